Source: an optimization exercise on an open RTL-to-GDS flow (aim: small area, a short achievable clock period and few clock cycles per item). Production flows keep margins and buffers that such runs may drop. RTL that was checked went through simulation tests only; none was proved equivalent to the original. The runs stand in the order in which they began. Some may have run side by side, so a run need not build on the results above it, and the first need not be the original design. The series may have gaps, and a smaller design here may also do less where the tests do not look. No functional check of the RTL was part of run 1.

$ cat config.mk
export PLATFORM = sky130hd
export DESIGN_NAME = fft_butterfly
export DESIGN_NICKNAME = fft_butterfly
export VERILOG_FILES = /design/flow/design.v
export SDC_FILE = /design/flow/constraint.sdc
export NUM_CORES = 4
export LEC_CHECK = 0
export ABC_CLOCK_PERIOD_IN_PS = 16000
export CAP_MARGIN = 20
export CORE_MARGIN = 2
export CORE_UTILIZATION = 40
export SETUP_SLACK_MARGIN = 0.2
export SLEW_MARGIN = 20
$ cat constraint.sdc
create_clock -name core_clock -period 20.0 [get_ports {clk}]
set_input_delay 4.0000 -clock core_clock [delete_from_list [all_inputs] [get_ports {clk}]]
set_output_delay 4.0000 -clock core_clock [all_outputs]
set_load 0.01 [all_outputs]
$ cat design.v
module fp32_mul (
    input  wire [31:0] a,
    input  wire [31:0] b,
    output reg  [31:0] y
);
    wire        sa = a[31];
    wire        sb = b[31];
    wire [7:0]  ea = a[30:23];
    wire [7:0]  eb = b[30:23];
    wire [22:0] fa = a[22:0];
    wire [22:0] fb = b[22:0];
    wire        sy = sa ^ sb;
    wire a_nan  = (ea == 8'hFF) && (fa != 23'd0);
    wire b_nan  = (eb == 8'hFF) && (fb != 23'd0);
    wire a_inf  = (ea == 8'hFF) && (fa == 23'd0);
    wire b_inf  = (eb == 8'hFF) && (fb == 23'd0);
    wire a_zero = (ea == 8'h00) && (fa == 23'd0);
    wire b_zero = (eb == 8'h00) && (fb == 23'd0);
    wire [23:0] ma = {(ea != 8'h00), fa};
    wire [23:0] mb = {(eb != 8'h00), fb};
    wire [9:0]  xa = (ea == 8'h00) ? 10'd1 : {2'b00, ea};
    wire [9:0]  xb = (eb == 8'h00) ? 10'd1 : {2'b00, eb};
    wire [47:0] prod = ma * mb;
    reg [5:0] lz;
    integer   i;
    always @(*) begin
        lz = 6'd48;
        for (i = 0; i < 48; i = i + 1)
            if (prod[i]) lz = 6'd47 - i[5:0];
    end
    reg signed [11:0] e;         
    reg        [47:0] pn;        
    reg        [47:0] ps;        
    reg               sticky;
    reg        [11:0] sh;
    reg        [23:0] m;
    reg               g, st, rnd;
    reg        [31:0] mag;
    always @(*) begin
        pn     = prod << lz;
        e      = $signed({2'b00, xa}) + $signed({2'b00, xb}) - 12'sd126 - $signed({6'd0, lz});
        sticky = 1'b0;
        ps     = pn;
        if (e < 12'sd1) begin
            sh = 12'd1 - e;
            if (sh > 12'd48) sh = 12'd48;
            sticky = |(pn & ((48'd1 << sh) - 48'd1));
            ps = pn >> sh;
            e  = 12'sd1;
        end
        m   = ps[47:24];
        g   = ps[23];
        st  = (|ps[22:0]) | sticky;
        rnd = g & (st | m[0]);
        mag = {e[8:0] - 9'd1, 23'd0} + {8'd0, m} + {31'd0, rnd};
        if (a_nan || b_nan || (a_inf && b_zero) || (a_zero && b_inf))
            y = 32'h7FC00000;
        else if (a_inf || b_inf)
            y = {sy, 8'hFF, 23'd0};
        else if (a_zero || b_zero)
            y = {sy, 31'd0};
        else if (e > 12'sd254)
            y = {sy, 8'hFF, 23'd0};
        else if (mag[31:23] >= 9'd255)
            y = {sy, 8'hFF, 23'd0};
        else
            y = {sy, mag[30:0]};
    end
endmodule
module fp32_add (
    input  wire [31:0] a,
    input  wire [31:0] b,
    input  wire        sub,
    output reg  [31:0] y
);
    wire [31:0] bb = {b[31] ^ sub, b[30:0]};
    wire a_nan = (a[30:23] == 8'hFF) && (a[22:0] != 23'd0);
    wire b_nan = (bb[30:23] == 8'hFF) && (bb[22:0] != 23'd0);
    wire a_inf = (a[30:23] == 8'hFF) && (a[22:0] == 23'd0);
    wire b_inf = (bb[30:23] == 8'hFF) && (bb[22:0] == 23'd0);
    wire        swap = (bb[30:0] > a[30:0]);
    wire [31:0] x    = swap ? bb : a;
    wire [31:0] z    = swap ? a  : bb;
    wire        sx = x[31];
    wire        sz = z[31];
    wire [7:0]  ex = (x[30:23] == 8'h00) ? 8'd1 : x[30:23];
    wire [7:0]  ez = (z[30:23] == 8'h00) ? 8'd1 : z[30:23];
    wire [23:0] mx = {(x[30:23] != 8'h00), x[22:0]};
    wire [23:0] mz = {(z[30:23] != 8'h00), z[22:0]};
    wire [7:0]  d  = ex - ez;
    reg [26:0] ax, az, mz3, mask;
    reg [27:0] s;
    reg        stk;
    reg [4:0]  lz;
    reg [9:0]  e;
    reg [23:0] m;
    reg        g, st, rnd;
    reg [31:0] mag;
    integer    i;
    always @(*) begin
        ax  = {mx, 3'b000};
        mz3 = {mz, 3'b000};
        if (d >= 8'd27) begin
            mask = 27'h7FFFFFF;
            az   = 27'd0;
        end else begin
            mask = (27'd1 << d) - 27'd1;
            az   = mz3 >> d;
        end
        stk   = |(mz3 & mask);    
        az[0] = az[0] | stk;
        if (sx == sz) s = {1'b0, ax} + {1'b0, az};
        else          s = {1'b0, ax} - {1'b0, az};
        e = {2'b00, ex};
        if (s[27]) begin
            s = {1'b0, s[27:2], s[1] | s[0]};
            e = e + 10'd1;
        end else begin
            lz = 5'd27;
            for (i = 0; i < 27; i = i + 1)
                if (s[i]) lz = 5'd26 - i[4:0];
            if ({5'd0, lz} >= e) begin
                s = s << (e - 10'd1);
                e = 10'd1;
            end else begin
                s = s << lz;
                e = e - {5'd0, lz};
            end
        end
        m   = s[26:3];
        g   = s[2];
        st  = s[1] | s[0];
        rnd = g & (st | m[0]);
        mag = {e[8:0] - 9'd1, 23'd0} + {8'd0, m} + {31'd0, rnd};
        if (a_nan || b_nan || (a_inf && b_inf && (a[31] != bb[31])))
            y = 32'h7FC00000;
        else if (a_inf)
            y = a;
        else if (b_inf)
            y = bb;
        else if (s == 28'd0)
            y = {sx & sz, 31'd0};
        else if (e > 10'd254 || mag[31:23] >= 9'd255)
            y = {sx, 8'hFF, 23'd0};
        else
            y = {sx, mag[30:0]};
    end
endmodule
module fft_butterfly (
    input  wire        clk,
    input  wire        rst,         
    input  wire        in_valid,
    output wire        in_ready,
    input  wire [31:0] w_re,
    input  wire [31:0] w_im,
    input  wire [31:0] a_re,
    input  wire [31:0] a_im,
    input  wire [31:0] b_re,
    input  wire [31:0] b_im,
    output wire        out_valid,
    output wire [31:0] y0_re,
    output wire [31:0] y0_im,
    output wire [31:0] y1_re,
    output wire [31:0] y1_im
);
    assign in_ready = 1'b1;
    reg        v1;
    reg [31:0] wr1, wi1, ar1, ai1, br1, bi1;
    always @(posedge clk) begin
        if (rst) v1 <= 1'b0;
        else     v1 <= in_valid;
        wr1 <= w_re;
        wi1 <= w_im;
        ar1 <= a_re;
        ai1 <= a_im;
        br1 <= b_re;
        bi1 <= b_im;
    end
    wire [31:0] p_rr, p_ii, p_ri, p_ir;
    fp32_mul u_mul_rr (.a(wr1), .b(br1), .y(p_rr));    
    fp32_mul u_mul_ii (.a(wi1), .b(bi1), .y(p_ii));    
    fp32_mul u_mul_ri (.a(wr1), .b(bi1), .y(p_ri));    
    fp32_mul u_mul_ir (.a(wi1), .b(br1), .y(p_ir));    
    reg        v2;
    reg [31:0] p_rr2, p_ii2, p_ri2, p_ir2, ar2, ai2;
    always @(posedge clk) begin
        if (rst) v2 <= 1'b0;
        else     v2 <= v1;
        p_rr2 <= p_rr;
        p_ii2 <= p_ii;
        p_ri2 <= p_ri;
        p_ir2 <= p_ir;
        ar2   <= ar1;
        ai2   <= ai1;
    end
    wire [31:0] tr, ti;
    fp32_add u_add_tr (.a(p_rr2), .b(p_ii2), .sub(1'b1), .y(tr));
    fp32_add u_add_ti (.a(p_ri2), .b(p_ir2), .sub(1'b0), .y(ti));
    reg        v3;
    reg [31:0] tr3, ti3, ar3, ai3;
    always @(posedge clk) begin
        if (rst) v3 <= 1'b0;
        else     v3 <= v2;
        tr3 <= tr;
        ti3 <= ti;
        ar3 <= ar2;
        ai3 <= ai2;
    end
    wire [31:0] s0r, s0i, s1r, s1i;
    fp32_add u_add_y0r (.a(ar3), .b(tr3), .sub(1'b0), .y(s0r));
    fp32_add u_add_y0i (.a(ai3), .b(ti3), .sub(1'b0), .y(s0i));
    fp32_add u_add_y1r (.a(ar3), .b(tr3), .sub(1'b1), .y(s1r));
    fp32_add u_add_y1i (.a(ai3), .b(ti3), .sub(1'b1), .y(s1i));
    reg        v4;
    reg [31:0] y0r4, y0i4, y1r4, y1i4;
    always @(posedge clk) begin
        if (rst) v4 <= 1'b0;
        else     v4 <= v3;
        y0r4 <= s0r;
        y0i4 <= s0i;
        y1r4 <= s1r;
        y1i4 <= s1i;
    end
    assign out_valid = v4;
    assign y0_re     = y0r4;
    assign y0_im     = y0i4;
    assign y1_re     = y1r4;
    assign y1_im     = y1i4;
endmodule
$ cat run.sh
#!/bin/bash
# synth_recipe.tcl (not shown) runs the flow's synth.tcl, then flattens the netlist and writes it again
# the make line also repeats each setting of config.mk as NAME=value (left out here)
make -C /OpenROAD-flow-scripts/flow DESIGN_CONFIG=/design/flow/config.mk WORK_HOME=/design/flow/orfs CLKGATE_MAP_FILE= SYNTH_SCRIPT=/design/flow/synth_recipe.tcl finish
==> results of run 1 <==
cells in the final DEF (no fill, tap or decap), types with 200 or more instances in the layout:
cell / instances
nand2_1: 3651
inv_1: 2633
nor2_1: 2163
fa_1: 1948
a21oi_1: 1613
o21ai_0: 1336
ha_1: 1206
buf_4: 1043
and2_1: 976
nor3_1: 789
nand3_1: 771
mux2i_1: 558
dfxtp_1: 552
xnor2_1: 528
a211oi_1: 406
o211ai_1: 384
a31oi_1: 339
clkdlybuf4s50_1: 323
a21o_1: 300
nand4_1: 283
nor4_1: 280
xor2_1: 262
o22ai_1: 227
and3_1: 225
o31ai_1: 200
through the flow:
step                std cells  setup slack [ns]  area (um2)  utilization, %  hold slack [ns]
floorplan               27100              2.87      196000               -            0.310
global placement        33200             0.342      209000            42.8            0.311
detailed placement      33200             0.420      209000            42.8            0.312
CTS                     33300             0.358      212000            43.4            0.323
global route            33400             0.184      212000            43.4            0.326
finish                  33400              1.06      212000            43.5            0.322
layout make-up:
class | count | area (um2) | area share [%]
Multi-Input combinational cell | 22100 | 167000 | 78.8
Sequential cell | 644 | 13000 | 6.13
Timing Repair Buffer | 1374 | 11200 | 5.26
Inverter | 2664 | 10000 | 4.71
Tap cell | 6475 | 8100 | 3.81
Clock buffer | 100 | 2190 | 1.03
Clock inverter | 41 | 492 | 0.232
Antenna cell | 22 | 55.1 | 0.0259
worst max path at each step:
stage | start | endpoint | slack (ns) | cells past startpoint
2_1_floorplan | ar3[12] | y1r4[20] | 2.87 | 77
3_3_place_gp | p_rr2[13] | tr3[3] | 0.34 | 62
3_5_place_dp | ar3[28] | y1r4[18] | 0.42 | 63
4_1_cts | p_rr2[13] | tr3[3] | 0.36 | 63
5_1_grt | p_rr2[13] | tr3[3] | 0.18 | 61
6_report | bi1[8] | p_ri2[3] | 1.06 | 50
cell families (layout without fill, tap and decap cells):
logic type | after synthesis | in the layout | synth area share (%)
compound gates | 7068 | 7068 | 24.3
simple gates | 10200 | 10200 | 24.5
mux | 807 | 807 | 4.77
xor+xnor | 813 | 813 | 3.63
buf+inv | 4383 | 4179 | 8.46
flops | 644 | 644 | 6.58
other cells | 1 | 23 | 0.00191
fa+ha+maj | 3163 | 3163 | 27.7
per-layer routing:
layer	vias up	part of all wire (%)	track usage, %	wire [um]
li1	94600	-	-	-
met1	105000	40	47.3	377000
met2	12100	44	57.1	411000
met3	2576	9.5	6.66	88700
met4	24	6.0	18.1	55900
met5	-	0.021	0	199
worst register-to-register path, delay by kind of cell (launching register included):
family,cells,cell delay [ns]
buffers and inverters,5,1.07
and+or+nand+nor,15,5.52
muxes,1,0.43
xor gates and xnor gates,3,1.02
DFF,1,0.82
AOI/OAI and AO/OA,16,5.80
adders and majority gates,10,4.21
timing repair:
item                                    4_1_cts  5_1_grt
endpoints found under the setup margin        0      178
gates resized for setup                       0       32
hold endpoints to repair                      0        0
setup buffers                                 0       11
==> flow_summary.ini, run 1 <==
[synthesis]
synth-edff-count = 0
synth_area_leaders = fa_1 20%, ha_1 7.7%, nand2_1 7.0%, dfxtp_1 6.6%, inv_1 5.0%
synth_area_um2 = 196000
synth_ff_type = dfxtp_1
synth_cells = 27100
synthDistinctLibCells = 121
synth_top_cell_area_share_pct = 19.9
yosysWarnings = 3
synth_most_common_cell = nand2_1
synth-async-reset-ratio_pct = 0
avgSynthCellArea_um2 = 7.23
synth.top_cells.by_count = 3661 x nand2_1, 2635 x inv_1, 2176 x nor2_1, 1950 x fa_1, 1628 x a21oi_1
synth_area_leader_cell = fa_1
synth_seq_area_share_pct = 6.58
syn_nets = 30400
synth.ff_latch_count = 644

[grt]
grt_overflow = 0
grt_max_degree = 82
grtUsageTotal_pct = 36.2
grt_pass1_vias = 208000
antenna_found_initial = 42
grt_first_pass_wirelength_mm = 1380

[clock_network]
cts_buffer_depth = 4
numCtsBuffers = 80
numClockSinks = 644
cts-root-buf = clkbuf_16
cts-htree-levels = 3
cts.clk_slew.worst_paths_ns = 0.07
hold_buffers = 0
clk_latency_ns = 0.92
cts_tree = built

[route]
vias = 214000
wire_per_inst_um = 27.9
vias_per_cell = 6.42
ant_nets = 0
drtIter0Drc = 26300
drc = 0
dr.pass1.iters = 9
drt-total-wl_mm = 933

[sta]
setup_tns_ns = 0
finalCritPeriodShare_pct = 94.7
setup_viol = 0
fmax_mhz = 52.8
finClkSkew_ns = 0.0933
period_minus_slack_ns = 18.94
worst_slew_margin_rel_pct = 14.6
slew_violations = 0
worstMarginPinSlew_ns = 1.28
rsz0062_at_grt = false
hold_viol_final = 0

[critical_path]
crit_type = reg2reg
cpMostUsedCell = fa_1
reg2reg_slack_ns = 1.06
cpPeakStageDelay_ns = 1.09
crit_arrival_ns = 19.72
path_buf_inv = 5
critPathCaptureType = register
worst-r2r-cell-count = 50
cp_top_family = compound AO/OA/AOI/OAI gates
timing.rr.start = bi1[8]
crit_path_start_kind = register
path_max_fanout = 31
r2r-end = p_ri2[3]
critical_path.slowest_cell = nor4_2
cp.required_ns = 20.78

[die]
dieArea_um2 = 495000
io_pins = 325
initial_utilization_pct = 40.1
row_count = 257
coreArea_um2 = 489000
die_w_um = 704
fp.dieH_um = 704

[finish]
fillCellCount = 50700
area_growth_pct = 8.43
drive_gt1_share_pct = 7.42
fin_nets = 30200

[placement]
port_buffers = 323
hpwl_mm = 742
place_congestion = 1.04

[job]
drv_cap = 0

[hold_path]
hp-class = reg2reg
holdPathStages = 0
min_from = ar2[0]
whs_endpoint = ar3[0]

[run_status]
status = finished clean
Power of run 1 is left out: the tool's default activity adds up to more than one toggle a clock period on the data nets, which glitch-free logic cannot reach.
==> run 2: changes to the inputs <==
==> design.v (replaced) <==
module fpm_pre (
    input  wire [31:0] x,
    output wire        s,
    output wire        nan,
    output wire        inf,
    output wire        zero,
    output reg  [9:0]  ex,
    output reg  [23:0] m
);
    wire [7:0]  e = x[30:23];
    wire [22:0] f = x[22:0];
    assign s    = x[31];
    assign nan  = (e == 8'hFF) && (f != 23'd0);
    assign inf  = (e == 8'hFF) && (f == 23'd0);
    assign zero = (e == 8'h00) && (f == 23'd0);
    wire [5:0] lz6;
    lzc32 u_lz (.x({1'b0, f, 8'd0}), .n(lz6));
    wire [4:0] lz = lz6[4:0];
    always @(*) begin
        if (e != 8'h00) begin
            m  = {1'b1, f};
            ex = {2'b00, e};
        end else begin
            m  = {1'b0, f} << lz;
            ex = 10'd1 - {5'd0, lz};
        end
    end
endmodule
module fpm_prod (
    input  wire        sa, na, ia, za,
    input  wire [9:0]  ea,
    input  wire [23:0] ma,
    input  wire        sb, nb, ib, zb,
    input  wire [9:0]  eb,
    input  wire [23:0] mb,
    output wire        s,
    output wire        nan,
    output wire        inf,
    output wire        zero,
    output wire [9:0]  e46,
    output wire [25:0] p,
    output wire        sticky
);
    wire [47:0] prod = ma * mb;
    assign p      = prod[47:22];
    assign sticky = |prod[21:0];
    assign e46    = ea + eb - 10'd127;
    assign s      = sa ^ sb;
    assign nan    = na | nb | (ia & zb) | (za & ib);
    assign inf    = ia | ib;
    assign zero   = za | zb;
endmodule
module fpm_round (
    input  wire        s_in,
    input  wire        nan_in,
    input  wire        inf_in,
    input  wire        zero_in,
    input  wire [9:0]  e46,
    input  wire [25:0] p,
    input  wire        sticky,
    output wire        s,
    output wire        nan,
    output reg         inf,
    output reg  [7:0]  e,
    output reg  [23:0] m
);
    assign s   = s_in;
    assign nan = nan_in;
    wire [26:0] n0  = p[25] ? {p, sticky} : {p[24:0], sticky, 1'b0};
    wire [9:0]  ex0 = e46 + {9'd0, p[25]};
    wire        uf  = ex0[9] || (ex0 == 10'd0);
    wire [9:0]  sh  = 10'd1 - ex0;
    wire [26:0] nsh;
    shr_sticky27 u_sh (.x(n0), .sh(sh[4:0]), .y(nsh));
    wire [26:0] n   = !uf ? n0 : (sh[9:5] != 5'd0) ? {26'd0, |n0} : nsh;
    wire [9:0]  ex  = uf ? 10'd1 : ex0;
    wire        rnd = n[2] & (n[1] | n[0] | n[3]);
    wire [24:0] mr  = {1'b0, n[26:3]} + {24'd0, rnd};
    wire [9:0]  ef  = ex + {9'd0, mr[24]};
    always @(*) begin
        inf = inf_in | (!zero_in && (ef[9:8] != 2'b00 || ef[7:0] == 8'hFF));
        e   = zero_in ? 8'd1 : ef[7:0];
        m   = zero_in ? 24'd0 : {mr[24] | mr[23], mr[22:0]};
    end
endmodule
module fadd_align (
    input  wire [7:0]  ea,
    input  wire [23:0] ma,
    input  wire [7:0]  eb,
    input  wire [23:0] mb,
    output wire        swap,        
    output wire [7:0]  ex,
    output wire [26:0] xs,
    output wire [26:0] zs
);
    assign swap = {eb, mb} > {ea, ma};
    assign ex   = swap ? eb : ea;
    wire [23:0] mx = swap ? mb : ma;
    wire [23:0] mz = swap ? ma : mb;
    wire [8:0]  dab = {1'b0, ea} - {1'b0, eb};
    wire [8:0]  dba = {1'b0, eb} - {1'b0, ea};
    wire [7:0]  d   = dab[8] ? dba[7:0] : dab[7:0];
    assign xs = {mx, 3'b000};
    wire [26:0] zsh;
    shr_sticky27 u_sh (.x({mz, 3'b000}), .sh(d[4:0]), .y(zsh));
    assign zs = (d[7:5] != 3'd0) ? {26'd0, |mz} : zsh;
endmodule
module fadd_norm #(
    parameter NOLEFT = 0          
) (
    input  wire [7:0]  ex,
    input  wire [27:0] s,
    output reg  [9:0]  e,         
    output reg  [23:0] m,
    output wire        is_zero
);
    assign is_zero = (s == 28'd0);
    reg  [26:0] lim;
    integer     j;
    always @(*) begin
        for (j = 0; j < 27; j = j + 1)
            lim[j] = (ex == 8'd27 - j[7:0]);
    end
    wire [5:0] lz;
    lzc32 u_lz (.x({s[26:0] | lim, 5'b10000}), .n(lz));
    wire [4:0] sh = NOLEFT ? 5'd0 : lz[4:0];
    reg [26:0] n;
    reg [9:0]  en;
    reg        rnd;
    reg [24:0] mr;
    always @(*) begin
        if (s[27]) begin
            n  = {s[27:2], s[1] | s[0]};
            en = {2'b00, ex} + 10'd1;
        end else begin
            n  = s[26:0] << sh;
            en = {2'b00, ex} - {5'd0, sh};
        end
        rnd = n[2] & (n[1] | n[0] | n[3]);
        mr  = {1'b0, n[26:3]} + {24'd0, rnd};
        e   = en + {9'd0, mr[24]};
        m   = {mr[24] | mr[23], mr[22:0]};
    end
endmodule
module fadd_a (
    input  wire        sa, na, ia,
    input  wire [7:0]  ea,
    input  wire [23:0] ma,
    input  wire        sb, nb, ib,
    input  wire [7:0]  eb,
    input  wire [23:0] mb,
    output wire        s,           
    output wire        zs_sign,     
    output wire        nan,
    output wire        inf,
    output wire        inf_sign,
    output wire [7:0]  ex,
    output wire [27:0] sum
);
    wire        swap;
    wire [26:0] xs, zs;
    fadd_align u_al (.ea(ea), .ma(ma), .eb(eb), .mb(mb), .swap(swap), .ex(ex), .xs(xs), .zs(zs));
    wire eff_sub = sa ^ sb;
    assign sum      = eff_sub ? ({1'b0, xs} - {1'b0, zs}) : ({1'b0, xs} + {1'b0, zs});
    assign s        = swap ? sb : sa;
    assign zs_sign  = sa & sb;
    assign nan      = na | nb | (ia & ib & eff_sub);
    assign inf      = ia | ib;
    assign inf_sign = ia ? sa : sb;
endmodule
module fadd_b (
    input  wire        s_in,
    input  wire        zs_sign,
    input  wire        nan_in,
    input  wire        inf_in,
    input  wire        inf_sign,
    input  wire [7:0]  ex,
    input  wire [27:0] sum,
    output wire        s,
    output wire        nan,
    output wire        inf,
    output wire [7:0]  e,
    output wire [23:0] m
);
    wire [9:0]  en;
    wire [23:0] mn;
    wire        z;
    fadd_norm u_n (.ex(ex), .s(sum), .e(en), .m(mn), .is_zero(z));
    wire ovf = (en[9:8] != 2'b00) || (en[7:0] == 8'hFF);
    assign nan = nan_in;
    assign inf = inf_in | ovf;
    assign s   = inf_in ? inf_sign : (z ? zs_sign : s_in);
    assign e   = z ? 8'd1 : en[7:0];
    assign m   = mn;
endmodule
module fdual_a (
    input  wire        sa, na, ia,
    input  wire [7:0]  ea,
    input  wire [23:0] ma,
    input  wire        st, nt, it,
    input  wire [7:0]  et,
    input  wire [23:0] mt,
    output wire        sgn_add,     
    output wire        sgn_sub,     
    output wire        sub0,        
    output wire        nan0, nan1,
    output wire        inf0, inf1,
    output wire        isg0, isg1,  
    output wire [7:0]  ex,
    output wire [27:0] sum,
    output wire [26:0] dif
);
    wire        swap;
    wire [26:0] xs, zs;
    fadd_align u_al (.ea(ea), .ma(ma), .eb(et), .mb(mt), .swap(swap), .ex(ex), .xs(xs), .zs(zs));
    assign sum     = {1'b0, xs} + {1'b0, zs};
    assign dif     = xs - zs;
    assign sub0    = sa ^ st;
    assign sgn_add = sa;
    assign sgn_sub = swap ? ~sa : sa;
    assign nan0    = na | nt | (ia & it & (sa ^ st));
    assign nan1    = na | nt | (ia & it & ~(sa ^ st));
    assign inf0    = ia | it;
    assign inf1    = ia | it;
    assign isg0    = ia ? sa : st;
    assign isg1    = ia ? sa : ~st;
endmodule
module fdual_b (
    input  wire        sgn_add,
    input  wire        sgn_sub,
    input  wire        sub0,
    input  wire        nan0, nan1,
    input  wire        inf0, inf1,
    input  wire        isg0, isg1,
    input  wire [7:0]  ex,
    input  wire [27:0] sum,
    input  wire [26:0] dif,
    output wire [31:0] y0,
    output wire [31:0] y1
);
    wire [9:0]  ea, ed;
    wire [23:0] mad, mdf;
    wire        za, zd;
    fadd_norm #(.NOLEFT(1)) u_na (.ex(ex), .s(sum),          .e(ea), .m(mad), .is_zero(za));
    fadd_norm u_nd (.ex(ex), .s({1'b0, dif}),  .e(ed), .m(mdf), .is_zero(zd));
    wire        ovf_a = (ea[9:8] != 2'b00) || (ea[7:0] == 8'hFF);
    wire [31:0] r_add = ovf_a ? {sgn_add, 8'hFF, 23'd0}
                              : {sgn_add, mad[23] ? ea[7:0] : 8'd0, mad[22:0]};
    wire [31:0] r_dif = {sgn_sub & ~zd, mdf[23] ? ed[7:0] : 8'd0, mdf[22:0]};
    wire [31:0] q0 = sub0 ? r_dif : r_add;
    wire [31:0] q1 = sub0 ? r_add : r_dif;
    assign y0 = nan0 ? 32'h7FC00000 : inf0 ? {isg0, 8'hFF, 23'd0} : q0;
    assign y1 = nan1 ? 32'h7FC00000 : inf1 ? {isg1, 8'hFF, 23'd0} : q1;
endmodule
module lzc32 (
    input  wire [31:0] x,
    output wire [5:0]  n
);
    wire [15:0] z1;
    wire [15:0] c1;
    genvar i;
    generate for (i = 0; i < 16; i = i + 1) begin : l1
        assign z1[i] = ~(x[2*i+1] | x[2*i]);
        assign c1[i] = ~x[2*i+1];
    end endgenerate
    wire [7:0]  z2;
    wire [15:0] c2;
    generate for (i = 0; i < 8; i = i + 1) begin : l2
        assign z2[i]        = z1[2*i+1] & z1[2*i];
        assign c2[2*i+1 -: 2] = z1[2*i+1] ? {1'b1, c1[2*i]} : {1'b0, c1[2*i+1]};
    end endgenerate
    wire [3:0]  z3;
    wire [11:0] c3;
    generate for (i = 0; i < 4; i = i + 1) begin : l3
        assign z3[i]          = z2[2*i+1] & z2[2*i];
        assign c3[3*i+2 -: 3] = z2[2*i+1] ? {1'b1, c2[2*(2*i)+1 -: 2]} : {1'b0, c2[2*(2*i+1)+1 -: 2]};
    end endgenerate
    wire [1:0]  z4;
    wire [7:0]  c4;
    generate for (i = 0; i < 2; i = i + 1) begin : l4
        assign z4[i]          = z3[2*i+1] & z3[2*i];
        assign c4[4*i+3 -: 4] = z3[2*i+1] ? {1'b1, c3[3*(2*i)+2 -: 3]} : {1'b0, c3[3*(2*i+1)+2 -: 3]};
    end endgenerate
    assign n = (z4[1] & z4[0]) ? 6'd32 :
               z4[1] ? {2'b01, c4[3:0]} : {2'b00, c4[7:4]};
endmodule
module shr_sticky27 (
    input  wire [26:0] x,
    input  wire [4:0]  sh,
    output wire [26:0] y
);
    wire [26:0] l4 = sh[4] ? {16'd0, x[26:16]}  : x;
    wire        s4 = sh[4] & (|x[15:0]);
    wire [26:0] l3 = sh[3] ? {8'd0, l4[26:8]}   : l4;
    wire        s3 = sh[3] & (|l4[7:0]);
    wire [26:0] l2 = sh[2] ? {4'd0, l3[26:4]}   : l3;
    wire        s2 = sh[2] & (|l3[3:0]);
    wire [26:0] l1 = sh[1] ? {2'd0, l2[26:2]}   : l2;
    wire        s1 = sh[1] & (|l2[1:0]);
    wire [26:0] l0 = sh[0] ? {1'd0, l1[26:1]}   : l1;
    wire        s0 = sh[0] & l1[0];
    assign y = {l0[26:1], l0[0] | s0 | s1 | s2 | s3 | s4};
endmodule
module fft_butterfly #(
    parameter PRE_IN = 1,
    parameter C2 = 1,
    parameter C3 = 1,
    parameter C4 = 1,
    parameter C5 = 1
) (
    input  wire        clk,
    input  wire        rst,         
    input  wire        in_valid,
    output wire        in_ready,
    input  wire [31:0] w_re,
    input  wire [31:0] w_im,
    input  wire [31:0] a_re,
    input  wire [31:0] a_im,
    input  wire [31:0] b_re,
    input  wire [31:0] b_im,
    output wire        out_valid,
    output wire [31:0] y0_re,
    output wire [31:0] y0_im,
    output wire [31:0] y1_re,
    output wire [31:0] y1_im
);
    assign in_ready = 1'b1;
    localparam OPW = 38;
    wire [OPW-1:0] u_wr, u_wi, u_br, u_bi;
    wire [OPW-1:0] q_wr, q_wi, q_br, q_bi;
    wire [63:0]    a0;
    wire           v0;
    pipev c0v (.clk(clk), .rst(rst), .d(in_valid), .q(v0));
    pipe #(.W(64)) c0a (.clk(clk), .d({a_re, a_im}), .q(a0));
    generate if (PRE_IN) begin : g_pre_in
        fpm_pre p_wr (.x(w_re), .s(u_wr[37]), .nan(u_wr[36]), .inf(u_wr[35]), .zero(u_wr[34]), .ex(u_wr[33:24]), .m(u_wr[23:0]));
        fpm_pre p_wi (.x(w_im), .s(u_wi[37]), .nan(u_wi[36]), .inf(u_wi[35]), .zero(u_wi[34]), .ex(u_wi[33:24]), .m(u_wi[23:0]));
        fpm_pre p_br (.x(b_re), .s(u_br[37]), .nan(u_br[36]), .inf(u_br[35]), .zero(u_br[34]), .ex(u_br[33:24]), .m(u_br[23:0]));
        fpm_pre p_bi (.x(b_im), .s(u_bi[37]), .nan(u_bi[36]), .inf(u_bi[35]), .zero(u_bi[34]), .ex(u_bi[33:24]), .m(u_bi[23:0]));
        pipe #(.W(4*OPW)) c0 (.clk(clk), .d({u_wr, u_wi, u_br, u_bi}), .q({q_wr, q_wi, q_br, q_bi}));
    end else begin : g_pre_out
        wire [127:0] r;
        pipe #(.W(128)) c0 (.clk(clk), .d({w_re, w_im, b_re, b_im}), .q(r));
        fpm_pre p_wr (.x(r[127:96]), .s(q_wr[37]), .nan(q_wr[36]), .inf(q_wr[35]), .zero(q_wr[34]), .ex(q_wr[33:24]), .m(q_wr[23:0]));
        fpm_pre p_wi (.x(r[95:64]),  .s(q_wi[37]), .nan(q_wi[36]), .inf(q_wi[35]), .zero(q_wi[34]), .ex(q_wi[33:24]), .m(q_wi[23:0]));
        fpm_pre p_br (.x(r[63:32]),  .s(q_br[37]), .nan(q_br[36]), .inf(q_br[35]), .zero(q_br[34]), .ex(q_br[33:24]), .m(q_br[23:0]));
        fpm_pre p_bi (.x(r[31:0]),   .s(q_bi[37]), .nan(q_bi[36]), .inf(q_bi[35]), .zero(q_bi[34]), .ex(q_bi[33:24]), .m(q_bi[23:0]));
    end endgenerate
    localparam PW = 41;
    wire [PW-1:0] x_rr, x_ii, x_ri, x_ir;
    wire [PW-1:0] y_rr, y_ii, y_ri, y_ir;
    fpm_prod m_rr (.sa(q_wr[37]), .na(q_wr[36]), .ia(q_wr[35]), .za(q_wr[34]), .ea(q_wr[33:24]), .ma(q_wr[23:0]),
                   .sb(q_br[37]), .nb(q_br[36]), .ib(q_br[35]), .zb(q_br[34]), .eb(q_br[33:24]), .mb(q_br[23:0]),
                   .s(x_rr[40]), .nan(x_rr[39]), .inf(x_rr[38]), .zero(x_rr[37]), .e46(x_rr[36:27]), .p(x_rr[26:1]), .sticky(x_rr[0]));
    fpm_prod m_ii (.sa(q_wi[37]), .na(q_wi[36]), .ia(q_wi[35]), .za(q_wi[34]), .ea(q_wi[33:24]), .ma(q_wi[23:0]),
                   .sb(q_bi[37]), .nb(q_bi[36]), .ib(q_bi[35]), .zb(q_bi[34]), .eb(q_bi[33:24]), .mb(q_bi[23:0]),
                   .s(x_ii[40]), .nan(x_ii[39]), .inf(x_ii[38]), .zero(x_ii[37]), .e46(x_ii[36:27]), .p(x_ii[26:1]), .sticky(x_ii[0]));
    fpm_prod m_ri (.sa(q_wr[37]), .na(q_wr[36]), .ia(q_wr[35]), .za(q_wr[34]), .ea(q_wr[33:24]), .ma(q_wr[23:0]),
                   .sb(q_bi[37]), .nb(q_bi[36]), .ib(q_bi[35]), .zb(q_bi[34]), .eb(q_bi[33:24]), .mb(q_bi[23:0]),
                   .s(x_ri[40]), .nan(x_ri[39]), .inf(x_ri[38]), .zero(x_ri[37]), .e46(x_ri[36:27]), .p(x_ri[26:1]), .sticky(x_ri[0]));
    fpm_prod m_ir (.sa(q_wi[37]), .na(q_wi[36]), .ia(q_wi[35]), .za(q_wi[34]), .ea(q_wi[33:24]), .ma(q_wi[23:0]),
                   .sb(q_br[37]), .nb(q_br[36]), .ib(q_br[35]), .zb(q_br[34]), .eb(q_br[33:24]), .mb(q_br[23:0]),
                   .s(x_ir[40]), .nan(x_ir[39]), .inf(x_ir[38]), .zero(x_ir[37]), .e46(x_ir[36:27]), .p(x_ir[26:1]), .sticky(x_ir[0]));
    wire        v1;
    wire [63:0] a1;
    pipev c1v (.clk(clk), .rst(rst), .d(v0), .q(v1));
    pipe #(.W(64 + 4*PW)) c1 (.clk(clk), .d({a0, x_rr, x_ii, x_ri, x_ir}), .q({a1, y_rr, y_ii, y_ri, y_ir}));
    localparam UW = 35;
    wire [UW-1:0] r_rr, r_ii, r_ri, r_ir;
    wire [UW-1:0] t_rr, t_ii, t_ri, t_ir;
    fpm_round o_rr (.s_in(y_rr[40]), .nan_in(y_rr[39]), .inf_in(y_rr[38]), .zero_in(y_rr[37]), .e46(y_rr[36:27]), .p(y_rr[26:1]), .sticky(y_rr[0]),
                    .s(r_rr[34]), .nan(r_rr[33]), .inf(r_rr[32]), .e(r_rr[31:24]), .m(r_rr[23:0]));
    fpm_round o_ii (.s_in(y_ii[40]), .nan_in(y_ii[39]), .inf_in(y_ii[38]), .zero_in(y_ii[37]), .e46(y_ii[36:27]), .p(y_ii[26:1]), .sticky(y_ii[0]),
                    .s(r_ii[34]), .nan(r_ii[33]), .inf(r_ii[32]), .e(r_ii[31:24]), .m(r_ii[23:0]));
    fpm_round o_ri (.s_in(y_ri[40]), .nan_in(y_ri[39]), .inf_in(y_ri[38]), .zero_in(y_ri[37]), .e46(y_ri[36:27]), .p(y_ri[26:1]), .sticky(y_ri[0]),
                    .s(r_ri[34]), .nan(r_ri[33]), .inf(r_ri[32]), .e(r_ri[31:24]), .m(r_ri[23:0]));
    fpm_round o_ir (.s_in(y_ir[40]), .nan_in(y_ir[39]), .inf_in(y_ir[38]), .zero_in(y_ir[37]), .e46(y_ir[36:27]), .p(y_ir[26:1]), .sticky(y_ir[0]),
                    .s(r_ir[34]), .nan(r_ir[33]), .inf(r_ir[32]), .e(r_ir[31:24]), .m(r_ir[23:0]));
    wire        v2;
    wire [63:0] a2;
    pipev #(.EN(C2)) c2v (.clk(clk), .rst(rst), .d(v1), .q(v2));
    pipe #(.W(64 + 4*UW), .EN(C2)) c2 (.clk(clk), .d({a1, r_rr, r_ii, r_ri, r_ir}), .q({a2, t_rr, t_ii, t_ri, t_ir}));
    localparam SW = 41;
    wire [SW-1:0] s_tr, s_ti, h_tr, h_ti;
    fadd_a ad_tr (.sa(t_rr[34]),  .na(t_rr[33]), .ia(t_rr[32]), .ea(t_rr[31:24]), .ma(t_rr[23:0]),
                  .sb(~t_ii[34]), .nb(t_ii[33]), .ib(t_ii[32]), .eb(t_ii[31:24]), .mb(t_ii[23:0]),
                  .s(s_tr[40]), .zs_sign(s_tr[39]), .nan(s_tr[38]), .inf(s_tr[37]), .inf_sign(s_tr[36]),
                  .ex(s_tr[35:28]), .sum(s_tr[27:0]));
    fadd_a ad_ti (.sa(t_ri[34]),  .na(t_ri[33]), .ia(t_ri[32]), .ea(t_ri[31:24]), .ma(t_ri[23:0]),
                  .sb(t_ir[34]),  .nb(t_ir[33]), .ib(t_ir[32]), .eb(t_ir[31:24]), .mb(t_ir[23:0]),
                  .s(s_ti[40]), .zs_sign(s_ti[39]), .nan(s_ti[38]), .inf(s_ti[37]), .inf_sign(s_ti[36]),
                  .ex(s_ti[35:28]), .sum(s_ti[27:0]));
    wire        v3;
    wire [63:0] a3;
    pipev #(.EN(C3)) c3v (.clk(clk), .rst(rst), .d(v2), .q(v3));
    pipe #(.W(64 + 2*SW), .EN(C3)) c3 (.clk(clk), .d({a2, s_tr, s_ti}), .q({a3, h_tr, h_ti}));
    wire [UW-1:0] u_tr, u_ti, k_tr, k_ti;
    fadd_b nb_tr (.s_in(h_tr[40]), .zs_sign(h_tr[39]), .nan_in(h_tr[38]), .inf_in(h_tr[37]), .inf_sign(h_tr[36]),
                  .ex(h_tr[35:28]), .sum(h_tr[27:0]),
                  .s(u_tr[34]), .nan(u_tr[33]), .inf(u_tr[32]), .e(u_tr[31:24]), .m(u_tr[23:0]));
    fadd_b nb_ti (.s_in(h_ti[40]), .zs_sign(h_ti[39]), .nan_in(h_ti[38]), .inf_in(h_ti[37]), .inf_sign(h_ti[36]),
                  .ex(h_ti[35:28]), .sum(h_ti[27:0]),
                  .s(u_ti[34]), .nan(u_ti[33]), .inf(u_ti[32]), .e(u_ti[31:24]), .m(u_ti[23:0]));
    wire        v4;
    wire [63:0] a4;
    pipev #(.EN(C4)) c4v (.clk(clk), .rst(rst), .d(v3), .q(v4));
    pipe #(.W(64 + 2*UW), .EN(C4)) c4 (.clk(clk), .d({a3, u_tr, u_ti}), .q({a4, k_tr, k_ti}));
    wire [UW-1:0] k_ar, k_ai;
    assign k_ar = {a4[63], (a4[62:55] == 8'hFF) && (a4[54:32] != 23'd0), (a4[62:55] == 8'hFF) && (a4[54:32] == 23'd0),
                   (a4[62:55] == 8'h00) ? 8'd1 : a4[62:55], (a4[62:55] != 8'h00), a4[54:32]};
    assign k_ai = {a4[31], (a4[30:23] == 8'hFF) && (a4[22:0] != 23'd0), (a4[30:23] == 8'hFF) && (a4[22:0] == 23'd0),
                   (a4[30:23] == 8'h00) ? 8'd1 : a4[30:23], (a4[30:23] != 8'h00), a4[22:0]};
    localparam DW = 72;
    wire [DW-1:0] d_re, d_im, e_re, e_im;
    fdual_a da_re (.sa(k_ar[34]), .na(k_ar[33]), .ia(k_ar[32]), .ea(k_ar[31:24]), .ma(k_ar[23:0]),
                   .st(k_tr[34]), .nt(k_tr[33]), .it(k_tr[32]), .et(k_tr[31:24]), .mt(k_tr[23:0]),
                   .sgn_add(d_re[71]), .sgn_sub(d_re[70]), .sub0(d_re[69]), .nan0(d_re[68]), .nan1(d_re[67]),
                   .inf0(d_re[66]), .inf1(d_re[65]), .isg0(d_re[64]), .isg1(d_re[63]),
                   .ex(d_re[62:55]), .sum(d_re[54:27]), .dif(d_re[26:0]));
    fdual_a da_im (.sa(k_ai[34]), .na(k_ai[33]), .ia(k_ai[32]), .ea(k_ai[31:24]), .ma(k_ai[23:0]),
                   .st(k_ti[34]), .nt(k_ti[33]), .it(k_ti[32]), .et(k_ti[31:24]), .mt(k_ti[23:0]),
                   .sgn_add(d_im[71]), .sgn_sub(d_im[70]), .sub0(d_im[69]), .nan0(d_im[68]), .nan1(d_im[67]),
                   .inf0(d_im[66]), .inf1(d_im[65]), .isg0(d_im[64]), .isg1(d_im[63]),
                   .ex(d_im[62:55]), .sum(d_im[54:27]), .dif(d_im[26:0]));
    wire v5;
    pipev #(.EN(C5)) c5v (.clk(clk), .rst(rst), .d(v4), .q(v5));
    pipe #(.W(2*DW), .EN(C5)) c5 (.clk(clk), .d({d_re, d_im}), .q({e_re, e_im}));
    wire [31:0] s0r, s1r, s0i, s1i;
    fdual_b db_re (.sgn_add(e_re[71]), .sgn_sub(e_re[70]), .sub0(e_re[69]), .nan0(e_re[68]), .nan1(e_re[67]),
                   .inf0(e_re[66]), .inf1(e_re[65]), .isg0(e_re[64]), .isg1(e_re[63]),
                   .ex(e_re[62:55]), .sum(e_re[54:27]), .dif(e_re[26:0]), .y0(s0r), .y1(s1r));
    fdual_b db_im (.sgn_add(e_im[71]), .sgn_sub(e_im[70]), .sub0(e_im[69]), .nan0(e_im[68]), .nan1(e_im[67]),
                   .inf0(e_im[66]), .inf1(e_im[65]), .isg0(e_im[64]), .isg1(e_im[63]),
                   .ex(e_im[62:55]), .sum(e_im[54:27]), .dif(e_im[26:0]), .y0(s0i), .y1(s1i));
    wire v6;
    pipev c6v (.clk(clk), .rst(rst), .d(v5), .q(v6));
    pipe #(.W(128)) c6 (.clk(clk), .d({s0r, s0i, s1r, s1i}), .q({y0_re, y0_im, y1_re, y1_im}));
    assign out_valid = v6;
endmodule
module pipe #(
    parameter W  = 1,
    parameter EN = 1
) (
    input  wire         clk,
    input  wire [W-1:0] d,
    output wire [W-1:0] q
);
    generate if (EN) begin : g_reg
        reg [W-1:0] r;
        always @(posedge clk) r <= d;
        assign q = r;
    end else begin : g_wire
        assign q = d;
    end endgenerate
endmodule
module pipev #(
    parameter EN = 1
) (
    input  wire clk,
    input  wire rst,
    input  wire d,
    output wire q
);
    generate if (EN) begin : g_reg
        reg r;
        always @(posedge clk) begin
            if (rst) r <= 1'b0;
            else     r <= d;
        end
        assign q = r;
    end else begin : g_wire
        assign q = d;
    end endgenerate
endmodule
==> run 2 against run 1 <==
  * Wire length down 45%
  * First-iteration DRC count shrank 61%
  * Fmax increased by 100%
  * Still clean on timing, DRC and antenna
  * Count of clock-buffer cells in the layout increased by 84
  * Area after synthesis is 18% lower
  * Synthesized cell count is 28% lower
  * Cell area shrank 18%
  * Register-to-register slack gained 9.5 ns
  * Sequential cell count increased by 555
  * Setup slack improved by 9.5 ns
==> flow_summary.ini, run 2 <==
[run_status]
status = finished clean

[route]
dr.pass1.iters = 8
wire_per_inst_um = 21.1
drtIter0Drc = 10200
drt-total-wl_mm = 516
ant_nets = 0
vias = 134000
vias_per_cell = 5.49
drc = 0

[sta]
fmax_mhz = 106
worstMarginPinSlew_ns = 1.22
setup_ws_ns = 10.52
period_minus_slack_ns = 9.48
hold_viol_final = 0
setup_viol = 0
setup_tns_ns = 0
slew_violations = 0
rsz0062_at_grt = false
finalCritPeriodShare_pct = 47.4
worst_slew_margin_rel_pct = 17.8
finClkSkew_ns = 0.0605

[die]
row_count = 232
die_w_um = 638
initial_utilization_pct = 40.2
fp.dieH_um = 638
coreArea_um2 = 400000
dieArea_um2 = 407000
io_pins = 325

[clock_network]
cts.clk_slew.worst_paths_ns = 0.06
clk_latency_ns = 0.88
cts-htree-levels = 4
cts_buffer_depth = 4
cts_resized = 0
post_cts_buffers = 0
cts_tree = built
cts-root-buf = clkbuf_16
numClockSinks = 1199
hold_buffers = 0
numCtsBuffers = 146

[job]
drv_cap = 0

[finish]
fin_nets = 22400
area_growth_pct = 7.80
max_flop_register = c1.g_reg.r
reg.largest.list = c1.g_reg.r: 228 flops, c2.g_reg.r: 204 flops, g_pre_in.c0.g_reg.r: 148 flops
largest_reg_flops = 228
layout_common_cells = 2812 x inv_1, 2294 x nand2_1, 1948 x fa_1
layout_commonest_cell = inv_1
fillCellCount = 40000
drive_gt1_share_pct = 5.44

[critical_path]
crit_type = reg2reg
path_max_fanout = 92
critPathCaptureType = register
crit_arrival_ns = 10.19
cpPeakStageDelay_ns = 0.88
cpMostUsedCell = a21oi_1
crit_path_start_kind = register
cp.required_ns = 20.71
critical_path.slowest_cell = a21o_4

[synthesis]
synth_cells = 19400
synth_area_leaders = fa_1 24%, dfxtp_1 15%, ha_1 9.5%, inv_1 6.6%, nand2_1 5.4%
synth.top_cells.by_count = 2812 x inv_1, 2294 x nand2_1, 1948 x fa_1, 1274 x and2_1, 1222 x ha_1
syn_nets = 22800
synthDistinctLibCells = 132
synth.ff_latch_count = 1199
synth_area_leader_cell = fa_1
avgSynthCellArea_um2 = 8.28
synth-edff-count = 0
synth_most_common_cell = inv_1
synth_ff_type = dfxtp_1
synth_area_um2 = 161000
synth_top_cell_area_share_pct = 24.3
synth_seq_area_share_pct = 14.9
synth-async-reset-ratio_pct = 0
yosysWarnings = 14

[placement]
post-place-ws_ns = 10.67
place_congestion = 0.940
port_buffers = 323
hpwl_mm = 397

[grt]
antenna_found_initial = 31
grt_max_degree = 93
grtUsageTotal_pct = 24.9
grt_first_pass_wirelength_mm = 799
grt_overflow = 0
grt_pass1_vias = 133000

[hold_path]
hp-class = reg2reg
-- run 2: cells by family (layout without fill, tap and decap cells) --
logic type / after synthesis / count (layout) / synth area share [%]
and+or+nand+nor: 6313 / 6313 / 19.1
buffers and inverters: 3927 / 3641 / 9.30
AOI/OAI and AO/OA: 3173 / 3173 / 12.8
adders and majority gates: 3170 / 3170 / 33.8
DFF: 1199 / 1199 / 14.9
muxes: 923 / 923 / 6.19
xor gates and xnor gates: 696 / 696 / 3.87
other: 1 / 25 / 0.00233
-- run 2: stage by stage --
step	cells	hold WS, ns	area, um2	utilization (%)
2_1_floorplan	19400	0.310	161000	-
3_3_place_gp	24100	0.310	168000	42.1
3_5_place_dp	24100	0.312	168000	42.1
4_1_cts	24400	0.314	173000	43.3
5_1_grt	24400	0.322	173000	43.3
6_report	24400	0.312	173000	43.3
-- run 2: worst paths after layout --
check / start / to / slack (ns) / depth (start not counted)
worst max-delay path: c4.g_reg.r[130] / c5.g_reg.r[125] / 10.52 / 41
worst min-delay path: c3.g_reg.r[88] / c4.g_reg.r[76] / 0.31 / 0
worst max register to register: c4.g_reg.r[130] / c5.g_reg.r[125] / 10.52 / 41
worst min register to register: c3.g_reg.r[88] / c4.g_reg.r[76] / 0.31 / 0
-- run 2: worst max-delay path: cells and delay by family, from the launching register on --
family	cells	cell delay, ns
and+or+nand+nor	10	1.83
muxes	2	0.37
adders and majority gates	3	0.82
AOI/OAI and AO/OA	24	5.71
DFF	1	0.35
buffers and inverters	2	0.24
-- run 2: cell type report --
| class | count | area [um2] | area share [%] |
|---|---|---|---|
| antenna | 24 | 60.1 | 0.0347 |
| clock buffer | 184 | 4030 | 2.33 |
| clock inverter | 73 | 835 | 0.482 |
| inverter | 2836 | 10600 | 6.15 |
| multi-input combinational | 14300 | 122000 | 70.4 |
| sequential | 1199 | 24100 | 13.9 |
| tap | 5265 | 6590 | 3.80 |
| timing repair buffer | 548 | 4930 | 2.84 |
-- run 2: per-layer routing --
layer	global-route usage (%)	vias to the layer above	wire length, um
met5	0	-	92
met4	8.54	14	19700
met3	3.80	807	37200
met2	40.5	4744	234000
met1	33.8	65800	225000
li1	-	62600	-
Testbench counts for the RTL of run 2, summed over its fixed seeds: cycles 18,042, items 18,000.
Power of run 2 is left out for the same reason.
==> run 3: too many edits to list; what changed since run 2 <==
design.v: 474 -> 4928 lines; modules unchanged: 10
  fpm_prod: edited, 24 -> 27 lines
  mul24_cs: new, 3279 lines, shown in part
  padd_sk48: new, 762 lines, not shown
  padd_sk28: new, 406 lines
  fadd_norm: edited, 37 -> 37 lines
  fadd_a: edited, 26 -> 27 lines
  fdual_a: edited, 32 -> 35 lines
==> module fpm_prod, changes in run 3 <==
@@ -13,7 +13,10 @@
     output wire [25:0] p,
     output wire        sticky
 );
-    wire [47:0] prod = ma * mb;
+    wire [47:0] ps, pc, prod;
+    wire        pco;
+    mul24_cs  u_mul (.a(ma), .b(mb), .s(ps), .c(pc));
+    padd_sk48 u_cpa (.a(ps), .b(pc), .ci(1'b0), .s(prod), .co(pco));
     assign p      = prod[47:22];
     assign sticky = |prod[21:0];
     assign e46    = ea + eb - 10'd127;
==> module mul24_cs as of run 3, first 107 of 3279 lines <==
module mul24_cs (
    input  wire [23:0] a,
    input  wire [23:0] b,
    output wire [47:0] s,
    output wire [47:0] c
);
    wire pp0_0;
    wire pp0_1;
    wire pp0_2;
    wire pp0_3;
    wire pp0_4;
    wire pp0_5;
    wire pp0_6;
    wire pp0_7;
    wire pp0_8;
    wire pp0_9;
    wire pp0_10;
    wire pp0_11;
    wire pp0_12;
    wire pp0_13;
    wire pp0_14;
    wire pp0_15;
    wire pp0_16;
    wire pp0_17;
    wire pp0_18;
    wire pp0_19;
    wire pp0_20;
    wire pp0_21;
    wire pp0_22;
    wire pp0_23;
    wire pp1_0;
    wire pp1_1;
    wire pp1_2;
    wire pp1_3;
    wire pp1_4;
    wire pp1_5;
    wire pp1_6;
    wire pp1_7;
    wire pp1_8;
    wire pp1_9;
    wire pp1_10;
    wire pp1_11;
    wire pp1_12;
    wire pp1_13;
    wire pp1_14;
    wire pp1_15;
    wire pp1_16;
    wire pp1_17;
    wire pp1_18;
    wire pp1_19;
    wire pp1_20;
    wire pp1_21;
    wire pp1_22;
    wire pp1_23;
    wire pp2_0;
    wire pp2_1;
    wire pp2_2;
    wire pp2_3;
    wire pp2_4;
    wire pp2_5;
    wire pp2_6;
    wire pp2_7;
    wire pp2_8;
    wire pp2_9;
    wire pp2_10;
    wire pp2_11;
    wire pp2_12;
    wire pp2_13;
    wire pp2_14;
    wire pp2_15;
    wire pp2_16;
    wire pp2_17;
    wire pp2_18;
    wire pp2_19;
    wire pp2_20;
    wire pp2_21;
    wire pp2_22;
    wire pp2_23;
    wire pp3_0;
    wire pp3_1;
    wire pp3_2;
    wire pp3_3;
    wire pp3_4;
    wire pp3_5;
    wire pp3_6;
    wire pp3_7;
    wire pp3_8;
    wire pp3_9;
    wire pp3_10;
    wire pp3_11;
    wire pp3_12;
    wire pp3_13;
    wire pp3_14;
    wire pp3_15;
    wire pp3_16;
    wire pp3_17;
    wire pp3_18;
    wire pp3_19;
    wire pp3_20;
    wire pp3_21;
    wire pp3_22;
    wire pp3_23;
    wire pp4_0;
    wire pp4_1;
    wire pp4_2;
    wire pp4_3;
    wire pp4_4;
==> module padd_sk28 as of run 3 <==
module padd_sk28 (
    input  wire [27:0] a,
    input  wire [27:0] b,
    input  wire        ci,
    output wire [27:0] s,
    output wire        co
);
    wire g0_0;
    wire p0_0;
    wire g1_1;
    wire p1_1;
    wire g2_2;
    wire p2_2;
    wire g3_3;
    wire p3_3;
    wire g4_4;
    wire p4_4;
    wire g5_5;
    wire p5_5;
    wire g6_6;
    wire p6_6;
    wire g7_7;
    wire p7_7;
    wire g8_8;
    wire p8_8;
    wire g9_9;
    wire p9_9;
    wire g10_10;
    wire p10_10;
    wire g11_11;
    wire p11_11;
    wire g12_12;
    wire p12_12;
    wire g13_13;
    wire p13_13;
    wire g14_14;
    wire p14_14;
    wire g15_15;
    wire p15_15;
    wire g16_16;
    wire p16_16;
    wire g17_17;
    wire p17_17;
    wire g18_18;
    wire p18_18;
    wire g19_19;
    wire p19_19;
    wire g20_20;
    wire p20_20;
    wire g21_21;
    wire p21_21;
    wire g22_22;
    wire p22_22;
    wire g23_23;
    wire p23_23;
    wire g24_24;
    wire p24_24;
    wire g25_25;
    wire p25_25;
    wire g26_26;
    wire p26_26;
    wire g27_27;
    wire p27_27;
    wire g1_0;
    wire p1_0;
    wire g3_2;
    wire p3_2;
    wire g5_4;
    wire p5_4;
    wire g7_6;
    wire p7_6;
    wire g9_8;
    wire p9_8;
    wire g11_10;
    wire p11_10;
    wire g13_12;
    wire p13_12;
    wire g15_14;
    wire p15_14;
    wire g17_16;
    wire p17_16;
    wire g19_18;
    wire p19_18;
    wire g21_20;
    wire p21_20;
    wire g23_22;
    wire p23_22;
    wire g25_24;
    wire p25_24;
    wire g27_26;
    wire p27_26;
    wire g2_0;
    wire p2_0;
    wire g3_0;
    wire p3_0;
    wire g6_4;
    wire p6_4;
    wire g7_4;
    wire p7_4;
    wire g10_8;
    wire p10_8;
    wire g11_8;
    wire p11_8;
    wire g14_12;
    wire p14_12;
    wire g15_12;
    wire p15_12;
    wire g18_16;
    wire p18_16;
    wire g19_16;
    wire p19_16;
    wire g22_20;
    wire p22_20;
    wire g23_20;
    wire p23_20;
    wire g26_24;
    wire p26_24;
    wire g27_24;
    wire p27_24;
    wire g4_0;
    wire p4_0;
    wire g5_0;
    wire p5_0;
    wire g6_0;
    wire p6_0;
    wire g7_0;
    wire p7_0;
    wire g12_8;
    wire p12_8;
    wire g13_8;
    wire p13_8;
    wire g14_8;
    wire p14_8;
    wire g15_8;
    wire p15_8;
    wire g20_16;
    wire p20_16;
    wire g21_16;
    wire p21_16;
    wire g22_16;
    wire p22_16;
    wire g23_16;
    wire p23_16;
    wire g8_0;
    wire p8_0;
    wire g9_0;
    wire p9_0;
    wire g10_0;
    wire p10_0;
    wire g11_0;
    wire p11_0;
    wire g12_0;
    wire p12_0;
    wire g13_0;
    wire p13_0;
    wire g14_0;
    wire p14_0;
    wire g15_0;
    wire p15_0;
    wire g24_16;
    wire p24_16;
    wire g25_16;
    wire p25_16;
    wire g26_16;
    wire p26_16;
    wire g27_16;
    wire p27_16;
    wire g16_0;
    wire p16_0;
    wire g17_0;
    wire p17_0;
    wire g18_0;
    wire p18_0;
    wire g19_0;
    wire p19_0;
    wire g20_0;
    wire p20_0;
    wire g21_0;
    wire p21_0;
    wire g22_0;
    wire p22_0;
    wire g23_0;
    wire p23_0;
    wire g24_0;
    wire p24_0;
    wire g25_0;
    wire p25_0;
    wire g26_0;
    wire p26_0;
    wire g27_0;
    wire p27_0;
    assign g0_0 = a[0] & b[0];
    assign p0_0 = a[0] ^ b[0];
    assign g1_1 = a[1] & b[1];
    assign p1_1 = a[1] ^ b[1];
    assign g2_2 = a[2] & b[2];
    assign p2_2 = a[2] ^ b[2];
    assign g3_3 = a[3] & b[3];
    assign p3_3 = a[3] ^ b[3];
    assign g4_4 = a[4] & b[4];
    assign p4_4 = a[4] ^ b[4];
    assign g5_5 = a[5] & b[5];
    assign p5_5 = a[5] ^ b[5];
    assign g6_6 = a[6] & b[6];
    assign p6_6 = a[6] ^ b[6];
    assign g7_7 = a[7] & b[7];
    assign p7_7 = a[7] ^ b[7];
    assign g8_8 = a[8] & b[8];
    assign p8_8 = a[8] ^ b[8];
    assign g9_9 = a[9] & b[9];
    assign p9_9 = a[9] ^ b[9];
    assign g10_10 = a[10] & b[10];
    assign p10_10 = a[10] ^ b[10];
    assign g11_11 = a[11] & b[11];
    assign p11_11 = a[11] ^ b[11];
    assign g12_12 = a[12] & b[12];
    assign p12_12 = a[12] ^ b[12];
    assign g13_13 = a[13] & b[13];
    assign p13_13 = a[13] ^ b[13];
    assign g14_14 = a[14] & b[14];
    assign p14_14 = a[14] ^ b[14];
    assign g15_15 = a[15] & b[15];
    assign p15_15 = a[15] ^ b[15];
    assign g16_16 = a[16] & b[16];
    assign p16_16 = a[16] ^ b[16];
    assign g17_17 = a[17] & b[17];
    assign p17_17 = a[17] ^ b[17];
    assign g18_18 = a[18] & b[18];
    assign p18_18 = a[18] ^ b[18];
    assign g19_19 = a[19] & b[19];
    assign p19_19 = a[19] ^ b[19];
    assign g20_20 = a[20] & b[20];
    assign p20_20 = a[20] ^ b[20];
    assign g21_21 = a[21] & b[21];
    assign p21_21 = a[21] ^ b[21];
    assign g22_22 = a[22] & b[22];
    assign p22_22 = a[22] ^ b[22];
    assign g23_23 = a[23] & b[23];
    assign p23_23 = a[23] ^ b[23];
    assign g24_24 = a[24] & b[24];
    assign p24_24 = a[24] ^ b[24];
    assign g25_25 = a[25] & b[25];
    assign p25_25 = a[25] ^ b[25];
    assign g26_26 = a[26] & b[26];
    assign p26_26 = a[26] ^ b[26];
    assign g27_27 = a[27] & b[27];
    assign p27_27 = a[27] ^ b[27];
    wire gc0 = g0_0 | (p0_0 & ci);
    assign g1_0 = g1_1 | (p1_1 & gc0);
    assign p1_0 = p1_1 & p0_0;
    assign g3_2 = g3_3 | (p3_3 & g2_2);
    assign p3_2 = p3_3 & p2_2;
    assign g5_4 = g5_5 | (p5_5 & g4_4);
    assign p5_4 = p5_5 & p4_4;
    assign g7_6 = g7_7 | (p7_7 & g6_6);
    assign p7_6 = p7_7 & p6_6;
    assign g9_8 = g9_9 | (p9_9 & g8_8);
    assign p9_8 = p9_9 & p8_8;
    assign g11_10 = g11_11 | (p11_11 & g10_10);
    assign p11_10 = p11_11 & p10_10;
    assign g13_12 = g13_13 | (p13_13 & g12_12);
    assign p13_12 = p13_13 & p12_12;
    assign g15_14 = g15_15 | (p15_15 & g14_14);
    assign p15_14 = p15_15 & p14_14;
    assign g17_16 = g17_17 | (p17_17 & g16_16);
    assign p17_16 = p17_17 & p16_16;
    assign g19_18 = g19_19 | (p19_19 & g18_18);
    assign p19_18 = p19_19 & p18_18;
    assign g21_20 = g21_21 | (p21_21 & g20_20);
    assign p21_20 = p21_21 & p20_20;
    assign g23_22 = g23_23 | (p23_23 & g22_22);
    assign p23_22 = p23_23 & p22_22;
    assign g25_24 = g25_25 | (p25_25 & g24_24);
    assign p25_24 = p25_25 & p24_24;
    assign g27_26 = g27_27 | (p27_27 & g26_26);
    assign p27_26 = p27_27 & p26_26;
    assign g2_0 = g2_2 | (p2_2 & g1_0);
    assign p2_0 = p2_2 & p1_0;
    assign g3_0 = g3_2 | (p3_2 & g1_0);
    assign p3_0 = p3_2 & p1_0;
    assign g6_4 = g6_6 | (p6_6 & g5_4);
    assign p6_4 = p6_6 & p5_4;
    assign g7_4 = g7_6 | (p7_6 & g5_4);
    assign p7_4 = p7_6 & p5_4;
    assign g10_8 = g10_10 | (p10_10 & g9_8);
    assign p10_8 = p10_10 & p9_8;
    assign g11_8 = g11_10 | (p11_10 & g9_8);
    assign p11_8 = p11_10 & p9_8;
    assign g14_12 = g14_14 | (p14_14 & g13_12);
    assign p14_12 = p14_14 & p13_12;
    assign g15_12 = g15_14 | (p15_14 & g13_12);
    assign p15_12 = p15_14 & p13_12;
    assign g18_16 = g18_18 | (p18_18 & g17_16);
    assign p18_16 = p18_18 & p17_16;
    assign g19_16 = g19_18 | (p19_18 & g17_16);
    assign p19_16 = p19_18 & p17_16;
    assign g22_20 = g22_22 | (p22_22 & g21_20);
    assign p22_20 = p22_22 & p21_20;
    assign g23_20 = g23_22 | (p23_22 & g21_20);
    assign p23_20 = p23_22 & p21_20;
    assign g26_24 = g26_26 | (p26_26 & g25_24);
    assign p26_24 = p26_26 & p25_24;
    assign g27_24 = g27_26 | (p27_26 & g25_24);
    assign p27_24 = p27_26 & p25_24;
    assign g4_0 = g4_4 | (p4_4 & g3_0);
    assign p4_0 = p4_4 & p3_0;
    assign g5_0 = g5_4 | (p5_4 & g3_0);
    assign p5_0 = p5_4 & p3_0;
    assign g6_0 = g6_4 | (p6_4 & g3_0);
    assign p6_0 = p6_4 & p3_0;
    assign g7_0 = g7_4 | (p7_4 & g3_0);
    assign p7_0 = p7_4 & p3_0;
    assign g12_8 = g12_12 | (p12_12 & g11_8);
    assign p12_8 = p12_12 & p11_8;
    assign g13_8 = g13_12 | (p13_12 & g11_8);
    assign p13_8 = p13_12 & p11_8;
    assign g14_8 = g14_12 | (p14_12 & g11_8);
    assign p14_8 = p14_12 & p11_8;
    assign g15_8 = g15_12 | (p15_12 & g11_8);
    assign p15_8 = p15_12 & p11_8;
    assign g20_16 = g20_20 | (p20_20 & g19_16);
    assign p20_16 = p20_20 & p19_16;
    assign g21_16 = g21_20 | (p21_20 & g19_16);
    assign p21_16 = p21_20 & p19_16;
    assign g22_16 = g22_20 | (p22_20 & g19_16);
    assign p22_16 = p22_20 & p19_16;
    assign g23_16 = g23_20 | (p23_20 & g19_16);
    assign p23_16 = p23_20 & p19_16;
    assign g8_0 = g8_8 | (p8_8 & g7_0);
    assign p8_0 = p8_8 & p7_0;
    assign g9_0 = g9_8 | (p9_8 & g7_0);
    assign p9_0 = p9_8 & p7_0;
    assign g10_0 = g10_8 | (p10_8 & g7_0);
    assign p10_0 = p10_8 & p7_0;
    assign g11_0 = g11_8 | (p11_8 & g7_0);
    assign p11_0 = p11_8 & p7_0;
    assign g12_0 = g12_8 | (p12_8 & g7_0);
    assign p12_0 = p12_8 & p7_0;
    assign g13_0 = g13_8 | (p13_8 & g7_0);
    assign p13_0 = p13_8 & p7_0;
    assign g14_0 = g14_8 | (p14_8 & g7_0);
    assign p14_0 = p14_8 & p7_0;
    assign g15_0 = g15_8 | (p15_8 & g7_0);
    assign p15_0 = p15_8 & p7_0;
    assign g24_16 = g24_24 | (p24_24 & g23_16);
    assign p24_16 = p24_24 & p23_16;
    assign g25_16 = g25_24 | (p25_24 & g23_16);
    assign p25_16 = p25_24 & p23_16;
    assign g26_16 = g26_24 | (p26_24 & g23_16);
    assign p26_16 = p26_24 & p23_16;
    assign g27_16 = g27_24 | (p27_24 & g23_16);
    assign p27_16 = p27_24 & p23_16;
    assign g16_0 = g16_16 | (p16_16 & g15_0);
    assign p16_0 = p16_16 & p15_0;
    assign g17_0 = g17_16 | (p17_16 & g15_0);
    assign p17_0 = p17_16 & p15_0;
    assign g18_0 = g18_16 | (p18_16 & g15_0);
    assign p18_0 = p18_16 & p15_0;
    assign g19_0 = g19_16 | (p19_16 & g15_0);
    assign p19_0 = p19_16 & p15_0;
    assign g20_0 = g20_16 | (p20_16 & g15_0);
    assign p20_0 = p20_16 & p15_0;
    assign g21_0 = g21_16 | (p21_16 & g15_0);
    assign p21_0 = p21_16 & p15_0;
    assign g22_0 = g22_16 | (p22_16 & g15_0);
    assign p22_0 = p22_16 & p15_0;
    assign g23_0 = g23_16 | (p23_16 & g15_0);
    assign p23_0 = p23_16 & p15_0;
    assign g24_0 = g24_16 | (p24_16 & g15_0);
    assign p24_0 = p24_16 & p15_0;
    assign g25_0 = g25_16 | (p25_16 & g15_0);
    assign p25_0 = p25_16 & p15_0;
    assign g26_0 = g26_16 | (p26_16 & g15_0);
    assign p26_0 = p26_16 & p15_0;
    assign g27_0 = g27_16 | (p27_16 & g15_0);
    assign p27_0 = p27_16 & p15_0;
    assign s[0] = p0_0 ^ ci;
    assign s[1] = p1_1 ^ gc0;
    assign s[2] = p2_2 ^ g1_0;
    assign s[3] = p3_3 ^ g2_0;
    assign s[4] = p4_4 ^ g3_0;
    assign s[5] = p5_5 ^ g4_0;
    assign s[6] = p6_6 ^ g5_0;
    assign s[7] = p7_7 ^ g6_0;
    assign s[8] = p8_8 ^ g7_0;
    assign s[9] = p9_9 ^ g8_0;
    assign s[10] = p10_10 ^ g9_0;
    assign s[11] = p11_11 ^ g10_0;
    assign s[12] = p12_12 ^ g11_0;
    assign s[13] = p13_13 ^ g12_0;
    assign s[14] = p14_14 ^ g13_0;
    assign s[15] = p15_15 ^ g14_0;
    assign s[16] = p16_16 ^ g15_0;
    assign s[17] = p17_17 ^ g16_0;
    assign s[18] = p18_18 ^ g17_0;
    assign s[19] = p19_19 ^ g18_0;
    assign s[20] = p20_20 ^ g19_0;
    assign s[21] = p21_21 ^ g20_0;
    assign s[22] = p22_22 ^ g21_0;
    assign s[23] = p23_23 ^ g22_0;
    assign s[24] = p24_24 ^ g23_0;
    assign s[25] = p25_25 ^ g24_0;
    assign s[26] = p26_26 ^ g25_0;
    assign s[27] = p27_27 ^ g26_0;
    assign co = g27_0;
endmodule
==> module fadd_norm as of run 3 <==
module fadd_norm #(
    parameter NOLEFT = 0          
) (
    input  wire [7:0]  ex,
    input  wire [27:0] s,
    output reg  [9:0]  e,         
    output reg  [23:0] m,
    output wire        is_zero
);
    assign is_zero = (s == 28'd0);
    reg  [26:0] lim;
    integer     j;
    always @(*) begin
        for (j = 0; j < 27; j = j + 1)
            lim[j] = (ex == 8'd27 - j[7:0]);
    end
    wire [5:0] lz;
    lzc32 u_lz (.x({s[26:0] | lim, 5'b10000}), .n(lz));
    wire [4:0] sh = NOLEFT ? 5'd0 : lz[4:0];
    wire [9:0] ex0 = {2'b00, ex};
    wire [9:0] ex1 = ex0 + 10'd1;
    wire [9:0] ex2 = ex0 + 10'd2;
    wire [9:0] el0 = ex0 - {5'd0, sh};
    wire [9:0] el1 = ex1 - {5'd0, sh};
    wire [26:0] n   = s[27] ? {s[27:2], s[1] | s[0]} : (s[26:0] << sh);
    wire        rnd = n[2] & (n[1] | n[0] | n[3]);
    wire [24:0] mr  = {1'b0, n[26:3]} + {24'd0, rnd};
    always @(*) begin
        case ({s[27], mr[24]})
            2'b00:   e = el0;
            2'b01:   e = el1;
            2'b10:   e = ex1;
            default: e = ex2;
        endcase
        m = {mr[24] | mr[23], mr[22:0]};
    end
endmodule
==> module fadd_a, changes in run 3 <==
@@ -17,7 +17,8 @@
     wire [26:0] xs, zs;
     fadd_align u_al (.ea(ea), .ma(ma), .eb(eb), .mb(mb), .swap(swap), .ex(ex), .xs(xs), .zs(zs));
     wire eff_sub = sa ^ sb;
-    assign sum      = eff_sub ? ({1'b0, xs} - {1'b0, zs}) : ({1'b0, xs} + {1'b0, zs});
+    wire        co;
+    padd_sk28 u_add (.a({1'b0, xs}), .b({1'b0, zs} ^ {28{eff_sub}}), .ci(eff_sub), .s(sum), .co(co));
     assign s        = swap ? sb : sa;
     assign zs_sign  = sa & sb;
     assign nan      = na | nb | (ia & ib & eff_sub);
==> module fdual_a, changes in run 3 <==
@@ -18,8 +18,11 @@
     wire        swap;
     wire [26:0] xs, zs;
     fadd_align u_al (.ea(ea), .ma(ma), .eb(et), .mb(mt), .swap(swap), .ex(ex), .xs(xs), .zs(zs));
-    assign sum     = {1'b0, xs} + {1'b0, zs};
-    assign dif     = xs - zs;
+    wire        co_s, co_d;
+    wire [27:0] dif28;
+    padd_sk28 u_sum (.a({1'b0, xs}), .b({1'b0, zs}),  .ci(1'b0), .s(sum),   .co(co_s));
+    padd_sk28 u_dif (.a({1'b0, xs}), .b(~{1'b0, zs}), .ci(1'b1), .s(dif28), .co(co_d));
+    assign dif     = dif28[26:0];
     assign sub0    = sa ^ st;
     assign sgn_add = sa;
     assign sgn_sub = swap ? ~sa : sa;
--- a/config.mk
+++ b/config.mk
@@ -8,6 +8,6 @@
 export ABC_CLOCK_PERIOD_IN_PS = 16000
 export CAP_MARGIN = 20
 export CORE_MARGIN = 2
-export CORE_UTILIZATION = 40
+export CORE_UTILIZATION = 50
 export SETUP_SLACK_MARGIN = 0.2
 export SLEW_MARGIN = 20
==> run 3 against run 2 <==
  * Still clean
  * Clock skew down 0.0039 ns
  * Setup slack worse by 0.22 ns
  * Synthesized cell count decreased by 5.4%
  * Utilization grew 11 points
  * Non-clock buffer count increased by 28
  * Critical path depth fell by 14
  * Wire length down 2.2%
  * Die area shrank 23%
  * Sequential share of layout area up 0.68 points
  * Via count down 4.2%
  * Global-route usage rose by 7.2 points
  * Count of clock-buffer cells in the layout grew 1
  * Critical path type unchanged
  * Largest cell class unchanged
==> flow_summary.ini, run 3 <==
[finish]
max_flop_register = c1.g_reg.r
largest_reg_flops = 228
area_growth_pct = 7.52
fin_nets = 20900
layout_commonest_cell = inv_1
fillCellCount = 29200
drive_gt1_share_pct = 5.92
reg.largest.list = c1.g_reg.r: 228 flops, c2.g_reg.r: 204 flops, g_pre_in.c0.g_reg.r: 148 flops
postLayoutCoreUtil_pct = 54.1
layout_common_cells = 2638 x inv_1, 1988 x fa_1, 1895 x nand2_1

[die]
initial_utilization_pct = 50.3
die_w_um = 558
coreArea_um2 = 306000
fp.dieH_um = 558
io_pins = 325
row_count = 203
dieArea_um2 = 312000

[clock_network]
cts.clk_slew.worst_paths_ns = 0.06
cts_tree = built
post_cts_buffers = 0
numCtsBuffers = 147
cts-htree-levels = 4
clk_latency_ns = 0.85
cts-root-buf = clkbuf_16
cts_buffer_depth = 4
cts_resized = 0
hold_buffers = 0
numClockSinks = 1199

[synthesis]
synth_top_cell_area_share_pct = 25.9
synthDistinctLibCells = 135
synth-edff-count = 0
synth.ff_latch_count = 1199
synth_area_um2 = 154000
syn_nets = 21300
synth_area_leaders = fa_1 26%, dfxtp_1 16%, and2_1 7.0%, inv_1 6.4%, ha_1 6.2%
synth_seq_area_share_pct = 15.6
synth-async-reset-ratio_pct = 0
yosysWarnings = 14
synth_area_leader_cell = fa_1
avgSynthCellArea_um2 = 8.38
synth_most_common_cell = inv_1
synth.top_cells.by_count = 2639 x inv_1, 1988 x fa_1, 1896 x nand2_1, 1722 x and2_1, 1199 x dfxtp_1
synth_cells = 18400
synth_ff_type = dfxtp_1

[sta]
fmax_mhz = 103
finalCritPeriodShare_pct = 48.5
setup_tns_ns = 0
hold_viol_final = 0
worstMarginPinSlew_ns = 1.28
worst_slew_margin_rel_pct = 13.7
finClkSkew_ns = 0.0566
slew_violations = 0
period_minus_slack_ns = 9.69
rsz0062_at_grt = false
setup_viol = 0
setup_ws_ns = 10.31

[route]
ant_nets = 0
drtIter0Drc = 11000
drc = 0
wire_per_inst_um = 22.7
dr.pass1.iters = 7
vias = 128000
drt-total-wl_mm = 505
vias_per_cell = 5.77

[grt]
grt_pass1_vias = 128000
grtUsageTotal_pct = 32.1
grt_max_degree = 96
grt_overflow = 0
antenna_found_initial = 34
grt_first_pass_wirelength_mm = 775

[hold_path]
hp-class = reg2reg

[run_status]
status = finished clean

[placement]
post-place-ws_ns = 10.49
hpwl_mm = 378
port_buffers = 323
place_congestion = 0.973

[critical_path]
crit_path_start_kind = register
path_max_fanout = 36
crit_arrival_ns = 10.42
crit_type = reg2reg
critPathCaptureType = register
cp.required_ns = 20.72

[job]
drv_cap = 0
==> run 3: critical path, cell delays in order, from the launching register on <==
cell and delay, ns:
dfxtp_2 0.89, ha_1 0.37, ha_1 0.59, clkinv_1 0.86, ha_1 0.53, xor2_1 0.31
xor2_2 0.15, buf_4 0.30, mux2_2 0.38, mux4_2 0.47, mux4_2 0.47, o41ai_1 0.74
nand4bb_1 0.29, nor4b_1 0.59, nand4_1 0.18, or2_1 0.25, nor2b_1 0.20, nand3_1 0.17
nor4_1 0.40, ha_1 0.25, ha_1 0.23, nand3_1 0.15, nor3_1 0.21, xor2_1 0.21
nor2_1 0.07, nand2_1 0.07, o31ai_1 0.06, a21o_1 0.21
==> run 3: cells by family after synthesis <==
kind of cell / count (synthesis) / share of synthesized area [%]
AOI/OAI and AO/OA: 2878 / 12.3
xor gates and xnor gates: 642 / 3.66
adders and majority gates: 2746 / 32.1
buffers and inverters: 3747 / 9.33
DFF: 1199 / 15.6
muxes: 941 / 6.66
other: 1 / 0.00244
and+or+nand+nor: 6201 / 20.4
==> run 3: final timing paths <==
kind	slack (ns)	end	from	cells after the start
setup / recovery	10.31	c2.g_reg.r[67]	c1.g_reg.r[67]	27
hold reg to reg	0.28	c4.g_reg.r[101]	c3.g_reg.r[113]	0
setup reg to reg	10.31	c2.g_reg.r[67]	c1.g_reg.r[67]	27
hold / removal	0.28	c4.g_reg.r[101]	c3.g_reg.r[113]	0
==> run 3: layout make-up <==
class / count / area [um2] / area share, %
clock inverters: 80 / 1030 / 0.622
multi-input cells: 13400 / 116000 / 70.0
diodes: 16 / 40.0 / 0.0242
flip-flops and latches: 1199 / 24100 / 14.6
inverters: 2667 / 10000 / 6.06
clock buffers: 185 / 4150 / 2.51
repair buffers: 576 / 5130 / 3.11
well taps: 4100 / 5130 / 3.10
==> run 3: layer usage <==
metal	global-route usage (%)	vias to the layer above	share of wire, %
li1	-	58900	-
met2	51.5	5041	45
met3	4.79	1037	7.3
met5	0	-	0.0052
met1	43.3	63300	43
met4	13.4	4	4.8
==> run 3: through the flow <==
stage                     std cells  instance area [um2]  hold WS, ns
after global routing          22200               165000        0.289
after floorplan               18400               154000        0.310
after global placement        22000               160000        0.310
after detailed placement      22000               160000        0.312
after CTS                     22200               165000        0.282
final                         22200               165000        0.278
Testbench counts for the RTL of run 3, summed over its fixed seeds: cycles 18,042, items 18,000.
Power of run 3 is left out for the same reason.
==> run 4: changes to the inputs <==
==> flow/run.sh (new file) <==
#!/bin/bash
set -euo pipefail
REPAIR_MARGIN=12
bash standard.sh synth > synth.log 2>&1
bash standard.sh SETUP_SLACK_MARGIN=$REPAIR_MARGIN finish > layout.log 2>&1
==> standard.sh (new file) <==
#!/bin/bash
# synth_recipe.tcl (not shown) runs the flow's synth.tcl, then flattens the netlist and writes it again
# the make line also repeats each setting of config.mk as NAME=value (left out here)
make -C /OpenROAD-flow-scripts/flow DESIGN_CONFIG=/design/flow/config.mk WORK_HOME=/design/flow/orfs CLKGATE_MAP_FILE= SYNTH_SCRIPT=/design/flow/synth_recipe.tcl "${@:-finish}"
--- a/config.mk
+++ b/config.mk
@@ -9,5 +9,5 @@
 export CAP_MARGIN = 20
 export CORE_MARGIN = 2
 export CORE_UTILIZATION = 50
-export SETUP_SLACK_MARGIN = 0.2
 export SLEW_MARGIN = 20
+export TNS_END_PERCENT = 10
removed: run.sh
==> run 4 against run 3 <==
  * Cell area is 1.6% higher
  * Hold slack worse by 0.0016 ns
  * Critical path depth fell by 6
  * Fmax increased by 22%
  * First-iteration DRC count is 3.6% higher
  * Register-to-register slack improved by 1.7 ns
  * Via count is 0.89% higher
  * Critical path type unchanged
==> flow_summary.ini, run 4 <==
[run_status]
status = finished clean

[route]
vias = 129000
drt-total-wl_mm = 513
vias_per_cell = 5.80
wire_per_inst_um = 23.0
ant_nets = 0
drc = 0
dr.pass1.iters = 8
drtIter0Drc = 11400

[finish]
drive_gt1_share_pct = 7.04
layout_common_cells = 2636 x inv_1, 1988 x fa_1, 1891 x nand2_1
largest_reg_flops = 228
reg.largest.list = c1.g_reg.r: 228 flops, c2.g_reg.r: 204 flops, g_pre_in.c0.g_reg.r: 148 flops
layout_commonest_cell = inv_1
max_flop_register = c1.g_reg.r
fin_nets = 21000
area_growth_pct = 9.20

[synthesis]
yosysWarnings = 14
synth-async-reset-ratio_pct = 0
synth_area_leader_cell = fa_1
synth.ff_latch_count = 1199
syn_nets = 21300
synth_area_leaders = fa_1 26%, dfxtp_1 16%, and2_1 7.0%, inv_1 6.4%, ha_1 6.2%
synth_most_common_cell = inv_1
synth_seq_area_share_pct = 15.6
synth_cells = 18400
synth_top_cell_area_share_pct = 25.9
synth-edff-count = 0
avgSynthCellArea_um2 = 8.38
synth_area_um2 = 154000
synth.top_cells.by_count = 2639 x inv_1, 1988 x fa_1, 1896 x nand2_1, 1722 x and2_1, 1199 x dfxtp_1
synth_ff_type = dfxtp_1
synthDistinctLibCells = 135

[critical_path]
r2r-end = c1.g_reg.r[66]
worst-r2r-cell-count = 21
crit_arrival_ns = 8.66
critPathCaptureType = register
critical_path.slowest_cell = dfxtp_2
cpMostUsedCell = fa_1
startpoint = g_pre_in.c0.g_reg.r[19]
path_max_fanout = 18
crit_type = reg2reg
crit_path_start_kind = register
cpPeakStageDelay_ns = 0.91
cp_top_family = adder cells
crit_chain = nand2_1 > fa_1 > inv_1 > fa_1 > fa_1 > fa_1 > inv_1 > fa_1 > fa_1 > fa_1 > inv_1 > ha_1 > nand4_1 > nor4_1 > o21ai_0 > a31oi_2 > a41oi_1 > or3_1 > a31oi_1 > a21oi_1 > xnor2_1
reg2reg_slack_ns = 12.04
cp.required_ns = 20.70
path_buf_inv = 3
timing.rr.start = g_pre_in.c0.g_reg.r[19]

[die]
die_w_um = 558
initial_utilization_pct = 50.3
row_count = 203
coreArea_um2 = 306000
dieArea_um2 = 312000
fp.dieH_um = 558
io_pins = 325

[job]
drv_cap = 0

[grt]
grt_first_pass_wirelength_mm = 776
grt_max_degree = 96
grtUsageTotal_pct = 32.2
grt_pass1_vias = 128000
antenna_found_initial = 34
grt_overflow = 0

[clock_network]
cts.clk_slew.worst_paths_ns = 0.06
cts-htree-levels = 4
cts-root-buf = clkbuf_16
clk_latency_ns = 0.85
numClockSinks = 1199
cts_buffer_depth = 4
cts_tree = built
hold_buffers = 0
numCtsBuffers = 147

[placement]
port_buffers = 323
place_congestion = 0.973
hpwl_mm = 378

[sta]
finalCritPeriodShare_pct = 39.8
setup_viol = 0
setup_tns_ns = 0
worst_slew_margin_rel_pct = 10.4
fmax_mhz = 126
hold_viol_final = 0
worstMarginPinSlew_ns = 1.33
period_minus_slack_ns = 7.96
rsz0062_at_grt = true
finClkSkew_ns = 0.0559
slew_violations = 0

[hold_path]
whs_endpoint = c4.g_reg.r[101]
holdPathStages = 0
min_from = c3.g_reg.r[113]
hp-class = reg2reg
run 4: cell counts after synthesis:
Identical to the previous run, type by type.
run 4: worst reg2reg max path, delay by kind of cell, from the launching register on:
family | cells | cell delay, ns
flip-flops | 1 | 0.91
adder cells (fa/ha/maj) | 8 | 3.89
XOR/XNOR | 1 | 0.13
AO/OA/AOI/OAI | 5 | 1.40
buffers and inverters | 3 | 0.15
AND/OR/NAND/NOR | 4 | 1.39
run 4: how the worst max path moves through the flow:
stage | end | slack, ns | cells after the start
4_1_cts | c2.g_reg.r[32] | 11.81 | 29
3_5_place_dp | c2.g_reg.r[67] | 10.49 | 27
2_1_floorplan | c5.g_reg.r[53] | 12.15 | 34
5_1_grt | c5.g_reg.r[51] | 11.82 | 37
6_report | c1.g_reg.r[66] | 12.04 | 21
3_3_place_gp | c2.g_reg.r[67] | 10.63 | 27
run 4: logic make-up after synthesis:
| group | Yosys count | share of synthesized area, % |
|---|---|---|
| other cells | 1 | 0.00244 |
| simple gates | 6201 | 20.4 |
| compound gates | 2878 | 12.3 |
| xor+xnor | 642 | 3.66 |
| flops | 1199 | 15.6 |
| mux | 941 | 6.66 |
| buf+inv | 3747 | 9.33 |
| fa+ha+maj | 2746 | 32.1 |
run 4: timing repair:
item,4_1_cts,5_1_grt
setup buffers,8,59
resized for setup,111,303
gates cloned,0,18
pin swaps,7,33
setup endpoints to repair,105,136
endpoints found under the hold margin,0,0
run 4: final cells by class:
type / count / area (um2)
well taps: 4100 / 5130
clock inverters: 80 / 1030
multi-input cells: 13400 / 117000
fillers: 28900 / 138000
flip-flops and latches: 1199 / 24200
diodes: 17 / 42.5
repair inverters: 1 / 5.00
clock buffers: 185 / 4150
inverters: 2667 / 10100
repair buffers: 658 / 6690
run 4: through the flow:
| step | instance area [um2] | cells | worst slack, ns | utilization [%] | hold slack (ns) |
|---|---|---|---|---|---|
| global placement | 160000 | 22000 | 10.63 | 52.3 | 0.310 |
| finish | 168000 | 22300 | 12.04 | 54.9 | 0.276 |
| floorplan | 154000 | 18400 | 12.15 | - | 0.310 |
| detailed placement | 160000 | 22000 | 10.49 | 52.3 | 0.312 |
| global route | 168000 | 22300 | 11.82 | 54.9 | 0.291 |
| CTS | 166000 | 22200 | 11.81 | 54.2 | 0.282 |
run 4: layer usage:
layer	vias to the layer above	part of all wire [%]	track usage (%)
met5	-	0.0045	0
met4	4	5.0	13.2
met3	1103	7.7	4.69
met2	5372	45	51.7
met1	63800	42	43.5
li1	59200	-	-
Power of run 4 is left out for the same reason.
==> run 5: changes to the inputs <==
--- a/design.v
+++ b/design.v
@@ -38,15 +38,20 @@
     output wire        inf,
     output wire        zero,
     output wire [9:0]  e46,
-    output wire [25:0] p,
+    output wire [25:0] hs,
+    output wire [25:0] hc,
+    output wire        cin,
     output wire        sticky
 );
-    wire [47:0] ps, pc, prod;
-    wire        pco;
+    wire [47:0] ps, pc;
+    wire [21:0] lo;
     mul24_cs  u_mul (.a(ma), .b(mb), .s(ps), .c(pc));
-    padd_sk48 u_cpa (.a(ps), .b(pc), .ci(1'b0), .s(prod), .co(pco));
-    assign p      = prod[47:22];
-    assign sticky = |prod[21:0];
+    padd_sk22 u_lo  (.a(ps[21:0]), .b(pc[21:0]), .ci(1'b0), .s(lo), .co(cin));
+    assign hs     = ps[47:22];
+    assign hc     = pc[47:22];
+    wire [21:0] hx = ps[21:0] ^ pc[21:0];
+    wire [21:0] ho = {ps[20:0] | pc[20:0], 1'b0};
+    assign sticky = |(hx ^ ho);
     assign e46    = ea + eb - 10'd127;
     assign s      = sa ^ sb;
     assign nan    = na | nb | (ia & zb) | (za & ib);
@@ -59,7 +64,9 @@
     input  wire        inf_in,
     input  wire        zero_in,
     input  wire [9:0]  e46,
-    input  wire [25:0] p,
+    input  wire [25:0] hs,
+    input  wire [25:0] hc,
+    input  wire        cin,
     input  wire        sticky,
     output wire        s,
     output wire        nan,
@@ -69,19 +76,26 @@
 );
     assign s   = s_in;
     assign nan = nan_in;
+    wire [25:0] p;
+    wire        pco;
+    padd_sk26 u_hi (.a(hs), .b(hc), .ci(cin), .s(p), .co(pco));
     wire [26:0] n0  = p[25] ? {p, sticky} : {p[24:0], sticky, 1'b0};
-    wire [9:0]  ex0 = e46 + {9'd0, p[25]};
-    wire        uf  = ex0[9] || (ex0 == 10'd0);
-    wire [9:0]  sh  = 10'd1 - ex0;
+    wire [9:0]  e47 = e46 + 10'd1;
+    wire        uf  = e46[9] || (e46 == 10'd0);
+    wire [9:0]  sh  = 10'd0 - e46;
     wire [26:0] nsh;
-    shr_sticky27 u_sh (.x(n0), .sh(sh[4:0]), .y(nsh));
-    wire [26:0] n   = !uf ? n0 : (sh[9:5] != 5'd0) ? {26'd0, |n0} : nsh;
-    wire [9:0]  ex  = uf ? 10'd1 : ex0;
+    shr_sticky27 u_sh (.x({p, sticky}), .sh(sh[4:0]), .y(nsh));
+    wire [26:0] n   = !uf ? n0 : (sh[9:5] != 5'd0) ? {26'd0, |{p, sticky}} : nsh;
+    wire [9:0]  ex  = uf ? 10'd1 : (p[25] ? e47 : e46);
+    wire [9:0]  ex1 = p[25] ? e47 + 10'd1 : e47;
     wire        rnd = n[2] & (n[1] | n[0] | n[3]);
     wire [24:0] mr  = {1'b0, n[26:3]} + {24'd0, rnd};
-    wire [9:0]  ef  = ex + {9'd0, mr[24]};
+    wire        ov0 = (ex[9:8]  != 2'b00) || (ex[7:0]  == 8'hFF);
+    wire        ov1 = (ex1[9:8] != 2'b00) || (ex1[7:0] == 8'hFF);
+    wire [9:0]  ef  = mr[24] ? ex1 : ex;
+    wire        ovf = mr[24] ? ov1 : ov0;
     always @(*) begin
-        inf = inf_in | (!zero_in && (ef[9:8] != 2'b00 || ef[7:0] == 8'hFF));
+        inf = inf_in | (!zero_in && ovf);
         e   = zero_in ? 8'd1 : ef[7:0];
         m   = zero_in ? 24'd0 : {mr[24] | mr[23], mr[22:0]};
     end
@@ -3365,11 +3379,11 @@
     assign s[47] = 1'b0;
     assign c[47] = 1'b0;
 endmodule
-module padd_sk48 (
-    input  wire [47:0] a,
-    input  wire [47:0] b,
+module padd_sk28 (
+    input  wire [27:0] a,
+    input  wire [27:0] b,
     input  wire        ci,
-    output wire [47:0] s,
+    output wire [27:0] s,
     output wire        co
 );
     wire g0_0;
@@ -3428,46 +3442,6 @@
     wire p26_26;
     wire g27_27;
     wire p27_27;
-    wire g28_28;
-    wire p28_28;
-    wire g29_29;
-    wire p29_29;
-    wire g30_30;
-    wire p30_30;
-    wire g31_31;
-    wire p31_31;
-    wire g32_32;
-    wire p32_32;
-    wire g33_33;
-    wire p33_33;
-    wire g34_34;
-    wire p34_34;
-    wire g35_35;
-    wire p35_35;
-    wire g36_36;
-    wire p36_36;
-    wire g37_37;
-    wire p37_37;
-    wire g38_38;
-    wire p38_38;
-    wire g39_39;
-    wire p39_39;
-    wire g40_40;
-    wire p40_40;
-    wire g41_41;
-    wire p41_41;
-    wire g42_42;
-    wire p42_42;
-    wire g43_43;
-    wire p43_43;
-    wire g44_44;
-    wire p44_44;
-    wire g45_45;
-    wire p45_45;
-    wire g46_46;
-    wire p46_46;
-    wire g47_47;
-    wire p47_47;
     wire g1_0;
     wire p1_0;
     wire g3_2;
@@ -3496,26 +3470,6 @@
     wire p25_24;
     wire g27_26;
     wire p27_26;
-    wire g29_28;
-    wire p29_28;
-    wire g31_30;
-    wire p31_30;
-    wire g33_32;
-    wire p33_32;
-    wire g35_34;
-    wire p35_34;
-    wire g37_36;
-    wire p37_36;
-    wire g39_38;
-    wire p39_38;
-    wire g41_40;
-    wire p41_40;
-    wire g43_42;
-    wire p43_42;
-    wire g45_44;
-    wire p45_44;
-    wire g47_46;
-    wire p47_46;
     wire g2_0;
     wire p2_0;
     wire g3_0;
@@ -3544,26 +3498,6 @@
     wire p26_24;
     wire g27_24;
     wire p27_24;
-    wire g30_28;
-    wire p30_28;
-    wire g31_28;
-    wire p31_28;
-    wire g34_32;
-    wire p34_32;
-    wire g35_32;
-    wire p35_32;
-    wire g38_36;
-    wire p38_36;
-    wire g39_36;
-    wire p39_36;
-    wire g42_40;
-    wire p42_40;
-    wire g43_40;
-    wire p43_40;
-    wire g46_44;
-    wire p46_44;
-    wire g47_44;
-    wire p47_44;
     wire g4_0;
     wire p4_0;
     wire g5_0;
@@ -3588,30 +3522,6 @@
     wire p22_16;
     wire g23_16;
     wire p23_16;
-    wire g28_24;
-    wire p28_24;
-    wire g29_24;
-    wire p29_24;
-    wire g30_24;
-    wire p30_24;
-    wire g31_24;
-    wire p31_24;
-    wire g36_32;
-    wire p36_32;
-    wire g37_32;
-    wire p37_32;
-    wire g38_32;
-    wire p38_32;
-    wire g39_32;
-    wire p39_32;
-    wire g44_40;
-    wire p44_40;
-    wire g45_40;
-    wire p45_40;
-    wire g46_40;
-    wire p46_40;
-    wire g47_40;
-    wire p47_40;
     wire g8_0;
     wire p8_0;
     wire g9_0;
@@ -3636,30 +3546,6 @@
     wire p26_16;
     wire g27_16;
     wire p27_16;
-    wire g28_16;
-    wire p28_16;
-    wire g29_16;
-    wire p29_16;
-    wire g30_16;
-    wire p30_16;
-    wire g31_16;
-    wire p31_16;
-    wire g40_32;
-    wire p40_32;
-    wire g41_32;
-    wire p41_32;
-    wire g42_32;
-    wire p42_32;
-    wire g43_32;
-    wire p43_32;
-    wire g44_32;
-    wire p44_32;
-    wire g45_32;
-    wire p45_32;
-    wire g46_32;
-    wire p46_32;
-    wire g47_32;
-    wire p47_32;
     wire g16_0;
     wire p16_0;
     wire g17_0;
@@ -3684,46 +3570,6 @@
     wire p26_0;
     wire g27_0;
     wire p27_0;
-    wire g28_0;
-    wire p28_0;
-    wire g29_0;
-    wire p29_0;
-    wire g30_0;
-    wire p30_0;
-    wire g31_0;
-    wire p31_0;
-    wire g32_0;
-    wire p32_0;
-    wire g33_0;
-    wire p33_0;
-    wire g34_0;
-    wire p34_0;
-    wire g35_0;
-    wire p35_0;
-    wire g36_0;
-    wire p36_0;
-    wire g37_0;
-    wire p37_0;
-    wire g38_0;
-    wire p38_0;
-    wire g39_0;
-    wire p39_0;
-    wire g40_0;
-    wire p40_0;
-    wire g41_0;
-    wire p41_0;
-    wire g42_0;
-    wire p42_0;
-    wire g43_0;
-    wire p43_0;
-    wire g44_0;
-    wire p44_0;
-    wire g45_0;
-    wire p45_0;
-    wire g46_0;
-    wire p46_0;
-    wire g47_0;
-    wire p47_0;
     assign g0_0 = a[0] & b[0];
     assign p0_0 = a[0] ^ b[0];
     assign g1_1 = a[1] & b[1];
@@ -3780,46 +3626,6 @@
     assign p26_26 = a[26] ^ b[26];
     assign g27_27 = a[27] & b[27];
     assign p27_27 = a[27] ^ b[27];
-    assign g28_28 = a[28] & b[28];
-    assign p28_28 = a[28] ^ b[28];
-    assign g29_29 = a[29] & b[29];
-    assign p29_29 = a[29] ^ b[29];
-    assign g30_30 = a[30] & b[30];
-    assign p30_30 = a[30] ^ b[30];
-    assign g31_31 = a[31] & b[31];
-    assign p31_31 = a[31] ^ b[31];
-    assign g32_32 = a[32] & b[32];
-    assign p32_32 = a[32] ^ b[32];
-    assign g33_33 = a[33] & b[33];
-    assign p33_33 = a[33] ^ b[33];
-    assign g34_34 = a[34] & b[34];
-    assign p34_34 = a[34] ^ b[34];
-    assign g35_35 = a[35] & b[35];
-    assign p35_35 = a[35] ^ b[35];
-    assign g36_36 = a[36] & b[36];
-    assign p36_36 = a[36] ^ b[36];
-    assign g37_37 = a[37] & b[37];
-    assign p37_37 = a[37] ^ b[37];
-    assign g38_38 = a[38] & b[38];
-    assign p38_38 = a[38] ^ b[38];
-    assign g39_39 = a[39] & b[39];
-    assign p39_39 = a[39] ^ b[39];
-    assign g40_40 = a[40] & b[40];
-    assign p40_40 = a[40] ^ b[40];
-    assign g41_41 = a[41] & b[41];
-    assign p41_41 = a[41] ^ b[41];
-    assign g42_42 = a[42] & b[42];
-    assign p42_42 = a[42] ^ b[42];
-    assign g43_43 = a[43] & b[43];
-    assign p43_43 = a[43] ^ b[43];
-    assign g44_44 = a[44] & b[44];
-    assign p44_44 = a[44] ^ b[44];
-    assign g45_45 = a[45] & b[45];
-    assign p45_45 = a[45] ^ b[45];
-    assign g46_46 = a[46] & b[46];
-    assign p46_46 = a[46] ^ b[46];
-    assign g47_47 = a[47] & b[47];
-    assign p47_47 = a[47] ^ b[47];
     wire gc0 = g0_0 | (p0_0 & ci);
     assign g1_0 = g1_1 | (p1_1 & gc0);
     assign p1_0 = p1_1 & p0_0;
@@ -3849,26 +3655,6 @@
     assign p25_24 = p25_25 & p24_24;
     assign g27_26 = g27_27 | (p27_27 & g26_26);
     assign p27_26 = p27_27 & p26_26;
-    assign g29_28 = g29_29 | (p29_29 & g28_28);
-    assign p29_28 = p29_29 & p28_28;
-    assign g31_30 = g31_31 | (p31_31 & g30_30);
-    assign p31_30 = p31_31 & p30_30;
-    assign g33_32 = g33_33 | (p33_33 & g32_32);
-    assign p33_32 = p33_33 & p32_32;
-    assign g35_34 = g35_35 | (p35_35 & g34_34);
-    assign p35_34 = p35_35 & p34_34;
-    assign g37_36 = g37_37 | (p37_37 & g36_36);
-    assign p37_36 = p37_37 & p36_36;
-    assign g39_38 = g39_39 | (p39_39 & g38_38);
-    assign p39_38 = p39_39 & p38_38;
-    assign g41_40 = g41_41 | (p41_41 & g40_40);
-    assign p41_40 = p41_41 & p40_40;
-    assign g43_42 = g43_43 | (p43_43 & g42_42);
-    assign p43_42 = p43_43 & p42_42;
-    assign g45_44 = g45_45 | (p45_45 & g44_44);
-    assign p45_44 = p45_45 & p44_44;
-    assign g47_46 = g47_47 | (p47_47 & g46_46);
-    assign p47_46 = p47_47 & p46_46;
     assign g2_0 = g2_2 | (p2_2 & g1_0);
     assign p2_0 = p2_2 & p1_0;
     assign g3_0 = g3_2 | (p3_2 & g1_0);
@@ -3897,26 +3683,6 @@
     assign p26_24 = p26_26 & p25_24;
     assign g27_24 = g27_26 | (p27_26 & g25_24);
     assign p27_24 = p27_26 & p25_24;
-    assign g30_28 = g30_30 | (p30_30 & g29_28);
-    assign p30_28 = p30_30 & p29_28;
-    assign g31_28 = g31_30 | (p31_30 & g29_28);
-    assign p31_28 = p31_30 & p29_28;
-    assign g34_32 = g34_34 | (p34_34 & g33_32);
-    assign p34_32 = p34_34 & p33_32;
-    assign g35_32 = g35_34 | (p35_34 & g33_32);
-    assign p35_32 = p35_34 & p33_32;
-    assign g38_36 = g38_38 | (p38_38 & g37_36);
-    assign p38_36 = p38_38 & p37_36;
-    assign g39_36 = g39_38 | (p39_38 & g37_36);
-    assign p39_36 = p39_38 & p37_36;
-    assign g42_40 = g42_42 | (p42_42 & g41_40);
-    assign p42_40 = p42_42 & p41_40;
-    assign g43_40 = g43_42 | (p43_42 & g41_40);
-    assign p43_40 = p43_42 & p41_40;
-    assign g46_44 = g46_46 | (p46_46 & g45_44);
-    assign p46_44 = p46_46 & p45_44;
-    assign g47_44 = g47_46 | (p47_46 & g45_44);
-    assign p47_44 = p47_46 & p45_44;
     assign g4_0 = g4_4 | (p4_4 & g3_0);
     assign p4_0 = p4_4 & p3_0;
     assign g5_0 = g5_4 | (p5_4 & g3_0);
@@ -3941,30 +3707,6 @@
     assign p22_16 = p22_20 & p19_16;
     assign g23_16 = g23_20 | (p23_20 & g19_16);
     assign p23_16 = p23_20 & p19_16;
-    assign g28_24 = g28_28 | (p28_28 & g27_24);
-    assign p28_24 = p28_28 & p27_24;
-    assign g29_24 = g29_28 | (p29_28 & g27_24);
-    assign p29_24 = p29_28 & p27_24;
-    assign g30_24 = g30_28 | (p30_28 & g27_24);
-    assign p30_24 = p30_28 & p27_24;
-    assign g31_24 = g31_28 | (p31_28 & g27_24);
-    assign p31_24 = p31_28 & p27_24;
-    assign g36_32 = g36_36 | (p36_36 & g35_32);
-    assign p36_32 = p36_36 & p35_32;
-    assign g37_32 = g37_36 | (p37_36 & g35_32);
-    assign p37_32 = p37_36 & p35_32;
-    assign g38_32 = g38_36 | (p38_36 & g35_32);
-    assign p38_32 = p38_36 & p35_32;
-    assign g39_32 = g39_36 | (p39_36 & g35_32);
-    assign p39_32 = p39_36 & p35_32;
-    assign g44_40 = g44_44 | (p44_44 & g43_40);
-    assign p44_40 = p44_44 & p43_40;
-    assign g45_40 = g45_44 | (p45_44 & g43_40);
-    assign p45_40 = p45_44 & p43_40;
-    assign g46_40 = g46_44 | (p46_44 & g43_40);
-    assign p46_40 = p46_44 & p43_40;
-    assign g47_40 = g47_44 | (p47_44 & g43_40);
-    assign p47_40 = p47_44 & p43_40;
     assign g8_0 = g8_8 | (p8_8 & g7_0);
     assign p8_0 = p8_8 & p7_0;
     assign g9_0 = g9_8 | (p9_8 & g7_0);
@@ -3989,30 +3731,6 @@
     assign p26_16 = p26_24 & p23_16;
     assign g27_16 = g27_24 | (p27_24 & g23_16);
     assign p27_16 = p27_24 & p23_16;
-    assign g28_16 = g28_24 | (p28_24 & g23_16);
-    assign p28_16 = p28_24 & p23_16;
-    assign g29_16 = g29_24 | (p29_24 & g23_16);
-    assign p29_16 = p29_24 & p23_16;
-    assign g30_16 = g30_24 | (p30_24 & g23_16);
-    assign p30_16 = p30_24 & p23_16;
-    assign g31_16 = g31_24 | (p31_24 & g23_16);
-    assign p31_16 = p31_24 & p23_16;
-    assign g40_32 = g40_40 | (p40_40 & g39_32);
-    assign p40_32 = p40_40 & p39_32;
-    assign g41_32 = g41_40 | (p41_40 & g39_32);
-    assign p41_32 = p41_40 & p39_32;
-    assign g42_32 = g42_40 | (p42_40 & g39_32);
-    assign p42_32 = p42_40 & p39_32;
-    assign g43_32 = g43_40 | (p43_40 & g39_32);
-    assign p43_32 = p43_40 & p39_32;
-    assign g44_32 = g44_40 | (p44_40 & g39_32);
-    assign p44_32 = p44_40 & p39_32;
-    assign g45_32 = g45_40 | (p45_40 & g39_32);
-    assign p45_32 = p45_40 & p39_32;
-    assign g46_32 = g46_40 | (p46_40 & g39_32);
-    assign p46_32 = p46_40 & p39_32;
-    assign g47_32 = g47_40 | (p47_40 & g39_32);
-    assign p47_32 = p47_40 & p39_32;
     assign g16_0 = g16_16 | (p16_16 & g15_0);
     assign p16_0 = p16_16 & p15_0;
     assign g17_0 = g17_16 | (p17_16 & g15_0);
@@ -4037,46 +3755,6 @@
     assign p26_0 = p26_16 & p15_0;
     assign g27_0 = g27_16 | (p27_16 & g15_0);
     assign p27_0 = p27_16 & p15_0;
-    assign g28_0 = g28_16 | (p28_16 & g15_0);
-    assign p28_0 = p28_16 & p15_0;
-    assign g29_0 = g29_16 | (p29_16 & g15_0);
-    assign p29_0 = p29_16 & p15_0;
-    assign g30_0 = g30_16 | (p30_16 & g15_0);
-    assign p30_0 = p30_16 & p15_0;
-    assign g31_0 = g31_16 | (p31_16 & g15_0);
-    assign p31_0 = p31_16 & p15_0;
-    assign g32_0 = g32_32 | (p32_32 & g31_0);
-    assign p32_0 = p32_32 & p31_0;
-    assign g33_0 = g33_32 | (p33_32 & g31_0);
-    assign p33_0 = p33_32 & p31_0;
-    assign g34_0 = g34_32 | (p34_32 & g31_0);
-    assign p34_0 = p34_32 & p31_0;
-    assign g35_0 = g35_32 | (p35_32 & g31_0);
-    assign p35_0 = p35_32 & p31_0;
-    assign g36_0 = g36_32 | (p36_32 & g31_0);
-    assign p36_0 = p36_32 & p31_0;
-    assign g37_0 = g37_32 | (p37_32 & g31_0);
-    assign p37_0 = p37_32 & p31_0;
-    assign g38_0 = g38_32 | (p38_32 & g31_0);
-    assign p38_0 = p38_32 & p31_0;
-    assign g39_0 = g39_32 | (p39_32 & g31_0);
-    assign p39_0 = p39_32 & p31_0;
-    assign g40_0 = g40_32 | (p40_32 & g31_0);
-    assign p40_0 = p40_32 & p31_0;
-    assign g41_0 = g41_32 | (p41_32 & g31_0);
-    assign p41_0 = p41_32 & p31_0;
-    assign g42_0 = g42_32 | (p42_32 & g31_0);
-    assign p42_0 = p42_32 & p31_0;
-    assign g43_0 = g43_32 | (p43_32 & g31_0);
-    assign p43_0 = p43_32 & p31_0;
-    assign g44_0 = g44_32 | (p44_32 & g31_0);
-    assign p44_0 = p44_32 & p31_0;
-    assign g45_0 = g45_32 | (p45_32 & g31_0);
-    assign p45_0 = p45_32 & p31_0;
-    assign g46_0 = g46_32 | (p46_32 & g31_0);
-    assign p46_0 = p46_32 & p31_0;
-    assign g47_0 = g47_32 | (p47_32 & g31_0);
-    assign p47_0 = p47_32 & p31_0;
     assign s[0] = p0_0 ^ ci;
     assign s[1] = p1_1 ^ gc0;
     assign s[2] = p2_2 ^ g1_0;
@@ -4105,33 +3783,13 @@
     assign s[25] = p25_25 ^ g24_0;
     assign s[26] = p26_26 ^ g25_0;
     assign s[27] = p27_27 ^ g26_0;
-    assign s[28] = p28_28 ^ g27_0;
-    assign s[29] = p29_29 ^ g28_0;
-    assign s[30] = p30_30 ^ g29_0;
-    assign s[31] = p31_31 ^ g30_0;
-    assign s[32] = p32_32 ^ g31_0;
-    assign s[33] = p33_33 ^ g32_0;
-    assign s[34] = p34_34 ^ g33_0;
-    assign s[35] = p35_35 ^ g34_0;
-    assign s[36] = p36_36 ^ g35_0;
-    assign s[37] = p37_37 ^ g36_0;
-    assign s[38] = p38_38 ^ g37_0;
-    assign s[39] = p39_39 ^ g38_0;
-    assign s[40] = p40_40 ^ g39_0;
-    assign s[41] = p41_41 ^ g40_0;
-    assign s[42] = p42_42 ^ g41_0;
-    assign s[43] = p43_43 ^ g42_0;
-    assign s[44] = p44_44 ^ g43_0;
-    assign s[45] = p45_45 ^ g44_0;
-    assign s[46] = p46_46 ^ g45_0;
-    assign s[47] = p47_47 ^ g46_0;
-    assign co = g47_0;
+    assign co = g27_0;
 endmodule
-module padd_sk28 (
-    input  wire [27:0] a,
-    input  wire [27:0] b,
+module padd_sk26 (
+    input  wire [25:0] a,
+    input  wire [25:0] b,
     input  wire        ci,
-    output wire [27:0] s,
+    output wire [25:0] s,
     output wire        co
 );
     wire g0_0;
@@ -4186,10 +3844,6 @@
     wire p24_24;
     wire g25_25;
     wire p25_25;
-    wire g26_26;
-    wire p26_26;
-    wire g27_27;
-    wire p27_27;
     wire g1_0;
     wire p1_0;
     wire g3_2;
@@ -4216,8 +3870,6 @@
     wire p23_22;
     wire g25_24;
     wire p25_24;
-    wire g27_26;
-    wire p27_26;
     wire g2_0;
     wire p2_0;
     wire g3_0;
@@ -4242,10 +3894,6 @@
     wire p22_20;
     wire g23_20;
     wire p23_20;
-    wire g26_24;
-    wire p26_24;
-    wire g27_24;
-    wire p27_24;
     wire g4_0;
     wire p4_0;
     wire g5_0;
@@ -4290,10 +3938,6 @@
     wire p24_16;
     wire g25_16;
     wire p25_16;
-    wire g26_16;
-    wire p26_16;
-    wire g27_16;
-    wire p27_16;
     wire g16_0;
     wire p16_0;
     wire g17_0;
@@ -4314,10 +3958,6 @@
     wire p24_0;
     wire g25_0;
     wire p25_0;
-    wire g26_0;
-    wire p26_0;
-    wire g27_0;
-    wire p27_0;
     assign g0_0 = a[0] & b[0];
     assign p0_0 = a[0] ^ b[0];
     assign g1_1 = a[1] & b[1];
@@ -4370,10 +4010,6 @@
     assign p24_24 = a[24] ^ b[24];
     assign g25_25 = a[25] & b[25];
     assign p25_25 = a[25] ^ b[25];
-    assign g26_26 = a[26] & b[26];
-    assign p26_26 = a[26] ^ b[26];
-    assign g27_27 = a[27] & b[27];
-    assign p27_27 = a[27] ^ b[27];
     wire gc0 = g0_0 | (p0_0 & ci);
     assign g1_0 = g1_1 | (p1_1 & gc0);
     assign p1_0 = p1_1 & p0_0;
@@ -4401,8 +4037,6 @@
     assign p23_22 = p23_23 & p22_22;
     assign g25_24 = g25_25 | (p25_25 & g24_24);
     assign p25_24 = p25_25 & p24_24;
-    assign g27_26 = g27_27 | (p27_27 & g26_26);
-    assign p27_26 = p27_27 & p26_26;
     assign g2_0 = g2_2 | (p2_2 & g1_0);
     assign p2_0 = p2_2 & p1_0;
     assign g3_0 = g3_2 | (p3_2 & g1_0);
@@ -4427,10 +4061,6 @@
     assign p22_20 = p22_22 & p21_20;
     assign g23_20 = g23_22 | (p23_22 & g21_20);
     assign p23_20 = p23_22 & p21_20;
-    assign g26_24 = g26_26 | (p26_26 & g25_24);
-    assign p26_24 = p26_26 & p25_24;
-    assign g27_24 = g27_26 | (p27_26 & g25_24);
-    assign p27_24 = p27_26 & p25_24;
     assign g4_0 = g4_4 | (p4_4 & g3_0);
     assign p4_0 = p4_4 & p3_0;
     assign g5_0 = g5_4 | (p5_4 & g3_0);
@@ -4475,10 +4105,6 @@
     assign p24_16 = p24_24 & p23_16;
     assign g25_16 = g25_24 | (p25_24 & g23_16);
     assign p25_16 = p25_24 & p23_16;
-    assign g26_16 = g26_24 | (p26_24 & g23_16);
-    assign p26_16 = p26_24 & p23_16;
-    assign g27_16 = g27_24 | (p27_24 & g23_16);
-    assign p27_16 = p27_24 & p23_16;
     assign g16_0 = g16_16 | (p16_16 & g15_0);
     assign p16_0 = p16_16 & p15_0;
     assign g17_0 = g17_16 | (p17_16 & g15_0);
@@ -4499,10 +4125,6 @@
     assign p24_0 = p24_16 & p15_0;
     assign g25_0 = g25_16 | (p25_16 & g15_0);
     assign p25_0 = p25_16 & p15_0;
-    assign g26_0 = g26_16 | (p26_16 & g15_0);
-    assign p26_0 = p26_16 & p15_0;
-    assign g27_0 = g27_16 | (p27_16 & g15_0);
-    assign p27_0 = p27_16 & p15_0;
     assign s[0] = p0_0 ^ ci;
     assign s[1] = p1_1 ^ gc0;
     assign s[2] = p2_2 ^ g1_0;
@@ -4529,9 +4151,307 @@
     assign s[23] = p23_23 ^ g22_0;
     assign s[24] = p24_24 ^ g23_0;
     assign s[25] = p25_25 ^ g24_0;
-    assign s[26] = p26_26 ^ g25_0;
-    assign s[27] = p27_27 ^ g26_0;
-    assign co = g27_0;
+    assign co = g25_0;
+endmodule
+module padd_sk22 (
+    input  wire [21:0] a,
+    input  wire [21:0] b,
+    input  wire        ci,
+    output wire [21:0] s,
+    output wire        co
+);
+    wire g0_0;
+    wire p0_0;
+    wire g1_1;
+    wire p1_1;
+    wire g2_2;
+    wire p2_2;
+    wire g3_3;
+    wire p3_3;
+    wire g4_4;
+    wire p4_4;
+    wire g5_5;
+    wire p5_5;
+    wire g6_6;
+    wire p6_6;
+    wire g7_7;
+    wire p7_7;
+    wire g8_8;
+    wire p8_8;
+    wire g9_9;
+    wire p9_9;
+    wire g10_10;
+    wire p10_10;
+    wire g11_11;
+    wire p11_11;
+    wire g12_12;
+    wire p12_12;
+    wire g13_13;
+    wire p13_13;
+    wire g14_14;
+    wire p14_14;
+    wire g15_15;
+    wire p15_15;
+    wire g16_16;
+    wire p16_16;
+    wire g17_17;
+    wire p17_17;
+    wire g18_18;
+    wire p18_18;
+    wire g19_19;
+    wire p19_19;
+    wire g20_20;
+    wire p20_20;
+    wire g21_21;
+    wire p21_21;
+    wire g1_0;
+    wire p1_0;
+    wire g3_2;
+    wire p3_2;
+    wire g5_4;
+    wire p5_4;
+    wire g7_6;
+    wire p7_6;
+    wire g9_8;
+    wire p9_8;
+    wire g11_10;
+    wire p11_10;
+    wire g13_12;
+    wire p13_12;
+    wire g15_14;
+    wire p15_14;
+    wire g17_16;
+    wire p17_16;
+    wire g19_18;
+    wire p19_18;
+    wire g21_20;
+    wire p21_20;
+    wire g2_0;
+    wire p2_0;
+    wire g3_0;
+    wire p3_0;
+    wire g6_4;
+    wire p6_4;
+    wire g7_4;
+    wire p7_4;
+    wire g10_8;
+    wire p10_8;
+    wire g11_8;
+    wire p11_8;
+    wire g14_12;
+    wire p14_12;
+    wire g15_12;
+    wire p15_12;
+    wire g18_16;
+    wire p18_16;
+    wire g19_16;
+    wire p19_16;
+    wire g4_0;
+    wire p4_0;
+    wire g5_0;
+    wire p5_0;
+    wire g6_0;
+    wire p6_0;
+    wire g7_0;
+    wire p7_0;
+    wire g12_8;
+    wire p12_8;
+    wire g13_8;
+    wire p13_8;
+    wire g14_8;
+    wire p14_8;
+    wire g15_8;
+    wire p15_8;
+    wire g20_16;
+    wire p20_16;
+    wire g21_16;
+    wire p21_16;
+    wire g8_0;
+    wire p8_0;
+    wire g9_0;
+    wire p9_0;
+    wire g10_0;
+    wire p10_0;
+    wire g11_0;
+    wire p11_0;
+    wire g12_0;
+    wire p12_0;
+    wire g13_0;
+    wire p13_0;
+    wire g14_0;
+    wire p14_0;
+    wire g15_0;
+    wire p15_0;
+    wire g16_0;
+    wire p16_0;
+    wire g17_0;
+    wire p17_0;
+    wire g18_0;
+    wire p18_0;
+    wire g19_0;
+    wire p19_0;
+    wire g20_0;
+    wire p20_0;
+    wire g21_0;
+    wire p21_0;
+    assign g0_0 = a[0] & b[0];
+    assign p0_0 = a[0] ^ b[0];
+    assign g1_1 = a[1] & b[1];
+    assign p1_1 = a[1] ^ b[1];
+    assign g2_2 = a[2] & b[2];
+    assign p2_2 = a[2] ^ b[2];
+    assign g3_3 = a[3] & b[3];
+    assign p3_3 = a[3] ^ b[3];
+    assign g4_4 = a[4] & b[4];
+    assign p4_4 = a[4] ^ b[4];
+    assign g5_5 = a[5] & b[5];
+    assign p5_5 = a[5] ^ b[5];
+    assign g6_6 = a[6] & b[6];
+    assign p6_6 = a[6] ^ b[6];
+    assign g7_7 = a[7] & b[7];
+    assign p7_7 = a[7] ^ b[7];
+    assign g8_8 = a[8] & b[8];
+    assign p8_8 = a[8] ^ b[8];
+    assign g9_9 = a[9] & b[9];
+    assign p9_9 = a[9] ^ b[9];
+    assign g10_10 = a[10] & b[10];
+    assign p10_10 = a[10] ^ b[10];
+    assign g11_11 = a[11] & b[11];
+    assign p11_11 = a[11] ^ b[11];
+    assign g12_12 = a[12] & b[12];
+    assign p12_12 = a[12] ^ b[12];
+    assign g13_13 = a[13] & b[13];
+    assign p13_13 = a[13] ^ b[13];
+    assign g14_14 = a[14] & b[14];
+    assign p14_14 = a[14] ^ b[14];
+    assign g15_15 = a[15] & b[15];
+    assign p15_15 = a[15] ^ b[15];
+    assign g16_16 = a[16] & b[16];
+    assign p16_16 = a[16] ^ b[16];
+    assign g17_17 = a[17] & b[17];
+    assign p17_17 = a[17] ^ b[17];
+    assign g18_18 = a[18] & b[18];
+    assign p18_18 = a[18] ^ b[18];
+    assign g19_19 = a[19] & b[19];
+    assign p19_19 = a[19] ^ b[19];
+    assign g20_20 = a[20] & b[20];
+    assign p20_20 = a[20] ^ b[20];
+    assign g21_21 = a[21] & b[21];
+    assign p21_21 = a[21] ^ b[21];
+    wire gc0 = g0_0 | (p0_0 & ci);
+    assign g1_0 = g1_1 | (p1_1 & gc0);
+    assign p1_0 = p1_1 & p0_0;
+    assign g3_2 = g3_3 | (p3_3 & g2_2);
+    assign p3_2 = p3_3 & p2_2;
+    assign g5_4 = g5_5 | (p5_5 & g4_4);
+    assign p5_4 = p5_5 & p4_4;
+    assign g7_6 = g7_7 | (p7_7 & g6_6);
+    assign p7_6 = p7_7 & p6_6;
+    assign g9_8 = g9_9 | (p9_9 & g8_8);
+    assign p9_8 = p9_9 & p8_8;
+    assign g11_10 = g11_11 | (p11_11 & g10_10);
+    assign p11_10 = p11_11 & p10_10;
+    assign g13_12 = g13_13 | (p13_13 & g12_12);
+    assign p13_12 = p13_13 & p12_12;
+    assign g15_14 = g15_15 | (p15_15 & g14_14);
+    assign p15_14 = p15_15 & p14_14;
+    assign g17_16 = g17_17 | (p17_17 & g16_16);
+    assign p17_16 = p17_17 & p16_16;
+    assign g19_18 = g19_19 | (p19_19 & g18_18);
+    assign p19_18 = p19_19 & p18_18;
+    assign g21_20 = g21_21 | (p21_21 & g20_20);
+    assign p21_20 = p21_21 & p20_20;
+    assign g2_0 = g2_2 | (p2_2 & g1_0);
+    assign p2_0 = p2_2 & p1_0;
+    assign g3_0 = g3_2 | (p3_2 & g1_0);
+    assign p3_0 = p3_2 & p1_0;
+    assign g6_4 = g6_6 | (p6_6 & g5_4);
+    assign p6_4 = p6_6 & p5_4;
+    assign g7_4 = g7_6 | (p7_6 & g5_4);
+    assign p7_4 = p7_6 & p5_4;
+    assign g10_8 = g10_10 | (p10_10 & g9_8);
+    assign p10_8 = p10_10 & p9_8;
+    assign g11_8 = g11_10 | (p11_10 & g9_8);
+    assign p11_8 = p11_10 & p9_8;
+    assign g14_12 = g14_14 | (p14_14 & g13_12);
+    assign p14_12 = p14_14 & p13_12;
+    assign g15_12 = g15_14 | (p15_14 & g13_12);
+    assign p15_12 = p15_14 & p13_12;
+    assign g18_16 = g18_18 | (p18_18 & g17_16);
+    assign p18_16 = p18_18 & p17_16;
+    assign g19_16 = g19_18 | (p19_18 & g17_16);
+    assign p19_16 = p19_18 & p17_16;
+    assign g4_0 = g4_4 | (p4_4 & g3_0);
+    assign p4_0 = p4_4 & p3_0;
+    assign g5_0 = g5_4 | (p5_4 & g3_0);
+    assign p5_0 = p5_4 & p3_0;
+    assign g6_0 = g6_4 | (p6_4 & g3_0);
+    assign p6_0 = p6_4 & p3_0;
+    assign g7_0 = g7_4 | (p7_4 & g3_0);
+    assign p7_0 = p7_4 & p3_0;
+    assign g12_8 = g12_12 | (p12_12 & g11_8);
+    assign p12_8 = p12_12 & p11_8;
+    assign g13_8 = g13_12 | (p13_12 & g11_8);
+    assign p13_8 = p13_12 & p11_8;
+    assign g14_8 = g14_12 | (p14_12 & g11_8);
+    assign p14_8 = p14_12 & p11_8;
+    assign g15_8 = g15_12 | (p15_12 & g11_8);
+    assign p15_8 = p15_12 & p11_8;
+    assign g20_16 = g20_20 | (p20_20 & g19_16);
+    assign p20_16 = p20_20 & p19_16;
+    assign g21_16 = g21_20 | (p21_20 & g19_16);
+    assign p21_16 = p21_20 & p19_16;
+    assign g8_0 = g8_8 | (p8_8 & g7_0);
+    assign p8_0 = p8_8 & p7_0;
+    assign g9_0 = g9_8 | (p9_8 & g7_0);
+    assign p9_0 = p9_8 & p7_0;
+    assign g10_0 = g10_8 | (p10_8 & g7_0);
+    assign p10_0 = p10_8 & p7_0;
+    assign g11_0 = g11_8 | (p11_8 & g7_0);
+    assign p11_0 = p11_8 & p7_0;
+    assign g12_0 = g12_8 | (p12_8 & g7_0);
+    assign p12_0 = p12_8 & p7_0;
+    assign g13_0 = g13_8 | (p13_8 & g7_0);
+    assign p13_0 = p13_8 & p7_0;
+    assign g14_0 = g14_8 | (p14_8 & g7_0);
+    assign p14_0 = p14_8 & p7_0;
+    assign g15_0 = g15_8 | (p15_8 & g7_0);
+    assign p15_0 = p15_8 & p7_0;
+    assign g16_0 = g16_16 | (p16_16 & g15_0);
+    assign p16_0 = p16_16 & p15_0;
+    assign g17_0 = g17_16 | (p17_16 & g15_0);
+    assign p17_0 = p17_16 & p15_0;
+    assign g18_0 = g18_16 | (p18_16 & g15_0);
+    assign p18_0 = p18_16 & p15_0;
+    assign g19_0 = g19_16 | (p19_16 & g15_0);
+    assign p19_0 = p19_16 & p15_0;
+    assign g20_0 = g20_16 | (p20_16 & g15_0);
+    assign p20_0 = p20_16 & p15_0;
+    assign g21_0 = g21_16 | (p21_16 & g15_0);
+    assign p21_0 = p21_16 & p15_0;
+    assign s[0] = p0_0 ^ ci;
+    assign s[1] = p1_1 ^ gc0;
+    assign s[2] = p2_2 ^ g1_0;
+    assign s[3] = p3_3 ^ g2_0;
+    assign s[4] = p4_4 ^ g3_0;
+    assign s[5] = p5_5 ^ g4_0;
+    assign s[6] = p6_6 ^ g5_0;
+    assign s[7] = p7_7 ^ g6_0;
+    assign s[8] = p8_8 ^ g7_0;
+    assign s[9] = p9_9 ^ g8_0;
+    assign s[10] = p10_10 ^ g9_0;
+    assign s[11] = p11_11 ^ g10_0;
+    assign s[12] = p12_12 ^ g11_0;
+    assign s[13] = p13_13 ^ g12_0;
+    assign s[14] = p14_14 ^ g13_0;
+    assign s[15] = p15_15 ^ g14_0;
+    assign s[16] = p16_16 ^ g15_0;
+    assign s[17] = p17_17 ^ g16_0;
+    assign s[18] = p18_18 ^ g17_0;
+    assign s[19] = p19_19 ^ g18_0;
+    assign s[20] = p20_20 ^ g19_0;
+    assign s[21] = p21_21 ^ g20_0;
+    assign co = g21_0;
 endmodule
 module fadd_align (
     input  wire [7:0]  ea,
@@ -4555,16 +4475,11 @@
     shr_sticky27 u_sh (.x({mz, 3'b000}), .sh(d[4:0]), .y(zsh));
     assign zs = (d[7:5] != 3'd0) ? {26'd0, |mz} : zsh;
 endmodule
-module fadd_norm #(
-    parameter NOLEFT = 0          
-) (
+module fadd_lz (
     input  wire [7:0]  ex,
     input  wire [27:0] s,
-    output reg  [9:0]  e,         
-    output reg  [23:0] m,
-    output wire        is_zero
+    output wire [4:0]  sh
 );
-    assign is_zero = (s == 28'd0);
     reg  [26:0] lim;
     integer     j;
     always @(*) begin
@@ -4573,13 +4488,27 @@
     end
     wire [5:0] lz;
     lzc32 u_lz (.x({s[26:0] | lim, 5'b10000}), .n(lz));
-    wire [4:0] sh = NOLEFT ? 5'd0 : lz[4:0];
+    assign sh = lz[4:0];
+endmodule
+module fadd_norm #(
+    parameter NOLEFT = 0,         
+    parameter SHIFTED = 0         
+) (
+    input  wire [7:0]  ex,
+    input  wire [27:0] s,
+    input  wire [4:0]  sh_in,
+    output reg  [9:0]  e,         
+    output reg  [23:0] m,
+    output wire        is_zero
+);
+    assign is_zero = (s == 28'd0);
+    wire [4:0] sh = NOLEFT ? 5'd0 : sh_in;
     wire [9:0] ex0 = {2'b00, ex};
     wire [9:0] ex1 = ex0 + 10'd1;
     wire [9:0] ex2 = ex0 + 10'd2;
     wire [9:0] el0 = ex0 - {5'd0, sh};
     wire [9:0] el1 = ex1 - {5'd0, sh};
-    wire [26:0] n   = s[27] ? {s[27:2], s[1] | s[0]} : (s[26:0] << sh);
+    wire [26:0] n   = SHIFTED ? s[26:0] : s[27] ? {s[27:2], s[1] | s[0]} : (s[26:0] << sh);
     wire        rnd = n[2] & (n[1] | n[0] | n[3]);
     wire [24:0] mr  = {1'b0, n[26:3]} + {24'd0, rnd};
     always @(*) begin
@@ -4592,7 +4521,7 @@
         m = {mr[24] | mr[23], mr[22:0]};
     end
 endmodule
-module fadd_a (
+module fadd_a1 (
     input  wire        sa, na, ia,
     input  wire [7:0]  ea,
     input  wire [23:0] ma,
@@ -4604,21 +4533,32 @@
     output wire        nan,
     output wire        inf,
     output wire        inf_sign,
+    output wire        eff_sub,
     output wire [7:0]  ex,
-    output wire [27:0] sum
+    output wire [26:0] xs,
+    output wire [26:0] zs
 );
-    wire        swap;
-    wire [26:0] xs, zs;
+    wire swap;
     fadd_align u_al (.ea(ea), .ma(ma), .eb(eb), .mb(mb), .swap(swap), .ex(ex), .xs(xs), .zs(zs));
-    wire eff_sub = sa ^ sb;
-    wire        co;
-    padd_sk28 u_add (.a({1'b0, xs}), .b({1'b0, zs} ^ {28{eff_sub}}), .ci(eff_sub), .s(sum), .co(co));
+    assign eff_sub  = sa ^ sb;
     assign s        = swap ? sb : sa;
     assign zs_sign  = sa & sb;
     assign nan      = na | nb | (ia & ib & eff_sub);
     assign inf      = ia | ib;
     assign inf_sign = ia ? sa : sb;
 endmodule
+module fadd_a2 (
+    input  wire        eff_sub,
+    input  wire [7:0]  ex,
+    input  wire [26:0] xs,
+    input  wire [26:0] zs,
+    output wire [27:0] sum,
+    output wire [4:0]  sh
+);
+    wire co;
+    padd_sk28 u_add (.a({1'b0, xs}), .b({1'b0, zs} ^ {28{eff_sub}}), .ci(eff_sub), .s(sum), .co(co));
+    fadd_lz   u_lz  (.ex(ex), .s(sum), .sh(sh));
+endmodule
 module fadd_b (
     input  wire        s_in,
     input  wire        zs_sign,
@@ -4627,6 +4567,7 @@
     input  wire        inf_sign,
     input  wire [7:0]  ex,
     input  wire [27:0] sum,
+    input  wire [4:0]  sh,
     output wire        s,
     output wire        nan,
     output wire        inf,
@@ -4636,7 +4577,7 @@
     wire [9:0]  en;
     wire [23:0] mn;
     wire        z;
-    fadd_norm u_n (.ex(ex), .s(sum), .e(en), .m(mn), .is_zero(z));
+    fadd_norm u_n (.ex(ex), .s(sum), .sh_in(sh), .e(en), .m(mn), .is_zero(z));
     wire ovf = (en[9:8] != 2'b00) || (en[7:0] == 8'hFF);
     assign nan = nan_in;
     assign inf = inf_in | ovf;
@@ -4644,7 +4585,7 @@
     assign e   = z ? 8'd1 : en[7:0];
     assign m   = mn;
 endmodule
-module fdual_a (
+module fdual_a1 (
     input  wire        sa, na, ia,
     input  wire [7:0]  ea,
     input  wire [23:0] ma,
@@ -4658,17 +4599,11 @@
     output wire        inf0, inf1,
     output wire        isg0, isg1,  
     output wire [7:0]  ex,
-    output wire [27:0] sum,
-    output wire [26:0] dif
+    output wire [26:0] xs,
+    output wire [26:0] zs
 );
-    wire        swap;
-    wire [26:0] xs, zs;
+    wire swap;
     fadd_align u_al (.ea(ea), .ma(ma), .eb(et), .mb(mt), .swap(swap), .ex(ex), .xs(xs), .zs(zs));
-    wire        co_s, co_d;
-    wire [27:0] dif28;
-    padd_sk28 u_sum (.a({1'b0, xs}), .b({1'b0, zs}),  .ci(1'b0), .s(sum),   .co(co_s));
-    padd_sk28 u_dif (.a({1'b0, xs}), .b(~{1'b0, zs}), .ci(1'b1), .s(dif28), .co(co_d));
-    assign dif     = dif28[26:0];
     assign sub0    = sa ^ st;
     assign sgn_add = sa;
     assign sgn_sub = swap ? ~sa : sa;
@@ -4679,6 +4614,23 @@
     assign isg0    = ia ? sa : st;
     assign isg1    = ia ? sa : ~st;
 endmodule
+module fdual_a2 (
+    input  wire [7:0]  ex,
+    input  wire [26:0] xs,
+    input  wire [26:0] zs,
+    output wire [27:0] sum,
+    output wire [26:0] dif,
+    output wire [4:0]  sh
+);
+    wire        co_s, co_d;
+    wire [27:0] dif28;
+    wire [27:0] sum28;
+    padd_sk28 u_sum (.a({1'b0, xs}), .b({1'b0, zs}),  .ci(1'b0), .s(sum28), .co(co_s));
+    assign sum = {sum28[27], sum28[27] ? {sum28[27:2], sum28[1] | sum28[0]} : sum28[26:0]};
+    padd_sk28 u_dif (.a({1'b0, xs}), .b(~{1'b0, zs}), .ci(1'b1), .s(dif28), .co(co_d));
+    fadd_lz   u_lz  (.ex(ex), .s(dif28), .sh(sh));
+    assign dif = dif28[26:0] << sh;
+endmodule
 module fdual_b (
     input  wire        sgn_add,
     input  wire        sgn_sub,
@@ -4689,14 +4641,15 @@
     input  wire [7:0]  ex,
     input  wire [27:0] sum,
     input  wire [26:0] dif,
+    input  wire [4:0]  sh,
     output wire [31:0] y0,
     output wire [31:0] y1
 );
     wire [9:0]  ea, ed;
     wire [23:0] mad, mdf;
     wire        za, zd;
-    fadd_norm #(.NOLEFT(1)) u_na (.ex(ex), .s(sum),          .e(ea), .m(mad), .is_zero(za));
-    fadd_norm u_nd (.ex(ex), .s({1'b0, dif}),  .e(ed), .m(mdf), .is_zero(zd));
+    fadd_norm #(.NOLEFT(1), .SHIFTED(1)) u_na (.ex(ex), .s(sum),         .sh_in(5'd0), .e(ea), .m(mad), .is_zero(za));
+    fadd_norm #(.SHIFTED(1)) u_nd (.ex(ex), .s({1'b0, dif}), .sh_in(sh), .e(ed), .m(mdf), .is_zero(zd));
     wire        ovf_a = (ea[9:8] != 2'b00) || (ea[7:0] == 8'hFF);
     wire [31:0] r_add = ovf_a ? {sgn_add, 8'hFF, 23'd0}
                               : {sgn_add, mad[23] ? ea[7:0] : 8'd0, mad[22:0]};
@@ -4756,11 +4709,7 @@
     assign y = {l0[26:1], l0[0] | s0 | s1 | s2 | s3 | s4};
 endmodule
 module fft_butterfly #(
-    parameter PRE_IN = 1,
-    parameter C2 = 1,
-    parameter C3 = 1,
-    parameter C4 = 1,
-    parameter C5 = 1
+    parameter PRE_IN = 1
 ) (
     input  wire        clk,
     input  wire        rst,         
@@ -4800,21 +4749,25 @@
         fpm_pre p_br (.x(r[63:32]),  .s(q_br[37]), .nan(q_br[36]), .inf(q_br[35]), .zero(q_br[34]), .ex(q_br[33:24]), .m(q_br[23:0]));
         fpm_pre p_bi (.x(r[31:0]),   .s(q_bi[37]), .nan(q_bi[36]), .inf(q_bi[35]), .zero(q_bi[34]), .ex(q_bi[33:24]), .m(q_bi[23:0]));
     end endgenerate
-    localparam PW = 41;
+    localparam PW = 68;
     wire [PW-1:0] x_rr, x_ii, x_ri, x_ir;
     wire [PW-1:0] y_rr, y_ii, y_ri, y_ir;
     fpm_prod m_rr (.sa(q_wr[37]), .na(q_wr[36]), .ia(q_wr[35]), .za(q_wr[34]), .ea(q_wr[33:24]), .ma(q_wr[23:0]),
                    .sb(q_br[37]), .nb(q_br[36]), .ib(q_br[35]), .zb(q_br[34]), .eb(q_br[33:24]), .mb(q_br[23:0]),
-                   .s(x_rr[40]), .nan(x_rr[39]), .inf(x_rr[38]), .zero(x_rr[37]), .e46(x_rr[36:27]), .p(x_rr[26:1]), .sticky(x_rr[0]));
+                   .s(x_rr[67]), .nan(x_rr[66]), .inf(x_rr[65]), .zero(x_rr[64]), .e46(x_rr[63:54]),
+                   .hs(x_rr[53:28]), .hc(x_rr[27:2]), .cin(x_rr[1]), .sticky(x_rr[0]));
     fpm_prod m_ii (.sa(q_wi[37]), .na(q_wi[36]), .ia(q_wi[35]), .za(q_wi[34]), .ea(q_wi[33:24]), .ma(q_wi[23:0]),
                    .sb(q_bi[37]), .nb(q_bi[36]), .ib(q_bi[35]), .zb(q_bi[34]), .eb(q_bi[33:24]), .mb(q_bi[23:0]),
-                   .s(x_ii[40]), .nan(x_ii[39]), .inf(x_ii[38]), .zero(x_ii[37]), .e46(x_ii[36:27]), .p(x_ii[26:1]), .sticky(x_ii[0]));
+                   .s(x_ii[67]), .nan(x_ii[66]), .inf(x_ii[65]), .zero(x_ii[64]), .e46(x_ii[63:54]),
+                   .hs(x_ii[53:28]), .hc(x_ii[27:2]), .cin(x_ii[1]), .sticky(x_ii[0]));
     fpm_prod m_ri (.sa(q_wr[37]), .na(q_wr[36]), .ia(q_wr[35]), .za(q_wr[34]), .ea(q_wr[33:24]), .ma(q_wr[23:0]),
                    .sb(q_bi[37]), .nb(q_bi[36]), .ib(q_bi[35]), .zb(q_bi[34]), .eb(q_bi[33:24]), .mb(q_bi[23:0]),
-                   .s(x_ri[40]), .nan(x_ri[39]), .inf(x_ri[38]), .zero(x_ri[37]), .e46(x_ri[36:27]), .p(x_ri[26:1]), .sticky(x_ri[0]));
+                   .s(x_ri[67]), .nan(x_ri[66]), .inf(x_ri[65]), .zero(x_ri[64]), .e46(x_ri[63:54]),
+                   .hs(x_ri[53:28]), .hc(x_ri[27:2]), .cin(x_ri[1]), .sticky(x_ri[0]));
     fpm_prod m_ir (.sa(q_wi[37]), .na(q_wi[36]), .ia(q_wi[35]), .za(q_wi[34]), .ea(q_wi[33:24]), .ma(q_wi[23:0]),
                    .sb(q_br[37]), .nb(q_br[36]), .ib(q_br[35]), .zb(q_br[34]), .eb(q_br[33:24]), .mb(q_br[23:0]),
-                   .s(x_ir[40]), .nan(x_ir[39]), .inf(x_ir[38]), .zero(x_ir[37]), .e46(x_ir[36:27]), .p(x_ir[26:1]), .sticky(x_ir[0]));
+                   .s(x_ir[67]), .nan(x_ir[66]), .inf(x_ir[65]), .zero(x_ir[64]), .e46(x_ir[63:54]),
+                   .hs(x_ir[53:28]), .hc(x_ir[27:2]), .cin(x_ir[1]), .sticky(x_ir[0]));
     wire        v1;
     wire [63:0] a1;
     pipev c1v (.clk(clk), .rst(rst), .d(v0), .q(v1));
@@ -4822,74 +4775,99 @@
     localparam UW = 35;
     wire [UW-1:0] r_rr, r_ii, r_ri, r_ir;
     wire [UW-1:0] t_rr, t_ii, t_ri, t_ir;
-    fpm_round o_rr (.s_in(y_rr[40]), .nan_in(y_rr[39]), .inf_in(y_rr[38]), .zero_in(y_rr[37]), .e46(y_rr[36:27]), .p(y_rr[26:1]), .sticky(y_rr[0]),
+    fpm_round o_rr (.s_in(y_rr[67]), .nan_in(y_rr[66]), .inf_in(y_rr[65]), .zero_in(y_rr[64]), .e46(y_rr[63:54]),
+                    .hs(y_rr[53:28]), .hc(y_rr[27:2]), .cin(y_rr[1]), .sticky(y_rr[0]),
                     .s(r_rr[34]), .nan(r_rr[33]), .inf(r_rr[32]), .e(r_rr[31:24]), .m(r_rr[23:0]));
-    fpm_round o_ii (.s_in(y_ii[40]), .nan_in(y_ii[39]), .inf_in(y_ii[38]), .zero_in(y_ii[37]), .e46(y_ii[36:27]), .p(y_ii[26:1]), .sticky(y_ii[0]),
+    fpm_round o_ii (.s_in(y_ii[67]), .nan_in(y_ii[66]), .inf_in(y_ii[65]), .zero_in(y_ii[64]), .e46(y_ii[63:54]),
+                    .hs(y_ii[53:28]), .hc(y_ii[27:2]), .cin(y_ii[1]), .sticky(y_ii[0]),
                     .s(r_ii[34]), .nan(r_ii[33]), .inf(r_ii[32]), .e(r_ii[31:24]), .m(r_ii[23:0]));
-    fpm_round o_ri (.s_in(y_ri[40]), .nan_in(y_ri[39]), .inf_in(y_ri[38]), .zero_in(y_ri[37]), .e46(y_ri[36:27]), .p(y_ri[26:1]), .sticky(y_ri[0]),
+    fpm_round o_ri (.s_in(y_ri[67]), .nan_in(y_ri[66]), .inf_in(y_ri[65]), .zero_in(y_ri[64]), .e46(y_ri[63:54]),
+                    .hs(y_ri[53:28]), .hc(y_ri[27:2]), .cin(y_ri[1]), .sticky(y_ri[0]),
                     .s(r_ri[34]), .nan(r_ri[33]), .inf(r_ri[32]), .e(r_ri[31:24]), .m(r_ri[23:0]));
-    fpm_round o_ir (.s_in(y_ir[40]), .nan_in(y_ir[39]), .inf_in(y_ir[38]), .zero_in(y_ir[37]), .e46(y_ir[36:27]), .p(y_ir[26:1]), .sticky(y_ir[0]),
+    fpm_round o_ir (.s_in(y_ir[67]), .nan_in(y_ir[66]), .inf_in(y_ir[65]), .zero_in(y_ir[64]), .e46(y_ir[63:54]),
+                    .hs(y_ir[53:28]), .hc(y_ir[27:2]), .cin(y_ir[1]), .sticky(y_ir[0]),
                     .s(r_ir[34]), .nan(r_ir[33]), .inf(r_ir[32]), .e(r_ir[31:24]), .m(r_ir[23:0]));
     wire        v2;
     wire [63:0] a2;
-    pipev #(.EN(C2)) c2v (.clk(clk), .rst(rst), .d(v1), .q(v2));
-    pipe #(.W(64 + 4*UW), .EN(C2)) c2 (.clk(clk), .d({a1, r_rr, r_ii, r_ri, r_ir}), .q({a2, t_rr, t_ii, t_ri, t_ir}));
-    localparam SW = 41;
-    wire [SW-1:0] s_tr, s_ti, h_tr, h_ti;
-    fadd_a ad_tr (.sa(t_rr[34]),  .na(t_rr[33]), .ia(t_rr[32]), .ea(t_rr[31:24]), .ma(t_rr[23:0]),
-                  .sb(~t_ii[34]), .nb(t_ii[33]), .ib(t_ii[32]), .eb(t_ii[31:24]), .mb(t_ii[23:0]),
-                  .s(s_tr[40]), .zs_sign(s_tr[39]), .nan(s_tr[38]), .inf(s_tr[37]), .inf_sign(s_tr[36]),
-                  .ex(s_tr[35:28]), .sum(s_tr[27:0]));
-    fadd_a ad_ti (.sa(t_ri[34]),  .na(t_ri[33]), .ia(t_ri[32]), .ea(t_ri[31:24]), .ma(t_ri[23:0]),
-                  .sb(t_ir[34]),  .nb(t_ir[33]), .ib(t_ir[32]), .eb(t_ir[31:24]), .mb(t_ir[23:0]),
-                  .s(s_ti[40]), .zs_sign(s_ti[39]), .nan(s_ti[38]), .inf(s_ti[37]), .inf_sign(s_ti[36]),
-                  .ex(s_ti[35:28]), .sum(s_ti[27:0]));
+    pipev c2v (.clk(clk), .rst(rst), .d(v1), .q(v2));
+    pipe #(.W(64 + 4*UW)) c2 (.clk(clk), .d({a1, r_rr, r_ii, r_ri, r_ir}), .q({a2, t_rr, t_ii, t_ri, t_ir}));
+    localparam AW = 68;
+    wire [AW-1:0] g_tr, g_ti, h_tr, h_ti;
+    fadd_a1 al_tr (.sa(t_rr[34]),  .na(t_rr[33]), .ia(t_rr[32]), .ea(t_rr[31:24]), .ma(t_rr[23:0]),
+                   .sb(~t_ii[34]), .nb(t_ii[33]), .ib(t_ii[32]), .eb(t_ii[31:24]), .mb(t_ii[23:0]),
+                   .s(g_tr[67]), .zs_sign(g_tr[66]), .nan(g_tr[65]), .inf(g_tr[64]), .inf_sign(g_tr[63]),
+                   .eff_sub(g_tr[62]), .ex(g_tr[61:54]), .xs(g_tr[53:27]), .zs(g_tr[26:0]));
+    fadd_a1 al_ti (.sa(t_ri[34]),  .na(t_ri[33]), .ia(t_ri[32]), .ea(t_ri[31:24]), .ma(t_ri[23:0]),
+                   .sb(t_ir[34]),  .nb(t_ir[33]), .ib(t_ir[32]), .eb(t_ir[31:24]), .mb(t_ir[23:0]),
+                   .s(g_ti[67]), .zs_sign(g_ti[66]), .nan(g_ti[65]), .inf(g_ti[64]), .inf_sign(g_ti[63]),
+                   .eff_sub(g_ti[62]), .ex(g_ti[61:54]), .xs(g_ti[53:27]), .zs(g_ti[26:0]));
     wire        v3;
     wire [63:0] a3;
-    pipev #(.EN(C3)) c3v (.clk(clk), .rst(rst), .d(v2), .q(v3));
-    pipe #(.W(64 + 2*SW), .EN(C3)) c3 (.clk(clk), .d({a2, s_tr, s_ti}), .q({a3, h_tr, h_ti}));
+    pipev c3v (.clk(clk), .rst(rst), .d(v2), .q(v3));
+    pipe #(.W(64 + 2*AW)) c3 (.clk(clk), .d({a2, g_tr, g_ti}), .q({a3, h_tr, h_ti}));
+    localparam SW = 46;
+    wire [SW-1:0] s_tr, s_ti, j_tr, j_ti;
+    assign s_tr[45:41] = h_tr[67:63];
+    assign s_tr[40:33] = h_tr[61:54];
+    fadd_a2 ad_tr (.eff_sub(h_tr[62]), .ex(h_tr[61:54]), .xs(h_tr[53:27]), .zs(h_tr[26:0]), .sum(s_tr[32:5]), .sh(s_tr[4:0]));
+    assign s_ti[45:41] = h_ti[67:63];
+    assign s_ti[40:33] = h_ti[61:54];
+    fadd_a2 ad_ti (.eff_sub(h_ti[62]), .ex(h_ti[61:54]), .xs(h_ti[53:27]), .zs(h_ti[26:0]), .sum(s_ti[32:5]), .sh(s_ti[4:0]));
+    wire        v4;
+    wire [63:0] a4;
+    pipev c4v (.clk(clk), .rst(rst), .d(v3), .q(v4));
+    pipe #(.W(64 + 2*SW)) c4 (.clk(clk), .d({a3, s_tr, s_ti}), .q({a4, j_tr, j_ti}));
     wire [UW-1:0] u_tr, u_ti, k_tr, k_ti;
-    fadd_b nb_tr (.s_in(h_tr[40]), .zs_sign(h_tr[39]), .nan_in(h_tr[38]), .inf_in(h_tr[37]), .inf_sign(h_tr[36]),
-                  .ex(h_tr[35:28]), .sum(h_tr[27:0]),
+    fadd_b nb_tr (.s_in(j_tr[45]), .zs_sign(j_tr[44]), .nan_in(j_tr[43]), .inf_in(j_tr[42]), .inf_sign(j_tr[41]),
+                  .ex(j_tr[40:33]), .sum(j_tr[32:5]), .sh(j_tr[4:0]),
                   .s(u_tr[34]), .nan(u_tr[33]), .inf(u_tr[32]), .e(u_tr[31:24]), .m(u_tr[23:0]));
-    fadd_b nb_ti (.s_in(h_ti[40]), .zs_sign(h_ti[39]), .nan_in(h_ti[38]), .inf_in(h_ti[37]), .inf_sign(h_ti[36]),
-                  .ex(h_ti[35:28]), .sum(h_ti[27:0]),
+    fadd_b nb_ti (.s_in(j_ti[45]), .zs_sign(j_ti[44]), .nan_in(j_ti[43]), .inf_in(j_ti[42]), .inf_sign(j_ti[41]),
+                  .ex(j_ti[40:33]), .sum(j_ti[32:5]), .sh(j_ti[4:0]),
                   .s(u_ti[34]), .nan(u_ti[33]), .inf(u_ti[32]), .e(u_ti[31:24]), .m(u_ti[23:0]));
-    wire        v4;
-    wire [63:0] a4;
-    pipev #(.EN(C4)) c4v (.clk(clk), .rst(rst), .d(v3), .q(v4));
-    pipe #(.W(64 + 2*UW), .EN(C4)) c4 (.clk(clk), .d({a3, u_tr, u_ti}), .q({a4, k_tr, k_ti}));
+    wire        v5;
+    wire [63:0] a5;
+    pipev c5v (.clk(clk), .rst(rst), .d(v4), .q(v5));
+    pipe #(.W(64 + 2*UW)) c5 (.clk(clk), .d({a4, u_tr, u_ti}), .q({a5, k_tr, k_ti}));
     wire [UW-1:0] k_ar, k_ai;
-    assign k_ar = {a4[63], (a4[62:55] == 8'hFF) && (a4[54:32] != 23'd0), (a4[62:55] == 8'hFF) && (a4[54:32] == 23'd0),
-                   (a4[62:55] == 8'h00) ? 8'd1 : a4[62:55], (a4[62:55] != 8'h00), a4[54:32]};
-    assign k_ai = {a4[31], (a4[30:23] == 8'hFF) && (a4[22:0] != 23'd0), (a4[30:23] == 8'hFF) && (a4[22:0] == 23'd0),
-                   (a4[30:23] == 8'h00) ? 8'd1 : a4[30:23], (a4[30:23] != 8'h00), a4[22:0]};
-    localparam DW = 72;
+    assign k_ar = {a5[63], (a5[62:55] == 8'hFF) && (a5[54:32] != 23'd0), (a5[62:55] == 8'hFF) && (a5[54:32] == 23'd0),
+                   (a5[62:55] == 8'h00) ? 8'd1 : a5[62:55], (a5[62:55] != 8'h00), a5[54:32]};
+    assign k_ai = {a5[31], (a5[30:23] == 8'hFF) && (a5[22:0] != 23'd0), (a5[30:23] == 8'hFF) && (a5[22:0] == 23'd0),
+                   (a5[30:23] == 8'h00) ? 8'd1 : a5[30:23], (a5[30:23] != 8'h00), a5[22:0]};
+    localparam DW = 71;
     wire [DW-1:0] d_re, d_im, e_re, e_im;
-    fdual_a da_re (.sa(k_ar[34]), .na(k_ar[33]), .ia(k_ar[32]), .ea(k_ar[31:24]), .ma(k_ar[23:0]),
-                   .st(k_tr[34]), .nt(k_tr[33]), .it(k_tr[32]), .et(k_tr[31:24]), .mt(k_tr[23:0]),
-                   .sgn_add(d_re[71]), .sgn_sub(d_re[70]), .sub0(d_re[69]), .nan0(d_re[68]), .nan1(d_re[67]),
-                   .inf0(d_re[66]), .inf1(d_re[65]), .isg0(d_re[64]), .isg1(d_re[63]),
-                   .ex(d_re[62:55]), .sum(d_re[54:27]), .dif(d_re[26:0]));
-    fdual_a da_im (.sa(k_ai[34]), .na(k_ai[33]), .ia(k_ai[32]), .ea(k_ai[31:24]), .ma(k_ai[23:0]),
-                   .st(k_ti[34]), .nt(k_ti[33]), .it(k_ti[32]), .et(k_ti[31:24]), .mt(k_ti[23:0]),
-                   .sgn_add(d_im[71]), .sgn_sub(d_im[70]), .sub0(d_im[69]), .nan0(d_im[68]), .nan1(d_im[67]),
-                   .inf0(d_im[66]), .inf1(d_im[65]), .isg0(d_im[64]), .isg1(d_im[63]),
-                   .ex(d_im[62:55]), .sum(d_im[54:27]), .dif(d_im[26:0]));
-    wire v5;
-    pipev #(.EN(C5)) c5v (.clk(clk), .rst(rst), .d(v4), .q(v5));
-    pipe #(.W(2*DW), .EN(C5)) c5 (.clk(clk), .d({d_re, d_im}), .q({e_re, e_im}));
-    wire [31:0] s0r, s1r, s0i, s1i;
-    fdual_b db_re (.sgn_add(e_re[71]), .sgn_sub(e_re[70]), .sub0(e_re[69]), .nan0(e_re[68]), .nan1(e_re[67]),
-                   .inf0(e_re[66]), .inf1(e_re[65]), .isg0(e_re[64]), .isg1(e_re[63]),
-                   .ex(e_re[62:55]), .sum(e_re[54:27]), .dif(e_re[26:0]), .y0(s0r), .y1(s1r));
-    fdual_b db_im (.sgn_add(e_im[71]), .sgn_sub(e_im[70]), .sub0(e_im[69]), .nan0(e_im[68]), .nan1(e_im[67]),
-                   .inf0(e_im[66]), .inf1(e_im[65]), .isg0(e_im[64]), .isg1(e_im[63]),
-                   .ex(e_im[62:55]), .sum(e_im[54:27]), .dif(e_im[26:0]), .y0(s0i), .y1(s1i));
+    fdual_a1 da_re (.sa(k_ar[34]), .na(k_ar[33]), .ia(k_ar[32]), .ea(k_ar[31:24]), .ma(k_ar[23:0]),
+                    .st(k_tr[34]), .nt(k_tr[33]), .it(k_tr[32]), .et(k_tr[31:24]), .mt(k_tr[23:0]),
+                    .sgn_add(d_re[70]), .sgn_sub(d_re[69]), .sub0(d_re[68]), .nan0(d_re[67]), .nan1(d_re[66]),
+                    .inf0(d_re[65]), .inf1(d_re[64]), .isg0(d_re[63]), .isg1(d_re[62]),
+                    .ex(d_re[61:54]), .xs(d_re[53:27]), .zs(d_re[26:0]));
+    fdual_a1 da_im (.sa(k_ai[34]), .na(k_ai[33]), .ia(k_ai[32]), .ea(k_ai[31:24]), .ma(k_ai[23:0]),
+                    .st(k_ti[34]), .nt(k_ti[33]), .it(k_ti[32]), .et(k_ti[31:24]), .mt(k_ti[23:0]),
+                    .sgn_add(d_im[70]), .sgn_sub(d_im[69]), .sub0(d_im[68]), .nan0(d_im[67]), .nan1(d_im[66]),
+                    .inf0(d_im[65]), .inf1(d_im[64]), .isg0(d_im[63]), .isg1(d_im[62]),
+                    .ex(d_im[61:54]), .xs(d_im[53:27]), .zs(d_im[26:0]));
     wire v6;
     pipev c6v (.clk(clk), .rst(rst), .d(v5), .q(v6));
-    pipe #(.W(128)) c6 (.clk(clk), .d({s0r, s0i, s1r, s1i}), .q({y0_re, y0_im, y1_re, y1_im}));
-    assign out_valid = v6;
+    pipe #(.W(2*DW)) c6 (.clk(clk), .d({d_re, d_im}), .q({e_re, e_im}));
+    localparam EW = 77;
+    wire [EW-1:0] f_re, f_im, l_re, l_im;
+    assign f_re[76:60] = e_re[70:54];
+    fdual_a2 dd_re (.ex(e_re[61:54]), .xs(e_re[53:27]), .zs(e_re[26:0]), .sum(f_re[59:32]), .dif(f_re[31:5]), .sh(f_re[4:0]));
+    assign f_im[76:60] = e_im[70:54];
+    fdual_a2 dd_im (.ex(e_im[61:54]), .xs(e_im[53:27]), .zs(e_im[26:0]), .sum(f_im[59:32]), .dif(f_im[31:5]), .sh(f_im[4:0]));
+    wire v7;
+    pipev c7v (.clk(clk), .rst(rst), .d(v6), .q(v7));
+    pipe #(.W(2*EW)) c7 (.clk(clk), .d({f_re, f_im}), .q({l_re, l_im}));
+    wire [31:0] s0r, s1r, s0i, s1i;
+    fdual_b db_re (.sgn_add(l_re[76]), .sgn_sub(l_re[75]), .sub0(l_re[74]), .nan0(l_re[73]), .nan1(l_re[72]),
+                   .inf0(l_re[71]), .inf1(l_re[70]), .isg0(l_re[69]), .isg1(l_re[68]),
+                   .ex(l_re[67:60]), .sum(l_re[59:32]), .dif(l_re[31:5]), .sh(l_re[4:0]), .y0(s0r), .y1(s1r));
+    fdual_b db_im (.sgn_add(l_im[76]), .sgn_sub(l_im[75]), .sub0(l_im[74]), .nan0(l_im[73]), .nan1(l_im[72]),
+                   .inf0(l_im[71]), .inf1(l_im[70]), .isg0(l_im[69]), .isg1(l_im[68]),
+                   .ex(l_im[67:60]), .sum(l_im[59:32]), .dif(l_im[31:5]), .sh(l_im[4:0]), .y0(s0i), .y1(s1i));
+    wire v8;
+    pipev c8v (.clk(clk), .rst(rst), .d(v7), .q(v8));
+    pipe #(.W(128)) c8 (.clk(clk), .d({s0r, s0i, s1r, s1i}), .q({y0_re, y0_im, y1_re, y1_im}));
+    assign out_valid = v8;
 endmodule
 module pipe #(
     parameter W  = 1,
==> flow/run.sh (replaced) <==
#!/bin/bash
set -euo pipefail
REPAIR_MARGIN=13.5
bash standard.sh synth > synth.log 2>&1
bash standard.sh SETUP_SLACK_MARGIN=$REPAIR_MARGIN finish > layout.log 2>&1
==> run 5 against run 4 <==
  * Still clean on timing, DRC and antenna
  * Sequential share of layout area increased by 3.9 points
  * Critical path depth decreased by 9
  * Die area increased by 8.1%
  * Sequential cell count increased by 452
  * Register-to-register slack improved by 1.5 ns
  * Via count increased by 5.1%
  * Synthesized cell count increased by 6.6%
  * Highest routed layer unchanged
  * Utilization decreased by 0.19 points
  * Count of clock-buffer cells in the layout increased by 61
  * Clock skew increased by 0.035 ns
  * Wire length increased by 5.5%
==> flow_summary.ini, run 5 <==
[sta]
rsz0062_at_grt = true
hold_viol_final = 0
setup_ws_ns = 13.49
finClkSkew_ns = 0.0906
fmax_mhz = 154
period_minus_slack_ns = 6.51
worst_slew_margin_rel_pct = 21.2
slew_violations = 0
setup_viol = 0
worstMarginPinSlew_ns = 1.17
finalCritPeriodShare_pct = 32.5
setup_tns_ns = 0

[critical_path]
critPathCaptureType = register
cpMostUsedCell = a21oi_1
cp.required_ns = 20.68
reg2reg_slack_ns = 13.53
crit_path_start_kind = input port
crit_arrival_ns = 7.18
crit_type = in2reg
r2r-end = c1.g_reg.r[205]
critical_path.slowest_cell = clkdlybuf4s50_1
path_max_fanout = 27
worst-r2r-cell-count = 16
cpPeakStageDelay_ns = 0.56
timing.rr.start = g_pre_in.c0.g_reg.r[116]
crit_chain = clkdlybuf4s50_1 > nor4_2 > nand2_1 > nor4_1 > o32a_1 > buf_8 > mux2_2 > and3_1 > a21oi_1 > nor2_1 > a21oi_1 > o21ai_0

[run_status]
status = finished clean

[synthesis]
synth.ff_latch_count = 1651
synth_area_leaders = fa_1 24%, dfxtp_1 20%, inv_1 6.8%, and2_1 6.7%, ha_1 6.1%
synth_area_leader_cell = fa_1
synth-async-reset-ratio_pct = 0
syn_nets = 22600
synthAdderAreaFrac_pct = 30.1
synth_seq_area_share_pct = 19.9
synth_most_common_cell = inv_1
synth.top_cells.by_count = 3032 x inv_1, 1992 x fa_1, 1797 x nand2_1, 1780 x and2_1, 1651 x dfxtp_1
avgSynthCellArea_um2 = 8.50
synthDistinctLibCells = 122
synth_xor_area_share_pct = 3.92
synth-edff-count = 0
synth-compound-area-share_pct = 12.1
yosys.area_share.simple_pct = 19.4
synth_ff_type = dfxtp_1
synth_cells = 19600
synthMuxAreaShare_pct = 5.23
yosysWarnings = 17
synth_top_cell_area_share_pct = 24.0
synth_area_um2 = 166000
synth_comb_area_leader = adder cells

[finish]
postLayoutCoreUtil_pct = 54.7
multi_input_area_um2 = 118000
max_flop_register = c1.g_reg.r
area_growth_pct = 8.77
drive_gt1_share_pct = 5.92
reg.largest.list = c1.g_reg.r: 328 flops, c2.g_reg.r: 204 flops, c3.g_reg.r: 194 flops
area.sequential_um2 = 33200
layout_common_cells = 3029 x inv_1, 1990 x fa_1, 1795 x nand2_1
largest_reg_flops = 328
layout_commonest_cell = inv_1
fillCellCount = 31200
fin_nets = 22300

[placement]
place_congestion = 1.00
port_buffers = 323
post-place-ws_ns = 11.75
hpwl_mm = 400

[route]
wl_met3_mm = 41.3
vias = 136000
drc = 0
wl_met1_mm = 226
drtIter0Drc = 11200
drt-total-wl_mm = 541
dr.pass1.iters = 10
top_layer = met5
dr_wl_met2_mm = 246
ant_nets = 0
wire_per_inst_um = 22.7
vias_per_cell = 5.70

[clock_network]
clk_latency_ns = 0.89
hold_buffers = 0
cts_buffer_depth = 4
cts_tree = built
cts.clk_slew.worst_paths_ns = 0.06
numCtsBuffers = 186
cts-root-buf = clkbuf_16
numClockSinks = 1651
cts-htree-levels = 4

[die]
coreArea_um2 = 331000
io_pins = 325
fp.dieH_um = 581
initial_utilization_pct = 50.3
row_count = 211
die_w_um = 581
dieArea_um2 = 337000

[grt]
grt_overflow = 0
grtUsageTotal_pct = 31.8
antenna_found_initial = 23
grt_pass1_vias = 137000
grt_max_degree = 126
grt_first_pass_wirelength_mm = 834

[hold_path]
holdPathStages = 0
min_from = c3.g_reg.r[169]
hp-class = reg2reg
whs_endpoint = c4.g_reg.r[125]

[job]
drv_cap = 0
-- run 5: layer usage --
layer	vias to the layer above	track usage, %
li1	62800	-
met1	66800	41.9
met2	5336	51.1
met3	1127	5.29
met4	4	14.3
met5	-	0
-- run 5: metrics by stage --
| step | instances | hold slack, ns | instance area [um2] |
|---|---|---|---|
| floorplan | 19600 | 0.310 | 166000 |
| global route | 23800 | 0.321 | 181000 |
| CTS | 23800 | 0.320 | 180000 |
| detailed placement | 23500 | 0.312 | 173000 |
| finish | 23900 | 0.315 | 181000 |
| global placement | 23500 | 0.310 | 173000 |
-- run 5: kinds of logic after synthesis --
family                     after synthesis
and+or+nand+nor                       6412
buffers and inverters                 4126
muxes                                  756
other                                    1
xor gates and xnor gates               744
AOI/OAI and AO/OA                     3073
DFF                                   1651
adders and majority gates             2802
-- run 5: worst max path at each step --
stage	endpoint	from	slack [ns]	cells after the start
floorplan	g_pre_in.c0.g_reg.r[131]	w_re[12]	13.50	14
global placement	g_pre_in.c0.g_reg.r[20]	b_im[13]	11.72	12
detailed placement	g_pre_in.c0.g_reg.r[20]	b_im[13]	11.75	12
CTS	g_pre_in.c0.g_reg.r[92]	w_im[16]	13.31	12
global route	g_pre_in.c0.g_reg.r[57]	b_re[12]	13.25	13
finish	g_pre_in.c0.g_reg.r[51]	b_re[12]	13.49	12
-- run 5: cell type report --
type	count	area share [%]
antenna	17	0.0235
timing repair buffer	642	3.18
clock inverter	91	0.721
inverter	3053	6.35
multi-input combinational	13800	65.4
clock buffer	246	2.91
tap	4366	3.02
sequential	1651	18.4
-- run 5: worst max-delay path: cells and delay by family --
kind	cells	cell delay (ns)
mux	1	0.43
buf+inv	2	0.81
compound gates	4	0.73
simple gates	5	1.19
-- run 5: repair_timing --
action	in CTS	in global routing
gates cloned	2	2
gates resized for setup	25	90
pin swaps	2	8
endpoints found under the setup margin	151	208
setup buffers	2	35
Testbench counts for the RTL of run 5, summed over its fixed seeds: cycles 18,054, items 18,000.
Power of run 5 is not shown: the default activity estimate is doubtful for this run.
==> run 6: changes to the inputs <==
==> run.sh (new file) <==
#!/bin/bash
# synth_recipe.tcl (not shown) runs the flow's synth.tcl, then flattens the netlist and writes it again
# the make line also repeats each setting of config.mk as NAME=value (left out here)
make -C /OpenROAD-flow-scripts/flow DESIGN_CONFIG=/design/flow/config.mk WORK_HOME=/design/flow/orfs CLKGATE_MAP_FILE= SYNTH_SCRIPT=/design/flow/synth_recipe.tcl finish
--- a/config.mk
+++ b/config.mk
@@ -9,5 +9,5 @@
 export CAP_MARGIN = 20
 export CORE_MARGIN = 2
 export CORE_UTILIZATION = 50
+export SETUP_SLACK_MARGIN = 5
 export SLEW_MARGIN = 20
-export TNS_END_PERCENT = 10
removed: flow/run.sh
removed: standard.sh
==> run 6 against run 5 <==
  * Still clean
  * Via count hardly changed
  * Die area unchanged
  * Cell area is 0.48% lower
  * Sequential share of layout area up 0.087 points
  * First-iteration DRC count decreased by 5.6%
  * Register-to-register slack got worse by 0.68 ns
  * Global-route usage decreased by 0.069 points
  * Critical path type unchanged
  * Highest routed layer unchanged
==> flow_summary.ini, run 6 <==
[finish]
layout_commonest_cell = inv_1
reg.largest.list = c1.g_reg.r: 328 flops, c2.g_reg.r: 204 flops, c3.g_reg.r: 194 flops
area_growth_pct = 8.25
multi_input_area_um2 = 118000
largest_reg_flops = 328
fillCellCount = 31100
drive_gt1_share_pct = 5.36
layout_common_cells = 3032 x inv_1, 1992 x fa_1, 1797 x nand2_1
max_flop_register = c1.g_reg.r
area.sequential_um2 = 33200
postLayoutCoreUtil_pct = 54.4
fin_nets = 22300

[grt]
grtUsageTotal_pct = 31.7
grt_pass1_vias = 136000
grt_first_pass_wirelength_mm = 831
grt_max_degree = 126
antenna_found_initial = 23
grt_overflow = 0

[clock_network]
cts_buffer_depth = 4
hold_buffers = 0
cts_tree = built
post_cts_buffers = 0
numClockSinks = 1651
cts-root-buf = clkbuf_16
cts-htree-levels = 4
numCtsBuffers = 190
clk_latency_ns = 0.91
cts_resized = 0
cts.clk_slew.worst_paths_ns = 0.06

[route]
drt-total-wl_mm = 539
drc = 0
dr.pass1.iters = 8
vias_per_cell = 5.71
drtIter0Drc = 10600
vias = 136000
wire_per_inst_um = 22.6
ant_nets = 0

[sta]
rsz0062_at_grt = false
setup_tns_ns = 0
worstMarginPinSlew_ns = 1.11
finalCritPeriodShare_pct = 37.6
finClkSkew_ns = 0.0968
holdWs_ns = 0.307
period_minus_slack_ns = 7.51
setup_ws_ns = 12.49
fmax_mhz = 133
setup_viol = 0
hold_viol_final = 0
worst_slew_margin_rel_pct = 24.1
slew_violations = 0

[synthesis]
synthDistinctLibCells = 122
synth_area_leader_cell = fa_1
synth_area_um2 = 166000
synth_top_cell_area_share_pct = 24.0
synth_seq_area_share_pct = 19.9
synth_area_leaders = fa_1 24%, dfxtp_1 20%, inv_1 6.8%, and2_1 6.7%, ha_1 6.1%
synth_cells = 19600
synth.ff_latch_count = 1651
avgSynthCellArea_um2 = 8.50
synth_ff_type = dfxtp_1
synth.top_cells.by_count = 3032 x inv_1, 1992 x fa_1, 1797 x nand2_1, 1780 x and2_1, 1651 x dfxtp_1
syn_nets = 22600
synth-edff-count = 0
synth-async-reset-ratio_pct = 0
yosysWarnings = 17
synth_most_common_cell = inv_1

[run_status]
status = finished clean

[hold_path]
hp-class = reg2reg

[critical_path]
timing.rr.start = c1.g_reg.r[138]
cp_top_family = simple AND/OR/NAND/NOR gates
startpoint = w_re[13]
crit_chain = clkdlybuf4s50_1 > nor4_1 > and2_1 > nor2b_1 > nor2b_1 > a22o_1 > inv_1 > nor3_1 > a21oi_1 > o211ai_1 > o21ai_0 > o21ai_0
critPathCaptureType = register
cpPeakStageDelay_ns = 0.80
worst-r2r-cell-count = 25
crit_path_start_kind = input port
critical_path.slowest_cell = a22o_1
path_buf_inv = 2
reg2reg_slack_ns = 12.85
worstSetupEndpoint = g_pre_in.c0.g_reg.r[134]
path_max_fanout = 22
cp.depth = 12
r2r-end = c2.g_reg.r[102]
cp.required_ns = 20.73
crit_arrival_ns = 8.24
crit_type = in2reg

[placement]
post-place-ws_ns = 11.73
place_congestion = 0.983
port_buffers = 323
hpwl_mm = 401

[die]
io_pins = 325
die_w_um = 581
coreArea_um2 = 331000
fp.dieH_um = 581
initial_utilization_pct = 50.3
row_count = 211
dieArea_um2 = 337000

[job]
drv_cap = 0
run 6: changes by cell type in the layout (fill, tap and decap cells not counted), moves of 9 or more:
cell / change
buf_4: -35
clkdlybuf4s50_1: +11
dlymetal6s2s_1: -11
nor4_1: +11
nor4_2: -10
clkbuf_8: +9
run 6: worst reg2reg max path: stages, from the launching register on:
cell and delay [ns]:
dfxtp_1 0.31, fa_1 0.41, inv_1 0.08, fa_1 0.26
nor2b_1 0.10, o2111ai_1 0.55, nand3_1 0.63, and3_1 0.45
nor2_1 0.15, fa_1 0.61, nand2_1 0.12, a31oi_1 0.11
a22oi_1 0.19, o2bb2ai_1 0.15, nand2_1 0.10, o32ai_1 0.37
o32ai_1 0.25, inv_1 0.10, ha_1 0.20, inv_1 0.05
nor4b_1 0.83, nand3_1 0.17, nor3_1 0.28, buf_4 0.25
mux2i_1 0.21, o21bai_1 0.08
run 6: how the worst min path moves through the flow:
stage	start	end	slack, ns	depth (start not counted)
after global routing	c2.g_reg.r[175]	c3.g_reg.r[171]	0.31	0
after global placement	c6.g_reg.r[68]	c7.g_reg.r[74]	0.31	0
final	c1.g_reg.r[305]	c2.g_reg.r[173]	0.31	0
after floorplan	c0a.g_reg.r[0]	c1.g_reg.r[272]	0.31	0
after CTS	c2.g_reg.r[175]	c3.g_reg.r[171]	0.31	0
after detailed placement	c0a.g_reg.r[17]	c1.g_reg.r[289]	0.31	0
run 6: kinds of logic (layout without fill, tap and decap cells):
family | Yosys count | in the layout | share of synthesized area [%]
other | 1 | 17 | 0.00226
adder cells (fa/ha/maj) | 2802 | 2802 | 30.1
buffers and inverters | 4126 | 3995 | 9.40
XOR/XNOR | 744 | 744 | 3.92
multiplexers | 756 | 756 | 5.23
flip-flops | 1651 | 1651 | 19.9
AND/OR/NAND/NOR | 6412 | 6412 | 19.4
AO/OA/AOI/OAI | 3073 | 3073 | 12.1
run 6: cell type report:
cell class | count | share of cell area, %
multi-input cells | 13800 | 65.5
clock buffers | 259 | 3.04
inverters | 3053 | 6.37
well taps | 4366 | 3.04
repair buffers | 600 | 2.97
clock inverters | 83 | 0.635
flip-flops and latches | 1651 | 18.4
diodes | 16 | 0.0222
run 6: through the flow:
step	std cells	instance area [um2]
after detailed placement	23500	173000
after CTS	23800	180000
after floorplan	19600	166000
after global placement	23500	173000
after global routing	23800	180000
final	23800	180000
run 6: per-layer routing:
layer	global-route usage (%)	up-vias	wire (um)
li1	-	62700	-
met1	41.9	67100	227000
met2	51.5	5111	246000
met3	5.06	1146	39100
met4	13.4	10	26200
met5	0	-	76
Power of run 6 is not shown: the default activity estimate is doubtful for this run.
==> run 7: changes to the inputs <==
--- a/design.v
+++ b/design.v
@@ -16,12 +16,14 @@
     wire [5:0] lz6;
     lzc32 u_lz (.x({1'b0, f, 8'd0}), .n(lz6));
     wire [4:0] lz = lz6[4:0];
+    wire [26:0] msh;
+    shl27 u_shl (.x({1'b0, f, 3'b000}), .sh(lz), .y(msh));
     always @(*) begin
         if (e != 8'h00) begin
             m  = {1'b1, f};
             ex = {2'b00, e};
         end else begin
-            m  = {1'b0, f} << lz;
+            m  = msh[26:3];
             ex = 10'd1 - {5'd0, lz};
         end
     end
@@ -4508,7 +4510,9 @@
     wire [9:0] ex2 = ex0 + 10'd2;
     wire [9:0] el0 = ex0 - {5'd0, sh};
     wire [9:0] el1 = ex1 - {5'd0, sh};
-    wire [26:0] n   = SHIFTED ? s[26:0] : s[27] ? {s[27:2], s[1] | s[0]} : (s[26:0] << sh);
+    wire [26:0] nl;
+    shl27 u_shl (.x(s[26:0]), .sh(sh), .y(nl));
+    wire [26:0] n   = SHIFTED ? s[26:0] : s[27] ? {s[27:2], s[1] | s[0]} : nl;
     wire        rnd = n[2] & (n[1] | n[0] | n[3]);
     wire [24:0] mr  = {1'b0, n[26:3]} + {24'd0, rnd};
     always @(*) begin
@@ -4629,7 +4633,7 @@
     assign sum = {sum28[27], sum28[27] ? {sum28[27:2], sum28[1] | sum28[0]} : sum28[26:0]};
     padd_sk28 u_dif (.a({1'b0, xs}), .b(~{1'b0, zs}), .ci(1'b1), .s(dif28), .co(co_d));
     fadd_lz   u_lz  (.ex(ex), .s(dif28), .sh(sh));
-    assign dif = dif28[26:0] << sh;
+    shl27     u_shl (.x(dif28[26:0]), .sh(sh), .y(dif));
 endmodule
 module fdual_b (
     input  wire        sgn_add,
@@ -4708,6 +4712,17 @@
     wire        s0 = sh[0] & l1[0];
     assign y = {l0[26:1], l0[0] | s0 | s1 | s2 | s3 | s4};
 endmodule
+module shl27 (
+    input  wire [26:0] x,
+    input  wire [4:0]  sh,
+    output wire [26:0] y
+);
+    wire [26:0] l4 = sh[4] ? {x[10:0],  16'd0} : x;
+    wire [26:0] l3 = sh[3] ? {l4[18:0],  8'd0} : l4;
+    wire [26:0] l2 = sh[2] ? {l3[22:0],  4'd0} : l3;
+    wire [26:0] l1 = sh[1] ? {l2[24:0],  2'd0} : l2;
+    assign      y  = sh[0] ? {l1[25:0],  1'd0} : l1;
+endmodule
 module fft_butterfly #(
     parameter PRE_IN = 1
 ) (
==> flow/run.sh (new file) <==
#!/bin/bash
set -euo pipefail
REPAIR_MARGIN=14
bash standard.sh synth > synth.log 2>&1
bash standard.sh SETUP_SLACK_MARGIN=$REPAIR_MARGIN finish > layout.log 2>&1
==> standard.sh (new file) <==
#!/bin/bash
# synth_recipe.tcl (not shown) runs the flow's synth.tcl, then flattens the netlist and writes it again
# the make line also repeats each setting of config.mk as NAME=value (left out here)
make -C /OpenROAD-flow-scripts/flow DESIGN_CONFIG=/design/flow/config.mk WORK_HOME=/design/flow/orfs CLKGATE_MAP_FILE= SYNTH_SCRIPT=/design/flow/synth_recipe.tcl "${@:-finish}"
--- a/config.mk
+++ b/config.mk
@@ -9,5 +9,5 @@
 export CAP_MARGIN = 20
 export CORE_MARGIN = 2
 export CORE_UTILIZATION = 50
-export SETUP_SLACK_MARGIN = 5
 export SLEW_MARGIN = 20
+export TNS_END_PERCENT = 10
removed: run.sh
==> run 7 against run 6 <==
  * Wire length is 0.43% higher
  * Highest routed layer unchanged
  * Global-route usage rose by 0.064 points
  * Largest cell class unchanged
  * Critical endpoint is now c2.g_reg.r[35]
  * Critical path type is now reg2reg
  * Still clean
  * Die area about the same
==> flow_summary.ini, run 7 <==
[run_status]
status = finished clean

[sta]
slew_violations = 0
setup_viol = 0
finClkSkew_ns = 0.0883
finalCritPeriodShare_pct = 30.4
setup_tns_ns = 0
rsz0062_at_grt = true
worstMarginPinSlew_ns = 1.27
period_minus_slack_ns = 6.08
fmax_mhz = 164
worst_slew_margin_rel_pct = 15.4
hold_viol_final = 0

[synthesis]
synth.top_cells.by_count = 3012 x inv_1, 1992 x fa_1, 1764 x and2_1, 1752 x nand2_1, 1651 x dfxtp_1
yosysWarnings = 17
synth_area_leaders = fa_1 24%, dfxtp_1 20%, inv_1 6.8%, and2_1 6.6%, ha_1 6.1%
synth_seq_area_share_pct = 19.9
syn_nets = 22600
synthDistinctLibCells = 121
synth-edff-count = 0
synth_cells = 19600
synth_ff_type = dfxtp_1
synth_area_um2 = 166000
synth-async-reset-ratio_pct = 0
synth_top_cell_area_share_pct = 24.0
synth_most_common_cell = inv_1
synth.ff_latch_count = 1651
synth_area_leader_cell = fa_1
avgSynthCellArea_um2 = 8.48

[grt]
antenna_found_initial = 56
grt_first_pass_wirelength_mm = 833
grt_max_degree = 128
grt_overflow = 0
grtUsageTotal_pct = 31.8
grt_pass1_vias = 136000

[die]
die_w_um = 581
coreArea_um2 = 331000
fp.dieH_um = 581
initial_utilization_pct = 50.3
dieArea_um2 = 337000
io_pins = 325
row_count = 211

[finish]
reg.largest.list = c1.g_reg.r: 328 flops, c2.g_reg.r: 204 flops, c3.g_reg.r: 194 flops
largest_reg_flops = 328
layout_common_cells = 3010 x inv_1, 1988 x fa_1, 1763 x and2_1
layout_commonest_cell = inv_1
drive_gt1_share_pct = 6.30
max_flop_register = c1.g_reg.r
fin_nets = 22300
area_growth_pct = 8.70

[job]
drv_cap = 0

[route]
vias = 136000
vias_per_cell = 5.71
dr.pass1.iters = 8
wire_per_inst_um = 22.7
ant_nets = 0
drt-total-wl_mm = 541
drtIter0Drc = 11300
drc = 0

[critical_path]
critPathCaptureType = register
cp.required_ns = 20.73
path_max_fanout = 5
crit_path_start_kind = register
crit_arrival_ns = 6.81
crit_type = reg2reg

[clock_network]
hold_buffers = 0
cts.clk_slew.worst_paths_ns = 0.06
cts_tree = built
numCtsBuffers = 192
numClockSinks = 1651
cts_buffer_depth = 4
clk_latency_ns = 0.96
cts-root-buf = clkbuf_16
cts-htree-levels = 4

[placement]
port_buffers = 323
hpwl_mm = 400
place_congestion = 0.980

[hold_path]
hp-class = reg2reg
==> run 7: logic make-up after synthesis <==
logic type | share of synthesized area, %
XOR/XNOR | 3.80
flip-flops | 19.9
AO/OA/AOI/OAI | 12.5
adder cells (fa/ha/maj) | 30.1
other | 0.00226
AND/OR/NAND/NOR | 19.1
multiplexers | 5.22
buffers and inverters | 9.42
==> run 7: area by class of cell <==
cell class / count / area (um2)
tap: 4366 / 5460
clock inverter: 102 / 1400
fill: 31200 / 150000
inverter: 3029 / 11400
multi-input combinational: 13800 / 118000
timing repair buffer: 601 / 5450
sequential: 1651 / 33200
antenna: 33 / 82.6
clock buffer: 249 / 5270
==> run 7: metrics by stage <==
step	hold slack, ns	utilization [%]	area (um2)	setup slack (ns)	std cells
global route	0.316	54.6	181000	13.76	23800
detailed placement	0.312	52.3	173000	12.11	23400
finish	0.312	54.7	181000	13.92	23800
CTS	0.308	54.4	180000	13.72	23800
floorplan	0.310	-	166000	13.91	19600
global placement	0.310	52.3	173000	12.10	23400
==> run 7: per-layer routing <==
layer | GRT usage (%) | routed length, um | share of wire, %
met1 | 42.3 | 226000 | 42
met2 | 51.1 | 245000 | 45
met3 | 5.19 | 42900 | 7.9
met4 | 13.5 | 26700 | 4.9
met5 | 0 | 197 | 0.036
==> run 7: what timing repair did <==
| action | in CTS | in global routing |
|---|---|---|
| gates resized for setup | 25 | 109 |
| pin swaps | 6 | 23 |
| setup buffers | 9 | 23 |
| cloned | 2 | 5 |
| endpoints found under the setup margin | 217 | 277 |
==> run 7: worst paths after layout <==
| path | end | slack (ns) | depth (start not counted) | from |
|---|---|---|---|---|
| min | c4.g_reg.r[113] | 0.31 | 0 | c3.g_reg.r[157] |
| max | c2.g_reg.r[35] | 13.92 | 18 | c1.g_reg.r[70] |
| max reg2reg | c2.g_reg.r[35] | 13.92 | 18 | c1.g_reg.r[70] |
| min reg2reg | c4.g_reg.r[113] | 0.31 | 0 | c3.g_reg.r[157] |
==> run 7: worst max-delay path, cell delays in order (launching register included) <==
cell	delay, ns
dfxtp_1	0.34
fa_1	0.18
inv_1	0.10
fa_1	0.41
nor2b_1	0.13
o21ai_1	0.10
and2_1	0.19
fa_1	0.37
xor2_1	0.88
nand2_1	0.42
nor4_1	0.52
nand4_1	0.15
or4b_2	0.63
nor3_1	0.27
a21oi_1	0.12
a2111oi_0	0.45
o221ai_1	0.20
a31oi_1	0.30
o22ai_1	0.18
Testbench counts for the RTL of run 7, summed over its fixed seeds: cycles 18,054, items 18,000.
Power of run 7 is not shown: the default activity estimate is doubtful for this run.
==> run 8: changes to the inputs <==
==> flow/run.sh (replaced) <==
#!/bin/bash
set -euo pipefail
REPAIR_MARGIN=14
bash standard.sh synth > synth.log 2>&1
bash standard.sh SETUP_SLACK_MARGIN=$REPAIR_MARGIN "BUFFER_PORTS_ARGS=-buffer_cell sky130_fd_sc_hd__buf_4" finish > layout.log 2>&1
==> run 8 against run 7 <==
  * Fmax rose by 2.0%
  * Utilization fell by 0.29 points
  * Area after synthesis unchanged
  * Largest cell class unchanged
  * Clock skew down 0.0073 ns
  * Critical endpoint is now c2.g_reg.r[26]
==> flow_summary.ini, run 8 <==
[synthesis]
synth.top_cells.by_count = 3012 x inv_1, 1992 x fa_1, 1764 x and2_1, 1752 x nand2_1, 1651 x dfxtp_1
synth_cells = 19600
synth_ff_type = dfxtp_1
synth_area_leader_cell = fa_1
synth_most_common_cell = inv_1
synth_area_um2 = 166000
synth.ff_latch_count = 1651
avgSynthCellArea_um2 = 8.48
syn_nets = 22600
synth_top_cell_area_share_pct = 24.0
synth_seq_area_share_pct = 19.9
synthDistinctLibCells = 121
yosysWarnings = 17
synth_area_leaders = fa_1 24%, dfxtp_1 20%, inv_1 6.8%, and2_1 6.6%, ha_1 6.1%
synth-async-reset-ratio_pct = 0
synth-edff-count = 0

[clock_network]
numCtsBuffers = 190
cts_tree = built
clk_latency_ns = 0.95
cts-root-buf = clkbuf_16
numClockSinks = 1651
cts_buffer_depth = 4
cts.clk_slew.worst_paths_ns = 0.06
cts-htree-levels = 4

[die]
coreArea_um2 = 331000
die_w_um = 581
initial_utilization_pct = 50.3
dieArea_um2 = 337000
io_pins = 325
fp.dieH_um = 581
row_count = 211

[job]
drv_cap = 0

[sta]
worstMarginPinSlew_ns = 1.18
period_minus_slack_ns = 5.97
setup_viol = 0
slew_violations = 0
fmax_mhz = 168
hold_viol_final = 0
setup_tns_ns = 0
rsz0062_at_grt = true
finalCritPeriodShare_pct = 29.8
finClkSkew_ns = 0.0810
holdWs_ns = 0.299
worst_slew_margin_rel_pct = 20.6

[route]
dr.pass1.iters = 7
ant_nets = 0
vias_per_cell = 5.72
wire_per_inst_um = 22.7
drt-total-wl_mm = 540
drtIter0Drc = 11000
vias = 136000
drc = 0

[finish]
postLayoutCoreUtil_pct = 54.4
layout_commonest_cell = inv_1
reg.largest.list = c1.g_reg.r: 328 flops, c2.g_reg.r: 204 flops, c3.g_reg.r: 194 flops
largest_reg_flops = 328
drive_gt1_share_pct = 7.92
max_flop_register = c1.g_reg.r
area_growth_pct = 8.12
fin_cells = 23800
fin_nets = 22300
layout_common_cells = 3011 x inv_1, 1989 x fa_1, 1763 x and2_1

[grt]
grt_max_degree = 105
use_met3_pct = 4.81
grt_util_met1_pct = 42.2
antenna_found_initial = 52
grt_pass1_vias = 136000
top_usage_layer = met2
grtUsageTotal_pct = 31.6
grt_overflow = 0
grt_first_pass_wirelength_mm = 829
grt_use_met2_pct = 50.9

[placement]
port_buffers = 323
placed_cells = 23400
place_congestion = 0.985
hpwl_mm = 401

[critical_path]
crit_type = reg2reg
crit_path_start_kind = register
cp.required_ns = 20.74
critical_path.slowest_cell = xnor2_1
worst-r2r-cell-count = 19
path_max_fanout = 12
crit_arrival_ns = 6.70
cpPeakStageDelay_ns = 0.86
critPathCaptureType = register
reg2reg_slack_ns = 14.03
crit_chain = fa_1 > inv_1 > fa_1 > nand2b_1 > a21o_1 > a31oi_4 > buf_4 > a31oi_1 > a31oi_1 > xnor2_1 > a22oi_1 > a22oi_1 > mux2i_1 > a221oi_1 > nor4_4 > nand4_4 > or3_4 > a21oi_1 > o41ai_1

[hold_path]
hp-class = reg2reg
holdPathStages = 0

[run_status]
status = finished clean
-- run 8: final timing paths --
| kind | start | endpoint |
|---|---|---|
| min reg2reg | c3.g_reg.r[63] | c4.g_reg.r[41] |
| min | c3.g_reg.r[63] | c4.g_reg.r[41] |
| max reg2reg | c1.g_reg.r[2] | c2.g_reg.r[26] |
| max | c1.g_reg.r[2] | c2.g_reg.r[26] |
-- run 8: timing repair --
item | in CTS | in global routing
setup buffers | 4 | 20
hold buffers | 0 | 0
pin swaps | 5 | 17
setup endpoints to repair | 130 | 199
cloned | 2 | 1
endpoints found under the hold margin | 0 | 0
gates resized for setup | 25 | 96
-- run 8: area by class of cell --
cell class              count  area [um2]
fillers                 31200      151000
multi-input cells       13800      118000
flip-flops and latches   1651       33200
inverters                3029       11400
well taps                4366        5460
clock buffers             256        5460
repair buffers            607        4710
clock inverters            92        1170
diodes                     19        47.5
-- run 8: stage by stage --
stage                     instance area, um2  setup WS (ns)
after detailed placement              172000          12.31
after global routing                  180000          13.74
after CTS                             179000          13.87
after global placement                172000          12.21
after floorplan                       166000          13.91
final                                 180000          14.03
-- run 8: cells by family after synthesis --
group | synth area share, %
buf+inv | 9.42
other cells | 0.00226
fa+ha+maj | 30.1
simple gates | 19.1
xor+xnor | 3.80
flops | 19.9
compound gates | 12.5
mux | 5.22
-- run 8: worst max-delay path: cells and delay by family, from the launching register on --
kind | cells | cell delay [ns]
compound gates | 9 | 2.89
xor+xnor | 1 | 0.86
simple gates | 4 | 0.67
fa+ha+maj | 2 | 0.65
flops | 1 | 0.31
buf+inv | 2 | 0.25
mux | 1 | 0.15
-- run 8: metal layers --
layer	routed length, um	part of all wire (%)
met5	126	0.023
met4	27600	5.1
met3	40600	7.5
met2	245000	45
met1	227000	42
Power of run 8 is not shown: the default activity estimate is doubtful for this run.
==> run 9: changes to the inputs <==
==> flow/run.sh (replaced) <==
#!/bin/bash
set -euo pipefail
REPAIR_MARGIN=14.5
bash standard.sh synth > synth.log 2>&1
bash standard.sh SETUP_SLACK_MARGIN=$REPAIR_MARGIN "BUFFER_PORTS_ARGS=-buffer_cell sky130_fd_sc_hd__buf_4" finish > layout.log 2>&1
--- a/config.mk
+++ b/config.mk
@@ -8,6 +8,6 @@
 export ABC_CLOCK_PERIOD_IN_PS = 16000
 export CAP_MARGIN = 20
 export CORE_MARGIN = 2
-export CORE_UTILIZATION = 50
+export CORE_UTILIZATION = 55
 export SLEW_MARGIN = 20
 export TNS_END_PERCENT = 10
==> run 9 against run 8 <==
  * Sequential cell count unchanged
  * Sequential share of layout area fell by 0.33 points
  * Wire length increased by 3.8%
  * Largest cell class unchanged
  * Still clean on timing, DRC and antenna
  * Die area fell by 9.0%
  * Utilization grew 6.8 points
  * Critical path depth fell by 18
==> flow_summary.ini, run 9 <==
[run_status]
status = finished clean

[route]
drt-total-wl_mm = 561
drc = 0
ant_nets = 0
vias = 139000
drtIter0Drc = 12900
dr.pass1.iters = 18
vias_per_cell = 5.88
wire_per_inst_um = 23.7

[finish]
layout_commonest_cell = inv_1
fin_cells = 23600
largest_reg_flops = 328
reg.largest.list = c1.g_reg.r: 328 flops, c2.g_reg.r: 204 flops, c3.g_reg.r: 194 flops
area.sequential_um2 = 33300
area_growth_pct = 10.5
layout_common_cells = 3001 x inv_1, 1971 x fa_1, 1760 x and2_1
fin_nets = 22500
drive_gt1_share_pct = 9.88
multi_input_area_um2 = 120000
fillCellCount = 26900
postLayoutCoreUtil_pct = 61.2
max_flop_register = c1.g_reg.r

[synthesis]
synth_area_leader_cell = fa_1
synth_ff_type = dfxtp_1
synth_seq_area_share_pct = 19.9
synth_top_cell_area_share_pct = 24.0
syn_nets = 22600
synth_area_um2 = 166000
synth-async-reset-ratio_pct = 0
synth_area_leaders = fa_1 24%, dfxtp_1 20%, inv_1 6.8%, and2_1 6.6%, ha_1 6.1%
synth.top_cells.by_count = 3012 x inv_1, 1992 x fa_1, 1764 x and2_1, 1752 x nand2_1, 1651 x dfxtp_1
synth-edff-count = 0
synth_cells = 19600
synthDistinctLibCells = 121
synth_most_common_cell = inv_1
synth.ff_latch_count = 1651
yosysWarnings = 17
avgSynthCellArea_um2 = 8.48

[critical_path]
crit_type = reg2out
path_buf_inv = 1
timing.rr.start = c1.g_reg.r[206]
crit_path_start_kind = register
crit_arrival_ns = 1.58
worst-r2r-cell-count = 18
critical_path.slowest_cell = dfxtp_1
cp_top_family = flip-flops
cpPeakStageDelay_ns = 0.49
crit_chain = buf_4
r2r-end = c2.g_reg.r[129]
cp.required_ns = 16.00
path_max_fanout = 1
reg2reg_slack_ns = 14.43
critPathCaptureType = primary output

[hold_path]
holdPathStages = 0
whs_endpoint = c3.g_reg.r[161]
hp-class = reg2reg
min_from = c2.g_reg.r[165]

[die]
fp.dieH_um = 554
initial_utilization_pct = 55.3
io_pins = 325
coreArea_um2 = 300000
die_w_um = 554
dieArea_um2 = 307000
row_count = 201

[clock_network]
clk_latency_ns = 0.89
cts-htree-levels = 4
cts_tree = built
cts-root-buf = clkbuf_16
cts_buffer_depth = 4
numClockSinks = 1651
hold_buffers = 0
cts.clk_slew.worst_paths_ns = 0.07
numCtsBuffers = 184

[sta]
worst_slew_margin_rel_pct = 25.1
worstMarginPinSlew_ns = 1.12
fmax_mhz = 179
rsz0062_at_grt = true
period_minus_slack_ns = 5.58
setup_tns_ns = 0
slew_violations = 0
hold_viol_final = 0
setup_ws_ns = 14.42
finalCritPeriodShare_pct = 27.9
finClkSkew_ns = 0.0669
setup_viol = 0

[placement]
port_buffers = 323
place_congestion = 1.01
post-place-ws_ns = 12.59
hpwl_mm = 401
placed_cells = 23000

[grt]
grt_overflow = 0
grt_first_pass_wirelength_mm = 837
antenna_found_initial = 66
grt_pass1_vias = 137000
grt_max_degree = 128
grtUsageTotal_pct = 35.3

[job]
drv_cap = 0
-- run 9: logic make-up after synthesis --
family | Yosys count | synth area share (%)
other | 1 | 0.00226
muxes | 804 | 5.22
AOI/OAI and AO/OA | 3186 | 12.5
DFF | 1651 | 19.9
adders and majority gates | 2799 | 30.1
xor gates and xnor gates | 720 | 3.80
buffers and inverters | 4143 | 9.42
and+or+nand+nor | 6292 | 19.1
-- run 9: timing repair --
action                     in CTS  in global routing
setup buffers                  70                130
setup endpoints to repair     302                400
pin swaps                      42                 81
gates cloned                   15                 20
resized for setup             264                373
-- run 9: through the flow --
| stage | cell area (um2) | hold slack [ns] |
|---|---|---|
| floorplan | 167000 | 0.310 |
| global placement | 172000 | 0.310 |
| detailed placement | 172000 | 0.312 |
| finish | 184000 | 0.306 |
| CTS | 180000 | 0.301 |
| global route | 184000 | 0.311 |
-- run 9: metal layers --
layer  share of wire [%]  wire length [um]  global-route usage (%)  up-vias
li1                    -                 -                       -    63200
met2                  45            252000                    56.5     6166
met3                 8.7             48800                    6.22     1394
met1                  41            230000                    46.8    68100
met5               0.059               333                       0        -
met4                 5.2             29200                    15.6       48
-- run 9: worst max-delay path by stage --
stage / from / endpoint / slack (ns) / cells past startpoint
5_1_grt: w_re[22] / g_pre_in.c0.g_reg.r[132] / 14.29 / 9
2_1_floorplan: b_re[11] / g_pre_in.c0.g_reg.r[54] / 13.94 / 10
4_1_cts: g_pre_in.c0.g_reg.r[125] / c1.g_reg.r[69] / 14.36 / 13
3_3_place_gp: b_re[11] / g_pre_in.c0.g_reg.r[52] / 12.54 / 12
6_report: c8.g_reg.r[27] / y1_im[27] / 14.42 / 1
3_5_place_dp: b_re[11] / g_pre_in.c0.g_reg.r[52] / 12.59 / 12
-- run 9: worst register-to-register path, cell delays in order, from the launching register on --
cell	delay, ns
dfxtp_2	0.32
fa_2	0.38
inv_2	0.06
fa_2	0.28
nor2b_4	0.06
o31a_1	0.29
o211a_1	0.30
o21ai_4	0.25
nand2_1	0.20
nor2_1	0.46
o2bb2ai_1	0.19
o21ai_0	0.11
o21ai_1	0.31
a211oi_2	0.21
or3_4	0.40
or4_4	0.61
or4b_4	0.66
mux2i_1	0.16
or2_1	0.23
-- run 9: cell type report --
class	count	share of cell area (%)
diodes	31	0.0422
flip-flops and latches	1651	18.2
repair inverters	1	0.00273
inverters	3029	6.21
multi-input cells	13800	65.1
clock inverters	97	0.740
well taps	3958	2.70
repair buffers	816	4.29
clock buffers	230	2.75
Power of run 9 is not shown: the default activity estimate is doubtful for this run.
==> run 10: changes to the inputs <==
==> flow/run.sh (replaced) <==
#!/bin/bash
set -euo pipefail
REPAIR_MARGIN=14
bash standard.sh synth > synth.log 2>&1
bash standard.sh SETUP_SLACK_MARGIN=$REPAIR_MARGIN "BUFFER_PORTS_ARGS=-buffer_cell sky130_fd_sc_hd__buf_4" finish > layout.log 2>&1
--- a/config.mk
+++ b/config.mk
@@ -8,6 +8,6 @@
 export ABC_CLOCK_PERIOD_IN_PS = 16000
 export CAP_MARGIN = 20
 export CORE_MARGIN = 2
-export CORE_UTILIZATION = 55
+export CORE_UTILIZATION = 60
 export SLEW_MARGIN = 20
 export TNS_END_PERCENT = 10
==> run 10 against run 9 <==
  * First-iteration DRC count shrank 4.4%
  * Setup slack lost 0.44 ns
  * Highest routed layer unchanged
  * Cell count is 2.1% lower
  * Synthesized cell count stayed put
  * Fmax shrank 7.3%
  * Cell area is 2.9% lower
  * Critical path type is now reg2reg
==> flow_summary.ini, run 10 <==
[die]
io_pins = 325
fp.dieH_um = 530
row_count = 193
die_w_um = 530
coreArea_um2 = 276000
dieArea_um2 = 281000
initial_utilization_pct = 60.2

[finish]
fin_nets = 22200
largest_reg_flops = 328
reg.largest.list = c1.g_reg.r: 328 flops, c2.g_reg.r: 204 flops, c3.g_reg.r: 194 flops
area_growth_pct = 7.34
layout_common_cells = 3011 x inv_1, 1989 x fa_1, 1763 x and2_1
fillCellCount = 24100
fin_cells = 23100
layout_commonest_cell = inv_1
max_flop_register = c1.g_reg.r
drive_gt1_share_pct = 7.72

[synthesis]
synth_seq_area_share_pct = 19.9
synth-edff-count = 0
synth_top_cell_area_share_pct = 24.0
synth_most_common_cell = inv_1
synth_ff_type = dfxtp_1
synth_area_leader_cell = fa_1
avgSynthCellArea_um2 = 8.48
syn_nets = 22600
synthDistinctLibCells = 121
synth.ff_latch_count = 1651
yosysWarnings = 17
synth-async-reset-ratio_pct = 0
synth_area_leaders = fa_1 24%, dfxtp_1 20%, inv_1 6.8%, and2_1 6.6%, ha_1 6.1%
synth_cells = 19600
synth.top_cells.by_count = 3012 x inv_1, 1992 x fa_1, 1764 x and2_1, 1752 x nand2_1, 1651 x dfxtp_1
synth_area_um2 = 166000

[sta]
setup_viol = 0
slew_violations = 0
finalCritPeriodShare_pct = 30.1
worst_slew_margin_rel_pct = 25.1
finClkSkew_ns = 0.0635
setup_tns_ns = 0
rsz0062_at_grt = true
hold_viol_final = 0
fmax_mhz = 166
period_minus_slack_ns = 6.02
worstMarginPinSlew_ns = 1.12

[grt]
grt_overflow = 0
grt_max_degree = 128
grtUsageTotal_pct = 36.9
grt_pass1_vias = 136000
antenna_found_initial = 34
grt_first_pass_wirelength_mm = 807

[placement]
hpwl_mm = 383
port_buffers = 323
placed_cells = 22700
place_congestion = 1.02

[route]
drt-total-wl_mm = 522
drc = 0
ant_nets = 0
dr.pass1.iters = 8
wire_per_inst_um = 22.6
drtIter0Drc = 12300
vias = 137000
vias_per_cell = 5.92

[critical_path]
critPathCaptureType = register
reg2reg_slack_ns = 13.98
path_max_fanout = 25
crit_type = reg2reg
crit_path_start_kind = register
crit_arrival_ns = 6.68
cp.required_ns = 20.66

[hold_path]
hp-class = reg2reg

[clock_network]
numCtsBuffers = 186
clk_latency_ns = 0.89
cts-htree-levels = 4
cts.clk_slew.worst_paths_ns = 0.06
numClockSinks = 1651
cts-root-buf = clkbuf_16
cts_tree = built
cts_buffer_depth = 4

[run_status]
status = finished clean

[job]
drv_cap = 0
## run 10: changes by cell type in the layout (fill, tap and decap cells not counted), sizes merged
cell,previous run,this run
a21oi,770,768
clkbuf,247,238
nor2,1162,1161
diode,31,20
clkinv,46,48
inv,3035,3038
bufbuf,9,0
clkinvlp,22,25
bufinv,24,20
a31o,32,31
nand3,299,298
buf,790,581
## run 10: area by class of cell
class	instances	area [um2]	share of cell area, %
Clock inverter	102	1320	0.741
Multi-Input combinational cell	13800	118000	66.2
Timing Repair Buffer	581	4450	2.50
Sequential cell	1651	33200	18.6
Antenna cell	20	50.0	0.0281
Clock buffer	238	5190	2.91
Inverter	3029	11400	6.38
Tap cell	3705	4640	2.60
## run 10: routing by layer
metal	track usage [%]	part of all wire [%]	vias up
li1	-	-	62700
met1	48.0	40	66700
met2	58.9	45	6129
met3	7.04	9.0	1470
met4	18.4	5.7	18
met5	0.308	0.024	-
## run 10: logic make-up after synthesis
| family | count (synthesis) | share of synthesized area [%] |
|---|---|---|
| multiplexers | 804 | 5.22 |
| adder cells (fa/ha/maj) | 2799 | 30.1 |
| AND/OR/NAND/NOR | 6292 | 19.1 |
| XOR/XNOR | 720 | 3.80 |
| AO/OA/AOI/OAI | 3186 | 12.5 |
| flip-flops | 1651 | 19.9 |
| other | 1 | 0.00226 |
| buffers and inverters | 4143 | 9.42 |
## run 10: path summary, 6_finish.rpt
kind / start / to / cells past startpoint
setup / recovery: g_pre_in.c0.g_reg.r[20] / c1.g_reg.r[137] / 16
hold / removal: c4.g_reg.r[142] / c5.g_reg.r[120] / 0
setup reg to reg: g_pre_in.c0.g_reg.r[20] / c1.g_reg.r[137] / 16
hold reg to reg: c4.g_reg.r[142] / c5.g_reg.r[120] / 0
## run 10: worst max-delay path: stages, from the launching register on
cell     delay (ns)
dfxtp_4        0.58
buf_4          0.49
nand2_1        0.13
fa_1           0.54
fa_1           0.44
fa_1           0.52
inv_1          0.06
fa_1           0.40
fa_1           0.55
inv_1          0.05
fa_1           0.54
inv_1          0.06
fa_1           0.53
ha_1           0.19
or3_1          0.11
o21ai_0        0.07
a21oi_1        0.48
## run 10: per-stage QoR
stage	hold slack (ns)	instance area (um2)	util, %	setup WS (ns)
4_1_cts	0.313	178000	64.4	13.77
5_1_grt	0.319	178000	64.6	13.74
6_report	0.315	178000	64.6	13.98
3_3_place_gp	0.309	171000	62.0	12.27
3_5_place_dp	0.312	171000	62.0	12.34
2_1_floorplan	0.310	166000	-	13.91
## run 10: repair_timing
action	4_1_cts	5_1_grt
gates resized for setup	17	62
gates cloned	2	0
endpoints found under the hold margin	0	0
setup buffers	4	16
hold buffers	0	0
setup endpoints to repair	137	214
pin swaps	4	13
Power of run 10 is not shown: the default activity estimate is doubtful for this run.

what the ideal ports hide:
The flow's constraints put no driver on any port. The routed layouts listed below were extracted and timed again, unchanged, in two steps. Step 1 sets driving cells, clkbuf_16 on the clock port and buf_2 on the other inputs (assumed; they add their load-dependent delay and slew). Step 2 moves the port delays by t, midway between the first and last clock arrival at a register: inputs arrive t later, outputs are due t later. That takes back most of the time a late clock gives input paths. Three values: no drivers, after step 1, after step 2; two values: the first two.
| run | shift t [ns] | slack for setup (ns) | hold WS [ns] |
|---|---|---|---|
| run 1 | 0.980 | 1.059 / 1.059 / 1.059 | 0.322 / 0.322 / 0.322 |
| run 2 | 0.980 | 10.524 / 10.524 / 10.524 | 0.312 / 0.312 / 0.312 |
| run 3 | 0.931 | 10.305 / 10.305 / 10.305 | 0.278 / 0.278 / 0.278 |
| run 4 | 0.930 | 12.042 / 12.042 / 11.305 | 0.276 / 0.276 / 0.276 |
| run 5 | 0.948 | 13.492 / 13.526 / 12.622 | 0.315 / 0.315 / 0.315 |
| run 6 | 0.985 | 12.485 / 12.584 / 11.599 | 0.307 / 0.307 / 0.307 |
| run 7 | 1.014 | 13.917 / 13.815 / 12.801 | 0.312 / 0.312 / 0.312 |
| run 8 | 1.013 | 14.034 / 14.034 / 13.136 | 0.299 / 0.299 / 0.299 |
| run 9 | 0.962 | 14.421 / 14.314 / 13.552 | 0.306 / 0.306 / 0.306 |
| run 10 | 0.964 | 13.980 / 13.980 / 13.161 | 0.315 / 0.315 / 0.315 |
After both steps every run listed still meets setup and hold. The setup slack of run 7, which loses most, moves by -0.102 ns with the drivers and by -1.116 ns with both steps.
